Context: an optimization exercise on an open-source flow, tuned for small area. The choices shown serve that exercise and are no tape-out recipe. In this exercise RTL edits were held to simulation tests only and were not proved equivalent to the original. The runs stand in the order in which they began. Some may have run side by side, so a run need not build on the results above it, and the first need not be the original design. Some runs may be left out. An edit can pass the tests and still lose a function that they never use.

File: design/flow/config.mk
export PLATFORM = sky130hd
export DESIGN_NAME = n2t_timing_engine
export DESIGN_NICKNAME = n2t_timing_engine
export VERILOG_FILES = /design/flow/design.v
export SDC_FILE = /design/flow/constraint.sdc
export NUM_CORES = 4
export LEC_CHECK = 0
export CAP_MARGIN = 20
export CORE_MARGIN = 2
export CORE_UTILIZATION = 40
export SLEW_MARGIN = 20
File: design/flow/constraint.sdc
create_clock -name core_clock -period 70.0 [get_ports {clk}]
set_input_delay 14.0000 -clock core_clock [delete_from_list [all_inputs] [get_ports {clk}]]
set_output_delay 14.0000 -clock core_clock [all_outputs]
set_load 0.01 [all_outputs]
File: design/flow/design.v
module n2t_prog_rom (
    input  wire [2:0]  index,
    output reg  [4:0]  len,
    output reg  [15:0] seq0,
    output reg  [15:0] seq1
);
    always @* begin
        case (index)
            3'd0: begin len = 5'd1;  seq0 = 16'h0000; seq1 = 16'h0000; end
            3'd1: begin len = 5'd4;  seq0 = 16'h0006; seq1 = 16'h0003; end
            3'd2: begin len = 5'd8;  seq0 = 16'h00AA; seq1 = 16'h000F; end
            3'd3: begin len = 5'd16; seq0 = 16'h8001; seq1 = 16'hFFFF; end
            3'd4: begin len = 5'd1;  seq0 = 16'h0001; seq1 = 16'h0000; end
            3'd5: begin len = 5'd3;  seq0 = 16'h0005; seq1 = 16'h0003; end
            3'd6: begin len = 5'd12; seq0 = 16'h0A5C; seq1 = 16'h03F0; end
            default: begin len = 5'd7; seq0 = 16'h005A; seq1 = 16'h0033; end
        endcase
    end
endmodule
module n2t_button #(
    parameter [63:0] INTERVAL = 64'd200
) (
    input  wire        clk,
    input  wire        rst,
    input  wire [63:0] now,
    input  wire        pin,
    output reg         state,
    output reg         changed,
    output reg         state_n,
    output reg         changed_n
);
    reg [7:0]  sreg;
    reg [63:0] next_tick;
    reg [7:0]  sreg_n;
    reg [63:0] next_tick_n;
    always @* begin
        sreg_n      = sreg;
        next_tick_n = next_tick;
        state_n     = state;
        changed_n   = 1'b0;
        if (now > next_tick) begin
            next_tick_n = next_tick + INTERVAL;
            sreg_n      = {sreg[6:0], pin};
            if (sreg_n == 8'hFF && !state) begin
                state_n   = 1'b1;
                changed_n = 1'b1;
            end else if (sreg_n == 8'h00 && state) begin
                state_n   = 1'b0;
                changed_n = 1'b1;
            end
        end
    end
    always @(posedge clk) begin
        if (rst) begin
            sreg      <= 8'h00;
            state     <= 1'b0;
            changed   <= 1'b0;
            next_tick <= now;
        end else begin
            sreg      <= sreg_n;
            state     <= state_n;
            changed   <= changed_n;
            next_tick <= next_tick_n;
        end
    end
endmodule
module n2t_out_channel #(
    parameter [63:0] INTERVAL = 64'd20
) (
    input  wire        clk,
    input  wire        rst,
    input  wire [63:0] now,
    input  wire        cmd_set,      
    input  wire        cmd_rev,      
    input  wire [15:0] cmd_value,
    output reg         data_pin,
    output reg         enable_pin,
    output reg         reverse
);
    localparam [1:0] ST_IDLE = 2'd0, ST_PAUSE = 2'd1, ST_DATASET = 2'd2, ST_ENABLESET = 2'd3;
    reg [1:0]  st;
    reg [15:0] data;
    reg [4:0]  bit_cnt;
    reg        last;
    reg [63:0] next_tick;
    wire [3:0] slot = last ? 4'd15 : bit_cnt[3:0];
    wire [3:0] k    = reverse ? (4'd15 - slot) : slot;
    always @(posedge clk) begin
        if (rst) begin
            st         <= ST_IDLE;
            data       <= 16'h0000;
            bit_cnt    <= 5'd0;
            reverse    <= 1'b0;
            last       <= 1'b0;
            next_tick  <= now;
            data_pin   <= 1'b0;
            enable_pin <= 1'b0;
        end else if (cmd_set || cmd_rev) begin
            if (cmd_set) data <= cmd_value;
            if (cmd_rev) reverse <= ~reverse;
            bit_cnt   <= 5'd0;
            last      <= 1'b0;
            st        <= ST_PAUSE;
            next_tick <= now;
        end else if (st != ST_IDLE && now > next_tick) begin
            next_tick <= now + INTERVAL;
            case (st)
                ST_PAUSE: begin
                    data_pin <= data[k];
                    if (!last) bit_cnt <= bit_cnt + 5'd1;
                    st <= ST_DATASET;
                end
                ST_DATASET: begin
                    enable_pin <= 1'b1;
                    st <= ST_ENABLESET;
                end
                default: begin   
                    enable_pin <= 1'b0;
                    if (bit_cnt < 5'd16) begin
                        st <= ST_PAUSE;
                    end else if (!last) begin
                        last <= 1'b1;
                        st   <= ST_PAUSE;
                    end else begin
                        st <= ST_IDLE;
                    end
                end
            endcase
        end
    end
endmodule
module n2t_in_channel #(
    parameter [63:0] INTERVAL = 64'd10
) (
    input  wire        clk,
    input  wire        rst,
    input  wire [63:0] now,
    input  wire        data_in,
    input  wire        cmd_ack,      
    output reg         load_pin,
    output reg         shift_pin,
    output reg         clock_pin,
    output reg  [15:0] data,
    output reg  [15:0] data_mirrored,
    output reg         data_changed
);
    localparam [1:0] ST_IDLE = 2'd0, ST_LOADING = 2'd1, ST_SHIFTOFF = 2'd2, ST_CLOCKON = 2'd3;
    reg [1:0]  st;
    reg [15:0] temp_data;
    reg [15:0] temp_mirrored;
    reg [4:0]  bit_count;
    reg [63:0] next_tick;
    wire [15:0] temp_data_n     = {temp_data[14:0], data_in};
    wire [15:0] temp_mirrored_n = {data_in, temp_mirrored[15:1]};
    always @(posedge clk) begin
        if (rst) begin
            st            <= ST_IDLE;
            data          <= 16'h0000;
            data_mirrored <= 16'h0000;
            temp_data     <= 16'h0000;
            temp_mirrored <= 16'h0000;
            bit_count     <= 5'd0;
            data_changed  <= 1'b0;
            next_tick     <= now;
            load_pin      <= 1'b0;
            shift_pin     <= 1'b0;
            clock_pin     <= 1'b0;
        end else begin
            if (cmd_ack) data_changed <= 1'b0;
            if (now > next_tick) begin
                next_tick <= now + INTERVAL;
                case (st)
                    ST_IDLE: begin
                        load_pin  <= 1'b1;
                        shift_pin <= 1'b0;
                        clock_pin <= 1'b0;
                        st        <= ST_LOADING;
                    end
                    ST_LOADING: begin
                        load_pin  <= 1'b0;
                        shift_pin <= 1'b1;
                        st        <= ST_SHIFTOFF;
                    end
                    ST_SHIFTOFF: begin
                        clock_pin     <= 1'b0;
                        temp_data     <= temp_data_n;
                        temp_mirrored <= temp_mirrored_n;
                        if (bit_count == 5'd15) begin
                            data_changed  <= (temp_data_n != data);
                            data          <= temp_data_n;
                            data_mirrored <= temp_mirrored_n;
                            bit_count     <= 5'd0;
                            st            <= ST_IDLE;
                        end else begin
                            bit_count <= bit_count + 5'd1;
                            st        <= ST_CLOCKON;
                        end
                    end
                    default: begin   
                        clock_pin <= 1'b1;
                        st        <= ST_SHIFTOFF;
                    end
                endcase
            end
        end
    end
endmodule
module n2t_clock_seq #(
    parameter [63:0] TICK_FREQ       = 64'd1000000,
    parameter [15:0] CLK_FREQ_RESET0 = 16'd10000,
    parameter [15:0] CLK_FREQ_RESET1 = 16'd10000,
    parameter [15:0] PROG_FREQ_RESET = 16'd10000,
    parameter [4:0]  PROG0_LEN       = 5'd1
) (
    input  wire        clk,
    input  wire        rst,
    input  wire [63:0] now,
    input  wire [1:0]  btn_state,
    input  wire [1:0]  btn_changed,
    input  wire        cmd_cfreq,
    input  wire        cmd_cauto,
    input  wire        cmd_csync,
    input  wire        cmd_csynco,
    input  wire        cmd_psel,
    input  wire        cmd_pfreq,
    input  wire        cmd_pauto,
    input  wire        cmd_idx,      
    input  wire [15:0] cmd_imm,
    output reg  [1:0]  clk_out,
    output reg  [1:0]  clk_mode,
    output reg  [15:0] clk_freq0,
    output reg  [15:0] clk_freq1,
    output reg  [7:0]  cur_prog,
    output reg  [1:0]  seq_mode
);
    localparam [1:0] SEQ_MANUAL = 2'd0, SEQ_ONESHOT = 2'd1, SEQ_AUTO = 2'd2;
    localparam       CLK_MANUAL = 1'b0;
    localparam [63:0] TF10 = TICK_FREQ * 64'd10;
    localparam [63:0] CLK_TPS_RESET0 = TF10 / ({48'd0, CLK_FREQ_RESET0} * 64'd2);
    localparam [63:0] CLK_TPS_RESET1 = TF10 / ({48'd0, CLK_FREQ_RESET1} * 64'd2);
    localparam [63:0] SEQ_TPS_RESET  = TF10 / ({48'd0, PROG_FREQ_RESET} * {59'd0, PROG0_LEN});
    reg [63:0] clk_next0, clk_next1;
    reg [63:0] clk_tps0, clk_tps1;
    reg [7:0]  seq_step;
    reg [63:0] seq_next;
    reg [63:0] seq_tps;
    reg [15:0] seq_freq;
    wire [4:0]  cur_len;
    wire [15:0] cur_seq0_unused, cur_seq1_unused;
    n2t_prog_rom u_rom_cur (.index(cur_prog[2:0]), .len(cur_len),
                            .seq0(cur_seq0_unused), .seq1(cur_seq1_unused));
    wire [4:0]  sel_len;
    wire [15:0] sel_seq0_unused, sel_seq1_unused;
    n2t_prog_rom u_rom_sel (.index(cmd_imm[2:0]), .len(sel_len),
                            .seq0(sel_seq0_unused), .seq1(sel_seq1_unused));
    wire [7:0]  prog_n = cmd_psel ? cmd_imm[7:0] : cur_prog;
    wire [4:0]  act_len;
    wire [15:0] act_seq0, act_seq1;
    n2t_prog_rom u_rom_act (.index(prog_n[2:0]), .len(act_len),
                            .seq0(act_seq0), .seq1(act_seq1));
    reg  [20:0] div_den;
    always @* begin
        if (cmd_cfreq)      div_den = {4'd0, cmd_imm, 1'b0};               
        else if (cmd_pfreq) div_den = {5'd0, cmd_imm} * {16'd0, cur_len};  
        else if (cmd_psel)  div_den = {5'd0, seq_freq} * {16'd0, sel_len};
        else                div_den = 21'd1;
    end
    wire [23:0] div_q = TF10[23:0] / {3'd0, div_den};
    wire [63:0] new_tps = {40'd0, div_q};
    reg [1:0]  clk_st_n, clk_mode_n;
    reg [63:0] clk_next0_n, clk_next1_n, clk_tps0_n, clk_tps1_n;
    reg [15:0] clk_freq0_n, clk_freq1_n;
    reg [1:0]  seq_mode_n;
    reg [7:0]  seq_step_n;
    reg [63:0] seq_next_n, seq_tps_n;
    reg [15:0] seq_freq_n;
    reg        push;
    reg [3:0]  sig_k;
    always @* begin
        clk_st_n    = clk_out;
        clk_mode_n  = clk_mode;
        clk_next0_n = clk_next0;
        clk_next1_n = clk_next1;
        clk_tps0_n  = clk_tps0;
        clk_tps1_n  = clk_tps1;
        clk_freq0_n = clk_freq0;
        clk_freq1_n = clk_freq1;
        seq_mode_n  = seq_mode;
        seq_step_n  = seq_step;
        seq_next_n  = seq_next;
        seq_tps_n   = seq_tps;
        seq_freq_n  = seq_freq;
        push        = 1'b0;
        sig_k       = 4'd0;
        if (cmd_cfreq) begin
            if (cmd_idx == 1'b0) begin
                clk_freq0_n = cmd_imm;
                clk_tps0_n  = new_tps;
            end else begin
                clk_freq1_n = cmd_imm;
                clk_tps1_n  = new_tps;
            end
        end
        if (cmd_cauto) begin
            clk_mode_n[cmd_idx] = ~clk_mode[cmd_idx];
            if (cmd_idx == 1'b0) clk_next0_n = now;
            else                 clk_next1_n = now;
        end
        if (cmd_csync && cur_prog == 8'd0) begin
            clk_st_n[1] = clk_out[0];
            clk_next1_n = clk_next0;
        end
        if (cmd_csynco && cur_prog == 8'd0) begin
            clk_st_n[1] = clk_out[0];
            clk_next1_n = clk_next0 + clk_tps0;
        end
        if (cmd_psel) begin
            seq_step_n = 8'd0;
            seq_next_n = 64'd0;
            seq_mode_n = SEQ_MANUAL;
            seq_tps_n  = new_tps;
        end
        if (cmd_pfreq) begin
            seq_freq_n = cmd_imm;
            seq_tps_n  = new_tps;
        end
        if (cmd_pauto) begin
            seq_mode_n = (seq_mode == SEQ_MANUAL) ? SEQ_AUTO : SEQ_MANUAL;
            seq_next_n = now;
        end
        if (prog_n == 8'd0) begin
            if (clk_mode_n[0] == CLK_MANUAL) begin
                if (btn_changed[0]) clk_st_n[0] = btn_state[0];
            end else if (now > clk_next0_n) begin
                clk_st_n[0] = ~clk_st_n[0];
                clk_next0_n = clk_next0_n + clk_tps0_n;
            end
            if (clk_mode_n[1] == CLK_MANUAL) begin
                if (btn_changed[1]) clk_st_n[1] = btn_state[1];
            end else if (now > clk_next1_n) begin
                clk_st_n[1] = ~clk_st_n[1];
                clk_next1_n = clk_next1_n + clk_tps1_n;
            end
        end else begin
            case (seq_mode_n)
                SEQ_MANUAL: begin
                    if (btn_changed[0] && btn_state[0]) begin
                        seq_mode_n = SEQ_ONESHOT;
                        seq_next_n = now;
                    end
                    if (btn_changed[1] && btn_state[1]) begin
                        seq_step_n = (seq_step_n + 8'd1 == {3'd0, act_len}) ? 8'd0 : seq_step_n + 8'd1;
                        push = 1'b1;
                    end
                end
                default: begin   
                    if (now > seq_next_n) begin
                        seq_step_n = (seq_step_n + 8'd1 == {3'd0, act_len}) ? 8'd0 : seq_step_n + 8'd1;
                        if (seq_step_n == 8'd0 && seq_mode_n == SEQ_ONESHOT)
                            seq_mode_n = SEQ_MANUAL;
                        seq_next_n = seq_next_n + seq_tps_n;
                        push = 1'b1;
                    end
                end
            endcase
            if (push) begin
                sig_k       = act_len[3:0] - seq_step_n[3:0] - 4'd1;
                clk_st_n[0] = act_seq0[sig_k];
                clk_st_n[1] = act_seq1[sig_k];
            end
        end
    end
    always @(posedge clk) begin
        if (rst) begin
            clk_out   <= 2'b00;
            clk_mode  <= {CLK_MANUAL, CLK_MANUAL};
            clk_next0 <= now;
            clk_next1 <= now;
            clk_tps0  <= CLK_TPS_RESET0;
            clk_tps1  <= CLK_TPS_RESET1;
            clk_freq0 <= CLK_FREQ_RESET0;
            clk_freq1 <= CLK_FREQ_RESET1;
            cur_prog  <= 8'd0;
            seq_mode  <= SEQ_MANUAL;
            seq_step  <= 8'd0;
            seq_next  <= now;
            seq_tps   <= SEQ_TPS_RESET;
            seq_freq  <= PROG_FREQ_RESET;
        end else begin
            clk_out   <= clk_st_n;
            clk_mode  <= clk_mode_n;
            clk_next0 <= clk_next0_n;
            clk_next1 <= clk_next1_n;
            clk_tps0  <= clk_tps0_n;
            clk_tps1  <= clk_tps1_n;
            clk_freq0 <= clk_freq0_n;
            clk_freq1 <= clk_freq1_n;
            cur_prog  <= prog_n;
            seq_mode  <= seq_mode_n;
            seq_step  <= seq_step_n;
            seq_next  <= seq_next_n;
            seq_tps   <= seq_tps_n;
            seq_freq  <= seq_freq_n;
        end
    end
endmodule
module n2t_timing_engine (
    input  wire        clk,
    input  wire        rst,
    input  wire [63:0] tick,
    input  wire [1:0]  btn_in,
    input  wire        in_data,
    input  wire        cmd_valid,
    input  wire [31:0] cmd,
    output wire [1:0]  clk_out,
    output wire [3:0]  out_data,
    output wire [3:0]  out_enable,
    output wire        in_load,
    output wire        in_shift,
    output wire        in_clock,
    output wire [1:0]  btn_state,
    output wire [1:0]  btn_changed,
    output wire [1:0]  clk_mode,
    output wire [15:0] clk_freq0,
    output wire [15:0] clk_freq1,
    output wire [3:0]  out_reversed,
    output wire [15:0] in_word,
    output wire [15:0] in_word_mirrored,
    output wire        in_changed,
    output wire [7:0]  cur_prog,
    output wire [1:0]  seq_mode,
    output reg         cmd_ok
);
    localparam [63:0] TICK_FREQ              = 64'd1000000;
    localparam [63:0] BUTTON_UPDATE_INTERVAL = 64'd200;
    localparam [63:0] OUTPUT_TICK_INTERVAL   = 64'd20;
    localparam [63:0] INPUT_TICK_INTERVAL    = 64'd10;
    localparam [15:0] PROG_COUNT             = 16'd8;
    wire [15:0] imm = cmd[15:0];
    wire is_nop    = (cmd == 32'h00000000);
    wire is_oset   = ((cmd & 32'hFFFC0000) == 32'h01000000);
    wire is_orev   = ((cmd & 32'hFFFCFFFF) == 32'h02000000);
    wire is_psel   = ((cmd & 32'hFFFF0000) == 32'h03000000);
    wire is_cfreq  = ((cmd & 32'hFFFE0000) == 32'h04000000);
    wire is_pfreq  = ((cmd & 32'hFFFF0000) == 32'h05000000);
    wire is_cauto  = ((cmd & 32'hFFFEFFFF) == 32'h06000000);
    wire is_csync  = (cmd == 32'h07000000);
    wire is_csynco = (cmd == 32'h08000000);
    wire is_pauto  = (cmd == 32'h09000000);
    wire is_iack   = (cmd == 32'h0A000000);
    wire psel_ok  = is_psel  && (imm < PROG_COUNT);
    wire cfreq_ok = is_cfreq && (imm != 16'd0);
    wire pfreq_ok = is_pfreq && (imm != 16'd0);
    wire accepted = is_nop || is_oset || is_orev || psel_ok || cfreq_ok || pfreq_ok
                 || is_cauto || is_csync || is_csynco || is_pauto || is_iack;
    wire do_oset   = cmd_valid && is_oset;
    wire do_orev   = cmd_valid && is_orev;
    wire do_psel   = cmd_valid && psel_ok;
    wire do_cfreq  = cmd_valid && cfreq_ok;
    wire do_pfreq  = cmd_valid && pfreq_ok;
    wire do_cauto  = cmd_valid && is_cauto;
    wire do_csync  = cmd_valid && is_csync;
    wire do_csynco = cmd_valid && is_csynco;
    wire do_pauto  = cmd_valid && is_pauto;
    wire do_iack   = cmd_valid && is_iack;
    always @(posedge clk) begin
        if (rst)            cmd_ok <= 1'b1;
        else if (cmd_valid) cmd_ok <= accepted;
    end
    wire [1:0] btn_state_n, btn_changed_n;
    genvar i;
    generate
        for (i = 0; i < 2; i = i + 1) begin : g_btn
            n2t_button #(.INTERVAL(BUTTON_UPDATE_INTERVAL)) u_btn (
                .clk       (clk),
                .rst       (rst),
                .now       (tick),
                .pin       (btn_in[i]),
                .state     (btn_state[i]),
                .changed   (btn_changed[i]),
                .state_n   (btn_state_n[i]),
                .changed_n (btn_changed_n[i])
            );
        end
    endgenerate
    n2t_clock_seq #(
        .TICK_FREQ       (TICK_FREQ),
        .CLK_FREQ_RESET0 (16'd10000),
        .CLK_FREQ_RESET1 (16'd10000),
        .PROG_FREQ_RESET (16'd10000),
        .PROG0_LEN       (5'd1)
    ) u_clock_seq (
        .clk         (clk),
        .rst         (rst),
        .now         (tick),
        .btn_state   (btn_state_n),
        .btn_changed (btn_changed_n),
        .cmd_cfreq   (do_cfreq),
        .cmd_cauto   (do_cauto),
        .cmd_csync   (do_csync),
        .cmd_csynco  (do_csynco),
        .cmd_psel    (do_psel),
        .cmd_pfreq   (do_pfreq),
        .cmd_pauto   (do_pauto),
        .cmd_idx     (cmd[16]),
        .cmd_imm     (imm),
        .clk_out     (clk_out),
        .clk_mode    (clk_mode),
        .clk_freq0   (clk_freq0),
        .clk_freq1   (clk_freq1),
        .cur_prog    (cur_prog),
        .seq_mode    (seq_mode)
    );
    generate
        for (i = 0; i < 4; i = i + 1) begin : g_out
            n2t_out_channel #(.INTERVAL(OUTPUT_TICK_INTERVAL)) u_out (
                .clk        (clk),
                .rst        (rst),
                .now        (tick),
                .cmd_set    (do_oset && cmd[17:16] == i),
                .cmd_rev    (do_orev && cmd[17:16] == i),
                .cmd_value  (imm),
                .data_pin   (out_data[i]),
                .enable_pin (out_enable[i]),
                .reverse    (out_reversed[i])
            );
        end
    endgenerate
    n2t_in_channel #(.INTERVAL(INPUT_TICK_INTERVAL)) u_in (
        .clk           (clk),
        .rst           (rst),
        .now           (tick),
        .data_in       (in_data),
        .cmd_ack       (do_iack),
        .load_pin      (in_load),
        .shift_pin     (in_shift),
        .clock_pin     (in_clock),
        .data          (in_word),
        .data_mirrored (in_word_mirrored),
        .data_changed  (in_changed)
    );
endmodule
File: design/flow/run.sh
#!/bin/bash
# synth_recipe.tcl (not shown) runs the flow's synth.tcl, then flattens the netlist and writes it again
# the make line also repeats each setting of config.mk as NAME=value (left out here)
make -C /OpenROAD-flow-scripts/flow DESIGN_CONFIG=/design/flow/config.mk WORK_HOME=/design/flow/orfs CLKGATE_MAP_FILE= SYNTH_SCRIPT=/design/flow/synth_recipe.tcl finish
==> impl_metrics.env, run 1 <==
export IMPL_synth_cell_types=105
export IMPL_tightestPinTransition_ns=1.17
export IMPL_synthArstFlopShare=0
export IMPL_initial_core_util=0.403
export IMPL_cts_tree="done"
export IMPL_worstPathMaxFanout=18
export IMPL_critical_path_class="in -> reg"
export IMPL_endpoint_kind="flop"
export IMPL_fin_worst_skew_ns=0.0502
export IMPL_fp_dieArea_um2=255000
export IMPL_holdPathStages=2
export IMPL_seq_area_frac_synth=0.258
export IMPL_rows=183
export IMPL_period_share=0.966
export IMPL_cp_required_ns=70.74
export IMPL_cts_max_level=4
export IMPL_dr_pass1_iters=9
export IMPL_die_y_um=505
export IMPL_grt_overflow_total=0
export IMPL_core_um2=249000
export IMPL_ys_top_cells_by_count="ha_1, nand2_1, a21oi_1"
export IMPL_grt_first_pass_wirelength_um=528000
export IMPL_arrival_ns=68.39
export IMPL_hpwl_um=258000
export IMPL_hold_class="reg -> reg"
export IMPL_slowest_delay_ns=0.59
export IMPL_cts_path_max_buffers=3
export IMPL_clock_sinks=1071
export IMPL_drive_gt1_frac=0.0969
export IMPL_cp_num_buf_inv=27
export IMPL_synthCells=12500
export IMPL_setup_violations=0
export IMPL_max_slew_margin=0.211
export IMPL_synth_comb_area_leader="simple AND/OR/NAND/NOR gates"
export IMPL_cts_root_buf="clkbuf_16"
export IMPL_wl_um=347000
export IMPL_muxShareOfSynthArea=0.0274
export IMPL_hold_violations=0
export IMPL_clock_fmax_mhz=14.8
export IMPL_io_pins=201
export IMPL_drv_cap=0
export IMPL_gp_congestion=0.961
export IMPL_yosys_top_cells_area="ha_1, edfxtp_1, dfxtp_1"
export IMPL_syn_area_um2=100000
export IMPL_yosys_most_used_dff="dfxtp_1"
export IMPL_fp_dieW_um=505
export IMPL_crit_slowest_cell="or4b_2"
export IMPL_gr_usage_all_layers=0.262
export IMPL_drc=0
export IMPL_clkSlewWorstSetupHoldPaths_ns=0.06
export IMPL_viasPerCell=5.69
export IMPL_crit_family="compound AO/OA/AOI/OAI gates"
export IMPL_utilization=0.460
export IMPL_instances_no_fill=16300
export IMPL_vias=92800
export IMPL_synth_edff_count=448
export IMPL_holdCritStartpoint="g_out[2].u_out.data[6]"
export IMPL_rr_endpoint="u_clock_seq.clk_next1[62]"
export IMPL_fillers=24800
export IMPL_antenna_found_initial=12
export IMPL_synth_xor_area_frac=0.0781
export IMPL_clock_latency_ns=0.82
export IMPL_syn2layout_area_growth_pct=14.1
export IMPL_hold_end="g_out[2].u_out.data[6]"
export IMPL_finalNetCount=14300
export IMPL_r2r_slack_ns=14.47
export IMPL_reg2regPathDepth=281
export IMPL_drt_initial_drc_count=7970
export IMPL_status="no timing/DRC/antenna violations"
export IMPL_fin_crit_ns=67.65
export IMPL_yosys_area_share_simple=0.205
export IMPL_yosysTopAreaCellShare=0.155
export IMPL_regArea_um2=25900
export IMPL_dp_cells=16000
export IMPL_synthAdderAreaFrac=0.173
export IMPL_ys_seq_elements=1071
export IMPL_multi_input_area_um2=69900
export IMPL_start_kind="primary input"
export IMPL_reg2reg_from="u_clock_seq.cur_prog[0]"
export IMPL_yosysMostFrequentCell="ha_1"
export IMPL_wl_per_cell_um=21.2
export IMPL_drtAntennaViolNets=0
export IMPL_drv_slew=0
export IMPL_grt_max_degree=113
export IMPL_synth_compound_area_frac=0.199
export IMPL_cts_made_buffers=131
export IMPL_avgSynthCellArea_um2=8.00
export IMPL_yosys_area_top_type="ha_1"
export IMPL_yosys_warnings=6
export IMPL_grt_pass1_vias=87900
export IMPL_cpMostUsedCell="a21o_1"
export IMPL_io_buffers=200
[placed cells by master, fill, tap and decap left out, types with 34 or more instances in the layout]
master           instances
ha_1                  1220
nand2_1               1206
a21oi_1               1136
nor2_1                1026
inv_1                  951
o21ai_0                648
dfxtp_1                623
buf_4                  558
xnor2_1                469
edfxtp_1               448
xor2_1                 423
a21o_1                 389
and3_1                 328
nand3_1                307
and2_1                 262
nand4_1                226
nand2b_1               187
clkdlybuf4s50_1        183
nor3_1                 168
nor2b_1                155
mux2i_1                147
clkbuf_16              133
o21a_1                 110
fa_1                    88
a31oi_1                 86
o21bai_1                73
or2_2                   69
o211ai_1                63
mux2_2                  63
nor4_1                  57
or3_1                   55
a211oi_1                55
o221ai_1                49
a21oi_2                 43
a22oi_1                 42
and4_1                  38
o21ai_1                 34
o22ai_1                 34
[worst min-delay path: cells and delay by family (launching register included)]
family | cells | cell delay (ns)
DFF | 1 | 0.31
AOI/OAI and AO/OA | 1 | 0.05
and+or+nand+nor | 1 | 0.05
[cell type report]
cell class                      instances  share of cell area
Inverter                              957              0.0315
Clock buffer                          181              0.0324
Antenna cell                            1           0.0000219
Sequential cell                      1071               0.227
Clock inverter                         59             0.00533
Tap cell                             3330              0.0364
Multi-Input combinational cell       9938               0.611
Timing Repair Buffer                  776              0.0563
[sequential cells by signal (all words and copies together) (netlist names), 15 cells and up]
signal / count
g_btn.u_btn.next_tick: 128
g_out.u_out.bit_cnt: 20
g_out.u_out.data: 64
g_out.u_out.next_tick: 256
u_clock_seq.clk_freq0: 16
u_clock_seq.clk_freq1: 16
u_clock_seq.clk_next0: 64
u_clock_seq.clk_next1: 64
u_clock_seq.clk_tps0: 64
u_clock_seq.clk_tps1: 64
u_clock_seq.seq_freq: 16
u_clock_seq.seq_next: 64
u_clock_seq.seq_tps: 64
u_in.data_mirrored: 15
u_in.next_tick: 64
[metal layers]
layer,share of wire,track usage,up-vias
li1,-,-,45200
met1,0.46,0.368,43900
met2,0.43,0.408,3038
met3,0.077,0.0449,594
met4,0.031,0.0781,2
met5,0.000038,0,-
[repair_timing]
action,CTS,global route
setup buffers,1,63
hold endpoints to repair,0,0
gates cloned,0,1
hold buffers,0,0
setup endpoints to repair,20,192
gates resized for setup,13,249
pin swaps,2,104
[worst max-delay path by stage]
| stage | depth (start not counted) | endpoint | startpoint | slack, ns |
|---|---|---|---|---|
| floorplan | 297 | u_clock_seq.clk_next1[62] | cmd[1] | 0.01 |
| global placement | 279 | u_clock_seq.clk_next1[62] | cmd[2] | -0.68 |
| detailed placement | 282 | u_clock_seq.clk_next1[62] | cmd[1] | -1.53 |
| CTS | 283 | u_clock_seq.clk_next1[62] | cmd[1] | 0.05 |
| global route | 287 | u_clock_seq.clk_next1[62] | cmd[10] | -0.56 |
| finish | 279 | u_clock_seq.clk_next1[62] | cmd[6] | 2.35 |
[cell families after synthesis]
group	Yosys count
simple gates	4250
compound gates	3219
buf+inv	1529
fa+ha+maj	1334
flops	1071
xor+xnor	894
mux	241
[per-stage QoR]
step / setup TNS (ns) / area, um^2 / hold WS [ns] / setup WS, ns
floorplan: 0 / 100000 / 0.429 / 0.0109
global placement: -3.74 / 108000 / 0.436 / -0.677
detailed placement: -29.79 / 108000 / 0.441 / -1.53
CTS: 0 / 113000 / 0.450 / 0.0500
global route: -4.86 / 114000 / 0.461 / -0.563
finish: 0 / 114000 / 0.448 / 2.35
Power of run 1 is left out: the tool's default activity adds up to more than one toggle a clock period on the data nets, which glitch-free logic cannot reach.
==> run 2, diff against run 1 <==
==> design/flow/design.v (replaced) <==
module n2t_prog_rom (
    input  wire [2:0]  index,
    output reg  [4:0]  len,
    output reg  [15:0] seq0,
    output reg  [15:0] seq1,
    output reg  [23:0] cnum
);
    always @* begin
        case (index)
            3'd0: begin len = 5'd1;  seq0 = 16'h0000; seq1 = 16'h0000; cnum = 24'd10000000; end
            3'd1: begin len = 5'd4;  seq0 = 16'h0006; seq1 = 16'h0003; cnum = 24'd2500000;  end
            3'd2: begin len = 5'd8;  seq0 = 16'h00AA; seq1 = 16'h000F; cnum = 24'd1250000;  end
            3'd3: begin len = 5'd16; seq0 = 16'h8001; seq1 = 16'hFFFF; cnum = 24'd625000;   end
            3'd4: begin len = 5'd1;  seq0 = 16'h0001; seq1 = 16'h0000; cnum = 24'd10000000; end
            3'd5: begin len = 5'd3;  seq0 = 16'h0005; seq1 = 16'h0003; cnum = 24'd3333333;  end
            3'd6: begin len = 5'd12; seq0 = 16'h0A5C; seq1 = 16'h03F0; cnum = 24'd833333;   end
            default: begin len = 5'd7; seq0 = 16'h005A; seq1 = 16'h0033; cnum = 24'd1428571; end
        endcase
    end
endmodule
module n2t_button #(
    parameter [63:0] INTERVAL = 64'd200
) (
    input  wire        clk,
    input  wire        rst,
    input  wire [63:0] now,
    input  wire [1:0]  pin,
    output reg  [1:0]  state,
    output reg  [1:0]  changed,
    output reg  [1:0]  state_n,
    output reg  [1:0]  changed_n
);
    reg [7:0]  sreg0, sreg1;
    reg [63:0] next_tick;
    wire       sample = now > next_tick;
    wire [7:0] sreg0_n = {sreg0[6:0], pin[0]};
    wire [7:0] sreg1_n = {sreg1[6:0], pin[1]};
    always @* begin
        state_n   = state;
        changed_n = 2'b00;
        if (sample) begin
            if (sreg0_n == 8'hFF && !state[0]) begin
                state_n[0] = 1'b1; changed_n[0] = 1'b1;
            end else if (sreg0_n == 8'h00 && state[0]) begin
                state_n[0] = 1'b0; changed_n[0] = 1'b1;
            end
            if (sreg1_n == 8'hFF && !state[1]) begin
                state_n[1] = 1'b1; changed_n[1] = 1'b1;
            end else if (sreg1_n == 8'h00 && state[1]) begin
                state_n[1] = 1'b0; changed_n[1] = 1'b1;
            end
        end
    end
    always @(posedge clk) begin
        if (rst) begin
            sreg0     <= 8'h00;
            sreg1     <= 8'h00;
            state     <= 2'b00;
            changed   <= 2'b00;
            next_tick <= now;
        end else begin
            if (sample) begin
                sreg0     <= sreg0_n;
                sreg1     <= sreg1_n;
                next_tick <= next_tick + INTERVAL;
            end
            state   <= state_n;
            changed <= changed_n;
        end
    end
endmodule
module n2t_out_channel (
    input  wire        clk,
    input  wire        rst,
    input  wire [4:0]  dsat,         
    input  wire        wrap,         
    input  wire        cmd_set,      
    input  wire        cmd_rev,      
    input  wire [15:0] cmd_value,
    output reg         data_pin,
    output reg         enable_pin,
    output reg         reverse
);
    localparam [1:0] ST_IDLE = 2'd0, ST_PAUSE = 2'd1, ST_DATASET = 2'd2, ST_ENABLESET = 2'd3;
    reg [1:0]  st;
    reg [15:0] data;
    reg [4:0]  bit_cnt;
    reg        last;
    reg [4:0]  wait_n;    
    wire [3:0] slot = last ? 4'd15 : bit_cnt[3:0];
    wire [3:0] k    = reverse ? (4'd15 - slot) : slot;
    wire       due  = dsat >= wait_n;
    always @(posedge clk) begin
        if (rst) begin
            st         <= ST_IDLE;
            data       <= 16'h0000;
            bit_cnt    <= 5'd0;
            reverse    <= 1'b0;
            last       <= 1'b0;
            data_pin   <= 1'b0;
            enable_pin <= 1'b0;
        end else if (cmd_set || cmd_rev) begin
            if (cmd_set) data <= cmd_value;
            if (cmd_rev) reverse <= ~reverse;
            bit_cnt <= 5'd0;
            last    <= 1'b0;
            st      <= ST_PAUSE;
            wait_n  <= 5'd1;
        end else if (st != ST_IDLE) begin
            if (!due) begin
                wait_n <= wait_n - dsat;
            end else begin
                wait_n <= wrap ? 5'd0 : 5'd21;
                case (st)
                    ST_PAUSE: begin
                        data_pin <= data[k];
                        if (!last) bit_cnt <= bit_cnt + 5'd1;
                        st <= ST_DATASET;
                    end
                    ST_DATASET: begin
                        enable_pin <= 1'b1;
                        st <= ST_ENABLESET;
                    end
                    default: begin   
                        enable_pin <= 1'b0;
                        if (bit_cnt < 5'd16) begin
                            st <= ST_PAUSE;
                        end else if (!last) begin
                            last <= 1'b1;
                            st   <= ST_PAUSE;
                        end else begin
                            st <= ST_IDLE;
                        end
                    end
                endcase
            end
        end
    end
endmodule
module n2t_in_channel (
    input  wire        clk,
    input  wire        rst,
    input  wire [4:0]  dsat,
    input  wire        wrap,         
    input  wire        data_in,
    input  wire        cmd_ack,      
    output reg         load_pin,
    output reg         shift_pin,
    output reg         clock_pin,
    output reg  [15:0] data,
    output wire [15:0] data_mirrored,
    output reg         data_changed
);
    localparam [1:0] ST_IDLE = 2'd0, ST_LOADING = 2'd1, ST_SHIFTOFF = 2'd2, ST_CLOCKON = 2'd3;
    reg [1:0]  st;
    reg [14:0] temp_data;
    reg [3:0]  bit_count;
    reg [3:0]  wait_n;
    wire [15:0] temp_data_n = {temp_data, data_in};
    wire        due = dsat >= {1'b0, wait_n};
    genvar i;
    generate
        for (i = 0; i < 16; i = i + 1) begin : g_mir
            assign data_mirrored[i] = data[15 - i];
        end
    endgenerate
    always @(posedge clk) begin
        if (rst) begin
            st           <= ST_IDLE;
            data         <= 16'h0000;
            temp_data    <= 15'h0000;
            bit_count    <= 4'd0;
            data_changed <= 1'b0;
            wait_n       <= 4'd1;
            load_pin     <= 1'b0;
            shift_pin    <= 1'b0;
            clock_pin    <= 1'b0;
        end else begin
            if (cmd_ack) data_changed <= 1'b0;
            if (!due) begin
                wait_n <= wait_n - dsat[3:0];
            end else begin
                wait_n <= wrap ? 4'd0 : 4'd11;
                case (st)
                    ST_IDLE: begin
                        load_pin  <= 1'b1;
                        shift_pin <= 1'b0;
                        clock_pin <= 1'b0;
                        st        <= ST_LOADING;
                    end
                    ST_LOADING: begin
                        load_pin  <= 1'b0;
                        shift_pin <= 1'b1;
                        st        <= ST_SHIFTOFF;
                    end
                    ST_SHIFTOFF: begin
                        clock_pin <= 1'b0;
                        temp_data <= temp_data_n[14:0];
                        if (bit_count == 4'd15) begin
                            data_changed <= (temp_data_n != data);
                            data         <= temp_data_n;
                            bit_count    <= 4'd0;
                            st           <= ST_IDLE;
                        end else begin
                            bit_count <= bit_count + 4'd1;
                            st        <= ST_CLOCKON;
                        end
                    end
                    default: begin   
                        clock_pin <= 1'b1;
                        st        <= ST_SHIFTOFF;
                    end
                endcase
            end
        end
    end
endmodule
module n2t_clock_seq (
    input  wire        clk,
    input  wire        rst,
    input  wire [63:0] now,
    input  wire [1:0]  btn_state,
    input  wire [1:0]  btn_changed,
    input  wire        cmd_cfreq,
    input  wire        cmd_cauto,
    input  wire        cmd_csync,
    input  wire        cmd_csynco,
    input  wire        cmd_psel,
    input  wire        cmd_pfreq,
    input  wire        cmd_pauto,
    input  wire        cmd_idx,      
    input  wire [15:0] cmd_imm,
    input  wire [2:0]  cmd_op,       
    output reg  [1:0]  clk_out,
    output reg  [1:0]  clk_mode,
    output reg  [15:0] clk_freq0,
    output reg  [15:0] clk_freq1,
    output wire [7:0]  cur_prog,
    output reg  [1:0]  seq_mode
);
    localparam [1:0] SEQ_MANUAL = 2'd0, SEQ_ONESHOT = 2'd1, SEQ_AUTO = 2'd2;
    reg [2:0]  prog;
    reg [63:0] clk_base0, clk_base1, seq_base;
    reg        clk_pend0, clk_pend1, seq_pend;
    reg [22:0] clk_tps0, clk_tps1;
    reg [23:0] seq_tps;
    reg [15:0] seq_freq;
    reg [3:0]  seq_step;
    assign cur_prog = {5'd0, prog};
    wire [4:0]  cur_len, sel_len;
    wire [15:0] cur_s0_unused, cur_s1_unused, sel_s0_unused, sel_s1_unused;
    wire [23:0] cur_cnum, sel_cnum, act_cnum_unused;
    n2t_prog_rom u_rom_cur (.index(prog), .len(cur_len),
                            .seq0(cur_s0_unused), .seq1(cur_s1_unused), .cnum(cur_cnum));
    n2t_prog_rom u_rom_sel (.index(cmd_imm[2:0]), .len(sel_len),
                            .seq0(sel_s0_unused), .seq1(sel_s1_unused), .cnum(sel_cnum));
    wire [2:0]  prog_n = cmd_psel ? cmd_imm[2:0] : prog;
    wire [4:0]  act_len;
    wire [15:0] act_seq0, act_seq1;
    n2t_prog_rom u_rom_act (.index(prog_n), .len(act_len),
                            .seq0(act_seq0), .seq1(act_seq1), .cnum(act_cnum_unused));
    wire [23:0] div_num = cmd_op[2] ? (cmd_op[0] ? cur_cnum : 24'd5000000) : sel_cnum;
    wire [15:0] div_den = cmd_op[2] ? cmd_imm : seq_freq;
    wire [23:0] new_tps = div_num / div_den;
    wire        sync   = (cmd_csync || cmd_csynco) && prog == 3'd0;
    wire        synco  = cmd_csynco && prog == 3'd0;
    wire [63:0] clk_next0 = clk_base0 + (clk_pend0 ? {41'd0, clk_tps0} : 64'd0);
    reg  [24:0] add1;
    always @* begin
        if (synco)      add1 = clk_pend0 ? {1'b0, clk_tps0, 1'b0} : {2'b00, clk_tps0};
        else if (sync)  add1 = clk_pend0 ? {2'b00, clk_tps0} : 25'd0;
        else            add1 = clk_pend1 ? {2'b00, clk_tps1} : 25'd0;
    end
    wire [63:0] clk_next1 = (sync ? clk_base0 : clk_base1) + {39'd0, add1};
    wire [63:0] seq_next  = seq_base + (seq_pend ? {40'd0, seq_tps} : 64'd0);
    wire cauto0 = cmd_cauto && !cmd_idx;
    wire cauto1 = cmd_cauto && cmd_idx;
    reg [1:0]  clk_st_n, clk_mode_n;
    reg        fire0, fire1;
    reg [1:0]  seq_mode_n;
    reg [3:0]  seq_step_n;
    reg        seq_fire, seq_start;
    reg        push;
    reg [3:0]  sig_k;
    reg [4:0]  step_inc;
    always @* begin
        clk_st_n   = clk_out;
        clk_mode_n = clk_mode ^ {cauto1, cauto0};
        fire0      = 1'b0;
        fire1      = 1'b0;
        seq_mode_n = seq_mode;
        seq_step_n = seq_step;
        seq_fire   = 1'b0;
        seq_start  = 1'b0;
        push       = 1'b0;
        sig_k      = 4'd0;
        if (sync) clk_st_n[1] = clk_out[0];
        if (cmd_psel) begin
            seq_step_n = 4'd0;
            seq_mode_n = SEQ_MANUAL;
        end
        if (cmd_pauto)
            seq_mode_n = (seq_mode == SEQ_MANUAL) ? SEQ_AUTO : SEQ_MANUAL;
        step_inc = {1'b0, seq_step_n} + 5'd1;
        if (prog_n == 3'd0) begin
            if (!clk_mode_n[0]) begin
                if (btn_changed[0]) clk_st_n[0] = btn_state[0];
            end else if (!cauto0 && now > clk_next0) begin
                clk_st_n[0] = ~clk_st_n[0];
                fire0 = 1'b1;
            end
            if (!clk_mode_n[1]) begin
                if (btn_changed[1]) clk_st_n[1] = btn_state[1];
            end else if (!cauto1 && now > clk_next1) begin
                clk_st_n[1] = ~clk_st_n[1];
                fire1 = 1'b1;
            end
        end else begin
            if (seq_mode_n == SEQ_MANUAL) begin
                if (btn_changed[0] && btn_state[0]) begin
                    seq_mode_n = SEQ_ONESHOT;
                    seq_start  = 1'b1;
                end
                if (btn_changed[1] && btn_state[1]) begin
                    seq_step_n = (step_inc == act_len) ? 4'd0 : step_inc[3:0];
                    push = 1'b1;
                end
            end else if (!cmd_pauto && now > seq_next) begin
                seq_step_n = (step_inc == act_len) ? 4'd0 : step_inc[3:0];
                if (seq_step_n == 4'd0 && seq_mode_n == SEQ_ONESHOT)
                    seq_mode_n = SEQ_MANUAL;
                seq_fire = 1'b1;
                push = 1'b1;
            end
            if (push) begin
                sig_k       = act_len[3:0] - seq_step_n - 4'd1;
                clk_st_n[0] = act_seq0[sig_k];
                clk_st_n[1] = act_seq1[sig_k];
            end
        end
    end
    always @(posedge clk) begin
        if (rst) begin
            clk_out   <= 2'b00;
            clk_mode  <= 2'b00;
            clk_base0 <= now;
            clk_base1 <= now;
            clk_pend0 <= 1'b0;
            clk_pend1 <= 1'b0;
            clk_tps0  <= 23'd500;
            clk_tps1  <= 23'd500;
            clk_freq0 <= 16'd10000;
            clk_freq1 <= 16'd10000;
            prog      <= 3'd0;
            seq_mode  <= SEQ_MANUAL;
            seq_step  <= 4'd0;
            seq_base  <= now;
            seq_pend  <= 1'b0;
            seq_tps   <= 24'd1000;
            seq_freq  <= 16'd10000;
        end else begin
            clk_out   <= clk_st_n;
            clk_mode  <= clk_mode_n;
            clk_base0 <= cauto0 ? now : clk_next0;
            clk_base1 <= cauto1 ? now : clk_next1;
            clk_pend0 <= fire0;
            clk_pend1 <= fire1;
            if (cmd_cfreq && !cmd_idx) begin
                clk_freq0 <= cmd_imm;
                clk_tps0  <= new_tps[22:0];
            end
            if (cmd_cfreq && cmd_idx) begin
                clk_freq1 <= cmd_imm;
                clk_tps1  <= new_tps[22:0];
            end
            prog      <= prog_n;
            seq_mode  <= seq_mode_n;
            seq_step  <= seq_step_n;
            seq_base  <= (cmd_pauto || seq_start) ? now : seq_next;
            seq_pend  <= seq_fire;
            if (cmd_psel || cmd_pfreq) seq_tps <= new_tps;
            if (cmd_pfreq) seq_freq <= cmd_imm;
        end
    end
endmodule
module n2t_timing_engine (
    input  wire        clk,
    input  wire        rst,
    input  wire [63:0] tick,
    input  wire [1:0]  btn_in,
    input  wire        in_data,
    input  wire        cmd_valid,
    input  wire [31:0] cmd,
    output wire [1:0]  clk_out,
    output wire [3:0]  out_data,
    output wire [3:0]  out_enable,
    output wire        in_load,
    output wire        in_shift,
    output wire        in_clock,
    output wire [1:0]  btn_state,
    output wire [1:0]  btn_changed,
    output wire [1:0]  clk_mode,
    output wire [15:0] clk_freq0,
    output wire [15:0] clk_freq1,
    output wire [3:0]  out_reversed,
    output wire [15:0] in_word,
    output wire [15:0] in_word_mirrored,
    output wire        in_changed,
    output wire [7:0]  cur_prog,
    output wire [1:0]  seq_mode,
    output reg         cmd_ok
);
    localparam [63:0] BUTTON_UPDATE_INTERVAL = 64'd200;
    wire [15:0] imm = cmd[15:0];
    wire is_nop    = (cmd == 32'h00000000);
    wire is_oset   = ((cmd & 32'hFFFC0000) == 32'h01000000);
    wire is_orev   = ((cmd & 32'hFFFCFFFF) == 32'h02000000);
    wire is_psel   = ((cmd & 32'hFFFF0000) == 32'h03000000);
    wire is_cfreq  = ((cmd & 32'hFFFE0000) == 32'h04000000);
    wire is_pfreq  = ((cmd & 32'hFFFF0000) == 32'h05000000);
    wire is_cauto  = ((cmd & 32'hFFFEFFFF) == 32'h06000000);
    wire is_csync  = (cmd == 32'h07000000);
    wire is_csynco = (cmd == 32'h08000000);
    wire is_pauto  = (cmd == 32'h09000000);
    wire is_iack   = (cmd == 32'h0A000000);
    wire psel_ok  = is_psel  && (imm[15:3] == 13'd0);
    wire cfreq_ok = is_cfreq && (imm != 16'd0);
    wire pfreq_ok = is_pfreq && (imm != 16'd0);
    wire accepted = is_nop || is_oset || is_orev || psel_ok || cfreq_ok || pfreq_ok
                 || is_cauto || is_csync || is_csynco || is_pauto || is_iack;
    wire do_oset   = cmd_valid && is_oset;
    wire do_orev   = cmd_valid && is_orev;
    wire do_psel   = cmd_valid && psel_ok;
    wire do_cfreq  = cmd_valid && cfreq_ok;
    wire do_pfreq  = cmd_valid && pfreq_ok;
    wire do_cauto  = cmd_valid && is_cauto;
    wire do_csync  = cmd_valid && is_csync;
    wire do_csynco = cmd_valid && is_csynco;
    wire do_pauto  = cmd_valid && is_pauto;
    wire do_iack   = cmd_valid && is_iack;
    always @(posedge clk) begin
        if (rst)            cmd_ok <= 1'b1;
        else if (cmd_valid) cmd_ok <= accepted;
    end
    reg  [63:0] prev_tick;
    always @(posedge clk) prev_tick <= tick;
    wire [63:0] dtick = tick - prev_tick;
    wire [4:0]  dsat  = (dtick[63:5] != 59'd0) ? 5'd31 : dtick[4:0];
    wire        wrap20 = (tick[63:5] == {59{1'b1}}) && (tick[4:0] >= 5'd12);
    wire        wrap10 = (tick[63:5] == {59{1'b1}}) && (tick[4:0] >= 5'd22);
    wire [1:0] btn_state_n, btn_changed_n;
    n2t_button #(.INTERVAL(BUTTON_UPDATE_INTERVAL)) u_btn (
        .clk       (clk),
        .rst       (rst),
        .now       (tick),
        .pin       (btn_in),
        .state     (btn_state),
        .changed   (btn_changed),
        .state_n   (btn_state_n),
        .changed_n (btn_changed_n)
    );
    n2t_clock_seq u_clock_seq (
        .clk         (clk),
        .rst         (rst),
        .now         (tick),
        .btn_state   (btn_state_n),
        .btn_changed (btn_changed_n),
        .cmd_cfreq   (do_cfreq),
        .cmd_cauto   (do_cauto),
        .cmd_csync   (do_csync),
        .cmd_csynco  (do_csynco),
        .cmd_psel    (do_psel),
        .cmd_pfreq   (do_pfreq),
        .cmd_pauto   (do_pauto),
        .cmd_idx     (cmd[16]),
        .cmd_imm     (imm),
        .cmd_op      (cmd[26:24]),
        .clk_out     (clk_out),
        .clk_mode    (clk_mode),
        .clk_freq0   (clk_freq0),
        .clk_freq1   (clk_freq1),
        .cur_prog    (cur_prog),
        .seq_mode    (seq_mode)
    );
    genvar i;
    generate
        for (i = 0; i < 4; i = i + 1) begin : g_out
            n2t_out_channel u_out (
                .clk        (clk),
                .rst        (rst),
                .dsat       (dsat),
                .wrap       (wrap20),
                .cmd_set    (do_oset && cmd[17:16] == i),
                .cmd_rev    (do_orev && cmd[17:16] == i),
                .cmd_value  (imm),
                .data_pin   (out_data[i]),
                .enable_pin (out_enable[i]),
                .reverse    (out_reversed[i])
            );
        end
    endgenerate
    n2t_in_channel u_in (
        .clk           (clk),
        .rst           (rst),
        .dsat          (dsat),
        .wrap          (wrap10),
        .data_in       (in_data),
        .cmd_ack       (do_iack),
        .load_pin      (in_load),
        .shift_pin     (in_shift),
        .clock_pin     (in_clock),
        .data          (in_word),
        .data_mirrored (in_word_mirrored),
        .data_changed  (in_changed)
    );
endmodule
--- a/design/flow/config.mk
+++ b/design/flow/config.mk
@@ -7,2 +7,3 @@
 export LEC_CHECK = 0
+export ABC_AREA = 1
 export CAP_MARGIN = 20
==> run 2 against run 1 <==
Compared with the run above:
- still clean on timing, DRC and antenna
- cell count fell by 36%
- register-to-register slack improved by 3.7 ns
- global-route usage fell by 2.2 points
- clock skew fell by 0.0065 ns
- worst setup slack improved by 2.5 ns
- critical endpoint is now u_clock_seq.clk_tps1[0]
==> impl_metrics.env, run 2 <==
export IMPL_slowest_delay_ns=0.50
export IMPL_vias=55300
export IMPL_drive_gt1_frac=0.0752
export IMPL_synth_cell_types=84
export IMPL_synthArstFlopShare=0
export IMPL_wl_um=181000
export IMPL_seq_area_frac_synth=0.241
export IMPL_dp_cells=10300
export IMPL_yosysTopAreaCellShare=0.197
export IMPL_initial_core_util=0.403
export IMPL_cts_max_level=3
export IMPL_instances_no_fill=10500
export IMPL_drc=0
export IMPL_gr_usage_all_layers=0.239
export IMPL_worstPathMaxFanout=21
export IMPL_gp_congestion=0.936
export IMPL_grt_max_degree=128
export IMPL_yosys_top_cells_area="dfxtp_1, ha_1, nand2_1"
export IMPL_maxUsedRoutingLayer="met4"
export IMPL_hold_class="reg -> reg"
export IMPL_hold_violations=0
export IMPL_stdcell_area_um2=64900
export IMPL_syn2layout_area_growth_pct=13.8
export IMPL_wirelength_met1_um=83800
export IMPL_dr_pass1_iters=7
export IMPL_max_slew_margin=0.251
export IMPL_io_pins=201
export IMPL_crit_slowest_cell="clkdlybuf4s50_1"
export IMPL_fin_crit_ns=65.17
export IMPL_yosysMostFrequentCell="nand2_1"
export IMPL_clock_sinks=646
export IMPL_drtAntennaViolNets=0
export IMPL_cts_root_buf="clkbuf_16"
export IMPL_ys_seq_elements=646
export IMPL_grt_overflow_total=0
export IMPL_post_dp_cell_area_um2=61000
export IMPL_antenna_found_initial=0
export IMPL_hpwl_um=139000
export IMPL_arrival_ns=65.78
export IMPL_drt_initial_drc_count=3706
export IMPL_reg2regPathDepth=426
export IMPL_wl_per_cell_um=17.3
export IMPL_layout_common_cells="nand2_1, inv_1, a21oi_1"
export IMPL_multi_input_area_um2=38100
export IMPL_synthCells=8322
export IMPL_drv_slew=0
export IMPL_clock_latency_ns=0.71
export IMPL_hold_buffers=0
export IMPL_syn_area_um2=57000
export IMPL_io_buffers=195
export IMPL_regArea_um2=13800
export IMPL_finalNetCount=9328
export IMPL_cts_tree="done"
export IMPL_cts_path_max_buffers=3
export IMPL_clock_fmax_mhz=15.3
export IMPL_start_kind="primary input"
export IMPL_synth_edff_count=84
export IMPL_avgSynthCellArea_um2=6.85
export IMPL_drv_cap=0
export IMPL_utilization=0.458
export IMPL_tightestPinTransition_ns=1.12
export IMPL_yosys_warnings=6
export IMPL_cpMostUsedCell="nand2_1"
export IMPL_status="no timing/DRC/antenna violations"
export IMPL_cts_made_buffers=78
export IMPL_die_y_um=382
export IMPL_endpoint_kind="flop"
export IMPL_mostFrequentLayoutCell="nand2_1"
export IMPL_met3_length_um=9010
export IMPL_clkSlewWorstSetupHoldPaths_ns=0.06
export IMPL_core_um2=142000
export IMPL_yosys_area_top_type="dfxtp_1"
export IMPL_cp_required_ns=70.60
export IMPL_fp_dieArea_um2=146000
export IMPL_rows=138
export IMPL_period_share=0.931
export IMPL_fin_worst_skew_ns=0.0437
export IMPL_setup_violations=0
export IMPL_wl_met2_um=83400
export IMPL_fp_dieW_um=382
export IMPL_num_antenna_cells=0
export IMPL_ys_top_cells_by_count="nand2_1, inv_1, a21oi_1"
export IMPL_r2r_slack_ns=18.19
export IMPL_holdPathStages=2
export IMPL_fillers=14600
export IMPL_yosys_most_used_dff="dfxtp_1"
export IMPL_critical_path_class="in -> reg"
export IMPL_viasPerCell=5.28
export IMPL_grt_first_pass_wirelength_um=282000
export IMPL_grt_pass1_vias=51700
run 2: worst paths after layout:
kind / start / end
max: cmd[0] / u_clock_seq.clk_tps1[0]
min: g_out[2].u_out.data[12] / g_out[2].u_out.data[12]
max reg2reg: u_clock_seq.prog[1] / u_clock_seq.clk_tps1[0]
min reg2reg: g_out[2].u_out.data[12] / g_out[2].u_out.data[12]
run 2: critical path: cells and delay by family:
family	cells	cell delay, ns
AOI/OAI and AO/OA	137	20.04
adders and majority gates	24	7.13
buffers and inverters	65	5.97
and+or+nand+nor	202	18.50
run 2: cell type report:
type | instances | area share
Clock buffer | 113 | 0.0365
Clock inverter | 33 | 0.00837
Inverter | 1195 | 0.0702
Multi-Input combinational cell | 6235 | 0.587
Sequential cell | 646 | 0.212
Tap cell | 1890 | 0.0364
Timing Repair Buffer | 353 | 0.0490
Timing Repair inverter | 3 | 0.000347
run 2: metal layers:
| layer | vias up | track usage |
|---|---|---|
| li1 | 28100 | - |
| met1 | 25600 | 0.322 |
| met2 | 1278 | 0.402 |
| met3 | 259 | 0.0288 |
| met4 | 0 | 0.0673 |
| met5 | - | 0 |
run 2: what timing repair did:
item / in CTS / in global routing
setup endpoints to repair: 3 / 9
setup buffers: 0 / 51
gates resized for setup: 7 / 158
gates cloned: 1 / 5
pin swaps: 1 / 53
run 2: cells by family (layout without fill, tap and decap cells):
family / after synthesis / after routing / share of synthesized area
compound gates: 1839 / 1839 / 0.178
xor+xnor: 474 / 474 / 0.0728
fa+ha+maj: 714 / 714 / 0.158
buf+inv: 1448 / 1697 / 0.101
flops: 646 / 646 / 0.241
mux: 8 / 8 / 0.00158
other cells: 1 / 5 / 0.0000657
simple gates: 3192 / 3195 / 0.247
run 2: stage by stage:
stage,TNS (ns),hold slack (ns),worst slack (ns)
floorplan,0,0.424,0.205
global placement,0,0.439,0.615
detailed placement,-4.15,0.446,-1.39
CTS,0,0.455,0.0369
global route,-1.26,0.466,-0.439
finish,0,0.452,4.83
Power of run 2 is left out for the same reason.
==> run 3, diff against run 2 <==
--- a/design/flow/design.v
+++ b/design/flow/design.v
@@ -20,2 +20,44 @@
 endmodule
+module n2t_gt #(
+    parameter W = 64
+) (
+    input  wire [W-1:0] a,
+    input  wire [W-1:0] b,
+    output wire         gt
+);
+    wire [W:0] c;
+    assign c[0] = 1'b0;
+    genvar i;
+    generate
+        for (i = 0; i < W; i = i + 1) begin : g
+            assign c[i+1] = (a[i] & ~b[i]) | (a[i] & c[i]) | (~b[i] & c[i]);
+        end
+    endgenerate
+    assign gt = c[W];
+endmodule
+module n2t_add #(
+    parameter W  = 64,
+    parameter WB = 24
+) (
+    input  wire [W-1:0]  a,
+    input  wire [WB-1:0] b,
+    output wire [W-1:0]  s,
+    output wire          co
+);
+    wire [W:0] c;
+    assign c[0] = 1'b0;
+    genvar i;
+    generate
+        for (i = 0; i < W; i = i + 1) begin : g
+            if (i < WB) begin : g_fa
+                assign s[i]   = a[i] ^ b[i] ^ c[i];
+                assign c[i+1] = (a[i] & b[i]) | (a[i] & c[i]) | (b[i] & c[i]);
+            end else begin : g_ha
+                assign s[i]   = a[i] ^ c[i];
+                assign c[i+1] = a[i] & c[i];
+            end
+        end
+    endgenerate
+    assign co = c[W];
+endmodule
 module n2t_button #(
@@ -34,3 +76,8 @@
     reg [63:0] next_tick;
-    wire       sample = now > next_tick;
+    wire        sample;
+    wire [63:0] next_tick_inc;
+    wire        co_unused;
+    n2t_gt  #(.W(64))          u_gt  (.a(now), .b(next_tick), .gt(sample));
+    n2t_add #(.W(64), .WB(8))  u_add (.a(next_tick), .b(INTERVAL[7:0]),
+                                      .s(next_tick_inc), .co(co_unused));
     wire [7:0] sreg0_n = {sreg0[6:0], pin[0]};
@@ -64,3 +111,3 @@
                 sreg1     <= sreg1_n;
-                next_tick <= next_tick + INTERVAL;
+                next_tick <= next_tick_inc;
             end
@@ -266,11 +313,16 @@
     wire        synco  = cmd_csynco && prog == 3'd0;
-    wire [63:0] clk_next0 = clk_base0 + (clk_pend0 ? {41'd0, clk_tps0} : 64'd0);
-    reg  [24:0] add1;
-    always @* begin
-        if (synco)      add1 = clk_pend0 ? {1'b0, clk_tps0, 1'b0} : {2'b00, clk_tps0};
-        else if (sync)  add1 = clk_pend0 ? {2'b00, clk_tps0} : 25'd0;
-        else            add1 = clk_pend1 ? {2'b00, clk_tps1} : 25'd0;
-    end
-    wire [63:0] clk_next1 = (sync ? clk_base0 : clk_base1) + {39'd0, add1};
-    wire [63:0] seq_next  = seq_base + (seq_pend ? {40'd0, seq_tps} : 64'd0);
+    wire [63:0] clk_next0, clk_next1, seq_next;
+    wire [2:0]  co_unused;
+    n2t_add #(.W(64), .WB(23)) u_add0 (.a(clk_base0), .b(clk_tps0 & {23{clk_pend0}}),
+                                       .s(clk_next0), .co(co_unused[0]));
+    wire [63:0] base1 = sync ? clk_next0 : clk_base1;
+    wire [22:0] add1  = synco ? clk_tps0 : sync ? 23'd0 : (clk_tps1 & {23{clk_pend1}});
+    n2t_add #(.W(64), .WB(23)) u_add1 (.a(base1), .b(add1),
+                                       .s(clk_next1), .co(co_unused[1]));
+    n2t_add #(.W(64), .WB(24)) u_adds (.a(seq_base), .b(seq_tps & {24{seq_pend}}),
+                                       .s(seq_next), .co(co_unused[2]));
+    wire due0, due1, dues;
+    n2t_gt #(.W(64)) u_gt0 (.a(now), .b(clk_next0), .gt(due0));
+    n2t_gt #(.W(64)) u_gt1 (.a(now), .b(clk_next1), .gt(due1));
+    n2t_gt #(.W(64)) u_gts (.a(now), .b(seq_next),  .gt(dues));
     wire cauto0 = cmd_cauto && !cmd_idx;
@@ -307,3 +359,3 @@
                 if (btn_changed[0]) clk_st_n[0] = btn_state[0];
-            end else if (!cauto0 && now > clk_next0) begin
+            end else if (!cauto0 && due0) begin
                 clk_st_n[0] = ~clk_st_n[0];
@@ -313,3 +365,3 @@
                 if (btn_changed[1]) clk_st_n[1] = btn_state[1];
-            end else if (!cauto1 && now > clk_next1) begin
+            end else if (!cauto1 && due1) begin
                 clk_st_n[1] = ~clk_st_n[1];
@@ -327,3 +379,3 @@
                 end
-            end else if (!cmd_pauto && now > seq_next) begin
+            end else if (!cmd_pauto && dues) begin
                 seq_step_n = (step_inc == act_len) ? 4'd0 : step_inc[3:0];
@@ -444,8 +496,16 @@
     end
-    reg  [63:0] prev_tick;
-    always @(posedge clk) prev_tick <= tick;
-    wire [63:0] dtick = tick - prev_tick;
-    wire [4:0]  dsat  = (dtick[63:5] != 59'd0) ? 5'd31 : dtick[4:0];
-    wire        wrap20 = (tick[63:5] == {59{1'b1}}) && (tick[4:0] >= 5'd12);
-    wire        wrap10 = (tick[63:5] == {59{1'b1}}) && (tick[4:0] >= 5'd22);
+    reg  [63:0] last_lim;
+    reg         lim_ovf;
+    wire [58:0] lim_hi;
+    wire        tick_hi_ones;    
+    n2t_add #(.W(59), .WB(1)) u_lim (.a(tick[63:5]), .b(1'b1), .s(lim_hi), .co(tick_hi_ones));
+    always @(posedge clk) begin
+        last_lim <= {lim_hi, tick[4:0]};
+        lim_ovf  <= tick_hi_ones;
+    end
+    wire        below_lim;
+    n2t_gt #(.W(64)) u_lim_gt (.a(last_lim), .b(tick), .gt(below_lim));
+    wire [4:0]  dsat = (below_lim || lim_ovf) ? (tick[4:0] - last_lim[4:0]) : 5'd31;
+    wire        wrap20 = tick_hi_ones && (tick[4:0] >= 5'd12);
+    wire        wrap10 = tick_hi_ones && (tick[4:0] >= 5'd22);
     wire [1:0] btn_state_n, btn_changed_n;
==> run 3 against run 2 <==
Compared with the run above:
- first-iteration DRC count decreased by 5.6%
- routed wire length fell by 22%
- worst hold slack worse by 0.010 ns
- sequential share of layout area grew 2.7 points
- cell area fell by 11%
- clock-buffer cell count down 4
- sequential cell count grew 1
- global-route usage fell by 2.4 points
- register-to-register slack worse by 2.1 ns
- cell count is 15% lower
==> impl_metrics.env, run 3 <==
export IMPL_clock_fmax_mhz=15.0
export IMPL_drt_initial_drc_count=3497
export IMPL_drv_slew=0
export IMPL_place_ws_ns=-1.38
export IMPL_drive_gt1_frac=0.107
export IMPL_ys_seq_elements=647
export IMPL_grt_overflow_total=0
export IMPL_fillers=12000
export IMPL_yosys_warnings=6
export IMPL_hold_class="reg -> reg"
export IMPL_antenna_found_initial=11
export IMPL_fp_dieW_um=354
export IMPL_cp_required_ns=70.55
export IMPL_period_share=0.951
export IMPL_layout_common_cells="nand2_1, inv_1, o21ai_0"
export IMPL_reg2reg_from="u_clock_seq.prog[0]"
export IMPL_die_y_um=354
export IMPL_fin_crit_ns=66.56
export IMPL_yosys_most_used_dff="dfxtp_1"
export IMPL_hold_violations=0
export IMPL_drc=0
export IMPL_gr_usage_all_layers=0.215
export IMPL_multi_input_area_um2=30500
export IMPL_wl_um=140000
export IMPL_wl_per_cell_um=15.9
export IMPL_dr_pass1_iters=6
export IMPL_io_buffers=195
export IMPL_cts_max_level=3
export IMPL_start_kind="primary input"
export IMPL_cts_path_max_buffers=3
export IMPL_max_slew_margin=0.214
export IMPL_gp_congestion=0.902
export IMPL_status="no timing/DRC/antenna violations"
export IMPL_ys_top_cells_by_count="nand2_1, inv_1, o21ai_0"
export IMPL_syn2layout_area_growth_pct=18.1
export IMPL_yosysTopAreaCellShare=0.230
export IMPL_hpwl_um=104000
export IMPL_cpMostUsedCell="nand2_1"
export IMPL_post_dp_cell_area_um2=53400
export IMPL_synthCells=6843
export IMPL_setup_violations=0
export IMPL_grt_first_pass_wirelength_um=221000
export IMPL_tns_ns=0
export IMPL_io_pins=201
export IMPL_endpoint_kind="flop"
export IMPL_r2r_slack_ns=16.13
export IMPL_drv_cap=0
export IMPL_finalNetCount=7896
export IMPL_fp_dieArea_um2=125000
export IMPL_syn_area_um2=48900
export IMPL_grt_pass1_vias=41800
export IMPL_rr_endpoint="u_clock_seq.clk_tps0[0]"
export IMPL_mostFrequentLayoutCell="nand2_1"
export IMPL_seq_area_frac_synth=0.282
export IMPL_critical_path_class="in -> reg"
export IMPL_fin_hold_ws_ns=0.442
export IMPL_yosysMostFrequentCell="nand2_1"
export IMPL_crit_slowest_cell="clkdlybuf4s50_1"
export IMPL_clock_latency_ns=0.68
export IMPL_synthArstFlopShare=0
export IMPL_tightestPinTransition_ns=1.17
export IMPL_clock_sinks=647
export IMPL_arrival_ns=67.11
export IMPL_initial_core_util=0.403
export IMPL_fin_worst_skew_ns=0.0377
export IMPL_viasPerCell=5.10
export IMPL_endpoint="u_clock_seq.clk_tps0[0]"
export IMPL_cts_made_buffers=80
export IMPL_worst_slack_ns=3.44
export IMPL_yosys_top_cells_area="dfxtp_1, ha_1, nand2_1"
export IMPL_worstPathMaxFanout=10
export IMPL_synth_edff_count=84
export IMPL_vias=45200
export IMPL_regArea_um2=13800
export IMPL_reg2regPathDepth=431
export IMPL_core_um2=122000
export IMPL_cts_root_buf="clkbuf_16"
export IMPL_slowest_delay_ns=0.40
export IMPL_clkSlewWorstSetupHoldPaths_ns=0.06
export IMPL_synth_cell_types=73
export IMPL_rows=128
export IMPL_drtAntennaViolNets=0
export IMPL_critPathLaunch="cmd[9]"
export IMPL_cts_tree="done"
export IMPL_stdcell_area_um2=57800
export IMPL_avgSynthCellArea_um2=7.15
export IMPL_yosys_area_top_type="dfxtp_1"
export IMPL_grt_max_degree=129
## run 3: cell types whose count changed after synthesis, sizes merged, moves of 50 or more
cell	previous run	this run
a21oi	786	444
xnor2	140	90
nor2	742	340
nor3	155	44
o22ai	29	215
a22o	0	53
nand3	341	209
nor4	79	23
nand4	123	32
o21ai	712	765
fa	10	74
ha	704	561
xor2	334	141
nand2	1638	1472
## run 3: worst min-delay path by stage
stage,cells after the start,startpoint,slack (ns),to
after floorplan,2,g_out[0].u_out.enable_pin,0.42,g_out[0].u_out.enable_pin
after global placement,2,g_out[2].u_out.enable_pin,0.43,g_out[2].u_out.enable_pin
after detailed placement,2,g_out[2].u_out.enable_pin,0.44,g_out[2].u_out.enable_pin
after CTS,2,g_out[2].u_out.enable_pin,0.45,g_out[2].u_out.enable_pin
after global routing,2,g_out[2].u_out.data[10],0.47,g_out[2].u_out.data[10]
final,2,g_out[2].u_out.enable_pin,0.44,g_out[2].u_out.enable_pin
## run 3: metrics by stage
stage,cells,util
floorplan,6847,-
global placement,8595,0.439
detailed placement,8595,0.439
CTS,8742,0.463
global route,8854,0.475
finish,8854,0.475
## run 3: kinds of logic (layout without fill, tap and decap cells)
family,count (synthesis),in the layout,share of synthesized area
simple gates,2184,2186,0.188
buf+inv,1415,1790,0.113
flops,647,647,0.282
xor+xnor,231,231,0.0413
other cells,1,10,0.0000766
compound gates,1730,1730,0.203
fa+ha+maj,635,635,0.174
## run 3: cell type report
class,instances,area share
multi-input combinational,4787,0.528
sequential,647,0.239
inverter,1149,0.0759
timing repair buffer,492,0.0731
clock buffer,109,0.0397
tap,1625,0.0352
clock inverter,38,0.00862
timing repair inverter,2,0.000303
antenna,5,0.000217
## run 3: critical path, delay by kind of cell
kind	cells	cell delay (ns)
compound gates	185	26.92
fa+ha+maj	23	6.40
buf+inv	73	5.72
simple gates	146	13.92
## run 3: timing repair
item,4_1_cts,5_1_grt
pin swaps,0,157
gates resized for setup,12,220
hold buffers,0,0
setup buffers,0,103
setup endpoints to repair,3,9
gates cloned,0,4
## run 3: per-layer routing
layer,vias to the layer above,wire length (um),global-route usage
li1,23300,-,-
met1,20700,66300,0.298
met2,957,63400,0.347
met3,202,6240,0.0228
met4,8,4450,0.0747
met5,-,47,0
Power of run 3 is left out for the same reason.
==> run 4, diff against run 3 <==
--- a/design/flow/design.v
+++ b/design/flow/design.v
@@ -62,2 +62,43 @@
 endmodule
+module n2t_div (
+    input  wire [23:0] num,
+    input  wire [15:0] den,
+    output wire [23:0] q
+);
+    wire [16*25-1:0] R;
+    assign R[16*24 +: 16] = 16'd0;
+    genvar i;
+    generate
+        for (i = 0; i < 24; i = i + 1) begin : st
+            localparam integer W  = (24 - i) < 17 ? (24 - i) : 17;
+            localparam integer RW = W < 16 ? W : 16;
+            wire [W-1:0] a;
+            wire [W-1:0] d;
+            wire         hi;
+            if (W == 1) begin : g_a1
+                assign a = num[i];
+            end else begin : g_an
+                assign a = {R[16*(i+1) +: W-1], num[i]};
+            end
+            if (W == 17) begin : g_d17
+                assign d  = {1'b0, den};
+                assign hi = 1'b0;
+            end else if (W == 16) begin : g_d16
+                assign d  = den;
+                assign hi = 1'b0;
+            end else begin : g_dn
+                assign d  = den[W-1:0];
+                assign hi = |den[15:W];
+            end
+            wire [W:0] t = {1'b0, a} - {1'b0, d};
+            assign q[i] = ~hi & ~t[W];
+            wire [RW-1:0] r = q[i] ? t[RW-1:0] : a[RW-1:0];
+            if (RW == 16) begin : g_r16
+                assign R[16*i +: 16] = r;
+            end else begin : g_rn
+                assign R[16*i +: 16] = {{(16-RW){1'b0}}, r};
+            end
+        end
+    endgenerate
+endmodule
 module n2t_button #(
@@ -74,3 +115,4 @@
 );
-    reg [7:0]  sreg0, sreg1;
+    reg [1:0]  last;
+    reg [2:0]  run0, run1;
     reg [63:0] next_tick;
@@ -82,4 +124,4 @@
                                       .s(next_tick_inc), .co(co_unused));
-    wire [7:0] sreg0_n = {sreg0[6:0], pin[0]};
-    wire [7:0] sreg1_n = {sreg1[6:0], pin[1]};
+    wire [1:0] full = {run1 == 3'd7, run0 == 3'd7};
+    wire [1:0] same = ~(pin ^ last);
     always @* begin
@@ -88,11 +130,7 @@
         if (sample) begin
-            if (sreg0_n == 8'hFF && !state[0]) begin
-                state_n[0] = 1'b1; changed_n[0] = 1'b1;
-            end else if (sreg0_n == 8'h00 && state[0]) begin
-                state_n[0] = 1'b0; changed_n[0] = 1'b1;
-            end
-            if (sreg1_n == 8'hFF && !state[1]) begin
-                state_n[1] = 1'b1; changed_n[1] = 1'b1;
-            end else if (sreg1_n == 8'h00 && state[1]) begin
-                state_n[1] = 1'b0; changed_n[1] = 1'b1;
+            if (same[0] && full[0] && pin[0] != state[0]) begin
+                state_n[0] = pin[0]; changed_n[0] = 1'b1;
+            end
+            if (same[1] && full[1] && pin[1] != state[1]) begin
+                state_n[1] = pin[1]; changed_n[1] = 1'b1;
             end
@@ -102,4 +140,5 @@
         if (rst) begin
-            sreg0     <= 8'h00;
-            sreg1     <= 8'h00;
+            last      <= 2'b00;
+            run0      <= 3'd7;
+            run1      <= 3'd7;
             state     <= 2'b00;
@@ -109,4 +148,5 @@
             if (sample) begin
-                sreg0     <= sreg0_n;
-                sreg1     <= sreg1_n;
+                last      <= pin;
+                run0      <= !same[0] ? 3'd1 : full[0] ? 3'd7 : run0 + 3'd1;
+                run1      <= !same[1] ? 3'd1 : full[1] ? 3'd7 : run1 + 3'd1;
                 next_tick <= next_tick_inc;
@@ -133,7 +173,6 @@
     reg [15:0] data;
-    reg [4:0]  bit_cnt;
-    reg        last;
+    reg [4:0]  slot_n;    
     reg [4:0]  wait_n;    
-    wire [3:0] slot = last ? 4'd15 : bit_cnt[3:0];
-    wire [3:0] k    = reverse ? (4'd15 - slot) : slot;
+    wire [3:0] slot = slot_n[4] ? 4'd15 : slot_n[3:0];
+    wire [3:0] k    = slot ^ {4{reverse}};
     wire       due  = dsat >= wait_n;
@@ -143,5 +182,4 @@
             data       <= 16'h0000;
-            bit_cnt    <= 5'd0;
+            slot_n     <= 5'd0;
             reverse    <= 1'b0;
-            last       <= 1'b0;
             data_pin   <= 1'b0;
@@ -151,4 +189,3 @@
             if (cmd_rev) reverse <= ~reverse;
-            bit_cnt <= 5'd0;
-            last    <= 1'b0;
+            slot_n  <= 5'd0;
             st      <= ST_PAUSE;
@@ -163,3 +200,3 @@
                         data_pin <= data[k];
-                        if (!last) bit_cnt <= bit_cnt + 5'd1;
+                        if (!slot_n[4]) slot_n <= slot_n + 5'd1;
                         st <= ST_DATASET;
@@ -172,9 +209,7 @@
                         enable_pin <= 1'b0;
-                        if (bit_cnt < 5'd16) begin
-                            st <= ST_PAUSE;
-                        end else if (!last) begin
-                            last <= 1'b1;
-                            st   <= ST_PAUSE;
-                        end else begin
+                        if (slot_n[4] && slot_n[0]) begin
                             st <= ST_IDLE;
+                        end else begin
+                            if (slot_n[4]) slot_n <= 5'd17;
+                            st <= ST_PAUSE;
                         end
@@ -310,3 +345,4 @@
     wire [15:0] div_den = cmd_op[2] ? cmd_imm : seq_freq;
-    wire [23:0] new_tps = div_num / div_den;
+    wire [23:0] new_tps;
+    n2t_div u_div (.num(div_num), .den(div_den), .q(new_tps));
     wire        sync   = (cmd_csync || cmd_csynco) && prog == 3'd0;
==> run 4 against run 3 <==
Compared with the run above:
- still clean
- worst hold slack improved by 0.0044 ns
- synthesized cell count decreased by 2.6%
- die area decreased by 0.49%
- clock-buffer cell count increased by 14
- critical path depth decreased by 63
- non-clock buffer count decreased by 210
- worst setup slack improved by 1.5 ns
- via count decreased by 4.1%
- cell count decreased by 4.3%
- largest cell class unchanged
==> impl_metrics.env, run 4 <==
export IMPL_ys_top_cells_by_count="nand2_1, inv_1, o21ai_0"
export IMPL_core_um2=121000
export IMPL_fp_dieArea_um2=125000
export IMPL_cts_root_buf="clkbuf_16"
export IMPL_yosys_most_used_dff="dfxtp_1"
export IMPL_synthArstFlopShare=0
export IMPL_drv_cap=0
export IMPL_ys_seq_elements=637
export IMPL_crit_slowest_cell="clkdlybuf4s50_1"
export IMPL_worstPathMaxFanout=33
export IMPL_grtUsageMet1=0.289
export IMPL_syn2layout_area_growth_pct=13.5
export IMPL_arrival_ns=65.64
export IMPL_start_kind="primary input"
export IMPL_viasPerCell=5.11
export IMPL_use_met2=0.344
export IMPL_syn_area_um2=48700
export IMPL_drive_gt1_frac=0.0589
export IMPL_synth_edff_count=84
export IMPL_grt_pass1_vias=40800
export IMPL_utilization=0.456
export IMPL_synth_cell_types=73
export IMPL_io_pins=201
export IMPL_cp_required_ns=70.55
export IMPL_drv_slew=0
export IMPL_initial_core_util=0.402
export IMPL_cts_path_max_buffers=3
export IMPL_synthCells=6663
export IMPL_multi_input_area_um2=30100
export IMPL_vias=43300
export IMPL_max_slew_margin=0.275
export IMPL_gr_usage_met3=0.0260
export IMPL_seq_area_frac_synth=0.279
export IMPL_synth_comb_area_leader="compound AO/OA/AOI/OAI gates"
export IMPL_fin_crit_ns=65.09
export IMPL_fp_dieW_um=353
export IMPL_tightestPinTransition_ns=1.08
export IMPL_finalNetCount=7532
export IMPL_clkSlewWorstSetupHoldPaths_ns=0.06
export IMPL_yosysTopAreaCellShare=0.227
export IMPL_drtAntennaViolNets=0
export IMPL_yosysMostFrequentCell="nand2_1"
export IMPL_grt_max_degree=183
export IMPL_hold_violations=0
export IMPL_drt_initial_drc_count=2786
export IMPL_cts_tree="done"
export IMPL_gr_usage_all_layers=0.211
export IMPL_cts_made_buffers=83
export IMPL_endpoint_kind="flop"
export IMPL_cts_max_level=3
export IMPL_synth_xor_area_frac=0.0460
export IMPL_wl_per_cell_um=15.9
export IMPL_drc=0
export IMPL_period_share=0.930
export IMPL_dp_cells=8273
export IMPL_rows=128
export IMPL_yosys_top_cells_area="dfxtp_1, ha_1, nand2_1"
export IMPL_synthAdderAreaFrac=0.183
export IMPL_clock_sinks=637
export IMPL_critical_path_class="in -> reg"
export IMPL_gp_congestion=0.919
export IMPL_yosys_warnings=6
export IMPL_regArea_um2=13600
export IMPL_grt_first_pass_wirelength_um=216000
export IMPL_avgSynthCellArea_um2=7.31
export IMPL_wl_um=134000
export IMPL_yosys_area_top_type="dfxtp_1"
export IMPL_clock_fmax_mhz=15.4
export IMPL_layout_common_cells="nand2_1, inv_1, o21ai_0"
export IMPL_mostFrequentLayoutCell="nand2_1"
export IMPL_dr_pass1_iters=6
export IMPL_die_y_um=353
export IMPL_status="no timing/DRC/antenna violations"
export IMPL_hold_class="reg -> reg"
export IMPL_io_buffers=195
export IMPL_antenna_found_initial=12
export IMPL_grt_overflow_total=0
export IMPL_synth_compound_area_frac=0.216
export IMPL_top_usage_layer="met2"
export IMPL_muxShareOfSynthArea=0.00262
export IMPL_setup_violations=0
export IMPL_fillers=12200
export IMPL_hpwl_um=102000
export IMPL_fin_worst_skew_ns=0.0373
export IMPL_slowest_delay_ns=0.65
export IMPL_yosys_area_share_simple=0.164
export IMPL_cpMostUsedCell="a21oi_1"
export IMPL_instances_no_fill=8471
export IMPL_clock_latency_ns=0.67
run 4: cell count changes after synthesis, moves of 43 or more:
| cell | previous run | this run |
|---|---|---|
| nand2_1 | 1442 | 1292 |
| o21bai_1 | 39 | 94 |
| o21ai_0 | 702 | 653 |
| o21ai_1 | 52 | 100 |
| xor2_1 | 141 | 187 |
| o21ai_2 | 11 | 54 |
run 4: layer usage:
metal  wire, um  share of wire  up-vias
li1           -              -    22400
met1      63400           0.47    19800
met2      60600           0.45      920
met3       6490          0.048      178
met4       3870          0.029        4
met5         29        0.00022        -
run 4: final cells by class:
class / count / area share
clock buffers: 123 / 0.0428
clock inverters: 28 / 0.00668
flip-flops and latches: 637 / 0.246
repair buffers: 282 / 0.0480
well taps: 1625 / 0.0368
diodes: 6 / 0.000272
inverters: 1091 / 0.0750
multi-input cells: 4678 / 0.544
repair inverters: 1 / 0.000158
run 4: path summary, 6_finish.rpt:
check,slack (ns),endpoint,cells past startpoint,startpoint
setup / recovery,4.91,u_clock_seq.clk_tps1[0],364,cmd[7]
hold / removal,0.45,u_in.clock_pin,2,u_in.clock_pin
setup reg to reg,18.28,u_clock_seq.clk_tps1[0],364,u_clock_seq.prog[0]
hold reg to reg,0.45,u_in.clock_pin,2,u_in.clock_pin
run 4: worst max-delay path: cells and delay by family:
family | cells | cell delay (ns)
adder cells (fa/ha/maj) | 23 | 8.40
AO/OA/AOI/OAI | 181 | 25.31
multiplexers | 5 | 1.56
AND/OR/NAND/NOR | 123 | 12.87
buffers and inverters | 32 | 3.45
run 4: per-stage QoR:
| step | hold WS [ns] | cell area [um^2] | TNS (ns) | setup slack (ns) |
|---|---|---|---|---|
| floorplan | 0.424 | 48700 | 0 | 0.647 |
| global route | 0.471 | 55300 | -1.02 | -0.363 |
| global placement | 0.433 | 51900 | 0 | 1.71 |
| detailed placement | 0.444 | 51900 | 0 | 0.371 |
| finish | 0.446 | 55300 | 0 | 4.91 |
| CTS | 0.452 | 54700 | 0 | 0.870 |
run 4: logic make-up after synthesis:
group / count (synthesis)
mux: 12
other cells: 1
buf+inv: 1352
compound gates: 1814
simple gates: 1935
fa+ha+maj: 656
flops: 637
xor+xnor: 256
run 4: repair_timing:
action / 4_1_cts / 5_1_grt
gates resized for setup: 0 / 105
endpoints found under the setup margin: 0 / 9
setup buffers: 0 / 40
hold buffers: 0 / 0
Power of run 4 is left out for the same reason.
==> run 5, diff against run 4 <==
==> design/flow/flow/run.sh (new file) <==
#!/bin/bash
# Layout flow: the standard flow (standard.sh), with one change to
# synthesis: ORFS's synthesis runs unchanged up to technology mapping, then
# ABC maps the divider (n2t_div, kept as its own module until the final
# flatten) with ORFS's area script and the rest of the design with a
# stronger area-recovery script (flow/area.abc). Registers are mapped by
# dfflibmap before ABC, exactly as in the standard synthesis.
set -euo pipefail
W=$(pwd)
F=$W/flow

# ORFS's synth.tcl with the ABC call split in two
python3 - "$FLOW_HOME/scripts/synth.tcl" "$W/synth_split.tcl" "$F" <<'PY'
import sys
src, dst, f = sys.argv[1:4]
s = open(src).read()
pre = "source $::env(SCRIPTS_DIR)/synth_preamble.tcl"
assert s.count(pre) == 1
s = s.replace(pre, pre + "\n"
    "set div_abc_args  [lreplace $abc_args 1 1 %s/div.abc]\n"
    "set rest_abc_args [lreplace $abc_args 1 1 %s/area.abc]\n" % (f, f))
call = "  log_cmd abc {*}$abc_args\n"
assert s.count(call) == 1
s = s.replace(call, "  log_cmd abc {*}$div_abc_args n2t_div\n"
                    "  log_cmd abc {*}$rest_abc_args n2t_timing_engine\n")
open(dst, "w").write(s)
PY

# The standard flow's synthesis script, sourcing the split copy
sed "s#source \$::env(SCRIPTS_DIR)/synth.tcl#source $W/synth_split.tcl#" synth_recipe.tcl > my_synth.tcl
grep -q "synth_split.tcl" my_synth.tcl

# The standard flow's config, keeping the divider as a module through synthesis
{ cat config.mk; echo "export SYNTH_KEEP_MODULES = n2t_div"; } > my_config.mk

sed -e "s#DESIGN_CONFIG=[^ ]*#DESIGN_CONFIG=$W/my_config.mk#" \
    -e "s#SYNTH_SCRIPT=[^ ]*#SYNTH_SCRIPT=$W/my_synth.tcl#" standard.sh > my_standard.sh
grep -q "my_synth.tcl" my_standard.sh
grep -q "my_config.mk" my_standard.sh

bash my_standard.sh finish > make_finish.log 2>&1
==> design/flow/flow/area.abc (new file) <==
strash
dc2
dch -f
amap
mfs2
strash
dch -f
amap
==> design/flow/flow/div.abc (new file) <==
strash
dch
map -B 0.9
topo
stime -c
buffer -c
upsize -c
dnsize -c
==> design/flow/standard.sh (new file) <==
#!/bin/bash
# synth_recipe.tcl (not shown) runs the flow's synth.tcl, then flattens the netlist and writes it again
# the make line also repeats each setting of config.mk as NAME=value (left out here)
make -C /OpenROAD-flow-scripts/flow DESIGN_CONFIG=/design/flow/config.mk WORK_HOME=/design/flow/orfs CLKGATE_MAP_FILE= SYNTH_SCRIPT=/design/flow/synth_recipe.tcl "${@:-finish}"
removed: design/flow/run.sh
==> run 5 against run 4 <==
Compared with the run above:
- maximum frequency up 0.62%
- sequential share of layout area up 0.95 points
- clock-buffer cell count down 10
- synthesized cell count down 12%
- via count down 1.7%
- global-route usage up 1.8 points
- critical path depth down 10
- critical path type unchanged
- register-to-register slack better by 0.74 ns
- die area down 4.9%
- utilization up 0.88 points
==> impl_metrics.env, run 5 <==
export IMPL_yosysMostFrequentCell="nor2_1"
export IMPL_clock_latency_ns=0.67
export IMPL_grt_overflow_total=0
export IMPL_avgSynthCellArea_um2=7.91
export IMPL_io_pins=201
export IMPL_tightestPinTransition_ns=0.995
export IMPL_mostFrequentLayoutCell="nor2_1"
export IMPL_reg2reg_from="u_clock_seq.prog[1]"
export IMPL_syn2layout_area_growth_pct=15.0
export IMPL_drive_gt1_frac=0.0641
export IMPL_rr_endpoint="u_clock_seq.clk_tps1[0]"
export IMPL_cpMostUsedCell="nand2_1"
export IMPL_fin_worst_skew_ns=0.0539
export IMPL_grt_max_degree=89
export IMPL_fin_crit_ns=64.69
export IMPL_endpoint_kind="flop"
export IMPL_critPathLaunch="cmd[0]"
export IMPL_synth_compound_area_frac=0.243
export IMPL_endpoint="u_clock_seq.clk_tps1[0]"
export IMPL_drv_slew=0
export IMPL_synth_cell_types=78
export IMPL_layout_common_cells="nor2_1, nand2_1, ha_1"
export IMPL_syn_area_um2=46300
export IMPL_synth_xor_area_frac=0.0292
export IMPL_yosys_area_top_type="dfxtp_1"
export IMPL_gp_congestion=0.918
export IMPL_hold_buffers=0
export IMPL_cp_required_ns=70.50
export IMPL_core_um2=115000
export IMPL_reg2regPathDepth=353
export IMPL_initial_core_util=0.404
export IMPL_start_kind="primary input"
export IMPL_synthAdderAreaFrac=0.193
export IMPL_yosys_area_share_simple=0.173
export IMPL_wl_um=139000
export IMPL_drv_cap=0
export IMPL_clkSlewWorstSetupHoldPaths_ns=0.06
export IMPL_cts_root_buf="clkbuf_16"
export IMPL_synth_edff_count=84
export IMPL_io_buffers=195
export IMPL_synthCells=5847
export IMPL_grt_pass1_vias=40600
export IMPL_setup_violations=0
export IMPL_critical_path_class="in -> reg"
export IMPL_max_slew_margin=0.336
export IMPL_cts_path_max_buffers=3
export IMPL_crit_slowest_cell="clkdlybuf4s50_1"
export IMPL_antenna_found_initial=1
export IMPL_clock_sinks=637
export IMPL_cts_made_buffers=76
export IMPL_hold_violations=0
export IMPL_die_y_um=344
export IMPL_worstPathMaxFanout=23
export IMPL_yosys_top_cells_area="dfxtp_1, ha_1, nor2_1"
export IMPL_period_share=0.924
export IMPL_r2r_slack_ns=19.02
export IMPL_fp_dieW_um=344
export IMPL_worst_slack_ns=5.31
export IMPL_viasPerCell=5.50
export IMPL_yosysTopAreaCellShare=0.239
export IMPL_vias=42600
export IMPL_finalNetCount=6920
export IMPL_seq_area_frac_synth=0.294
export IMPL_synth_comb_area_leader="compound AO/OA/AOI/OAI gates"
export IMPL_slowest_delay_ns=0.71
export IMPL_hpwl_um=102000
export IMPL_wl_per_cell_um=18.0
export IMPL_fin_hold_ws_ns=0.460
export IMPL_drc=0
export IMPL_yosys_most_used_dff="dfxtp_1"
export IMPL_grt_first_pass_wirelength_um=218000
export IMPL_fp_dieArea_um2=118000
export IMPL_status="no timing/DRC/antenna violations"
export IMPL_hold_class="reg -> reg"
export IMPL_place_ws_ns=-0.157
export IMPL_cts_tree="done"
export IMPL_cts_max_level=3
export IMPL_ys_top_cells_by_count="nor2_1, nand2_1, ha_1"
export IMPL_yosys_warnings=6
export IMPL_synthArstFlopShare=0
export IMPL_clock_fmax_mhz=15.5
export IMPL_drt_initial_drc_count=2859
export IMPL_rows=124
export IMPL_muxShareOfSynthArea=0
export IMPL_arrival_ns=65.19
export IMPL_dr_pass1_iters=6
export IMPL_drtAntennaViolNets=0
export IMPL_gr_usage_all_layers=0.229
export IMPL_ys_seq_elements=637
## run 5: cell count changes in the layout (fill, tap and decap cells not counted), sizes merged, moves of 125 or more
cell    delta
a22oi    +125
clkinv   +373
inv      -755
nand2    -610
nor2     +432
o21ai    -530
## run 5: cell type report
| class | instances | area, um^2 |
|---|---|---|
| fillers | 11400 | 61300 |
| multi-input cells | 4438 | 29800 |
| flip-flops and latches | 637 | 13600 |
| inverters | 717 | 2740 |
| repair buffers | 291 | 2700 |
| clock buffers | 113 | 2200 |
| well taps | 1512 | 1890 |
| clock inverters | 27 | 275 |
| repair inverters | 1 | 5.00 |
| diodes | 2 | 5.00 |
## run 5: worst min path at each step
stage                                         from                       end  cells after the start
after floorplan            u_clock_seq.clk_tps1[2]   u_clock_seq.clk_tps1[2]                      2
after global placement     u_clock_seq.clk_tps0[1]   u_clock_seq.clk_tps0[1]                      2
after detailed placement  u_clock_seq.clk_tps0[17]  u_clock_seq.clk_tps0[17]                      2
after CTS                 u_clock_seq.clk_tps0[17]  u_clock_seq.clk_tps0[17]                      2
after global routing      u_clock_seq.clk_tps0[17]  u_clock_seq.clk_tps0[17]                      2
final                     u_clock_seq.clk_tps0[17]  u_clock_seq.clk_tps0[17]                      2
## run 5: modules after synthesis, one instance, submodules excluded
module,flops+latches,cell area [um^2],copies in the design,cells
n2t_div,0,13100,1,2123
n2t_timing_engine,637,33100,1,3724
## run 5: logic make-up (layout without fill, tap and decap cells)
| logic type | Yosys count | after routing |
|---|---|---|
| simple gates | 1870 | 1875 |
| compound gates | 1746 | 1748 |
| buf+inv | 783 | 1149 |
| fa+ha+maj | 656 | 656 |
| flops | 637 | 637 |
| xor+xnor | 154 | 154 |
| other cells | 1 | 7 |
## run 5: stage by stage
step | instance area [um^2] | std cells | util | TNS [ns]
after CTS | 52700 | 7699 | 0.461 | 0
final | 53200 | 7738 | 0.465 | 0
after floorplan | 46300 | 5851 | - | 0
after global placement | 50300 | 7559 | 0.439 | 0
after global routing | 53200 | 7736 | 0.465 | -0.816
after detailed placement | 50300 | 7559 | 0.439 | -0.435
## run 5: worst max-delay path: cells and delay by family
| kind | cells | cell delay [ns] |
|---|---|---|
| fa+ha+maj | 24 | 8.31 |
| simple gates | 128 | 13.84 |
| buf+inv | 34 | 4.49 |
| compound gates | 168 | 24.39 |
## run 5: timing repair
| item | in CTS | in global routing |
|---|---|---|
| endpoints found under the hold margin | 0 | 0 |
| resized for setup | 0 | 74 |
| endpoints found under the setup margin | 0 | 9 |
| setup buffers | 0 | 29 |
## run 5: routing by layer
| metal | share of wire | GRT usage | up-vias |
|---|---|---|---|
| li1 | - | - | 21500 |
| met1 | 0.46 | 0.304 | 19900 |
| met2 | 0.47 | 0.388 | 909 |
| met3 | 0.044 | 0.0255 | 205 |
| met4 | 0.028 | 0.0717 | 0 |
| met5 | 0 | 0 | - |
Power of run 5 is left out for the same reason.
==> run 6, diff against run 5 <==
--- a/design/flow/config.mk
+++ b/design/flow/config.mk
@@ -11,2 +11,3 @@
 export CORE_UTILIZATION = 40
+export CTS_BUF_LIST = sky130_fd_sc_hd__clkbuf_8
 export SLEW_MARGIN = 20
==> run 6 against run 5 <==
Compared with the run above:
- still clean
- via count grew 0.46%
- first-iteration DRC count decreased by 4.5%
- cell area decreased by 0.18%
- area after synthesis is the same
- worst hold slack better by 0.00084 ns
- register-to-register slack got worse by 0.02 ns
- sequential share of layout area about the same
- clock skew grew 0.017 ns
- non-clock buffer count decreased by 7
- critical path depth is 2 lower
==> impl_metrics.env, run 6 <==
export IMPL_clock_sinks=637
export IMPL_worst_slack_ns=5.43
export IMPL_setup_violations=0
export IMPL_synth_cell_types=78
export IMPL_synthArstFlopShare=0
export IMPL_multi_input_area_um2=29800
export IMPL_seq_area_frac_synth=0.294
export IMPL_grt_first_pass_wirelength_um=219000
export IMPL_post_dp_cell_area_um2=50300
export IMPL_reg2regPathDepth=352
export IMPL_layout_common_cells="nor2_1, nand2_1, ha_1"
export IMPL_r2r_slack_ns=19.00
export IMPL_drive_gt1_frac=0.0709
export IMPL_hpwl_um=102000
export IMPL_stdcell_area_um2=53100
export IMPL_viasPerCell=5.48
export IMPL_io_pins=201
export IMPL_crit_slowest_cell="clkdlybuf4s50_1"
export IMPL_cts_tree="done"
export IMPL_hold_buffers=0
export IMPL_rr_endpoint="u_clock_seq.clk_tps1[0]"
export IMPL_slowest_delay_ns=0.49
export IMPL_yosys_top_cells_area="dfxtp_1, ha_1, nor2_1"
export IMPL_cpMostUsedCell="nand2_1"
export IMPL_worstPathMaxFanout=29
export IMPL_core_um2=115000
export IMPL_die_y_um=344
export IMPL_synthCells=5847
export IMPL_hold_end="u_clock_seq.clk_tps0[17]"
export IMPL_io_buffers=195
export IMPL_clkSlewWorstSetupHoldPaths_ns=0.06
export IMPL_yosys_area_top_type="dfxtp_1"
export IMPL_grt_overflow_total=0
export IMPL_utilization=0.464
export IMPL_ys_seq_elements=637
export IMPL_period_share=0.922
export IMPL_rows=124
export IMPL_hold_class="reg -> reg"
export IMPL_wl_um=139000
export IMPL_cts_max_level=3
export IMPL_fin_crit_ns=64.57
export IMPL_drc=0
export IMPL_mostFrequentLayoutCell="nor2_1"
export IMPL_place_ws_ns=-0.157
export IMPL_start_kind="primary input"
export IMPL_drt_initial_drc_count=2730
export IMPL_yosys_most_used_dff="dfxtp_1"
export IMPL_cp_required_ns=70.63
export IMPL_hold_violations=0
export IMPL_arrival_ns=65.20
export IMPL_antenna_found_initial=2
export IMPL_drv_slew=0
export IMPL_cts_root_buf="clkbuf_8"
export IMPL_fillers=11500
export IMPL_yosys_warnings=6
export IMPL_clock_fmax_mhz=15.5
export IMPL_endpoint_kind="flop"
export IMPL_gp_congestion=0.918
export IMPL_max_slew_margin=0.330
export IMPL_syn2layout_area_growth_pct=14.8
export IMPL_reg2reg_from="u_clock_seq.prog[1]"
export IMPL_yosysTopAreaCellShare=0.239
export IMPL_ys_top_cells_by_count="nor2_1, nand2_1, ha_1"
export IMPL_drv_cap=0
export IMPL_finalNetCount=6951
export IMPL_cts_made_buffers=114
export IMPL_cts_path_max_buffers=3
export IMPL_grt_max_degree=89
export IMPL_gr_usage_all_layers=0.229
export IMPL_fp_dieW_um=344
export IMPL_vias=42800
export IMPL_yosysMostFrequentCell="nor2_1"
export IMPL_drtAntennaViolNets=0
export IMPL_syn_area_um2=46300
export IMPL_grt_pass1_vias=40900
export IMPL_holdPathStages=2
export IMPL_initial_core_util=0.404
export IMPL_critical_path_class="in -> reg"
export IMPL_clock_latency_ns=0.81
export IMPL_wl_per_cell_um=17.8
export IMPL_tightestPinTransition_ns=1.00
export IMPL_avgSynthCellArea_um2=7.91
export IMPL_fin_worst_skew_ns=0.0713
export IMPL_synth_edff_count=84
export IMPL_holdCritStartpoint="u_clock_seq.clk_tps0[17]"
export IMPL_dr_pass1_iters=6
export IMPL_fin_hold_ws_ns=0.461
export IMPL_regArea_um2=13600
export IMPL_fp_dieArea_um2=118000
export IMPL_status="no timing/DRC/antenna violations"
run 6: cell counts after synthesis:
Identical to the previous run, type by type.
run 6: how the worst max path moves through the flow:
| stage | from | end | cells past startpoint |
|---|---|---|---|
| after global routing | cmd[26] | u_clock_seq.clk_tps1[0] | 358 |
| after CTS | cmd[26] | u_clock_seq.clk_tps1[0] | 355 |
| after floorplan | cmd[0] | u_clock_seq.clk_tps0[0] | 363 |
| final | cmd[26] | u_clock_seq.clk_tps1[0] | 352 |
| after detailed placement | cmd[26] | u_clock_seq.clk_tps1[0] | 355 |
| after global placement | cmd[26] | u_clock_seq.clk_tps1[0] | 354 |
run 6: metrics by stage:
step	TNS (ns)	cells
finish	0	7804
floorplan	0	5851
global route	-0.703	7802
detailed placement	-0.435	7559
global placement	0	7559
CTS	0	7771
run 6: cell families after synthesis:
| logic type | after synthesis | synth area share |
|---|---|---|
| AOI/OAI and AO/OA | 1746 | 0.243 |
| xor gates and xnor gates | 154 | 0.0292 |
| adders and majority gates | 656 | 0.193 |
| buffers and inverters | 783 | 0.0682 |
| DFF | 637 | 0.294 |
| other | 1 | 0.0000810 |
| and+or+nand+nor | 1870 | 0.173 |
run 6: per-module statistics from Yosys, one instance, submodules excluded:
module             copies in the design  cell area [um^2]  cells  flip-flops and latches
n2t_div                               1             13100   2123                       0
n2t_timing_engine                     1             33100   3724                     637
run 6: what timing repair did:
item / CTS / global route
hold endpoints to repair: 0 / 0
setup buffers: 0 / 22
resized for setup: 0 / 71
setup endpoints to repair: 0 / 9
run 6: cell type report:
cell class / instances / area share
antenna: 3 / 0.000141
clock buffer: 146 / 0.0378
clock inverter: 66 / 0.00820
inverter: 717 / 0.0515
multi-input combinational: 4438 / 0.561
sequential: 637 / 0.256
tap: 1512 / 0.0356
timing repair buffer: 284 / 0.0498
timing repair inverter: 1 / 0.0000942
run 6: per-layer routing:
layer,vias to the layer above,GRT usage,routed length [um]
li1,21600,-,-
met1,20000,0.302,63300
met2,956,0.386,65100
met3,253,0.0315,6570
met4,0,0.0748,4360
met5,-,0,0
run 6: worst max-delay path, delay by kind of cell:
kind | cells | cell delay [ns]
compound gates | 165 | 23.93
simple gates | 130 | 14.53
fa+ha+maj | 23 | 8.18
buf+inv | 34 | 4.48
Power of run 6 is left out for the same reason.
==> run 7, diff against run 6 <==
--- a/design/flow/flow/run.sh
+++ b/design/flow/flow/run.sh
@@ -33,3 +33,8 @@
 # The standard flow's config, keeping the divider as a module through synthesis
-{ cat config.mk; echo "export SYNTH_KEEP_MODULES = n2t_div"; } > my_config.mk
+{
+    cat config.mk
+    echo "export SYNTH_KEEP_MODULES = n2t_div"
+    # clock tree: larger sink clusters, no dummy loads
+    echo "export CTS_ARGS = -sink_clustering_enable -repair_clock_nets -dont_use_dummy_load -sink_clustering_size 24 -sink_clustering_max_diameter 150"
+} > my_config.mk
 
--- a/design/flow/config.mk
+++ b/design/flow/config.mk
@@ -11,3 +11,2 @@
 export CORE_UTILIZATION = 40
-export CTS_BUF_LIST = sky130_fd_sc_hd__clkbuf_8
 export SLEW_MARGIN = 20
==> run 7 against run 6 <==
Compared with the run above:
- clock-buffer cell count decreased by 115
- routed wire length decreased by 1.2%
- critical endpoint is now u_clock_seq.seq_tps[0]
- critical path depth unchanged
- still clean on timing, DRC and antenna
- clock skew decreased by 0.012 ns
==> impl_metrics.env, run 7 <==
export IMPL_start_kind="primary input"
export IMPL_drtAntennaViolNets=0
export IMPL_yosys_area_top_type="dfxtp_1"
export IMPL_rows=124
export IMPL_drt_initial_drc_count=2961
export IMPL_cp_required_ns=70.50
export IMPL_clock_fmax_mhz=15.5
export IMPL_synthArstFlopShare=0
export IMPL_setup_violations=0
export IMPL_gp_congestion=0.918
export IMPL_hold_violations=0
export IMPL_die_y_um=344
export IMPL_layout_common_cells="nor2_1, nand2_1, ha_1"
export IMPL_synthCells=5847
export IMPL_fp_dieW_um=344
export IMPL_instances_no_fill=7628
export IMPL_endpoint_kind="flop"
export IMPL_io_pins=201
export IMPL_cts_max_level=1
export IMPL_status="no timing/DRC/antenna violations"
export IMPL_wl_um=138000
export IMPL_drv_slew=0
export IMPL_core_um2=115000
export IMPL_muxShareOfSynthArea=0
export IMPL_synth_comb_area_leader="compound AO/OA/AOI/OAI gates"
export IMPL_drc=0
export IMPL_synth_edff_count=84
export IMPL_clkSlewWorstSetupHoldPaths_ns=0.10
export IMPL_initial_core_util=0.404
export IMPL_synthAdderAreaFrac=0.193
export IMPL_hold_buffers=0
export IMPL_hpwl_um=102000
export IMPL_cp_num_buf_inv=34
export IMPL_fp_dieArea_um2=118000
export IMPL_yosysTopAreaCellShare=0.239
export IMPL_fin_worst_skew_ns=0.0589
export IMPL_cts_made_buffers=31
export IMPL_mostFrequentLayoutCell="nor2_1"
export IMPL_hold_class="reg -> reg"
export IMPL_drive_gt1_frac=0.0509
export IMPL_grt_overflow_total=0
export IMPL_seq_area_frac_synth=0.294
export IMPL_clock_latency_ns=0.68
export IMPL_cts_tree="done"
export IMPL_period_share=0.922
export IMPL_worstPathMaxFanout=29
export IMPL_yosys_top_cells_area="dfxtp_1, ha_1, nor2_1"
export IMPL_clock_sinks=637
export IMPL_slowest_delay_ns=0.49
export IMPL_wl_per_cell_um=18.0
export IMPL_crit_family="compound AO/OA/AOI/OAI gates"
export IMPL_drv_cap=0
export IMPL_io_buffers=195
export IMPL_antenna_found_initial=1
export IMPL_crit_slowest_cell="clkdlybuf4s50_1"
export IMPL_arrival_ns=65.05
export IMPL_ys_seq_elements=637
export IMPL_vias=42100
export IMPL_utilization=0.450
export IMPL_ys_top_cells_by_count="nor2_1, nand2_1, ha_1"
export IMPL_synth_compound_area_frac=0.243
export IMPL_yosys_area_share_simple=0.173
export IMPL_grt_first_pass_wirelength_um=217000
export IMPL_dp_cells=7559
export IMPL_tightestPinTransition_ns=1.06
export IMPL_yosysMostFrequentCell="nor2_1"
export IMPL_cts_root_buf="clkbuf_16"
export IMPL_finalNetCount=6875
export IMPL_cpMostUsedCell="nand2_1"
export IMPL_grt_pass1_vias=40000
export IMPL_yosys_warnings=6
export IMPL_max_slew_margin=0.286
export IMPL_yosys_most_used_dff="dfxtp_1"
export IMPL_syn_area_um2=46300
export IMPL_tns_ns=0
export IMPL_fin_crit_ns=64.55
export IMPL_synth_xor_area_frac=0.0292
export IMPL_viasPerCell=5.52
export IMPL_dr_pass1_iters=6
export IMPL_critical_path_class="in -> reg"
export IMPL_synth_cell_types=78
export IMPL_avgSynthCellArea_um2=7.91
export IMPL_grt_max_degree=89
export IMPL_fillers=11600
export IMPL_syn2layout_area_growth_pct=11.3
export IMPL_gr_usage_all_layers=0.225
export IMPL_cts_path_max_buffers=3
==> run 7: cell count changes in the layout (fill, tap and decap cells not counted), moves of 4 or more <==
cell       previous run  this run
clkbuf_8            146         0
clkbuf_16             0        31
inv_1               335       306
clkinv_2             16         2
clkinv_1            393       382
buf_4                87        94
bufinv_16             4         0
==> run 7: path summary, 6_finish.rpt <==
kind         cells after the start                        to                     start  slack (ns)
min reg2reg                      2  u_clock_seq.clk_tps0[17]  u_clock_seq.clk_tps0[17]        0.47
max                            352    u_clock_seq.seq_tps[0]                   cmd[26]        5.45
max reg2reg                    352    u_clock_seq.seq_tps[0]       u_clock_seq.prog[1]       19.14
min                              2  u_clock_seq.clk_tps0[17]  u_clock_seq.clk_tps0[17]        0.47
==> run 7: cell type report <==
type | count | area (um^2) | area share
Multi-Input combinational cell | 4438 | 29800 | 0.579
Clock buffer | 31 | 776 | 0.0151
Inverter | 717 | 2740 | 0.0531
Tap cell | 1512 | 1890 | 0.0367
Sequential cell | 637 | 13600 | 0.264
Antenna cell | 1 | 2.50 | 0.0000486
Timing Repair inverter | 1 | 5.00 | 0.0000972
Timing Repair Buffer | 291 | 2700 | 0.0524
==> run 7: modules after synthesis (local to each module, per instance) <==
module | copies in the design | flops+latches | cells inside
n2t_timing_engine | 1 | 637 | 3724
n2t_div | 1 | 0 | 2123
==> run 7: cell families after synthesis <==
logic type / Yosys count
buf+inv: 783
compound gates: 1746
other cells: 1
simple gates: 1870
fa+ha+maj: 656
flops: 637
xor+xnor: 154
==> run 7: worst reg2reg max path: cells and delay by family (launching register included) <==
family          cells  cell delay [ns]
flops               1             0.47
simple gates      132            14.72
compound gates    165            24.14
buf+inv            31             3.27
fa+ha+maj          24             8.15
==> run 7: what timing repair did <==
action                                  CTS  global route
resized for setup                         0            73
setup buffers                             0            29
endpoints found under the hold margin     0             0
endpoints found under the setup margin    0             9
==> run 7: metal layers <==
metal / wire length (um) / global-route usage
met1: 63300 / 0.305
met2: 65100 / 0.387
met3: 5460 / 0.0176
met4: 3720 / 0.0577
met5: 0 / 0
==> run 7: per-stage QoR <==
step	setup WS [ns]	area, um^2	hold slack [ns]
floorplan	8.71	46300	0.432
global placement	1.66	50300	0.451
detailed placement	-0.157	50300	0.452
CTS	0.369	51000	0.468
global route	-0.250	51500	0.480
finish	5.45	51500	0.468
Power of run 7 is left out for the same reason.
==> run 8, diff against run 7 <==
--- a/design/flow/design.v
+++ b/design/flow/design.v
@@ -331,9 +331,2 @@
     assign cur_prog = {5'd0, prog};
-    wire [4:0]  cur_len, sel_len;
-    wire [15:0] cur_s0_unused, cur_s1_unused, sel_s0_unused, sel_s1_unused;
-    wire [23:0] cur_cnum, sel_cnum, act_cnum_unused;
-    n2t_prog_rom u_rom_cur (.index(prog), .len(cur_len),
-                            .seq0(cur_s0_unused), .seq1(cur_s1_unused), .cnum(cur_cnum));
-    n2t_prog_rom u_rom_sel (.index(cmd_imm[2:0]), .len(sel_len),
-                            .seq0(sel_s0_unused), .seq1(sel_s1_unused), .cnum(sel_cnum));
     wire [2:0]  prog_n = cmd_psel ? cmd_imm[2:0] : prog;
@@ -341,5 +334,12 @@
     wire [15:0] act_seq0, act_seq1;
+    wire [23:0] act_cnum_unused;
     n2t_prog_rom u_rom_act (.index(prog_n), .len(act_len),
                             .seq0(act_seq0), .seq1(act_seq1), .cnum(act_cnum_unused));
-    wire [23:0] div_num = cmd_op[2] ? (cmd_op[0] ? cur_cnum : 24'd5000000) : sel_cnum;
+    wire [2:0]  num_idx = cmd_op[2] ? prog : cmd_imm[2:0];
+    wire [4:0]  num_len_unused;
+    wire [15:0] num_s0_unused, num_s1_unused;
+    wire [23:0] num_cnum;
+    n2t_prog_rom u_rom_num (.index(num_idx), .len(num_len_unused),
+                            .seq0(num_s0_unused), .seq1(num_s1_unused), .cnum(num_cnum));
+    wire [23:0] div_num = (cmd_op[2] && !cmd_op[0]) ? 24'd5000000 : num_cnum;
     wire [15:0] div_den = cmd_op[2] ? cmd_imm : seq_freq;
--- a/design/flow/flow/run.sh
+++ b/design/flow/flow/run.sh
@@ -37,3 +37,3 @@
     # clock tree: larger sink clusters, no dummy loads
-    echo "export CTS_ARGS = -sink_clustering_enable -repair_clock_nets -dont_use_dummy_load -sink_clustering_size 24 -sink_clustering_max_diameter 150"
+    echo "export CTS_ARGS = -sink_clustering_enable -repair_clock_nets -dont_use_dummy_load -sink_clustering_size 16 -sink_clustering_max_diameter 120"
 } > my_config.mk
==> run 8 against run 7 <==
Compared with the run above:
- non-clock buffer count shrank 15
- critical path type unchanged
- still clean
- first-iteration DRC count is 8.0% higher
- maximum frequency shrank 0.21%
- routed wire length down 2.3%
==> impl_metrics.env, run 8 <==
export IMPL_grt_max_degree=106
export IMPL_ys_top_cells_by_count="nand2_1, nor2_1, ha_1"
export IMPL_avgSynthCellArea_um2=7.99
export IMPL_endpoint_kind="flop"
export IMPL_cts_root_buf="clkbuf_16"
export IMPL_setup_violations=0
export IMPL_drv_cap=0
export IMPL_core_um2=115000
export IMPL_drc=0
export IMPL_io_pins=201
export IMPL_wl_per_cell_um=17.8
export IMPL_rows=124
export IMPL_fp_dieW_um=344
export IMPL_arrival_ns=65.20
export IMPL_synthArstFlopShare=0
export IMPL_viasPerCell=5.56
export IMPL_synth_edff_count=84
export IMPL_worst_slack_ns=5.32
export IMPL_cpMostUsedCell="nand2_1"
export IMPL_syn2layout_area_growth_pct=11.8
export IMPL_worstPathMaxFanout=25
export IMPL_yosys_top_cells_area="dfxtp_1, ha_1, nand2_1"
export IMPL_dr_pass1_iters=6
export IMPL_yosys_most_used_dff="dfxtp_1"
export IMPL_yosys_area_top_type="dfxtp_1"
export IMPL_drtAntennaViolNets=0
export IMPL_slowest_delay_ns=0.81
export IMPL_cp_required_ns=70.52
export IMPL_initial_core_util=0.404
export IMPL_max_slew_margin=0.291
export IMPL_ys_seq_elements=637
export IMPL_cts_path_max_buffers=3
export IMPL_crit_slowest_cell="o22ai_1"
export IMPL_synthCells=5782
export IMPL_layout_common_cells="nand2_1, nor2_1, ha_1"
export IMPL_seq_area_frac_synth=0.294
export IMPL_status="no timing/DRC/antenna violations"
export IMPL_fin_hold_ws_ns=0.445
export IMPL_clkSlewWorstSetupHoldPaths_ns=0.07
export IMPL_yosysTopAreaCellShare=0.239
export IMPL_syn_area_um2=46200
export IMPL_grt_overflow_total=0
export IMPL_drive_gt1_frac=0.0544
export IMPL_mostFrequentLayoutCell="nand2_1"
export IMPL_place_ws_ns=0.263
export IMPL_drt_initial_drc_count=3197
export IMPL_gr_usage_all_layers=0.219
export IMPL_antenna_found_initial=6
export IMPL_finalNetCount=6806
export IMPL_clock_fmax_mhz=15.5
export IMPL_start_kind="primary input"
export IMPL_synth_cell_types=78
export IMPL_yosysMostFrequentCell="nand2_1"
export IMPL_hold_buffers=0
export IMPL_gp_congestion=0.958
export IMPL_grt_first_pass_wirelength_um=211000
export IMPL_critical_path_class="in -> reg"
export IMPL_vias=42100
export IMPL_hold_violations=0
export IMPL_grt_pass1_vias=39100
export IMPL_tightestPinTransition_ns=1.06
export IMPL_io_buffers=195
export IMPL_cts_tree="done"
export IMPL_fin_worst_skew_ns=0.0380
export IMPL_cts_made_buffers=46
export IMPL_clock_sinks=637
export IMPL_clock_latency_ns=0.63
export IMPL_wl_um=134000
export IMPL_drv_slew=0
export IMPL_hold_class="reg -> reg"
export IMPL_tns_ns=0
export IMPL_fin_crit_ns=64.68
export IMPL_cts_max_level=2
export IMPL_hpwl_um=99000
export IMPL_die_y_um=344
export IMPL_yosys_warnings=6
export IMPL_period_share=0.924
export IMPL_fp_dieArea_um2=118000
-- run 8: area by class of cell --
cell class              instances  area, um^2
fillers                     11400       62800
multi-input cells            4377       29800
flip-flops and latches        637       13600
inverters                     710        2700
repair buffers                276        2570
well taps                    1512        1890
clock buffers                  46        1150
diodes                          2        5.00
-- run 8: logic make-up (layout without fill, tap and decap cells) --
kind of cell,Yosys count,in the layout,share of synthesized area
compound gates,1739,1739,0.245
xor+xnor,155,155,0.0294
fa+ha+maj,656,656,0.193
buf+inv,776,1032,0.0683
flops,637,637,0.294
other cells,1,7,0.0000811
simple gates,1818,1822,0.170
-- run 8: final timing paths --
| path | startpoint | endpoint | slack (ns) | depth (start not counted) |
|---|---|---|---|---|
| max | cmd[1] | u_clock_seq.seq_tps[0] | 5.32 | 354 |
| min | g_out[0].u_out.data[12] | g_out[0].u_out.data[12] | 0.44 | 2 |
| max reg2reg | u_clock_seq.prog[0] | u_clock_seq.seq_tps[0] | 19.19 | 354 |
| min reg2reg | g_out[0].u_out.data[12] | g_out[0].u_out.data[12] | 0.44 | 2 |
-- run 8: routing by layer --
layer,routed length [um],track usage,vias up
met3,6320,0.0225,164
met2,61100,0.359,925
met1,63400,0.306,19800
li1,-,-,21100
met5,27,0,-
met4,3480,0.0554,4
-- run 8: modules after synthesis, one instance, submodules excluded --
module	times used	cells	area, um^2	flops+latches
n2t_div	1	2123	13200	0
n2t_timing_engine	1	3659	33000	637
-- run 8: through the flow --
| step | util | std cells | cell area (um^2) |
|---|---|---|---|
| after floorplan | - | 5786 | 46200 |
| after global placement | 0.437 | 7482 | 50100 |
| after detailed placement | 0.437 | 7482 | 50100 |
| after CTS | 0.447 | 7528 | 51200 |
| after global routing | 0.451 | 7560 | 51700 |
| final | 0.451 | 7560 | 51700 |
-- run 8: worst max-delay path, delay by kind of cell --
kind	cells	cell delay, ns
buffers and inverters	35	4.53
adders and majority gates	24	8.25
AOI/OAI and AO/OA	167	24.85
and+or+nand+nor	128	13.44
-- run 8: repair_timing --
action | 4_1_cts | 5_1_grt
setup buffers | 0 | 26
endpoints found under the setup margin | 0 | 9
gates resized for setup | 0 | 65
endpoints found under the hold margin | 0 | 0
Power of run 8 is left out for the same reason.
==> run 9, diff against run 8 <==
--- a/design/flow/flow/run.sh
+++ b/design/flow/flow/run.sh
@@ -37,3 +37,3 @@
     # clock tree: larger sink clusters, no dummy loads
-    echo "export CTS_ARGS = -sink_clustering_enable -repair_clock_nets -dont_use_dummy_load -sink_clustering_size 16 -sink_clustering_max_diameter 120"
+    echo "export CTS_ARGS = -sink_clustering_enable -repair_clock_nets -dont_use_dummy_load -sink_clustering_size 20 -sink_clustering_max_diameter 100"
 } > my_config.mk
==> run 9 against run 8 <==
Compared with the run above:
- non-clock buffer count is 2 higher
- area after synthesis stayed put
- cell count hardly changed
- register-to-register slack better by 0.06 ns
- utilization is 0.15 points lower
- first-iteration DRC count is 1.1% higher
==> impl_metrics.env, run 9 <==
export IMPL_grtUsageMet1=0.305
export IMPL_hpwl_um=99000
export IMPL_arrival_ns=65.08
export IMPL_yosysTopAreaCellShare=0.239
export IMPL_clock_fmax_mhz=15.5
export IMPL_synth_edff_count=84
export IMPL_dr_pass1_iters=5
export IMPL_tns_ns=0
export IMPL_fin_worst_skew_ns=0.0692
export IMPL_gp_congestion=0.958
export IMPL_vias=42000
export IMPL_dp_cells=7482
export IMPL_utilization=0.450
export IMPL_drt_initial_drc_count=3231
export IMPL_synth_cell_types=78
export IMPL_ys_seq_elements=637
export IMPL_stdcell_area_um2=51500
export IMPL_use_met2=0.356
export IMPL_hold_buffers=0
export IMPL_avgSynthCellArea_um2=7.99
export IMPL_critical_path_class="in -> reg"
export IMPL_mostFrequentLayoutCell="nand2_1"
export IMPL_r2r_slack_ns=19.25
export IMPL_synthCells=5782
export IMPL_ys_top_cells_by_count="nand2_1, nor2_1, ha_1"
export IMPL_start_kind="primary input"
export IMPL_core_um2=115000
export IMPL_clkSlewWorstSetupHoldPaths_ns=0.08
export IMPL_fp_dieArea_um2=118000
export IMPL_reg2regPathDepth=354
export IMPL_initial_core_util=0.404
export IMPL_crit_slowest_cell="clkdlybuf4s50_1"
export IMPL_slowest_delay_ns=0.49
export IMPL_grt_first_pass_wirelength_um=210000
export IMPL_yosysMostFrequentCell="nand2_1"
export IMPL_syn_area_um2=46200
export IMPL_yosys_most_used_dff="dfxtp_1"
export IMPL_wl_per_cell_um=17.7
export IMPL_yosys_warnings=6
export IMPL_status="no timing/DRC/antenna violations"
export IMPL_setup_violations=0
export IMPL_fin_crit_ns=64.60
export IMPL_antenna_found_initial=8
export IMPL_grt_pass1_vias=38800
export IMPL_syn2layout_area_growth_pct=11.4
export IMPL_clock_sinks=637
export IMPL_yosys_top_cells_area="dfxtp_1, ha_1, nand2_1"
export IMPL_layout_common_cells="nand2_1, nor2_1, ha_1"
export IMPL_top_usage_layer="met2"
export IMPL_die_y_um=344
export IMPL_clock_latency_ns=0.62
export IMPL_io_buffers=195
export IMPL_io_pins=201
export IMPL_cts_made_buffers=38
export IMPL_grt_max_degree=106
export IMPL_worstPathMaxFanout=25
export IMPL_cts_path_max_buffers=3
export IMPL_instances_no_fill=7555
export IMPL_drc=0
export IMPL_viasPerCell=5.55
export IMPL_drv_cap=0
export IMPL_grt_overflow_total=0
export IMPL_drv_slew=0
export IMPL_gr_usage_met3=0.0191
export IMPL_cts_tree="done"
export IMPL_yosys_area_top_type="dfxtp_1"
export IMPL_synthArstFlopShare=0
export IMPL_cts_max_level=2
export IMPL_endpoint="u_clock_seq.seq_tps[0]"
export IMPL_critPathLaunch="cmd[26]"
export IMPL_max_slew_margin=0.296
export IMPL_finalNetCount=6800
export IMPL_drive_gt1_frac=0.0535
export IMPL_period_share=0.923
export IMPL_cts_root_buf="clkbuf_16"
export IMPL_seq_area_frac_synth=0.294
export IMPL_wl_um=134000
export IMPL_rr_endpoint="u_clock_seq.seq_tps[0]"
export IMPL_hold_violations=0
export IMPL_drtAntennaViolNets=0
export IMPL_tightestPinTransition_ns=1.05
export IMPL_cp_required_ns=70.48
export IMPL_fp_dieW_um=344
export IMPL_post_dp_cell_area_um2=50100
export IMPL_hold_class="reg -> reg"
export IMPL_cpMostUsedCell="nand2_1"
export IMPL_reg2reg_from="u_clock_seq.prog[0]"
export IMPL_gr_usage_all_layers=0.217
export IMPL_endpoint_kind="flop"
export IMPL_rows=124
==> run 9: cell counts after synthesis <==
No cell type changed its count.
==> run 9: repair_timing <==
action,in CTS,in global routing
setup buffers,0,28
resized for setup,0,67
endpoints found under the setup margin,0,9
==> run 9: per-module statistics from Yosys, one instance, submodules excluded <==
| module | flip-flops and latches | cells | cell area, um^2 |
|---|---|---|---|
| n2t_div | 0 | 2123 | 13200 |
| n2t_timing_engine | 637 | 3659 | 33000 |
==> run 9: worst min-delay path by stage <==
stage / endpoint / cells after the start / from / slack (ns)
after floorplan: g_out[0].u_out.data[12] / 2 / g_out[0].u_out.data[12] / 0.42
after global placement: g_out[0].u_out.data[12] / 2 / g_out[0].u_out.data[12] / 0.44
after detailed placement: g_out[0].u_out.data[12] / 2 / g_out[0].u_out.data[12] / 0.44
after CTS: g_out[0].u_out.data[12] / 2 / g_out[0].u_out.data[12] / 0.45
after global routing: g_out[0].u_out.data[12] / 2 / g_out[0].u_out.data[12] / 0.47
final: g_out[0].u_out.data[12] / 2 / g_out[0].u_out.data[12] / 0.44
==> run 9: cell families after synthesis <==
| family | share of synthesized area |
|---|---|
| compound gates | 0.245 |
| xor+xnor | 0.0294 |
| fa+ha+maj | 0.193 |
| buf+inv | 0.0683 |
| flops | 0.294 |
| other cells | 0.0000811 |
| simple gates | 0.170 |
==> run 9: metrics by stage <==
| step | hold slack (ns) | worst slack [ns] |
|---|---|---|
| after global placement | 0.438 | 1.98 |
| after CTS | 0.447 | 0.695 |
| final | 0.445 | 5.40 |
| after detailed placement | 0.437 | 0.263 |
| after global routing | 0.467 | -0.322 |
| after floorplan | 0.421 | 8.77 |
==> run 9: layout make-up <==
cell class,count,area [um^2]
sequential,637,13600
multi-input combinational,4377,29800
clock buffer,38,951
antenna,3,7.51
fill,11500,63000
timing repair buffer,278,2590
tap,1512,1890
inverter,710,2700
==> run 9: worst max-delay path, delay by kind of cell <==
kind,cells,cell delay (ns)
AND/OR/NAND/NOR,129,13.75
adder cells (fa/ha/maj),24,8.28
AO/OA/AOI/OAI,167,24.26
buffers and inverters,37,4.55
==> run 9: layer usage <==
layer / vias to the layer above / wire [um]
met5: - / 34
met4: 6 / 3670
met3: 169 / 6020
met2: 953 / 60500
met1: 19700 / 63300
li1: 21100 / -
Power of run 9 is left out for the same reason.
==> run 10, diff against run 9 <==
--- a/design/flow/config.mk
+++ b/design/flow/config.mk
@@ -10,3 +10,3 @@
 export CORE_MARGIN = 2
-export CORE_UTILIZATION = 40
+export CORE_UTILIZATION = 65
 export SLEW_MARGIN = 20
==> run 10 against run 9 <==
Compared with the run above:
- still clean
- routed wire length decreased by 3.9%
- critical path type unchanged
- sequential share of layout area is 0.41 points higher
- global-route usage is 12 points higher
- worst setup slack got worse by 0.27 ns
- largest cell class unchanged
- die area decreased by 38%
- cell count shrank 7.7%
- clock-buffer cell count is 1 higher
- area after synthesis did not move
- non-clock buffer count fell by 8
- first-iteration DRC count is 5.2% higher
==> impl_metrics.env, run 10 <==
export IMPL_endpoint_kind="flop"
export IMPL_hold_buffers=0
export IMPL_syn_area_um2=46200
export IMPL_worstPathMaxFanout=25
export IMPL_initial_core_util=0.658
export IMPL_drv_slew=0
export IMPL_dr_pass1_iters=6
export IMPL_fin_hold_ws_ns=0.450
export IMPL_clock_fmax_mhz=15.4
export IMPL_io_pins=201
export IMPL_cts_path_max_buffers=3
export IMPL_cts_tree="done"
export IMPL_tns_ns=0
export IMPL_synth_edff_count=84
export IMPL_hold_class="reg -> reg"
export IMPL_worst_slack_ns=5.13
export IMPL_grt_first_pass_wirelength_um=205000
export IMPL_drc=0
export IMPL_synthCells=5782
export IMPL_grt_max_degree=160
export IMPL_cpMostUsedCell="nand2_1"
export IMPL_layout_common_cells="nand2_1, nor2_1, ha_1"
export IMPL_viasPerCell=6.12
export IMPL_post_dp_cell_area_um2=49400
export IMPL_yosys_most_used_dff="dfxtp_1"
export IMPL_avgSynthCellArea_um2=7.99
export IMPL_arrival_ns=65.30
export IMPL_cp_required_ns=70.43
export IMPL_ys_top_cells_by_count="nand2_1, nor2_1, ha_1"
export IMPL_finalNetCount=6793
export IMPL_tightestPinTransition_ns=1.02
export IMPL_wl_um=128000
export IMPL_cts_root_buf="clkbuf_16"
export IMPL_fin_crit_ns=64.87
export IMPL_setup_violations=0
export IMPL_hpwl_um=93400
export IMPL_period_share=0.927
export IMPL_gp_congestion=0.984
export IMPL_grt_overflow_total=0
export IMPL_start_kind="primary input"
export IMPL_die_y_um=271
export IMPL_cts_made_buffers=39
export IMPL_wl_per_cell_um=18.4
export IMPL_reg2reg_from="u_clock_seq.prog[0]"
export IMPL_synth_cell_types=78
export IMPL_holdPathStages=2
export IMPL_yosys_top_cells_area="dfxtp_1, ha_1, nand2_1"
export IMPL_drv_cap=0
export IMPL_antenna_found_initial=3
export IMPL_cts_max_level=2
export IMPL_clock_latency_ns=0.61
export IMPL_drive_gt1_frac=0.0506
export IMPL_yosys_warnings=6
export IMPL_holdCritStartpoint="g_out[0].u_out.data[12]"
export IMPL_drtAntennaViolNets=0
export IMPL_drt_initial_drc_count=3399
export IMPL_hold_end="g_out[0].u_out.data[12]"
export IMPL_slowest_delay_ns=0.48
export IMPL_fin_worst_skew_ns=0.0898
export IMPL_yosysTopAreaCellShare=0.239
export IMPL_status="no timing/DRC/antenna violations"
export IMPL_clkSlewWorstSetupHoldPaths_ns=0.09
export IMPL_syn2layout_area_growth_pct=9.70
export IMPL_io_buffers=195
export IMPL_grt_pass1_vias=40200
export IMPL_clock_sinks=637
export IMPL_mostFrequentLayoutCell="nand2_1"
export IMPL_vias=42700
export IMPL_fp_dieW_um=271
export IMPL_core_um2=70300
export IMPL_rows=97
export IMPL_critical_path_class="in -> reg"
export IMPL_r2r_slack_ns=19.11
export IMPL_place_ws_ns=0.941
export IMPL_synthArstFlopShare=0
export IMPL_rr_endpoint="u_clock_seq.clk_tps1[0]"
export IMPL_yosys_area_top_type="dfxtp_1"
export IMPL_fp_dieArea_um2=73300
export IMPL_ys_seq_elements=637
export IMPL_hold_violations=0
export IMPL_yosysMostFrequentCell="nand2_1"
export IMPL_reg2regPathDepth=357
export IMPL_crit_slowest_cell="clkdlybuf4s50_1"
export IMPL_stdcell_area_um2=50700
export IMPL_seq_area_frac_synth=0.294
export IMPL_gr_usage_all_layers=0.338
export IMPL_max_slew_margin=0.319
==> run 10: cell count changes in the layout (fill, tap and decap cells not counted), moves of 3 or more <==
cell / before / now
buf_4: 82 / 73
o21ai_0: 200 / 205
o21ai_2: 18 / 15
o21bai_1: 76 / 79
o21bai_2: 4 / 1
==> run 10: layout make-up <==
type / count / area (um^2)
antenna: 1 / 2.50
clock buffer: 39 / 976
fill: 5812 / 19600
inverter: 710 / 2700
multi-input combinational: 4376 / 29700
sequential: 637 / 13600
tap: 940 / 1180
timing repair buffer: 270 / 2540
timing repair inverter: 1 / 5.00
==> run 10: worst max path at each step <==
stage                 start                 endpoint  slack, ns  cells past startpoint
floorplan           cmd[26]   u_clock_seq.seq_tps[0]       8.77                    370
detailed placement  cmd[26]  u_clock_seq.clk_tps1[0]       0.94                    359
CTS                 cmd[26]  u_clock_seq.clk_tps1[0]       1.42                    359
global route        cmd[26]  u_clock_seq.clk_tps1[0]      -0.16                    362
global placement    cmd[26]   u_clock_seq.seq_tps[0]       3.34                    358
finish              cmd[26]  u_clock_seq.clk_tps1[0]       5.13                    360
==> run 10: kinds of logic after synthesis <==
logic type	share of synthesized area
flops	0.294
other cells	0.0000811
xor+xnor	0.0294
compound gates	0.245
fa+ha+maj	0.193
buf+inv	0.0683
simple gates	0.170
==> run 10: repair_timing <==
item | 4_1_cts | 5_1_grt
endpoints found under the setup margin | 0 | 9
setup buffers | 0 | 23
hold endpoints to repair | 0 | 0
gates resized for setup | 0 | 52
==> run 10: per-module statistics from Yosys, one instance, submodules excluded <==
module             flip-flops and latches  copies in the design  cells
n2t_timing_engine                     637                     1   3659
n2t_div                                 0                     1   2123
==> run 10: critical path: cells and delay by family <==
family	cells	cell delay, ns
buf+inv	40	4.92
fa+ha+maj	24	8.07
compound gates	166	24.20
simple gates	130	13.91
==> run 10: layer usage <==
layer,GRT usage,wire length (um),up-vias
li1,-,-,21100
met1,0.443,55600,20000
met2,0.572,59400,1314
met3,0.0424,8310,298
met4,0.118,4980,4
met5,0,25,-
==> run 10: through the flow <==
| stage | util | cells |
|---|---|---|
| 3_3_place_gp | 0.702 | 6907 |
| 4_1_cts | 0.716 | 6946 |
| 3_5_place_dp | 0.702 | 6907 |
| 2_1_floorplan | - | 5786 |
| 5_1_grt | 0.722 | 6974 |
| 6_report | 0.722 | 6974 |
Power of run 10 is left out for the same reason.
==> run 11, diff against run 10 <==
--- a/design/flow/design.v
+++ b/design/flow/design.v
@@ -122,3 +122,3 @@
     n2t_gt  #(.W(64))          u_gt  (.a(now), .b(next_tick), .gt(sample));
-    n2t_add #(.W(64), .WB(8))  u_add (.a(next_tick), .b(INTERVAL[7:0]),
+    n2t_add #(.W(64), .WB(8))  u_add (.a(next_tick), .b(INTERVAL[7:0] & {8{sample}}),
                                       .s(next_tick_inc), .co(co_unused));
@@ -151,4 +151,4 @@
                 run1      <= !same[1] ? 3'd1 : full[1] ? 3'd7 : run1 + 3'd1;
-                next_tick <= next_tick_inc;
             end
+            next_tick <= next_tick_inc;
             state   <= state_n;
@@ -182,3 +182,2 @@
             data       <= 16'h0000;
-            slot_n     <= 5'd0;
             reverse    <= 1'b0;
@@ -191,8 +190,4 @@
             st      <= ST_PAUSE;
-            wait_n  <= 5'd1;
         end else if (st != ST_IDLE) begin
-            if (!due) begin
-                wait_n <= wait_n - dsat;
-            end else begin
-                wait_n <= wrap ? 5'd0 : 5'd21;
+            if (due) begin
                 case (st)
@@ -220,2 +215,7 @@
     end
+    always @(posedge clk) begin
+        if (cmd_set || cmd_rev) wait_n <= 5'd1;
+        else if (!due)          wait_n <= wait_n - dsat;
+        else                    wait_n <= wrap ? 5'd0 : 5'd21;
+    end
 endmodule
@@ -237,3 +237,3 @@
     reg [1:0]  st;
-    reg [14:0] temp_data;
+    reg [14:0] temp_data;    
     reg [3:0]  bit_count;
@@ -252,3 +252,2 @@
             data         <= 16'h0000;
-            temp_data    <= 15'h0000;
             bit_count    <= 4'd0;
--- a/design/flow/config.mk
+++ b/design/flow/config.mk
@@ -10,3 +10,3 @@
 export CORE_MARGIN = 2
-export CORE_UTILIZATION = 65
+export CORE_UTILIZATION = 40
 export SLEW_MARGIN = 20
==> run 11 against run 10 <==
Compared with the run above:
- still clean
- die area grew 58%
- cell count grew 7.2%
- maximum frequency grew 0.44%
- critical path depth shrank 13
- cell area shrank 0.36%
==> impl_metrics.env, run 11 <==
export IMPL_slowest_delay_ns=0.47
export IMPL_hold_violations=0
export IMPL_tightestPinTransition_ns=1.17
export IMPL_ys_seq_elements=637
export IMPL_yosys_warnings=6
export IMPL_grt_pass1_vias=38300
export IMPL_drv_slew=0
export IMPL_cpMostUsedCell="nand2_1"
export IMPL_crit_slowest_cell="clkdlybuf4s50_1"
export IMPL_avgSynthCellArea_um2=7.92
export IMPL_drc=0
export IMPL_io_pins=201
export IMPL_tns_ns=0
export IMPL_fin_crit_ns=64.59
export IMPL_grt_first_pass_wirelength_um=208000
export IMPL_drtAntennaViolNets=0
export IMPL_yosys_top_cells_area="dfxtp_1, ha_1, a21oi_1"
export IMPL_fp_dieArea_um2=116000
export IMPL_wl_met2_um=60200
export IMPL_rows=123
export IMPL_gp_congestion=0.923
export IMPL_clock_latency_ns=0.61
export IMPL_drt_initial_drc_count=2651
export IMPL_met3_length_um=5880
export IMPL_cts_tree="done"
export IMPL_viasPerCell=5.51
export IMPL_fp_dieW_um=340
export IMPL_cts_root_buf="clkbuf_16"
export IMPL_grt_max_degree=104
export IMPL_hpwl_um=97300
export IMPL_vias=41200
export IMPL_maxUsedRoutingLayer="met4"
export IMPL_arrival_ns=65.00
export IMPL_period_share=0.923
export IMPL_grt_overflow_total=0
export IMPL_antenna_found_initial=6
export IMPL_endpoint_kind="flop"
export IMPL_synthCells=5715
export IMPL_fillers=11300
export IMPL_utilization=0.450
export IMPL_worstPathMaxFanout=24
export IMPL_syn2layout_area_growth_pct=11.7
export IMPL_synthArstFlopShare=0
export IMPL_fin_hold_ws_ns=0.469
export IMPL_wl_um=131000
export IMPL_wirelength_met1_um=62500
export IMPL_critical_path_class="in -> reg"
export IMPL_yosys_area_top_type="dfxtp_1"
export IMPL_cp_required_ns=70.41
export IMPL_max_slew_margin=0.213
export IMPL_layout_common_cells="nand2_1, nor2_1, dfxtp_1"
export IMPL_synth_cell_types=77
export IMPL_finalNetCount=6733
export IMPL_io_buffers=195
export IMPL_synth_edff_count=38
export IMPL_drive_gt1_frac=0.0487
export IMPL_hold_class="reg -> reg"
export IMPL_status="no timing/DRC/antenna violations"
export IMPL_dr_pass1_iters=6
export IMPL_clkSlewWorstSetupHoldPaths_ns=0.08
export IMPL_clock_sinks=637
export IMPL_fin_worst_skew_ns=0.0550
export IMPL_mostFrequentLayoutCell="nand2_1"
export IMPL_yosys_most_used_dff="dfxtp_1"
export IMPL_hold_buffers=0
export IMPL_yosysTopAreaCellShare=0.265
export IMPL_setup_violations=0
export IMPL_die_y_um=340
export IMPL_syn_area_um2=45200
export IMPL_start_kind="primary input"
export IMPL_gr_usage_all_layers=0.218
export IMPL_seq_area_frac_synth=0.290
export IMPL_drv_cap=0
export IMPL_wl_per_cell_um=17.6
export IMPL_core_um2=112000
export IMPL_initial_core_util=0.403
export IMPL_cts_max_level=2
export IMPL_cts_path_max_buffers=3
export IMPL_clock_fmax_mhz=15.5
export IMPL_r2r_slack_ns=19.23
export IMPL_cts_made_buffers=39
export IMPL_ys_top_cells_by_count="nand2_1, nor2_1, dfxtp_1"
export IMPL_yosysMostFrequentCell="nand2_1"
[run 11: worst paths after layout]
check | startpoint | to | cells after the start
setup / recovery | cmd[26] | u_clock_seq.clk_tps1[0] | 347
setup reg to reg | u_clock_seq.prog[1] | u_clock_seq.clk_tps1[0] | 348
hold / removal | u_in.temp_data[4] | u_in.temp_data[5] | 0
hold reg to reg | u_in.temp_data[4] | u_in.temp_data[5] | 0
[run 11: final cells by class]
class | instances | area [um^2] | area share
tap | 1500 | 1880 | 0.0371
sequential | 637 | 13100 | 0.260
timing repair buffer | 270 | 2520 | 0.0499
clock buffer | 39 | 976 | 0.0193
inverter | 715 | 2730 | 0.0540
multi-input combinational | 4311 | 29300 | 0.580
antenna | 4 | 10.0 | 0.000198
[run 11: critical path: cells and delay by family]
| family | cells | cell delay, ns |
|---|---|---|
| buffers and inverters | 36 | 4.31 |
| AND/OR/NAND/NOR | 123 | 14.12 |
| adder cells (fa/ha/maj) | 23 | 7.99 |
| AO/OA/AOI/OAI | 165 | 24.43 |
[run 11: cells by family (layout without fill, tap and decap cells)]
| kind of cell | count (synthesis) | in the layout | share of synthesized area |
|---|---|---|---|
| AOI/OAI and AO/OA | 1737 | 1738 | 0.249 |
| DFF | 637 | 637 | 0.290 |
| adders and majority gates | 657 | 657 | 0.198 |
| xor gates and xnor gates | 154 | 154 | 0.0298 |
| buffers and inverters | 777 | 1024 | 0.0688 |
| and+or+nand+nor | 1752 | 1757 | 0.164 |
| other | 1 | 9 | 0.0000829 |
[run 11: Yosys stat by module, one instance, submodules excluded]
| module | cell area [um^2] | times used |
|---|---|---|
| n2t_timing_engine | 32100 | 1 |
| n2t_div | 13100 | 1 |
[run 11: per-layer routing]
layer,up-vias,global-route usage
met1,19300,0.308
met4,0,0.0481
met3,145,0.0168
met5,-,0
met2,923,0.362
li1,20900,-
[run 11: stage by stage]
step	cells	setup slack [ns]	cell area, um^2
global route	7476	-0.122	50500
finish	7476	5.41	50500
floorplan	5719	9.06	45300
CTS	7440	0.535	50100
detailed placement	7401	0.0887	49100
global placement	7401	1.75	49100
[run 11: what timing repair did]
item / in CTS / in global routing
setup buffers: 0 / 26
gates resized for setup: 0 / 74
endpoints found under the setup margin: 0 / 9
Power of run 11 is left out for the same reason.
==> run 12, diff against run 11 <==
--- a/design/flow/flow/run.sh
+++ b/design/flow/flow/run.sh
@@ -37,2 +37,4 @@
     # clock tree: larger sink clusters, no dummy loads
+    # port buffers: the smallest buffer cell
+    echo "export BUFFER_PORTS_ARGS = -buffer_cell sky130_fd_sc_hd__buf_1"
     echo "export CTS_ARGS = -sink_clustering_enable -repair_clock_nets -dont_use_dummy_load -sink_clustering_size 20 -sink_clustering_max_diameter 100"
==> run 12 against run 11 <==
Compared with the run above:
- cell count about the same
- sequential cell count unchanged
- routed wire length decreased by 0.59%
- clock skew down 0.025 ns
- die area unchanged
- area after synthesis did not move
- worst setup slack improved by 0.11 ns
- sequential share of layout area grew 0.67 points
- largest cell class unchanged
- highest routed layer unchanged
- non-clock buffer count increased by 1
==> impl_metrics.env, run 12 <==
export IMPL_status="no timing/DRC/antenna violations"
export IMPL_cts_max_level=2
export IMPL_io_buffers=195
export IMPL_grt_max_degree=158
export IMPL_cts_tree="done"
export IMPL_yosys_warnings=6
export IMPL_cts_made_buffers=38
export IMPL_period_share=0.921
export IMPL_seq_area_frac_synth=0.290
export IMPL_drc=0
export IMPL_syn_area_um2=45200
export IMPL_vias=41300
export IMPL_cts_path_max_buffers=3
export IMPL_layout_common_cells="nand2_1, nor2_1, dfxtp_1"
export IMPL_clkSlewWorstSetupHoldPaths_ns=0.07
export IMPL_synth_cell_types=77
export IMPL_grt_first_pass_wirelength_um=207000
export IMPL_crit_family="compound AO/OA/AOI/OAI gates"
export IMPL_io_pins=201
export IMPL_hpwl_um=96700
export IMPL_reg2reg_from="u_clock_seq.prog[0]"
export IMPL_worstPathMaxFanout=24
export IMPL_clock_fmax_mhz=15.5
export IMPL_yosysTopAreaCellShare=0.265
export IMPL_ys_seq_elements=637
export IMPL_hold_violations=0
export IMPL_fillers=11400
export IMPL_critPathLaunch="cmd[26]"
export IMPL_fp_dieArea_um2=116000
export IMPL_max_slew_margin=0.264
export IMPL_synthCells=5715
export IMPL_synthArstFlopShare=0
export IMPL_avgSynthCellArea_um2=7.92
export IMPL_endpoint_kind="flop"
export IMPL_finalNetCount=6732
export IMPL_drv_slew=0
export IMPL_arrival_ns=64.91
export IMPL_gr_usage_all_layers=0.217
export IMPL_multi_input_area_um2=29200
export IMPL_setup_violations=0
export IMPL_cts_root_buf="clkbuf_16"
export IMPL_yosys_area_top_type="dfxtp_1"
export IMPL_drive_gt1_frac=0.0471
export IMPL_regArea_um2=13100
export IMPL_crit_slowest_cell="o21ai_0"
export IMPL_start_kind="primary input"
export IMPL_cp_required_ns=70.44
export IMPL_drtAntennaViolNets=0
export IMPL_wl_um=131000
export IMPL_core_um2=112000
export IMPL_hold_class="reg -> reg"
export IMPL_antenna_found_initial=7
export IMPL_fin_crit_ns=64.47
export IMPL_mostFrequentLayoutCell="nand2_1"
export IMPL_dr_pass1_iters=6
export IMPL_fin_worst_skew_ns=0.0298
export IMPL_syn2layout_area_growth_pct=8.87
export IMPL_clock_latency_ns=0.60
export IMPL_yosysMostFrequentCell="nand2_1"
export IMPL_rows=123
export IMPL_ys_top_cells_by_count="nand2_1, nor2_1, dfxtp_1"
export IMPL_die_y_um=340
export IMPL_drt_initial_drc_count=2795
export IMPL_holdCritStartpoint="u_clock_seq.clk_tps0[1]"
export IMPL_synth_edff_count=38
export IMPL_fp_dieW_um=340
export IMPL_critical_path_class="in -> reg"
export IMPL_tightestPinTransition_ns=1.10
export IMPL_viasPerCell=5.52
export IMPL_gp_congestion=0.912
export IMPL_cp_num_buf_inv=40
export IMPL_cpMostUsedCell="a21oi_1"
export IMPL_instances_no_fill=7479
export IMPL_initial_core_util=0.403
export IMPL_slowest_delay_ns=0.46
export IMPL_wl_per_cell_um=17.5
export IMPL_grt_pass1_vias=38600
export IMPL_yosys_most_used_dff="dfxtp_1"
export IMPL_clock_sinks=637
export IMPL_grt_overflow_total=0
export IMPL_dp_cells=7407
export IMPL_yosys_top_cells_area="dfxtp_1, ha_1, a21oi_1"
export IMPL_drv_cap=0
[run 12: cell types whose count changed in the layout (fill, tap and decap cells not counted), sizes merged]
| cell | before | now |
|---|---|---|
| nor2 | 659 | 658 |
| diode | 4 | 8 |
| inv | 329 | 326 |
| clkinvlp | 7 | 8 |
| buf | 76 | 270 |
| clkdlybuf4s50 | 194 | 0 |
| clkinv | 379 | 381 |
[run 12: metrics by stage]
stage | utilization | instance area, um^2 | TNS (ns) | hold WS [ns] | setup slack, ns
6_report | 0.439 | 49300 | 0 | 0.467 | 5.53
5_1_grt | 0.438 | 49300 | -0.0554 | 0.499 | -0.0386
4_1_cts | 0.435 | 48900 | 0 | 0.468 | 0.743
3_5_place_dp | 0.427 | 47900 | 0 | 0.447 | 0.247
3_3_place_gp | 0.427 | 47900 | 0 | 0.442 | 2.18
2_1_floorplan | - | 45300 | 0 | 0.435 | 9.06
[run 12: layer usage]
layer	part of all wire	global-route usage	vias to the layer above
li1	-	-	20900
met1	0.47	0.302	19400
met2	0.45	0.360	910
met3	0.047	0.0193	154
met4	0.024	0.0597	0
met5	0	0	-
[run 12: final cells by class]
class / instances / share of cell area
Antenna cell: 8 / 0.000406
Clock buffer: 38 / 0.0193
Inverter: 715 / 0.0553
Multi-Input combinational cell: 4310 / 0.593
Sequential cell: 637 / 0.267
Tap cell: 1500 / 0.0381
Timing Repair Buffer: 271 / 0.0268
[run 12: final timing paths]
check / endpoint / slack, ns / cells after the start
worst max-delay path: u_clock_seq.clk_tps1[0] / 5.53 / 354
worst min register to register: u_clock_seq.clk_tps0[1] / 0.47 / 2
worst min-delay path: u_clock_seq.clk_tps0[1] / 0.47 / 2
worst max register to register: u_clock_seq.clk_tps1[0] / 19.08 / 351
[run 12: cell families (layout without fill, tap and decap cells)]
logic type / count (synthesis) / count (layout) / share of synthesized area
buffers and inverters: 777 / 1024 / 0.0688
AOI/OAI and AO/OA: 1737 / 1738 / 0.249
other: 1 / 13 / 0.0000829
DFF: 637 / 637 / 0.290
xor gates and xnor gates: 154 / 154 / 0.0298
adders and majority gates: 657 / 657 / 0.198
and+or+nand+nor: 1752 / 1756 / 0.164
[run 12: what timing repair did]
item	4_1_cts	5_1_grt
endpoints found under the hold margin	0	0
gates resized for setup	0	53
setup buffers	0	21
endpoints found under the setup margin	0	9
hold buffers	0	0
[run 12: worst register-to-register path: cells and delay by family (launching register included)]
kind | cells | cell delay (ns)
DFF | 1 | 0.41
and+or+nand+nor | 123 | 13.67
AOI/OAI and AO/OA | 167 | 24.83
buffers and inverters | 37 | 3.68
adders and majority gates | 24 | 8.13
[run 12: modules after synthesis (local to each module, per instance)]
module             area (um^2)  cells inside  flops+latches  copies in the design
n2t_div                  13100          2133              0                     1
n2t_timing_engine        32100          3582            637                     1
Power of run 12 is left out for the same reason.
==> run 13, diff against run 12 <==
--- a/design/flow/flow/run.sh
+++ b/design/flow/flow/run.sh
@@ -39,3 +39,3 @@
     echo "export BUFFER_PORTS_ARGS = -buffer_cell sky130_fd_sc_hd__buf_1"
-    echo "export CTS_ARGS = -sink_clustering_enable -repair_clock_nets -dont_use_dummy_load -sink_clustering_size 20 -sink_clustering_max_diameter 100"
+    echo "export CTS_ARGS = -sink_clustering_enable -repair_clock_nets -dont_use_dummy_load -buf_list sky130_fd_sc_hd__clkbuf_8 -sink_clustering_size 16 -sink_clustering_max_diameter 80"
 } > my_config.mk
==> run 13 against run 12 <==
Compared with the run above:
- worst setup slack better by 0.15 ns
- cell count hardly changed
- maximum frequency is 0.23% higher
- critical endpoint unchanged
- clock skew is 0.030 ns higher
- cell area is 0.63% lower
- first-iteration DRC count is 2.9% higher
- critical path type unchanged
- area after synthesis stayed put
==> impl_metrics.env, run 13 <==
export IMPL_status="no timing/DRC/antenna violations"
export IMPL_hold_class="reg -> reg"
export IMPL_grt_max_degree=158
export IMPL_layout_common_cells="nand2_1, nor2_1, dfxtp_1"
export IMPL_synthArstFlopShare=0
export IMPL_drv_slew=0
export IMPL_fin_worst_skew_ns=0.0595
export IMPL_stdcell_area_um2=49000
export IMPL_die_y_um=340
export IMPL_seq_area_frac_synth=0.290
export IMPL_reg2regPathDepth=355
export IMPL_gr_usage_all_layers=0.218
export IMPL_tightestPinTransition_ns=1.08
export IMPL_drc=0
export IMPL_synth_cell_types=77
export IMPL_synthCells=5715
export IMPL_reg2reg_from="u_clock_seq.prog[0]"
export IMPL_ys_seq_elements=637
export IMPL_hold_buffers=0
export IMPL_clock_fmax_mhz=15.5
export IMPL_grt_pass1_vias=38600
export IMPL_holdPathStages=2
export IMPL_worstPathMaxFanout=24
export IMPL_fin_crit_ns=64.33
export IMPL_drv_cap=0
export IMPL_maxUsedRoutingLayer="met4"
export IMPL_yosys_warnings=6
export IMPL_synth_edff_count=38
export IMPL_grt_first_pass_wirelength_um=207000
export IMPL_hold_violations=0
export IMPL_avgSynthCellArea_um2=7.92
export IMPL_met3_length_um=6500
export IMPL_syn_area_um2=45200
export IMPL_yosys_area_top_type="dfxtp_1"
export IMPL_dr_pass1_iters=6
export IMPL_yosys_most_used_dff="dfxtp_1"
export IMPL_regArea_um2=13100
export IMPL_clkSlewWorstSetupHoldPaths_ns=0.09
export IMPL_post_dp_cell_area_um2=47900
export IMPL_endpoint_kind="flop"
export IMPL_start_kind="primary input"
export IMPL_drive_gt1_frac=0.0485
export IMPL_holdCritStartpoint="u_clock_seq.clk_tps0[1]"
export IMPL_yosysMostFrequentCell="nand2_1"
export IMPL_ys_top_cells_by_count="nand2_1, nor2_1, dfxtp_1"
export IMPL_wl_met2_um=59400
export IMPL_vias=41100
export IMPL_syn2layout_area_growth_pct=8.19
export IMPL_hold_end="u_clock_seq.clk_tps0[1]"
export IMPL_critical_path_class="in -> reg"
export IMPL_max_slew_margin=0.274
export IMPL_multi_input_area_um2=29200
export IMPL_rr_endpoint="u_clock_seq.clk_tps1[0]"
export IMPL_yosys_top_cells_area="dfxtp_1, ha_1, a21oi_1"
export IMPL_period_share=0.919
export IMPL_antenna_found_initial=8
export IMPL_grt_overflow_total=0
export IMPL_cts_root_buf="clkbuf_8"
export IMPL_wirelength_met1_um=61400
export IMPL_r2r_slack_ns=19.12
export IMPL_slowest_delay_ns=0.44
export IMPL_viasPerCell=5.49
export IMPL_wl_per_cell_um=17.5
export IMPL_cts_tree="done"
export IMPL_crit_slowest_cell="fa_1"
export IMPL_clock_sinks=637
export IMPL_core_um2=112000
export IMPL_drtAntennaViolNets=0
export IMPL_cp_required_ns=70.52
export IMPL_cpMostUsedCell="nand2_1"
export IMPL_fp_dieArea_um2=116000
export IMPL_mostFrequentLayoutCell="nand2_1"
export IMPL_gp_congestion=0.912
export IMPL_cts_made_buffers=47
export IMPL_fp_dieW_um=340
export IMPL_arrival_ns=64.84
export IMPL_fillers=11500
export IMPL_initial_core_util=0.403
export IMPL_finalNetCount=6741
export IMPL_clock_latency_ns=0.70
export IMPL_cts_max_level=2
export IMPL_cts_path_max_buffers=3
export IMPL_io_pins=201
export IMPL_wl_um=131000
export IMPL_setup_violations=0
export IMPL_drt_initial_drc_count=2877
export IMPL_rows=123
export IMPL_io_buffers=195
export IMPL_yosysTopAreaCellShare=0.265
export IMPL_hpwl_um=96700
## run 13: cell counts after synthesis
Identical to the previous run, type by type.
## run 13: cell type report
class / instances / share of cell area
Multi-Input combinational cell: 4310 / 0.597
Clock buffer: 47 / 0.0132
Timing Repair Buffer: 271 / 0.0270
Tap cell: 1500 / 0.0383
Antenna cell: 6 / 0.000307
Sequential cell: 637 / 0.268
Inverter: 715 / 0.0556
## run 13: timing repair
item                       in CTS  in global routing
hold endpoints to repair        0                  0
setup buffers                   0                 21
setup endpoints to repair       0                  9
resized for setup               0                 53
## run 13: kinds of logic after synthesis
| logic type | after synthesis | share of synthesized area |
|---|---|---|
| simple gates | 1752 | 0.164 |
| fa+ha+maj | 657 | 0.198 |
| compound gates | 1737 | 0.249 |
| xor+xnor | 154 | 0.0298 |
| flops | 637 | 0.290 |
| buf+inv | 777 | 0.0688 |
| other cells | 1 | 0.0000829 |
## run 13: per-layer routing
metal / track usage / up-vias
met5: 0 / -
met4: 0.0594 / 0
met3: 0.0207 / 166
met2: 0.360 / 902
met1: 0.302 / 19200
li1: - / 20800
## run 13: how the worst max path moves through the flow
stage,startpoint,to,slack [ns],depth (start not counted)
after floorplan,cmd[26],u_clock_seq.clk_tps0[0],9.06,365
after global placement,cmd[26],u_clock_seq.clk_tps0[0],2.18,360
after detailed placement,cmd[26],u_clock_seq.clk_tps1[0],0.25,360
after CTS,cmd[26],u_clock_seq.clk_tps1[0],0.81,360
after global routing,cmd[26],u_clock_seq.clk_tps0[0],-0.008,359
final,cmd[26],u_clock_seq.clk_tps1[0],5.67,358
## run 13: metrics by stage
step	setup TNS, ns	hold slack [ns]	utilization	std cells	worst slack, ns
3_3_place_gp	0	0.442	0.427	7407	2.18
4_1_cts	0	0.473	0.432	7454	0.809
2_1_floorplan	0	0.435	-	5719	9.06
3_5_place_dp	0	0.447	0.427	7407	0.247
6_report	0	0.468	0.436	7486	5.67
5_1_grt	-0.00848	0.506	0.436	7486	-0.00848
## run 13: critical path: cells and delay by family
kind                     cells  cell delay [ns]
adder cells (fa/ha/maj)     24             8.03
buffers and inverters       41             4.59
AND/OR/NAND/NOR            127            14.01
AO/OA/AOI/OAI              166            24.04
## run 13: per-module statistics from Yosys (local to each module, per instance)
module             cells  copies in the design  flops+latches
n2t_div             2133                     1              0
n2t_timing_engine   3582                     1            637
Power of run 13 is left out for the same reason.
==> run 14, diff against run 13 <==
--- a/design/flow/flow/run.sh
+++ b/design/flow/flow/run.sh
@@ -39,3 +39,3 @@
     echo "export BUFFER_PORTS_ARGS = -buffer_cell sky130_fd_sc_hd__buf_1"
-    echo "export CTS_ARGS = -sink_clustering_enable -repair_clock_nets -dont_use_dummy_load -buf_list sky130_fd_sc_hd__clkbuf_8 -sink_clustering_size 16 -sink_clustering_max_diameter 80"
+    echo "export CTS_ARGS = -sink_clustering_enable -repair_clock_nets -dont_use_dummy_load -sink_clustering_size 20 -sink_clustering_max_diameter 100"
 } > my_config.mk
==> design/flow/flow/div.abc (replaced) <==
strash
dc2
dch -f
map -a
topo
stime -c
upsize -c
dnsize -c
==> run 14 against run 13 <==
Compared with the run above:
- first-iteration DRC count fell by 14%
- register-to-register slack got worse by 2.3 ns
- highest routed layer unchanged
- synthesized cell count is 5.8% lower
- global-route usage fell by 0.51 points
- cell count decreased by 3.6%
- clock-buffer cell count down 7
- utilization is 1.9 points higher
- critical path depth grew 26
- worst hold slack worse by 0.0030 ns
- worst setup slack worse by 2.1 ns
- die area shrank 3.1%
- cell area is 1.0% higher
==> impl_metrics.env, run 14 <==
export IMPL_crit_slowest_cell="fa_1"
export IMPL_gr_usage_all_layers=0.213
export IMPL_die_y_um=335
export IMPL_status="no timing/DRC/antenna violations"
export IMPL_cts_max_level=2
export IMPL_finalNetCount=6557
export IMPL_yosysMostFrequentCell="nor2_1"
export IMPL_yosys_most_used_dff="dfxtp_1"
export IMPL_grt_first_pass_wirelength_um=196000
export IMPL_syn_area_um2=43800
export IMPL_synthCells=5382
export IMPL_wl_per_cell_um=17.3
export IMPL_drv_cap=0
export IMPL_clock_sinks=637
export IMPL_drv_slew=0
export IMPL_grt_overflow_total=0
export IMPL_syn2layout_area_growth_pct=12.8
export IMPL_instances_no_fill=7217
export IMPL_tightestPinTransition_ns=0.964
export IMPL_cts_root_buf="clkbuf_16"
export IMPL_wl_um=125000
export IMPL_cts_path_max_buffers=3
export IMPL_drive_gt1_frac=0.0845
export IMPL_cts_made_buffers=40
export IMPL_fp_dieW_um=335
export IMPL_cts_tree="done"
export IMPL_start_kind="primary input"
export IMPL_rows=121
export IMPL_layout_common_cells="nor2_1, clkinv_1, dfxtp_1"
export IMPL_stdcell_area_um2=49400
export IMPL_yosys_area_top_type="dfxtp_1"
export IMPL_dr_pass1_iters=6
export IMPL_hpwl_um=92200
export IMPL_fp_dieArea_um2=112000
export IMPL_crit_family="compound AO/OA/AOI/OAI gates"
export IMPL_antenna_found_initial=9
export IMPL_setup_violations=0
export IMPL_seq_area_frac_synth=0.300
export IMPL_gp_congestion=0.897
export IMPL_yosys_top_cells_area="dfxtp_1, ha_1, a21oi_1"
export IMPL_endpoint_kind="flop"
export IMPL_initial_core_util=0.403
export IMPL_period_share=0.949
export IMPL_worstPathMaxFanout=30
export IMPL_ys_top_cells_by_count="nor2_1, clkinv_1, a21oi_1"
export IMPL_fillers=10900
export IMPL_critical_path_class="in -> reg"
export IMPL_cp_required_ns=70.46
export IMPL_drtAntennaViolNets=0
export IMPL_synth_cell_types=76
export IMPL_mostFrequentLayoutCell="nor2_1"
export IMPL_clock_fmax_mhz=15.0
export IMPL_ys_seq_elements=637
export IMPL_slowest_delay_ns=0.42
export IMPL_hold_buffers=0
export IMPL_core_um2=109000
export IMPL_vias=40200
export IMPL_drc=0
export IMPL_hold_class="reg -> reg"
export IMPL_synthArstFlopShare=0
export IMPL_clkSlewWorstSetupHoldPaths_ns=0.09
export IMPL_io_pins=201
export IMPL_avgSynthCellArea_um2=8.15
export IMPL_io_buffers=195
export IMPL_clock_latency_ns=0.62
export IMPL_hold_violations=0
export IMPL_cp_num_buf_inv=36
export IMPL_cpMostUsedCell="a21oi_2"
export IMPL_grt_pass1_vias=36900
export IMPL_reg2regPathDepth=382
export IMPL_synth_edff_count=38
export IMPL_fin_crit_ns=66.46
export IMPL_yosys_warnings=6
export IMPL_viasPerCell=5.56
export IMPL_dp_cells=7095
export IMPL_grt_max_degree=90
export IMPL_yosysTopAreaCellShare=0.274
export IMPL_arrival_ns=66.91
export IMPL_drt_initial_drc_count=2485
export IMPL_post_dp_cell_area_um2=47200
export IMPL_fin_worst_skew_ns=0.0786
export IMPL_holdPathStages=0
export IMPL_max_slew_margin=0.356
export IMPL_path_depth=384
==> run 14: timing repair <==
action | in CTS | in global routing
hold endpoints to repair | 0 | 0
endpoints found under the setup margin | 3 | 9
resized for setup | 26 | 207
setup buffers | 1 | 66
pin swaps | 5 | 131
gates cloned | 1 | 6
==> run 14: final cells by class <==
type	count	area, um^2	share of cell area
Multi-Input combinational cell	4026	28600	0.578
Sequential cell	637	13100	0.266
Inverter	697	2660	0.0537
Timing Repair Buffer	396	2310	0.0467
Tap cell	1414	1770	0.0358
Clock buffer	40	1000	0.0202
Antenna cell	7	17.5	0.000354
==> run 14: cells by family (layout without fill, tap and decap cells) <==
kind of cell / after synthesis / count (layout) / synth area share
AND/OR/NAND/NOR: 1304 / 1311 / 0.123
AO/OA/AOI/OAI: 1870 / 1870 / 0.270
adder cells (fa/ha/maj): 657 / 657 / 0.204
flip-flops: 637 / 637 / 0.300
other: 1 / 12 / 0.0000855
buffers and inverters: 730 / 1133 / 0.0660
XOR/XNOR: 183 / 183 / 0.0366
==> run 14: per-module statistics from Yosys, one instance, submodules excluded <==
module	cell area, um^2	times used	flops+latches	cells inside
n2t_timing_engine	32100	1	637	3582
n2t_div	11700	1	0	1800
==> run 14: worst reg2reg max path, delay by kind of cell, from the launching register on <==
kind / cells / cell delay [ns]
compound gates: 241 / 33.76
simple gates: 84 / 9.10
fa+ha+maj: 23 / 7.18
buf+inv: 34 / 2.67
flops: 1 / 0.32
==> run 14: metal layers <==
| layer | global-route usage | vias to the layer above | part of all wire |
|---|---|---|---|
| met5 | 0 | - | 0 |
| met4 | 0.0548 | 0 | 0.026 |
| li1 | - | 20200 | - |
| met3 | 0.0170 | 172 | 0.039 |
| met1 | 0.297 | 19000 | 0.47 |
| met2 | 0.353 | 805 | 0.46 |
==> run 14: stage by stage <==
stage | TNS (ns) | setup slack (ns) | hold slack, ns | utilization
floorplan | 0 | 0.0925 | 0.435 | -
detailed placement | -5.56 | -1.86 | 0.442 | 0.433
global placement | -0.0871 | -0.0381 | 0.443 | 0.433
finish | 0 | 3.54 | 0.465 | 0.454
global route | -2.19 | -0.747 | 0.489 | 0.454
CTS | 0 | 0.0306 | 0.467 | 0.443
==> run 14: final timing paths <==
path                                               start                      end  slack [ns]
worst min register to register         u_in.temp_data[4]        u_in.temp_data[5]        0.46
worst min-delay path                   u_in.temp_data[4]        u_in.temp_data[5]        0.46
worst max-delay path                             cmd[26]  u_clock_seq.clk_tps1[0]        3.54
worst max register to register  u_clock_seq.seq_freq[14]  u_clock_seq.clk_tps1[0]       16.80
Power of run 14 is left out for the same reason.
==> run 15, diff against run 14 <==
==> design/flow/flow/div.abc (replaced) <==
strash
dch
map -a
topo
stime -c
buffer -c
upsize -c
dnsize -c
==> run 15 against run 14 <==
Compared with the run above:
- first-iteration DRC count is 13% higher
- maximum frequency is 1.7% higher
- synthesized cell count is 2.4% higher
- register-to-register slack better by 1.2 ns
- critical endpoint unchanged
- largest cell class unchanged
==> impl_metrics.env, run 15 <==
export IMPL_status="no timing/DRC/antenna violations"
export IMPL_rows=122
export IMPL_arrival_ns=65.80
export IMPL_r2r_slack_ns=18.01
export IMPL_stdcell_area_um2=49000
export IMPL_avgSynthCellArea_um2=8.06
export IMPL_cts_made_buffers=39
export IMPL_cts_max_level=2
export IMPL_max_slew_margin=0.282
export IMPL_critical_path_class="in -> reg"
export IMPL_cp_required_ns=70.47
export IMPL_grt_first_pass_wirelength_um=201000
export IMPL_hold_buffers=0
export IMPL_yosys_warnings=6
export IMPL_cts_root_buf="clkbuf_16"
export IMPL_cts_path_max_buffers=3
export IMPL_cp_num_buf_inv=40
export IMPL_drv_cap=0
export IMPL_vias=40300
export IMPL_regArea_um2=13100
export IMPL_synthArstFlopShare=0
export IMPL_grt_max_degree=95
export IMPL_worst_slack_ns=4.67
export IMPL_yosysMostFrequentCell="nor2_1"
export IMPL_endpoint_kind="flop"
export IMPL_syn_area_um2=44400
export IMPL_synthCells=5509
export IMPL_drt_initial_drc_count=2815
export IMPL_ys_seq_elements=637
export IMPL_ys_top_cells_by_count="nor2_1, dfxtp_1, a21oi_1"
export IMPL_mostFrequentLayoutCell="nor2_1"
export IMPL_fin_worst_skew_ns=0.0465
export IMPL_hold_violations=0
export IMPL_die_y_um=337
export IMPL_slowest_delay_ns=0.44
export IMPL_hpwl_um=93600
export IMPL_place_ws_ns=-2.13
export IMPL_synth_cell_types=72
export IMPL_path_depth=374
export IMPL_multi_input_area_um2=28800
export IMPL_yosysTopAreaCellShare=0.270
export IMPL_io_buffers=195
export IMPL_yosys_area_top_type="dfxtp_1"
export IMPL_syn2layout_area_growth_pct=10.5
export IMPL_gr_usage_all_layers=0.216
export IMPL_dr_pass1_iters=5
export IMPL_seq_area_frac_synth=0.296
export IMPL_crit_family="compound AO/OA/AOI/OAI gates"
export IMPL_reg2regPathDepth=374
export IMPL_crit_slowest_cell="fa_1"
export IMPL_antenna_found_initial=6
export IMPL_fp_dieW_um=337
export IMPL_endpoint="u_clock_seq.clk_tps1[0]"
export IMPL_worstPathMaxFanout=21
export IMPL_critPathLaunch="cmd[26]"
export IMPL_period_share=0.933
export IMPL_synth_edff_count=38
export IMPL_clock_sinks=637
export IMPL_fillers=11100
export IMPL_fp_dieArea_um2=114000
export IMPL_hold_class="reg -> reg"
export IMPL_core_um2=110000
export IMPL_clock_latency_ns=0.61
export IMPL_rr_endpoint="u_clock_seq.clk_tps1[0]"
export IMPL_cts_tree="done"
export IMPL_drtAntennaViolNets=0
export IMPL_gp_congestion=0.910
export IMPL_grt_pass1_vias=37500
export IMPL_post_dp_cell_area_um2=47300
export IMPL_finalNetCount=6571
export IMPL_setup_violations=0
export IMPL_layout_common_cells="nor2_1, dfxtp_1, a21oi_1"
export IMPL_initial_core_util=0.402
export IMPL_fin_crit_ns=65.33
export IMPL_wl_um=127000
export IMPL_yosys_most_used_dff="dfxtp_1"
export IMPL_wl_per_cell_um=17.4
export IMPL_cpMostUsedCell="nand2_1"
export IMPL_tightestPinTransition_ns=1.08
export IMPL_grt_overflow_total=0
export IMPL_clkSlewWorstSetupHoldPaths_ns=0.08
export IMPL_reg2reg_from="u_clock_seq.prog[1]"
export IMPL_drc=0
export IMPL_clock_fmax_mhz=15.3
export IMPL_io_pins=201
export IMPL_yosys_top_cells_area="dfxtp_1, ha_1, nor2_1"
export IMPL_drive_gt1_frac=0.0601
export IMPL_viasPerCell=5.52
export IMPL_drv_slew=0
export IMPL_start_kind="primary input"
## run 15: how the worst min path moves through the flow
stage	startpoint	to	cells after the start
6_report	u_in.temp_data[4]	u_in.temp_data[5]	0
5_1_grt	u_in.temp_data[4]	u_in.temp_data[5]	0
3_5_place_dp	u_in.temp_data[4]	u_in.temp_data[5]	0
2_1_floorplan	u_clock_seq.clk_tps0[0]	u_clock_seq.clk_tps0[0]	2
4_1_cts	u_in.temp_data[4]	u_in.temp_data[5]	0
3_3_place_gp	u_clock_seq.clk_freq1[4]	u_clock_seq.clk_freq1[4]	2
## run 15: metrics by stage
step | util | std cells | setup TNS [ns] | hold slack, ns
floorplan | - | 5513 | 0 | 0.435
global placement | 0.428 | 7214 | -2.18 | 0.447
detailed placement | 0.428 | 7214 | -6.36 | 0.453
CTS | 0.438 | 7254 | 0 | 0.470
global route | 0.444 | 7301 | -1.06 | 0.478
finish | 0.444 | 7301 | 0 | 0.464
## run 15: cell type report
type / instances / area share
multi-input cells: 4149 / 0.588
flip-flops and latches: 637 / 0.268
inverters: 661 / 0.0508
well taps: 1488 / 0.0380
repair buffers: 323 / 0.0352
clock buffers: 39 / 0.0199
diodes: 3 / 0.000153
repair inverters: 1 / 0.000102
## run 15: Yosys stat by module (local to each module, per instance)
module,cell area (um^2),flip-flops and latches
n2t_timing_engine,32100,637
n2t_div,12300,0
## run 15: kinds of logic (layout without fill, tap and decap cells)
logic type / count (synthesis) / count (layout) / synth area share
compound gates: 1816 / 1816 / 0.264
xor+xnor: 191 / 191 / 0.0377
fa+ha+maj: 657 / 657 / 0.202
buf+inv: 734 / 1024 / 0.0665
simple gates: 1473 / 1480 / 0.134
other cells: 1 / 8 / 0.0000845
flops: 637 / 637 / 0.296
## run 15: routing by layer
metal | global-route usage | vias to the layer above | routed length [um]
li1 | - | 20300 | -
met1 | 0.307 | 19100 | 61200
met2 | 0.355 | 816 | 58100
met3 | 0.0176 | 122 | 5240
met4 | 0.0519 | 0 | 2610
met5 | 0 | - | 0
## run 15: what timing repair did
item	CTS	global route
setup endpoints to repair	3	9
pin swaps	1	35
gates resized for setup	12	121
setup buffers	0	36
gates cloned	1	7
Power of run 15 is left out for the same reason.
==> run 16, diff against run 15 <==
--- a/design/flow/flow/run.sh
+++ b/design/flow/flow/run.sh
@@ -1,3 +1,3 @@
 #!/bin/bash
-# Layout flow: the standard flow (standard.sh), with one change to
+# Layout flow: the standard flow (standard.sh), with changes to
 # synthesis: ORFS's synthesis runs unchanged up to technology mapping, then
@@ -5,4 +5,6 @@
 # flatten) with ORFS's area script and the rest of the design with a
-# stronger area-recovery script (flow/area.abc). Registers are mapped by
-# dfflibmap before ABC, exactly as in the standard synthesis.
+# stronger area-recovery script (flow/area.abc); full-adder extraction is
+# limited to the divider. Registers are mapped by dfflibmap before ABC,
+# exactly as in the standard synthesis. Layout: the smallest buffer for the
+# port buffers, and a clock tree with larger sink clusters and no dummy loads.
 set -euo pipefail
@@ -25,2 +27,7 @@
                     "  log_cmd abc {*}$rest_abc_args n2t_timing_engine\n")
+# full adders are extracted (and mapped to adder cells) in the divider only;
+# ABC maps the rest's arithmetic itself
+fa = "  extract_fa {*}[dont_use_extract_fa_args]\n"
+assert s.count(fa) == 1
+s = s.replace(fa, "  extract_fa {*}[dont_use_extract_fa_args] n2t_div\n")
 open(dst, "w").write(s)
==> design/flow/flow/div.abc (replaced) <==
strash
dch
map -B 0.9
topo
stime -c
buffer -c
upsize -c
dnsize -c
==> run 16 against run 15 <==
Compared with the run above:
- register-to-register slack better by 1.3 ns
- routed wire length is 7.7% higher
- die area is 1.3% higher
- clock-buffer cell count is 1 higher
- synthesized cell count is 16% higher
- clock skew is 0.057 ns higher
- first-iteration DRC count is 12% higher
- critical endpoint is now u_clock_seq.seq_tps[0]
- highest routed layer is now met5
==> impl_metrics.env, run 16 <==
export IMPL_synthCells=6394
export IMPL_gp_congestion=0.886
export IMPL_cp_num_buf_inv=38
export IMPL_reg2reg_from="u_clock_seq.prog[0]"
export IMPL_grt_max_degree=88
export IMPL_io_buffers=195
export IMPL_core_um2=111000
export IMPL_critical_path_class="in -> reg"
export IMPL_cts_root_buf="clkbuf_16"
export IMPL_cts_path_max_buffers=3
export IMPL_drt_initial_drc_count=3148
export IMPL_hpwl_um=101000
export IMPL_instances_no_fill=8138
export IMPL_vias=44900
export IMPL_fp_dieW_um=339
export IMPL_hold_violations=0
export IMPL_yosys_warnings=6
export IMPL_clkSlewWorstSetupHoldPaths_ns=0.08
export IMPL_gr_usage_all_layers=0.229
export IMPL_yosys_top_cells_area="dfxtp_1, nor2_1, nand2_1"
export IMPL_utilization=0.440
export IMPL_wl_per_cell_um=16.8
export IMPL_mostFrequentLayoutCell="nor2_1"
export IMPL_stdcell_area_um2=48900
export IMPL_endpoint_kind="flop"
export IMPL_yosysMostFrequentCell="nor2_1"
export IMPL_arrival_ns=64.69
export IMPL_drive_gt1_frac=0.0418
export IMPL_viasPerCell=5.52
export IMPL_slowest_delay_ns=0.48
export IMPL_synthArstFlopShare=0
export IMPL_cts_tree="done"
export IMPL_yosys_area_top_type="dfxtp_1"
export IMPL_rows=122
export IMPL_fp_dieArea_um2=115000
export IMPL_max_slew_margin=0.261
export IMPL_clock_fmax_mhz=15.6
export IMPL_crit_family="compound AO/OA/AOI/OAI gates"
export IMPL_yosysTopAreaCellShare=0.267
export IMPL_fin_crit_ns=64.22
export IMPL_avgSynthCellArea_um2=7.03
export IMPL_cpMostUsedCell="nand2_1"
export IMPL_dr_pass1_iters=6
export IMPL_yosys_most_used_dff="dfxtp_1"
export IMPL_clock_sinks=637
export IMPL_wl_um=137000
export IMPL_antenna_found_initial=8
export IMPL_tightestPinTransition_ns=1.11
export IMPL_setup_violations=0
export IMPL_seq_area_frac_synth=0.292
export IMPL_hold_class="reg -> reg"
export IMPL_fin_hold_ws_ns=0.402
export IMPL_period_share=0.917
export IMPL_finalNetCount=7036
export IMPL_drc=0
export IMPL_syn_area_um2=45000
export IMPL_grt_pass1_vias=41100
export IMPL_synth_cell_types=81
export IMPL_initial_core_util=0.405
export IMPL_crit_slowest_cell="fa_1"
export IMPL_critPathLaunch="cmd[26]"
export IMPL_worstPathMaxFanout=24
export IMPL_hold_buffers=0
export IMPL_drtAntennaViolNets=0
export IMPL_die_y_um=339
export IMPL_post_dp_cell_area_um2=47600
export IMPL_cts_max_level=2
export IMPL_layout_common_cells="nor2_1, nand2_1, dfxtp_1"
export IMPL_synth_edff_count=38
export IMPL_status="no timing/DRC/antenna violations"
export IMPL_drv_slew=0
export IMPL_clock_latency_ns=0.67
export IMPL_io_pins=201
export IMPL_ys_top_cells_by_count="nor2_1, nand2_1, dfxtp_1"
export IMPL_drv_cap=0
export IMPL_fin_worst_skew_ns=0.103
export IMPL_holdCritStartpoint="u_in.temp_data[12]"
export IMPL_cp_required_ns=70.46
export IMPL_syn2layout_area_growth_pct=8.82
export IMPL_ys_seq_elements=637
export IMPL_dp_cells=8078
export IMPL_grt_overflow_total=0
export IMPL_start_kind="primary input"
export IMPL_grt_first_pass_wirelength_um=218000
export IMPL_cts_made_buffers=40
[run 16: repair_timing]
item                                    4_1_cts  5_1_grt
endpoints found under the setup margin        0        9
resized for setup                             0       52
endpoints found under the hold margin         0        0
setup buffers                                 0       14
[run 16: path summary, 6_finish.rpt]
| kind | to | slack, ns | depth (start not counted) |
|---|---|---|---|
| worst min-delay path | u_in.temp_data[13] | 0.40 | 0 |
| worst max register to register | u_clock_seq.seq_tps[0] | 19.28 | 352 |
| worst max-delay path | u_clock_seq.seq_tps[0] | 5.78 | 353 |
| worst min register to register | u_in.temp_data[13] | 0.40 | 0 |
[run 16: Yosys stat by module (local to each module, per instance)]
module / times used / flip-flops and latches / cells / area (um^2)
n2t_timing_engine: 1 / 637 / 4269 / 31800
n2t_div: 1 / 0 / 2125 / 13100
[run 16: final cells by class]
type	instances	area (um^2)
fillers	11700	62200
multi-input cells	4871	28400
flip-flops and latches	637	13100
inverters	828	3150
well taps	1488	1860
repair buffers	272	1330
clock buffers	40	1000
diodes	2	5.00
[run 16: routing by layer]
layer	part of all wire	track usage
met5	0.00045	0
met4	0.027	0.0618
met3	0.052	0.0306
met2	0.45	0.381
met1	0.47	0.309
[run 16: cell families after synthesis]
| kind of cell | count (synthesis) | synth area share |
|---|---|---|
| simple gates | 2315 | 0.218 |
| xor+xnor | 151 | 0.0294 |
| buf+inv | 894 | 0.0799 |
| fa+ha+maj | 284 | 0.0827 |
| flops | 637 | 0.292 |
| other cells | 1 | 0.0000834 |
| compound gates | 2112 | 0.297 |
[run 16: through the flow]
stage               setup slack (ns)  TNS [ns]
floorplan                       9.40         0
global placement                2.53         0
detailed placement             0.671         0
CTS                             1.13         0
global route                  -0.104    -0.261
finish                          5.78         0
Power of run 16 is left out for the same reason.
==> run 17, diff against run 16 <==
==> design/flow/flow/div.abc (replaced) <==
strash
dch
map -a
topo
stime -c
buffer -c
upsize -c
dnsize -c
==> run 17 against run 16 <==
Compared with the run above:
- still clean on timing, DRC and antenna
- sequential cell count did not move
- via count down 1.8%
- worst hold slack improved by 0.054 ns
- clock-buffer cell count stayed put
- clock skew is 0.026 ns lower
- critical path depth up 20
- routed wire length fell by 2.8%
- first-iteration DRC count fell by 2.6%
==> impl_metrics.env, run 17 <==
export IMPL_status="no timing/DRC/antenna violations"
export IMPL_muxShareOfSynthArea=0
export IMPL_worst_slack_ns=4.65
export IMPL_grt_pass1_vias=39900
export IMPL_finalNetCount=6885
export IMPL_cp_num_buf_inv=47
export IMPL_gr_usage_all_layers=0.227
export IMPL_antenna_found_initial=13
export IMPL_synthAdderAreaFrac=0.0845
export IMPL_clkSlewWorstSetupHoldPaths_ns=0.08
export IMPL_tns_ns=0
export IMPL_fin_hold_ws_ns=0.457
export IMPL_setup_violations=0
export IMPL_cts_max_level=2
export IMPL_max_slew_margin=0.260
export IMPL_cts_made_buffers=40
export IMPL_ys_seq_elements=637
export IMPL_cts_path_max_buffers=3
export IMPL_vias=44100
export IMPL_viasPerCell=5.57
export IMPL_critPathLaunch="cmd[26]"
export IMPL_clock_sinks=637
export IMPL_yosys_top_cells_area="dfxtp_1, nor2_1, ha_1"
export IMPL_gp_congestion=0.925
export IMPL_fp_dieArea_um2=113000
export IMPL_hold_class="reg -> reg"
export IMPL_clock_latency_ns=0.63
export IMPL_syn_area_um2=44000
export IMPL_yosysTopAreaCellShare=0.273
export IMPL_yosys_warnings=6
export IMPL_io_pins=201
export IMPL_rows=121
export IMPL_synth_cell_types=77
export IMPL_synth_edff_count=38
export IMPL_synth_comb_area_leader="compound AO/OA/AOI/OAI gates"
export IMPL_worstPathMaxFanout=30
export IMPL_cts_tree="done"
export IMPL_hold_violations=0
export IMPL_fin_worst_skew_ns=0.0770
export IMPL_yosys_area_share_simple=0.188
export IMPL_dr_pass1_iters=6
export IMPL_hpwl_um=97600
export IMPL_fin_crit_ns=65.35
export IMPL_crit_slowest_cell="fa_1"
export IMPL_reg2reg_from="u_clock_seq.seq_freq[15]"
export IMPL_arrival_ns=65.79
export IMPL_cts_root_buf="clkbuf_16"
export IMPL_critical_path_class="in -> reg"
export IMPL_ys_top_cells_by_count="nor2_1, nand2_1, a21oi_1"
export IMPL_synth_xor_area_frac=0.0382
export IMPL_clock_fmax_mhz=15.3
export IMPL_place_ws_ns=-1.40
export IMPL_fp_dieW_um=336
export IMPL_fillers=11200
export IMPL_avgSynthCellArea_um2=7.11
export IMPL_layout_common_cells="nor2_1, nand2_1, a21oi_1"
export IMPL_cp_required_ns=70.44
export IMPL_crit_family="compound AO/OA/AOI/OAI gates"
export IMPL_grt_first_pass_wirelength_um=209000
export IMPL_hold_buffers=0
export IMPL_drv_cap=0
export IMPL_endpoint_kind="flop"
export IMPL_grt_overflow_total=0
export IMPL_yosys_area_top_type="dfxtp_1"
export IMPL_mostFrequentLayoutCell="nor2_1"
export IMPL_syn2layout_area_growth_pct=10.5
export IMPL_seq_area_frac_synth=0.298
export IMPL_die_y_um=336
export IMPL_grt_max_degree=103
export IMPL_synthCells=6190
export IMPL_start_kind="primary input"
export IMPL_holdCritStartpoint="g_out[2].u_out.data[12]"
export IMPL_io_buffers=195
export IMPL_synthArstFlopShare=0
export IMPL_period_share=0.934
export IMPL_instances_no_fill=7913
export IMPL_dp_cells=7823
export IMPL_drive_gt1_frac=0.0525
export IMPL_drtAntennaViolNets=0
export IMPL_slowest_delay_ns=0.43
export IMPL_yosysMostFrequentCell="nor2_1"
export IMPL_wl_per_cell_um=16.8
export IMPL_drt_initial_drc_count=3067
export IMPL_yosys_most_used_dff="dfxtp_1"
export IMPL_tightestPinTransition_ns=1.11
export IMPL_wl_um=133000
export IMPL_initial_core_util=0.404
export IMPL_core_um2=109000
export IMPL_drc=0
export IMPL_synth_compound_area_frac=0.314
export IMPL_cpMostUsedCell="nand2_1"
export IMPL_drv_slew=0
-- run 17: cell types whose count changed after synthesis, sizes merged, moves of 10 or more --
cell    delta
o21a      +13
a21oi     +65
or2       -37
nor3      +10
clkbuf    +10
nand2    -248
and2      -25
o21bai    -22
nor2     +154
nand3    -129
inv       -46
xor2      +34
o31ai     +13
o21ai     +31
-- run 17: what timing repair did --
action / 4_1_cts / 5_1_grt
setup buffers: 0 / 42
pin swaps: 1 / 41
setup endpoints to repair: 3 / 9
gates cloned: 1 / 4
resized for setup: 6 / 129
-- run 17: final timing paths --
| path | endpoint | slack, ns | cells past startpoint |
|---|---|---|---|
| setup / recovery | u_clock_seq.seq_tps[0] | 4.65 | 373 |
| hold / removal | g_out[2].u_out.data[12] | 0.46 | 2 |
| setup reg to reg | u_clock_seq.seq_tps[0] | 18.08 | 371 |
| hold reg to reg | g_out[2].u_out.data[12] | 0.46 | 2 |
-- run 17: Yosys stat by module, one instance, submodules excluded --
module | area, um^2 | copies in the design | cells
n2t_div | 12200 | 1 | 1921
n2t_timing_engine | 31800 | 1 | 4269
-- run 17: layout make-up --
cell class	instances	area [um^2]	share of cell area
clock buffers	40	1000	0.0206
diodes	2	5.00	0.000103
flip-flops and latches	637	13100	0.270
repair inverters	1	8.76	0.000180
inverters	778	2950	0.0606
multi-input cells	4711	28000	0.575
well taps	1414	1770	0.0364
repair buffers	330	1790	0.0367
-- run 17: metal layers --
layer	track usage	wire length, um	vias to the layer above
li1	-	-	22600
met1	0.302	60500	20300
met2	0.380	61000	977
met3	0.0292	7120	215
met4	0.0723	4300	18
met5	0	121	-
-- run 17: cells by family after synthesis --
kind of cell | after synthesis
XOR/XNOR | 192
buffers and inverters | 850
flip-flops | 637
adder cells (fa/ha/maj) | 284
AO/OA/AOI/OAI | 2193
AND/OR/NAND/NOR | 2033
other | 1
-- run 17: through the flow --
step | area [um^2] | utilization
2_1_floorplan | 44000 | -
3_3_place_gp | 46800 | 0.429
3_5_place_dp | 46800 | 0.429
4_1_cts | 47800 | 0.439
5_1_grt | 48600 | 0.446
6_report | 48600 | 0.446
-- run 17: worst reg2reg max path: cells and delay by family, from the launching register on --
family	cells	cell delay, ns
fa+ha+maj	23	7.49
compound gates	173	25.90
flops	1	0.32
simple gates	130	13.33
buf+inv	45	4.73
Power of run 17 is left out for the same reason.
==> run 18, diff against run 17 <==
--- a/design/flow/flow/run.sh
+++ b/design/flow/flow/run.sh
@@ -46,3 +46,3 @@
     echo "export BUFFER_PORTS_ARGS = -buffer_cell sky130_fd_sc_hd__buf_1"
-    echo "export CTS_ARGS = -sink_clustering_enable -repair_clock_nets -dont_use_dummy_load -sink_clustering_size 20 -sink_clustering_max_diameter 100"
+    echo "export CTS_ARGS = -sink_clustering_enable -repair_clock_nets -dont_use_dummy_load -buf_list sky130_fd_sc_hd__clkbuf_8 -sink_clustering_size 14 -sink_clustering_max_diameter 70"
 } > my_config.mk
==> run 18 against run 17 <==
Compared with the run above:
- sequential share of layout area rose by 0.13 points
- sequential cell count unchanged
- die area did not move
- clock skew rose by 0.0043 ns
- area after synthesis stayed put
- via count increased by 0.19%
- worst hold slack improved by 0.0024 ns
- maximum frequency barely moved
- global-route usage about the same
- synthesized cell count unchanged
- cell area is 0.49% lower
==> impl_metrics.env, run 18 <==
export IMPL_gp_congestion=0.925
export IMPL_drv_slew=0
export IMPL_clock_fmax_mhz=15.3
export IMPL_syn_area_um2=44000
export IMPL_wl_per_cell_um=16.8
export IMPL_drt_initial_drc_count=2955
export IMPL_grt_max_degree=103
export IMPL_io_buffers=195
export IMPL_cts_max_level=2
export IMPL_synthCells=6190
export IMPL_clkSlewWorstSetupHoldPaths_ns=0.09
export IMPL_regArea_um2=13100
export IMPL_fin_crit_ns=65.37
export IMPL_yosysTopAreaCellShare=0.273
export IMPL_yosys_area_top_type="dfxtp_1"
export IMPL_hold_violations=0
export IMPL_syn2layout_area_growth_pct=9.98
export IMPL_yosysMostFrequentCell="nor2_1"
export IMPL_slowest_delay_ns=0.59
export IMPL_dr_pass1_iters=6
export IMPL_fp_dieArea_um2=113000
export IMPL_fillers=11300
export IMPL_grt_pass1_vias=40100
export IMPL_die_y_um=336
export IMPL_worstPathMaxFanout=30
export IMPL_drive_gt1_frac=0.0544
export IMPL_yosys_warnings=6
export IMPL_antenna_found_initial=11
export IMPL_clock_sinks=637
export IMPL_rows=121
export IMPL_viasPerCell=5.57
export IMPL_ys_top_cells_by_count="nor2_1, nand2_1, a21oi_1"
export IMPL_hold_class="reg -> reg"
export IMPL_wl_um=133000
export IMPL_hpwl_um=97600
export IMPL_gr_usage_all_layers=0.227
export IMPL_cts_path_max_buffers=3
export IMPL_finalNetCount=6900
export IMPL_synth_cell_types=77
export IMPL_drtAntennaViolNets=0
export IMPL_drv_cap=0
export IMPL_yosys_most_used_dff="dfxtp_1"
export IMPL_critical_path_class="in -> reg"
export IMPL_drc=0
export IMPL_fin_worst_skew_ns=0.0813
export IMPL_start_kind="primary input"
export IMPL_crit_slowest_cell="o22ai_1"
export IMPL_multi_input_area_um2=28000
export IMPL_synth_edff_count=38
export IMPL_cts_root_buf="clkbuf_8"
export IMPL_period_share=0.934
export IMPL_layout_common_cells="nor2_1, nand2_1, a21oi_1"
export IMPL_ys_seq_elements=637
export IMPL_fp_dieW_um=336
export IMPL_status="no timing/DRC/antenna violations"
export IMPL_initial_core_util=0.404
export IMPL_mostFrequentLayoutCell="nor2_1"
export IMPL_hold_buffers=0
export IMPL_yosys_top_cells_area="dfxtp_1, nor2_1, ha_1"
export IMPL_seq_area_frac_synth=0.298
export IMPL_clock_latency_ns=0.75
export IMPL_tightestPinTransition_ns=1.05
export IMPL_core_um2=109000
export IMPL_dp_cells=7823
export IMPL_max_slew_margin=0.291
export IMPL_r2r_slack_ns=17.92
export IMPL_synthArstFlopShare=0
export IMPL_grt_first_pass_wirelength_um=210000
export IMPL_cts_tree="done"
export IMPL_io_pins=201
export IMPL_setup_violations=0
export IMPL_vias=44200
export IMPL_grt_overflow_total=0
export IMPL_endpoint_kind="flop"
export IMPL_cts_made_buffers=57
export IMPL_avgSynthCellArea_um2=7.11
export IMPL_utilization=0.444
export IMPL_arrival_ns=65.96
export IMPL_cp_required_ns=70.58
export IMPL_cpMostUsedCell="nand2_1"
export IMPL_instances_no_fill=7931
-- run 18: cells by family after synthesis --
| logic type | synth area share |
|---|---|
| fa+ha+maj | 0.0845 |
| compound gates | 0.314 |
| other cells | 0.0000852 |
| buf+inv | 0.0769 |
| simple gates | 0.188 |
| xor+xnor | 0.0382 |
| flops | 0.298 |
-- run 18: final cells by class --
cell class	instances	area share
diodes	5	0.000259
clock buffers	57	0.0162
inverters	778	0.0609
multi-input cells	4711	0.578
flip-flops and latches	637	0.271
well taps	1414	0.0366
repair buffers	329	0.0367
-- run 18: repair_timing --
| action | in CTS | in global routing |
|---|---|---|
| setup buffers | 0 | 41 |
| cloned | 1 | 3 |
| gates resized for setup | 6 | 125 |
| pin swaps | 1 | 37 |
| setup endpoints to repair | 3 | 9 |
-- run 18: per-module statistics from Yosys, one instance, submodules excluded --
module             cells  flops+latches  copies in the design
n2t_div             1921              0                     1
n2t_timing_engine   4269            637                     1
-- run 18: path summary, 6_finish.rpt --
path,from,end,cells after the start
min,g_out[2].u_out.data[12],g_out[2].u_out.data[12],2
min reg2reg,g_out[2].u_out.data[12],g_out[2].u_out.data[12],2
max,cmd[4],u_clock_seq.clk_tps1[0],371
max reg2reg,u_clock_seq.seq_freq[15],u_clock_seq.clk_tps1[0],370
-- run 18: critical path, delay by kind of cell --
family          cells  cell delay, ns
compound gates    175           26.45
buf+inv            45            5.11
fa+ha+maj          23            7.44
simple gates      128           12.78
-- run 18: layer usage --
| metal | track usage | share of wire |
|---|---|---|
| met4 | 0.0665 | 0.028 |
| met1 | 0.304 | 0.46 |
| met3 | 0.0285 | 0.053 |
| met2 | 0.382 | 0.46 |
| met5 | 0 | 0.00082 |
-- run 18: per-stage QoR --
stage	setup TNS, ns	cell area (um^2)	hold WS, ns	setup slack (ns)
2_1_floorplan	0	44000	0.422	1.48
3_3_place_gp	0	46800	0.437	0.249
3_5_place_dp	-4.16	46800	0.444	-1.40
4_1_cts	0	47600	0.458	0.209
5_1_grt	-0.918	48400	0.477	-0.310
6_report	0	48400	0.459	4.63
Power of run 18 is left out for the same reason.
==> run 19, diff against run 18 <==
--- a/design/flow/flow/run.sh
+++ b/design/flow/flow/run.sh
@@ -46,3 +46,3 @@
     echo "export BUFFER_PORTS_ARGS = -buffer_cell sky130_fd_sc_hd__buf_1"
-    echo "export CTS_ARGS = -sink_clustering_enable -repair_clock_nets -dont_use_dummy_load -buf_list sky130_fd_sc_hd__clkbuf_8 -sink_clustering_size 14 -sink_clustering_max_diameter 70"
+    echo "export CTS_ARGS = -sink_clustering_enable -repair_clock_nets -dont_use_dummy_load -sink_clustering_size 20 -sink_clustering_max_diameter 100"
 } > my_config.mk
--- a/design/flow/config.mk
+++ b/design/flow/config.mk
@@ -11,2 +11,3 @@
 export CORE_UTILIZATION = 40
+export SETUP_SLACK_MARGIN = -1.5
 export SLEW_MARGIN = 20
==> run 19 against run 18 <==
Compared with the run above:
- critical path depth decreased by 2
- cell area grew 0.16%
- register-to-register slack worse by 0.97 ns
- sequential cell count unchanged
- synthesized cell count unchanged
- routed wire length down 0.25%
- still clean
- critical endpoint is now u_clock_seq.seq_tps[0]
- maximum frequency decreased by 1.8%
- critical path type unchanged
- worst hold slack worse by 0.0047 ns
==> impl_metrics.env, run 19 <==
export IMPL_status="no timing/DRC/antenna violations"
export IMPL_wl_um=133000
export IMPL_holdPathStages=2
export IMPL_synthArstFlopShare=0
export IMPL_clkSlewWorstSetupHoldPaths_ns=0.08
export IMPL_io_pins=201
export IMPL_worstPathMaxFanout=16
export IMPL_wl_per_cell_um=16.8
export IMPL_grt_pass1_vias=39900
export IMPL_yosys_top_cells_area="dfxtp_1, nor2_1, ha_1"
export IMPL_finalNetCount=6876
export IMPL_gp_congestion=0.925
export IMPL_hold_buffers=0
export IMPL_fin_worst_skew_ns=0.0777
export IMPL_yosys_most_used_dff="dfxtp_1"
export IMPL_drv_cap=0
export IMPL_synth_comb_area_leader="compound AO/OA/AOI/OAI gates"
export IMPL_r2r_slack_ns=16.95
export IMPL_critPathLaunch="cmd[4]"
export IMPL_regArea_um2=13100
export IMPL_drv_slew=0
export IMPL_reg2regPathDepth=368
export IMPL_wl_met2_um=60800
export IMPL_drive_gt1_frac=0.0479
export IMPL_utilization=0.445
export IMPL_cts_tree="done"
export IMPL_synthCells=6190
export IMPL_muxShareOfSynthArea=0
export IMPL_die_y_um=336
export IMPL_yosys_area_top_type="dfxtp_1"
export IMPL_yosys_area_share_simple=0.188
export IMPL_reg2reg_from="u_clock_seq.prog[0]"
export IMPL_core_um2=109000
export IMPL_cp_num_buf_inv=45
export IMPL_drc=0
export IMPL_clock_fmax_mhz=15.0
export IMPL_endpoint_kind="flop"
export IMPL_layout_common_cells="nor2_1, nand2_1, a21oi_1"
export IMPL_io_buffers=195
export IMPL_hold_class="reg -> reg"
export IMPL_mostFrequentLayoutCell="nor2_1"
export IMPL_synth_edff_count=38
export IMPL_yosysTopAreaCellShare=0.273
export IMPL_yosys_warnings=6
export IMPL_drtAntennaViolNets=0
export IMPL_period_share=0.951
export IMPL_stdcell_area_um2=48500
export IMPL_cts_path_max_buffers=3
export IMPL_grt_first_pass_wirelength_um=209000
export IMPL_post_dp_cell_area_um2=46800
export IMPL_max_slew_margin=0.265
export IMPL_tightestPinTransition_ns=1.10
export IMPL_synth_compound_area_frac=0.314
export IMPL_seq_area_frac_synth=0.298
export IMPL_cts_max_level=2
export IMPL_fillers=11200
export IMPL_maxUsedRoutingLayer="met5"
export IMPL_dr_pass1_iters=5
export IMPL_rows=121
export IMPL_vias=44000
export IMPL_gr_usage_all_layers=0.227
export IMPL_clock_sinks=637
export IMPL_syn_area_um2=44000
export IMPL_crit_family="compound AO/OA/AOI/OAI gates"
export IMPL_multi_input_area_um2=27900
export IMPL_synth_cell_types=77
export IMPL_cts_root_buf="clkbuf_16"
export IMPL_holdCritStartpoint="g_out[2].u_out.data[12]"
export IMPL_arrival_ns=66.97
export IMPL_initial_core_util=0.404
export IMPL_fin_crit_ns=66.54
export IMPL_critical_path_class="in -> reg"
export IMPL_synthAdderAreaFrac=0.0845
export IMPL_wirelength_met1_um=60500
export IMPL_syn2layout_area_growth_pct=10.2
export IMPL_rr_endpoint="u_clock_seq.seq_tps[0]"
export IMPL_slowest_delay_ns=0.60
export IMPL_setup_violations=0
export IMPL_drt_initial_drc_count=3072
export IMPL_hold_violations=0
export IMPL_synth_xor_area_frac=0.0382
export IMPL_cp_required_ns=70.43
export IMPL_ys_seq_elements=637
export IMPL_clock_latency_ns=0.63
export IMPL_ys_top_cells_by_count="nor2_1, nand2_1, a21oi_1"
export IMPL_hpwl_um=97600
export IMPL_grt_max_degree=103
export IMPL_hold_end="g_out[2].u_out.data[12]"
export IMPL_cts_made_buffers=40
export IMPL_antenna_found_initial=13
export IMPL_start_kind="primary input"
export IMPL_fin_hold_ws_ns=0.455
export IMPL_grt_overflow_total=0
export IMPL_viasPerCell=5.57
export IMPL_fp_dieW_um=336
export IMPL_crit_slowest_cell="o22ai_1"
export IMPL_yosysMostFrequentCell="nor2_1"
export IMPL_fp_dieArea_um2=113000
export IMPL_met3_length_um=7280
export IMPL_avgSynthCellArea_um2=7.11
run 19: changes by cell type in the layout (fill, tap and decap cells not counted), sizes merged:
cell,change
clkinv,-1
diode,-1
inv,+1
clkinvlp,+1
buf,-11
nand2,+3
clkbuf,-17
run 19: worst min-delay path, stage by stage, from the launching register on:
cell      delay [ns]
dfxtp_1         0.31
clkinv_1        0.05
a211oi_1        0.05
run 19: cells by family after synthesis:
| logic type | Yosys count |
|---|---|
| AO/OA/AOI/OAI | 2193 |
| AND/OR/NAND/NOR | 2033 |
| other | 1 |
| flip-flops | 637 |
| XOR/XNOR | 192 |
| buffers and inverters | 850 |
| adder cells (fa/ha/maj) | 284 |
run 19: final cells by class:
| type | count | area share |
|---|---|---|
| Timing Repair inverter | 1 | 0.000103 |
| Timing Repair Buffer | 318 | 0.0347 |
| Sequential cell | 637 | 0.271 |
| Tap cell | 1414 | 0.0365 |
| Multi-Input combinational cell | 4714 | 0.576 |
| Inverter | 778 | 0.0605 |
| Antenna cell | 4 | 0.000207 |
| Clock buffer | 40 | 0.0207 |
run 19: how the worst max path moves through the flow:
stage / endpoint / slack, ns / cells after the start
after global placement: u_clock_seq.seq_tps[0] / 0.25 / 371
after detailed placement: u_clock_seq.seq_tps[0] / -1.40 / 370
after floorplan: u_clock_seq.clk_tps1[0] / 1.48 / 387
after CTS: u_clock_seq.seq_tps[0] / -1.09 / 370
final: u_clock_seq.seq_tps[0] / 3.46 / 369
after global routing: u_clock_seq.seq_tps[0] / -1.61 / 375
run 19: repair_timing:
| item | in CTS | in global routing |
|---|---|---|
| setup buffers | 0 | 32 |
| setup endpoints to repair | 0 | 9 |
| gates resized for setup | 0 | 100 |
run 19: modules after synthesis, one instance, submodules excluded:
module | flip-flops and latches | cells | copies in the design | area (um^2)
n2t_timing_engine | 637 | 4269 | 1 | 31800
n2t_div | 0 | 1921 | 1 | 12200
run 19: through the flow:
step	setup slack, ns	std cells	TNS (ns)
final	3.46	7906	0
after CTS	-1.09	7863	-3.20
after detailed placement	-1.40	7823	-4.16
after floorplan	1.48	6194	0
after global placement	0.249	7823	0
after global routing	-1.61	7903	-4.81
run 19: metal layers:
| layer | GRT usage | vias up |
|---|---|---|
| li1 | - | 22600 |
| met2 | 0.380 | 997 |
| met5 | 0 | - |
| met4 | 0.0717 | 18 |
| met1 | 0.302 | 20300 |
| met3 | 0.0283 | 220 |
Power of run 19 is left out for the same reason.
==> run 20, diff against run 19 <==
--- a/design/flow/flow/run.sh
+++ b/design/flow/flow/run.sh
@@ -46,3 +46,3 @@
     echo "export BUFFER_PORTS_ARGS = -buffer_cell sky130_fd_sc_hd__buf_1"
-    echo "export CTS_ARGS = -sink_clustering_enable -repair_clock_nets -dont_use_dummy_load -sink_clustering_size 20 -sink_clustering_max_diameter 100"
+    echo "export CTS_ARGS = -sink_clustering_enable -repair_clock_nets -dont_use_dummy_load -buf_list sky130_fd_sc_hd__clkbuf_8 -sink_clustering_size 14 -sink_clustering_max_diameter 70"
 } > my_config.mk
==> run 20 against run 19 <==
Compared with the run above:
- via count barely moved
- die area did not move
- first-iteration DRC count fell by 1.5%
- critical endpoint unchanged
==> impl_metrics.env, run 20 <==
export IMPL_yosys_area_share_simple=0.188
export IMPL_rows=121
export IMPL_synth_compound_area_frac=0.314
export IMPL_initial_core_util=0.404
export IMPL_seq_area_frac_synth=0.298
export IMPL_hold_buffers=0
export IMPL_clock_fmax_mhz=15.0
export IMPL_io_buffers=195
export IMPL_clock_sinks=637
export IMPL_die_y_um=336
export IMPL_cts_path_max_buffers=3
export IMPL_synth_edff_count=38
export IMPL_fin_hold_ws_ns=0.458
export IMPL_gp_congestion=0.925
export IMPL_fp_dieW_um=336
export IMPL_cp_required_ns=70.58
export IMPL_wl_um=133000
export IMPL_grt_max_degree=103
export IMPL_status="no timing/DRC/antenna violations"
export IMPL_worstPathMaxFanout=26
export IMPL_yosysTopAreaCellShare=0.273
export IMPL_synthCells=6190
export IMPL_layout_common_cells="nor2_1, nand2_1, a21oi_1"
export IMPL_drive_gt1_frac=0.0498
export IMPL_met3_length_um=6420
export IMPL_io_pins=201
export IMPL_drtAntennaViolNets=0
export IMPL_grt_first_pass_wirelength_um=210000
export IMPL_endpoint_kind="flop"
export IMPL_cts_root_buf="clkbuf_8"
export IMPL_clock_latency_ns=0.76
export IMPL_synthAdderAreaFrac=0.0845
export IMPL_period_share=0.950
export IMPL_yosys_warnings=6
export IMPL_muxShareOfSynthArea=0
export IMPL_yosysMostFrequentCell="nor2_1"
export IMPL_maxUsedRoutingLayer="met5"
export IMPL_wl_per_cell_um=16.8
export IMPL_arrival_ns=67.06
export IMPL_grt_pass1_vias=40000
export IMPL_drv_cap=0
export IMPL_wirelength_met1_um=61600
export IMPL_synth_cell_types=77
export IMPL_slowest_delay_ns=0.58
export IMPL_yosys_most_used_dff="dfxtp_1"
export IMPL_dr_pass1_iters=6
export IMPL_r2r_slack_ns=16.80
export IMPL_antenna_found_initial=11
export IMPL_drv_slew=0
export IMPL_setup_violations=0
export IMPL_fin_crit_ns=66.48
export IMPL_tightestPinTransition_ns=1.08
export IMPL_vias=44100
export IMPL_syn2layout_area_growth_pct=9.62
export IMPL_wl_met2_um=61200
export IMPL_synth_comb_area_leader="compound AO/OA/AOI/OAI gates"
export IMPL_clkSlewWorstSetupHoldPaths_ns=0.09
export IMPL_cts_max_level=2
export IMPL_critical_path_class="in -> reg"
export IMPL_yosys_area_top_type="dfxtp_1"
export IMPL_gr_usage_all_layers=0.227
export IMPL_fp_dieArea_um2=113000
export IMPL_start_kind="primary input"
export IMPL_cts_made_buffers=57
export IMPL_core_um2=109000
export IMPL_synth_xor_area_frac=0.0382
export IMPL_drt_initial_drc_count=3027
export IMPL_crit_slowest_cell="o22ai_1"
export IMPL_tns_ns=0
export IMPL_ys_seq_elements=637
export IMPL_hpwl_um=97600
export IMPL_avgSynthCellArea_um2=7.11
export IMPL_max_slew_margin=0.280
export IMPL_utilization=0.442
export IMPL_ys_top_cells_by_count="nor2_1, nand2_1, a21oi_1"
export IMPL_finalNetCount=6893
export IMPL_hold_class="reg -> reg"
export IMPL_fin_worst_skew_ns=0.0851
export IMPL_drc=0
export IMPL_yosys_top_cells_area="dfxtp_1, nor2_1, ha_1"
export IMPL_viasPerCell=5.56
export IMPL_synthArstFlopShare=0
export IMPL_grt_overflow_total=0
export IMPL_cts_tree="done"
export IMPL_syn_area_um2=44000
export IMPL_mostFrequentLayoutCell="nor2_1"
export IMPL_hold_violations=0
## run 20: cell counts after synthesis
Identical to the previous run, type by type.
## run 20: kinds of logic after synthesis
kind of cell,Yosys count
compound gates,2193
flops,637
buf+inv,850
fa+ha+maj,284
xor+xnor,192
simple gates,2033
other cells,1
## run 20: final timing paths
check / cells after the start / to / from
setup / recovery: 368 / u_clock_seq.seq_tps[0] / cmd[4]
hold / removal: 2 / g_out[2].u_out.data[12] / g_out[2].u_out.data[12]
setup reg to reg: 367 / u_clock_seq.seq_tps[0] / u_clock_seq.prog[0]
hold reg to reg: 2 / g_out[2].u_out.data[12] / g_out[2].u_out.data[12]
## run 20: through the flow
step / std cells / cell area, um^2 / setup WS, ns
4_1_cts: 7880 / 47600 / -0.910
3_5_place_dp: 7823 / 46800 / -1.40
5_1_grt: 7921 / 48200 / -1.69
6_report: 7922 / 48200 / 3.52
2_1_floorplan: 6194 / 44000 / 1.48
3_3_place_gp: 7823 / 46800 / 0.249
## run 20: cell type report
type	instances	area (um^2)
antenna	3	7.51
clock buffer	57	785
fill	11300	60800
inverter	778	2930
multi-input combinational	4714	27900
sequential	637	13100
tap	1414	1770
timing repair buffer	318	1680
timing repair inverter	1	5.00
## run 20: per-module statistics from Yosys (local to each module, per instance)
module             times used  cell area, um^2  flops+latches  cells inside
n2t_div                     1            12200              0          1921
n2t_timing_engine           1            31800            637          4269
## run 20: timing repair
item,in CTS,in global routing
setup buffers,0,32
setup endpoints to repair,0,9
gates resized for setup,0,95
## run 20: layer usage
layer / up-vias / GRT usage
li1: 22600 / -
met5: - / 0
met2: 944 / 0.382
met3: 221 / 0.0282
met1: 20300 / 0.304
met4: 16 / 0.0663
## run 20: critical path: cells and delay by family
family	cells	cell delay, ns
AO/OA/AOI/OAI	164	25.43
adder cells (fa/ha/maj)	23	7.92
buffers and inverters	46	5.15
AND/OR/NAND/NOR	135	14.44
Power of run 20 is left out for the same reason.
==> run 21, diff against run 20 <==
--- a/design/flow/design.v
+++ b/design/flow/design.v
@@ -358,6 +358,7 @@
                                        .s(seq_next), .co(co_unused[2]));
-    wire due0, due1, dues;
-    n2t_gt #(.W(64)) u_gt0 (.a(now), .b(clk_next0), .gt(due0));
-    n2t_gt #(.W(64)) u_gt1 (.a(now), .b(clk_next1), .gt(due1));
-    n2t_gt #(.W(64)) u_gts (.a(now), .b(seq_next),  .gt(dues));
+    wire due0, due1s;
+    n2t_gt #(.W(64)) u_gt0  (.a(now), .b(clk_next0), .gt(due0));
+    n2t_gt #(.W(64)) u_gt1s (.a(now), .b(prog_n == 3'd0 ? clk_next1 : seq_next), .gt(due1s));
+    wire due1 = due1s;
+    wire dues = due1s;
     wire cauto0 = cmd_cauto && !cmd_idx;
==> run 21 against run 20 <==
Compared with the run above:
- still clean on timing, DRC and antenna
- area after synthesis shrank 0.60%
- worst hold slack improved by 0.012 ns
- clock skew up 0.023 ns
- cell count fell by 0.67%
- sequential cell count unchanged
- routed wire length is 5.6% higher
- largest cell class unchanged
==> impl_metrics.env, run 21 <==
export IMPL_status="no timing/DRC/antenna violations"
export IMPL_setup_violations=0
export IMPL_start_kind="primary input"
export IMPL_grt_overflow_total=0
export IMPL_synth_cell_types=78
export IMPL_cts_max_level=2
export IMPL_io_buffers=195
export IMPL_hpwl_um=103000
export IMPL_yosys_most_used_dff="dfxtp_1"
export IMPL_critical_path_class="in -> reg"
export IMPL_place_ws_ns=-2.25
export IMPL_fp_dieArea_um2=112000
export IMPL_yosysMostFrequentCell="nor2_1"
export IMPL_finalNetCount=6839
export IMPL_grt_max_degree=96
export IMPL_utilization=0.441
export IMPL_drive_gt1_frac=0.0508
export IMPL_drv_slew=0
export IMPL_fillers=11300
export IMPL_drt_initial_drc_count=3407
export IMPL_ys_top_cells_by_count="nor2_1, nand2_1, dfxtp_1"
export IMPL_clock_latency_ns=0.79
export IMPL_antenna_found_initial=7
export IMPL_path_depth=365
export IMPL_viasPerCell=5.60
export IMPL_syn2layout_area_growth_pct=9.58
export IMPL_fin_hold_ws_ns=0.470
export IMPL_multi_input_area_um2=27700
export IMPL_grt_pass1_vias=39300
export IMPL_cp_required_ns=70.54
export IMPL_hold_class="reg -> reg"
export IMPL_wl_um=141000
export IMPL_crit_family="compound AO/OA/AOI/OAI gates"
export IMPL_rows=121
export IMPL_grt_first_pass_wirelength_um=217000
export IMPL_avgSynthCellArea_um2=7.13
export IMPL_synthCells=6133
export IMPL_syn_area_um2=43700
export IMPL_period_share=0.947
export IMPL_hold_violations=0
export IMPL_endpoint_kind="flop"
export IMPL_worst_slack_ns=3.68
export IMPL_cpMostUsedCell="a21oi_1"
export IMPL_worstPathMaxFanout=23
export IMPL_cp_num_buf_inv=38
export IMPL_dr_pass1_iters=5
export IMPL_ys_seq_elements=637
export IMPL_cts_made_buffers=57
export IMPL_initial_core_util=0.402
export IMPL_clkSlewWorstSetupHoldPaths_ns=0.10
export IMPL_tightestPinTransition_ns=1.07
export IMPL_synthArstFlopShare=0
export IMPL_clock_sinks=637
export IMPL_gp_congestion=0.939
export IMPL_yosys_warnings=6
export IMPL_yosys_area_top_type="dfxtp_1"
export IMPL_core_um2=109000
export IMPL_cts_root_buf="clkbuf_8"
export IMPL_fin_crit_ns=66.32
export IMPL_reg2regPathDepth=364
export IMPL_drtAntennaViolNets=0
export IMPL_die_y_um=335
export IMPL_slowest_delay_ns=0.48
export IMPL_fin_worst_skew_ns=0.108
export IMPL_gr_usage_all_layers=0.240
export IMPL_clock_fmax_mhz=15.1
export IMPL_layout_common_cells="nor2_1, nand2_1, dfxtp_1"
export IMPL_io_pins=201
export IMPL_drv_cap=0
export IMPL_wl_per_cell_um=17.9
export IMPL_yosysTopAreaCellShare=0.274
export IMPL_synth_edff_count=38
export IMPL_cts_tree="done"
export IMPL_holdPathStages=2
export IMPL_seq_area_frac_synth=0.300
export IMPL_tns_ns=0
export IMPL_cts_path_max_buffers=3
export IMPL_crit_slowest_cell="fa_1"
export IMPL_yosys_top_cells_area="dfxtp_1, nor2_1, ha_1"
export IMPL_mostFrequentLayoutCell="nor2_1"
export IMPL_max_slew_margin=0.286
export IMPL_arrival_ns=66.86
export IMPL_regArea_um2=13100
export IMPL_drc=0
export IMPL_fp_dieW_um=335
export IMPL_vias=44100
## run 21: changes by cell type after synthesis, sizes merged, moves of 15 or more
cell,change
a22oi,+65
o22ai,+47
a211oi,-32
a21oi,-32
clkinv,-27
nor2,-26
o21a,-25
o221a,-25
a221oi,-24
or2,+20
nor3,+18
a21o,-15
a221o,-15
a32oi,+15
## run 21: worst paths after layout
kind	from	to	slack [ns]
max	cmd[26]	u_clock_seq.clk_tps0[0]	3.68
max reg2reg	u_clock_seq.prog[1]	u_clock_seq.clk_tps0[0]	16.83
min reg2reg	u_clock_seq.clk_tps0[1]	u_clock_seq.clk_tps0[1]	0.47
min	u_clock_seq.clk_tps0[1]	u_clock_seq.clk_tps0[1]	0.47
## run 21: metal layers
| layer | GRT usage | vias up | wire length (um) |
|---|---|---|---|
| li1 | - | 22400 | - |
| met1 | 0.330 | 20400 | 65900 |
| met2 | 0.391 | 1068 | 62900 |
| met3 | 0.0315 | 209 | 7840 |
| met4 | 0.0724 | 2 | 4050 |
| met5 | 0 | - | 18 |
## run 21: Yosys stat by module (local to each module, per instance)
module             cells  flops+latches  cell area [um^2]
n2t_timing_engine   4202            637             31400
n2t_div             1931              0             12300
## run 21: timing repair
| item | CTS | global route |
|---|---|---|
| hold buffers | 0 | 0 |
| resized for setup | 2 | 77 |
| hold endpoints to repair | 0 | 0 |
| setup buffers | 0 | 24 |
| cloned | 0 | 10 |
| endpoints found under the setup margin | 3 | 9 |
| pin swaps | 0 | 13 |
## run 21: area by class of cell
cell class	count	share of cell area
repair buffers	317	0.0348
inverters	747	0.0587
multi-input cells	4692	0.579
diodes	4	0.000209
repair inverters	1	0.000104
flip-flops and latches	637	0.274
clock buffers	57	0.0164
well taps	1414	0.0369
## run 21: kinds of logic after synthesis
family          Yosys count  share of synthesized area
simple gates           2033                      0.190
fa+ha+maj               284                     0.0850
xor+xnor                196                     0.0393
compound gates         2165                      0.310
flops                   637                      0.300
buf+inv                 817                     0.0749
other cells               1                  0.0000857
## run 21: per-stage QoR
step	std cells	instance area [um^2]
2_1_floorplan	6137	43700
3_3_place_gp	7774	46600
3_5_place_dp	7774	46600
4_1_cts	7831	47400
5_1_grt	7868	47900
6_report	7869	47900
## run 21: worst register-to-register path, delay by kind of cell, from the launching register on
| kind | cells | cell delay (ns) |
|---|---|---|
| adder cells (fa/ha/maj) | 24 | 8.25 |
| AND/OR/NAND/NOR | 132 | 13.97 |
| flip-flops | 1 | 0.46 |
| AO/OA/AOI/OAI | 172 | 26.37 |
| buffers and inverters | 36 | 3.92 |
Power of run 21 is left out for the same reason.
==> run 22, diff against run 21 <==
--- a/design/flow/config.mk
+++ b/design/flow/config.mk
@@ -10,4 +10,4 @@
 export CORE_MARGIN = 2
-export CORE_UTILIZATION = 40
-export SETUP_SLACK_MARGIN = -1.5
+export CORE_UTILIZATION = 60
+export SETUP_SLACK_MARGIN = -2
 export SLEW_MARGIN = 20
==> run 22 against run 21 <==
Compared with the run above:
- first-iteration DRC count up 7.1%
- global-route usage up 9.4 points
- register-to-register slack worse by 0.15 ns
- routed wire length down 7.4%
- worst hold slack better by 0.0050 ns
- cell count down 6.2%
- sequential cell count unchanged
- highest routed layer unchanged
- critical path depth down 7
- sequential share of layout area up 0.48 points
==> impl_metrics.env, run 22 <==
export IMPL_finalNetCount=6812
export IMPL_start_kind="primary input"
export IMPL_yosysMostFrequentCell="nor2_1"
export IMPL_synth_comb_area_leader="compound AO/OA/AOI/OAI gates"
export IMPL_rr_endpoint="u_clock_seq.seq_tps[0]"
export IMPL_seq_area_frac_synth=0.300
export IMPL_grt_first_pass_wirelength_um=207000
export IMPL_grt_pass1_vias=39900
export IMPL_synthAdderAreaFrac=0.0850
export IMPL_avgSynthCellArea_um2=7.13
export IMPL_tns_ns=0
export IMPL_grt_max_degree=140
export IMPL_period_share=0.948
export IMPL_fp_dieW_um=274
export IMPL_critical_path_class="in -> reg"
export IMPL_arrival_ns=66.85
export IMPL_cts_tree="done"
export IMPL_cp_required_ns=70.48
export IMPL_io_pins=201
export IMPL_synth_edff_count=38
export IMPL_r2r_slack_ns=16.68
export IMPL_slowest_delay_ns=0.45
export IMPL_vias=44200
export IMPL_drv_slew=0
export IMPL_holdCritStartpoint="u_clock_seq.clk_tps0[15]"
export IMPL_wl_um=130000
export IMPL_worstPathMaxFanout=24
export IMPL_hold_end="u_clock_seq.clk_tps0[15]"
export IMPL_synth_xor_area_frac=0.0393
export IMPL_synthArstFlopShare=0
export IMPL_cts_made_buffers=53
export IMPL_die_y_um=274
export IMPL_drtAntennaViolNets=0
export IMPL_grt_overflow_total=0
export IMPL_hold_class="reg -> reg"
export IMPL_yosys_top_cells_area="dfxtp_1, nor2_1, ha_1"
export IMPL_clock_sinks=637
export IMPL_fin_crit_ns=66.37
export IMPL_cts_max_level=2
export IMPL_cts_root_buf="clkbuf_8"
export IMPL_synthCells=6133
export IMPL_drive_gt1_frac=0.0467
export IMPL_io_buffers=195
export IMPL_syn2layout_area_growth_pct=7.70
export IMPL_syn_area_um2=43700
export IMPL_yosys_area_share_simple=0.190
export IMPL_reg2reg_from="u_clock_seq.prog[1]"
export IMPL_status="no timing/DRC/antenna violations"
export IMPL_fin_worst_skew_ns=0.109
export IMPL_clock_fmax_mhz=15.1
export IMPL_layout_common_cells="nor2_1, nand2_1, dfxtp_1"
export IMPL_endpoint_kind="flop"
export IMPL_cpMostUsedCell="a21oi_1"
export IMPL_cts_path_max_buffers=3
export IMPL_gp_congestion=0.997
export IMPL_setup_violations=0
export IMPL_wl_per_cell_um=17.7
export IMPL_dr_pass1_iters=7
export IMPL_crit_slowest_cell="fa_1"
export IMPL_yosysTopAreaCellShare=0.274
export IMPL_drv_cap=0
export IMPL_hpwl_um=94900
export IMPL_clock_latency_ns=0.71
export IMPL_viasPerCell=5.98
export IMPL_reg2regPathDepth=358
export IMPL_synth_cell_types=78
export IMPL_max_slew_margin=0.289
export IMPL_yosys_area_top_type="dfxtp_1"
export IMPL_fin_hold_ws_ns=0.475
export IMPL_yosys_warnings=6
export IMPL_muxShareOfSynthArea=0
export IMPL_rows=98
export IMPL_fp_dieArea_um2=75100
export IMPL_synth_compound_area_frac=0.310
export IMPL_ys_seq_elements=637
export IMPL_drc=0
export IMPL_ys_top_cells_by_count="nor2_1, nand2_1, dfxtp_1"
export IMPL_mostFrequentLayoutCell="nor2_1"
export IMPL_hold_violations=0
export IMPL_yosys_most_used_dff="dfxtp_1"
export IMPL_initial_core_util=0.609
export IMPL_antenna_found_initial=7
export IMPL_fillers=6747
export IMPL_drt_initial_drc_count=3650
export IMPL_clkSlewWorstSetupHoldPaths_ns=0.09
export IMPL_gr_usage_all_layers=0.334
export IMPL_core_um2=71900
export IMPL_holdPathStages=2
export IMPL_tightestPinTransition_ns=1.05
==> run 22: logic make-up after synthesis <==
kind of cell / Yosys count
AO/OA/AOI/OAI: 2165
XOR/XNOR: 196
adder cells (fa/ha/maj): 284
buffers and inverters: 817
flip-flops: 637
other: 1
AND/OR/NAND/NOR: 2033
==> run 22: area by class of cell <==
| type | count | area (um^2) | share of cell area |
|---|---|---|---|
| multi-input cells | 4693 | 27700 | 0.589 |
| flip-flops and latches | 637 | 13100 | 0.279 |
| repair buffers | 293 | 1490 | 0.0315 |
| repair inverters | 1 | 5.00 | 0.000106 |
| inverters | 747 | 2820 | 0.0598 |
| clock buffers | 53 | 729 | 0.0155 |
| well taps | 950 | 1190 | 0.0252 |
| diodes | 5 | 12.5 | 0.000266 |
==> run 22: Yosys stat by module (local to each module, per instance) <==
module / cells / area, um^2 / flip-flops and latches / copies in the design
n2t_timing_engine: 4202 / 31400 / 637 / 1
n2t_div: 1931 / 12300 / 0 / 1
==> run 22: worst max-delay path, delay by kind of cell <==
kind	cells	cell delay, ns
and+or+nand+nor	124	13.29
buffers and inverters	38	4.02
adders and majority gates	23	7.92
AOI/OAI and AO/OA	173	27.43
==> run 22: routing by layer <==
metal / GRT usage / part of all wire
met5: 0 / 0.00021
met4: 0.101 / 0.031
met3: 0.0420 / 0.071
met2: 0.543 / 0.44
met1: 0.463 / 0.45
==> run 22: per-stage QoR <==
step	setup WS [ns]	instance area (um^2)	std cells	util
2_1_floorplan	1.94	43700	6137	-
3_3_place_gp	-0.384	45900	7297	0.639
3_5_place_dp	-2.39	45900	7297	0.639
4_1_cts	-2.00	46600	7350	0.649
5_1_grt	-2.19	47100	7378	0.655
6_report	3.63	47100	7379	0.655
==> run 22: how the worst max path moves through the flow <==
stage / from / end / slack, ns / cells past startpoint
after floorplan: cmd[1] / u_clock_seq.seq_tps[0] / 1.94 / 377
after detailed placement: cmd[26] / u_clock_seq.seq_tps[0] / -2.39 / 356
after global routing: cmd[26] / u_clock_seq.seq_tps[0] / -2.19 / 363
final: cmd[26] / u_clock_seq.seq_tps[0] / 3.63 / 358
after global placement: cmd[26] / u_clock_seq.seq_tps[0] / -0.38 / 357
after CTS: cmd[26] / u_clock_seq.seq_tps[0] / -2.00 / 354
==> run 22: repair_timing <==
item / 4_1_cts / 5_1_grt
setup buffers: 0 / 13
gates resized for setup: 0 / 78
endpoints found under the setup margin: 0 / 9
hold buffers: 0 / 0
Power of run 22 is left out for the same reason.

[re-timing with driven ports]
Ports are ideal in the flow. The routed layouts listed here were re-timed in OpenROAD. Step 1: set_driving_cell puts a clkbuf_16 on clk and a buf_2 on each other input, an assumption about the parent block. Step 2, shift: input delay + t, output delay - t, t = (earliest + latest rising clock arrival at the registers) / 2. This alone moves slack from input paths to output paths. Three values: no drivers, after step 1, after step 2; two values: the first two.
run | t (ns) | slack for setup (ns) | worst hold slack (ns) | worst data-port slew with drivers (ns) | cell pins on the clock port's net
run 1 | 0.880 | 2.345 / 2.410 / 1.530 | 0.448 / 0.448 / 0.448 | 0.14 | 1
run 2 | 0.764 | 4.827 / 4.879 / 4.115 | 0.452 / 0.452 / 0.452 | 0.09 | 1
run 3 | 0.715 | 3.444 / 3.468 / 2.753 | 0.442 / 0.442 / 0.442 | 0.15 | 1
run 4 | 0.726 | 4.907 / 4.932 / 4.206 | 0.446 / 0.446 / 0.446 | 0.14 | 1
run 5 | 0.722 | 5.308 / 5.349 / 4.627 | 0.460 / 0.460 / 0.460 | 0.12 | 1
run 6 | 0.849 | 5.433 / 5.473 / 4.624 | 0.461 / 0.461 / 0.461 | 0.12 | 1
run 7 | 0.715 | 5.453 / 5.494 / 4.779 | 0.468 / 0.468 / 0.468 | 0.11 | 1
run 8 | 0.682 | 5.319 / 5.364 / 4.682 | 0.445 / 0.445 / 0.445 | 0.12 | 1
run 9 | 0.650 | 5.404 / 5.449 / 4.799 | 0.445 / 0.445 / 0.445 | 0.11 | 1
run 10 | 0.631 | 5.132 / 5.179 / 4.547 | 0.450 / 0.450 / 0.450 | 0.10 | 1
run 11 | 0.637 | 5.414 / 5.405 / 4.768 | 0.469 / 0.469 / 0.469 | 0.11 | 1
run 12 | 0.645 | 5.527 / 5.518 / 4.874 | 0.467 / 0.467 / 0.467 | 0.13 | 1
run 13 | 0.730 | 5.673 / 5.663 / 4.932 | 0.468 / 0.468 / 0.468 | 0.13 | 1
run 14 | 0.642 | 3.545 / 3.537 / 2.895 | 0.465 / 0.465 / 0.465 | 0.13 | 1
run 15 | 0.658 | 4.668 / 4.719 / 4.061 | 0.464 / 0.464 / 0.464 | 0.14 | 1
run 16 | 0.683 | 5.775 / 5.796 / 5.112 | 0.402 / 0.402 / 0.402 | 0.12 | 1
run 17 | 0.665 | 4.650 / 4.629 / 3.963 | 0.457 / 0.457 / 0.457 | 0.13 | 1
run 18 | 0.786 | 4.628 / 4.595 / 3.808 | 0.459 / 0.459 / 0.459 | 0.14 | 1
run 19 | 0.663 | 3.460 / 3.513 / 2.850 | 0.455 / 0.455 / 0.455 | 0.13 | 1
run 20 | 0.792 | 3.519 / 3.517 / 2.724 | 0.458 / 0.458 / 0.458 | 0.13 | 1
run 21 | 0.811 | 3.683 / 3.688 / 2.876 | 0.470 / 0.470 / 0.470 | 0.14 | 1
run 22 | 0.717 | 3.628 / 3.608 / 2.891 | 0.475 / 0.475 / 0.475 | 0.10 | 1
After both steps every run listed still meets setup and hold. The setup slack of run 18, which loses most, moves by -0.033 ns with the drivers and by -0.820 ns with both steps.
